Background: an optimization exercise with open tools, aiming at small area, a short achievable clock period and few clock cycles. Do not read the settings as production practice. RTL that was checked went through simulation tests only; none was proved equivalent to the original. Runs are listed by start time; runs that overlapped did not see each other's results, and the first one shown may already differ from the original design. The series may have gaps, and a smaller design here may also do less where the tests do not look. No functional check of the RTL was part of runs 6 to 14. No activity file was given, so power comes from the tool's default toggle rates.

### flow/run.sh
#!/bin/bash
# synth_recipe.tcl (not shown) runs the flow's synth.tcl, then flattens the netlist and writes it again
# the make line also repeats each setting of config.mk as NAME=value (left out here)
make -C /OpenROAD-flow-scripts/flow DESIGN_CONFIG=/design/flow/config.mk WORK_HOME=/design/flow/orfs CLKGATE_MAP_FILE= SYNTH_SCRIPT=/design/flow/synth_recipe.tcl finish
### flow/config.mk
export PLATFORM = sky130hd
export DESIGN_NAME = nasa_scale_enc
export DESIGN_NICKNAME = nasa_scale_enc
export VERILOG_FILES = /design/flow/design.v
export SDC_FILE = /design/flow/constraint.sdc
export NUM_CORES = 4
export LEC_CHECK = 0
export CAP_MARGIN = 20
export CORE_MARGIN = 2
export CORE_UTILIZATION = 40
export SLEW_MARGIN = 20
### flow/constraint.sdc
create_clock -name core_clock -period 12.0 [get_ports {clk}]
set_input_delay 2.4000 -clock core_clock [delete_from_list [all_inputs] [get_ports {clk}]]
set_output_delay 2.4000 -clock core_clock [all_outputs]
set_load 0.01 [all_outputs]
### flow/design.v
module nasa_scale_enc (
    input  wire        clk,
    input  wire        rst,
    input  wire        start,
    input  wire [31:0] q_num,       
    input  wire [15:0] q_den,       
    input  wire [15:0] a_num,       
    input  wire [15:0] a_den,       
    input  wire [1:0]  width,       
    input  wire        is_signed,
    output wire        ready,
    output reg         done,
    output reg  [31:0] bytes_out,
    output reg         range_err
);
    localparam NB = 48;              
    localparam [1:0] S_IDLE = 2'd0,
                     S_DIV  = 2'd1,
                     S_FIN  = 2'd2;
    reg [1:0]    state;
    reg [5:0]    step;
    reg          neg;                
    reg [NB-1:0] quo;                
    reg [32:0]   rem;
    reg [31:0]   den;
    reg [1:0]    w_r;
    reg          s_r;
    wire [31:0] q_mag = q_num[31] ? (~q_num + 32'd1) : q_num;
    wire [NB-1:0] n_mag = q_mag * a_den;
    wire [31:0] d_val  = q_den * a_num;
    wire [32:0] rem_sh  = {rem[31:0], quo[NB-1]};
    wire [33:0] rem_sub = {1'b0, rem_sh} - {2'b0, den};
    wire        q_bit   = !rem_sub[33];
    wire [33:0] rem2   = {rem, 1'b0};
    wire        rnd_up = (rem2 > {2'b0, den}) || ((rem2 == {2'b0, den}) && quo[0]);
    wire [NB:0] mag    = {1'b0, quo} + {{NB{1'b0}}, rnd_up};
    wire        is_zero = (mag == 0);
    wire [NB+1:0] p    = (neg && !is_zero) ? -{1'b0, mag} : {1'b0, mag};
    reg          in_range;
    reg [31:0]   bytes_v;
    always @* begin
        case (w_r)
            2'd0: begin
                if (s_r) in_range = (neg && !is_zero) ? (mag <= 49'd128)        : (mag <= 49'd127);
                else     in_range = (neg && !is_zero) ? 1'b0                    : (mag <= 49'd255);
                bytes_v = {24'd0, p[7:0]};
            end
            2'd1: begin
                if (s_r) in_range = (neg && !is_zero) ? (mag <= 49'd32768)      : (mag <= 49'd32767);
                else     in_range = (neg && !is_zero) ? 1'b0                    : (mag <= 49'd65535);
                bytes_v = {16'd0, p[15:0]};
            end
            default: begin
                if (s_r) in_range = (neg && !is_zero) ? (mag <= 49'd2147483648) : (mag <= 49'd2147483647);
                else     in_range = (neg && !is_zero) ? 1'b0                    : (mag <= 49'd4294967295);
                bytes_v = p[31:0];
            end
        endcase
    end
    assign ready = (state == S_IDLE);
    always @(posedge clk) begin
        if (rst) begin
            state     <= S_IDLE;
            step      <= 6'd0;
            neg       <= 1'b0;
            quo       <= {NB{1'b0}};
            rem       <= 33'd0;
            den       <= 32'd0;
            w_r       <= 2'd0;
            s_r       <= 1'b0;
            done      <= 1'b0;
            bytes_out <= 32'd0;
            range_err <= 1'b0;
        end else begin
            done <= 1'b0;
            case (state)
                S_IDLE: begin
                    if (start) begin
                        neg   <= q_num[31];
                        quo   <= n_mag;
                        rem   <= 33'd0;
                        den   <= d_val;
                        w_r   <= width;
                        s_r   <= is_signed;
                        step  <= 6'd0;
                        state <= S_DIV;
                    end
                end
                S_DIV: begin
                    rem  <= q_bit ? rem_sub[32:0] : rem_sh;
                    quo  <= {quo[NB-2:0], q_bit};
                    step <= step + 6'd1;
                    if (step == NB - 1) state <= S_FIN;
                end
                S_FIN: begin
                    done      <= 1'b1;
                    range_err <= !in_range;
                    bytes_out <= in_range ? bytes_v : 32'd0;
                    state     <= S_IDLE;
                end
                default: state <= S_IDLE;
            endcase
        end
    end
endmodule
==> impl_metrics.prom, run 1 <==
# TYPE chip_impl_metric gauge
chip_impl_metric{name="layout.filler_cells",unit=""} 8719
chip_impl_metric{name="clock_insertion_delay_worst_skew",unit="ns"} 0.44
chip_impl_metric{name="synth_area",unit="um^2"} 34830
chip_impl_metric{name="ys_seq_area_share",unit="%"} 9.140
chip_impl_metric{name="fmax",unit="MHz"} 87.82
chip_impl_info{name="postSynth.topFlopCell",value="dfxtp_1"} 1
chip_impl_info{name="tritoncts",value="done"} 1
chip_impl_info{name="ctsRootBufferMaster",value="clkbuf_16"} 1
chip_impl_metric{name="cts.clk_slew.worst_paths",unit="ns"} 0.07
chip_impl_info{name="layout_commonest_cell",value="inv_1"} 1
chip_impl_metric{name="tightestPinTransition",unit="ns"} 1.092
chip_impl_metric{name="setup_viol_count_final",unit=""} 0
chip_impl_metric{name="setup_total_negative_slack",unit="ns"} 0
chip_impl_metric{name="buffers_on_ports",unit=""} 120
chip_impl_info{name="rsz0062_at_grt",value="no"} 1
chip_impl_metric{name="drc_violations_left",unit=""} 0
chip_impl_info{name="cell_at_the_slowest_stage_of_the_critical_path",value="fa_1"} 1
chip_impl_metric{name="routedWlPerCell",unit="um"} 17.27
chip_impl_metric{name="fin_worst_skew",unit="ns"} 0.01376
chip_impl_metric{name="area_growth",unit="%"} 8.414
chip_impl_metric{name="finalMaxSlewViolations",unit=""} 0
chip_impl_info{name="hold_path_class",value="flop to flop"} 1
chip_impl_metric{name="fin_nets",unit=""} 5072
chip_impl_metric{name="number_of_distinct_standard_cells_referenced_by_the_synthesized_netlist",unit=""} 84
chip_impl_metric{name="finalWirelength",unit="um"} 91210
chip_impl_metric{name="tritoncts_buffer_count",unit=""} 17
chip_impl_metric{name="post_cts_hold_buffer_count",unit=""} 0
chip_impl_info{name="critical-path-top-cell-by-count",value="fa_1"} 1
chip_impl_metric{name="h-tree-depth",unit=""} 4
chip_impl_metric{name="via_per_inst",unit=""} 5.204
chip_impl_metric{name="dieArea",unit="um^2"} 89440
chip_impl_metric{name="worstPathMaxFanout",unit=""} 8
chip_impl_metric{name="slew_headroom",unit="%"} 26.96
chip_impl_info{name="startpoint_type",value="input port"} 1
chip_impl_metric{name="drv_cap",unit=""} 0
chip_impl_metric{name="shortest_period_the_worst_path_allows",unit="ns"} 11.39
chip_impl_metric{name="chipHeight",unit="um"} 299.1
chip_impl_metric{name="grt_pass1_wl",unit="um"} 152600
chip_impl_metric{name="mappedNetlistNets",unit=""} 5098
chip_impl_metric{name="share_of_post_route_cells_with_drive_strength_above_1",unit="%"} 3.322
chip_impl_metric{name="clock-sinks",unit=""} 159
chip_impl_metric{name="grt_usage",unit="%"} 21.03
chip_impl_metric{name="timing.critical_path.slowest_cell_delay",unit="ns"} 0.59
chip_impl_metric{name="async_reset_ff_share",unit="%"} 0
chip_impl_metric{name="post_cts_resize_count",unit=""} 0
chip_impl_metric{name="1st_iter_drt_viols",unit=""} 1715
chip_impl_metric{name="count_of_tritonroute_iterations_in_the_first_routing_pass",unit=""} 5
chip_impl_metric{name="start_util",unit="%"} 40.27
chip_impl_metric{name="post_synth.cell_area_avg",unit="um^2"} 8.418
chip_impl_info{name="most-common-layout-cells",value="inv_1 (714), nand2_1 (638), fa_1 (613)"} 1
chip_impl_metric{name="netlist_instances",unit=""} 4137
chip_impl_metric{name="critical_path.n_buffers_inverters",unit=""} 4
chip_impl_metric{name="pin_count_of_the_biggest_net_entering_global_routing",unit=""} 62
chip_impl_metric{name="antenna_found_initial",unit=""} 1
chip_impl_info{name="critPathKind",value="input port to flop"} 1
chip_impl_metric{name="routed-via-count",unit=""} 27480
chip_impl_metric{name="num_io_pins",unit=""} 121
chip_impl_metric{name="ys.warnings.count",unit=""} 1
chip_impl_metric{name="fin_crit_sh",unit="%"} 94.90
chip_impl_metric{name="grt_overflow",unit=""} 0
chip_impl_info{name="run_status",value="no timing/DRC/antenna violations"} 1
chip_impl_metric{name="synth_edf_count",unit=""} 0
chip_impl_info{name="timing.critical_path.max_delay_family",value="adder cells"} 1
chip_impl_metric{name="place_congestion",unit=""} 0.8793
chip_impl_metric{name="die_x",unit="um"} 299.1
chip_impl_metric{name="cp.arrival",unit="ns"} 11.75
chip_impl_metric{name="max-clock-path-buffers",unit=""} 2
chip_impl_metric{name="hpwl",unit="um"} 70730
chip_impl_metric{name="floorplan.rows",unit=""} 108
chip_impl_metric{name="final_hold_viol_count",unit=""} 0
chip_impl_metric{name="antenna_violating_nets_post_route",unit=""} 0
chip_impl_metric{name="core",unit="um^2"} 86480
chip_impl_metric{name="vias_in_the_first_global_route",unit=""} 28310
chip_impl_metric{name="post_cts.repair.setup_buffers",unit=""} 0
chip_impl_metric{name="timing.critical_path.required",unit="ns"} 12.36
chip_impl_metric{name="ys_ff_latch",unit=""} 159
chip_impl_info{name="setup.worst_path.end_class",value="flop"} 1
## metal layers
metal  track usage, %  share of wire (%)  routed length, um
met1            30.22                 47              42620
met2            34.28                 47              42550
met3            2.515                5.0               4604
met4            4.119                1.6               1432
met5                0                  0                  0
## layout make-up
| class | count | area, um^2 | area share, % |
|---|---|---|---|
| Multi-Input combinational cell | 3052 | 28320 | 75.00 |
| Antenna cell | 1 | 2.502 | 0.006628 |
| Clock inverter | 11 | 128.9 | 0.3413 |
| Clock buffer | 21 | 470.5 | 1.246 |
| Tap cell | 1155 | 1445 | 3.828 |
| Sequential cell | 159 | 3183 | 8.431 |
| Timing Repair Buffer | 167 | 1530 | 4.053 |
| Inverter | 714 | 2680 | 7.098 |
## worst paths after layout
kind         startpoint       endpoint  slack [ns]  cells past startpoint
max            q_num[2]        quo[44]        0.61                     31
min reg2reg     den[29]        den[29]        0.45                      2
max reg2reg     den[16]  bytes_out[23]        4.43                     25
min             den[29]        den[29]        0.45                      2
## flip-flops by register name, indices dropped and copies added (netlist names)
| name | flops |
|---|---|
| neg | 1 |
| den | 32 |
| done | 1 |
| step | 6 |
| w_r | 2 |
| range_err | 1 |
| s_r | 1 |
| bytes_out | 32 |
| quo | 48 |
| rem | 33 |
| state | 2 |
## worst min-delay path, cell delays in order, from the launching register on
cell,delay [ns]
dfxtp_1,0.31
nand2_1,0.05
a21oi_1,0.05
## cell families (layout without fill, tap and decap cells)
family          Yosys count  after routing  synth area share [%]
fa+ha+maj               875            875                 44.65
flops                   159            159                 9.140
compound gates          554            554                 10.58
simple gates           1393           1393                 19.63
buf+inv                 926            913                 10.08
xor+xnor                195            195                 4.904
mux                      35             35                 1.010
other cells               0              1                     0
## synth_stat cells, types with 42 or more instances
master,n,area [um^2]
nor3_1,42,210.2
a21oi_1,161,805.8
inv_1,714,2680
clkbuf_1,182,683.2
xor2_1,64,560.5
xnor2_1,131,1147
nand3_1,59,295.3
nand2_1,639,2399
and2_1,329,2058
o21ai_0,95,475.5
a21o_1,46,345.3
fa_1,613,12270
nor2_1,135,506.7
ha_1,262,3278
dfxtp_1,159,3183
## metrics by stage
| stage | hold WS [ns] | utilization, % | cell area (um^2) | setup WS (ns) | std cells |
|---|---|---|---|---|---|
| after floorplan | 0.4319 | - | 34830 | 1.467 | 4137 |
| after global placement | 0.4404 | 42.84 | 37050 | 0.5003 | 5245 |
| after detailed placement | 0.4472 | 42.87 | 37080 | 0.2619 | 5246 |
| after CTS | 0.4549 | 43.57 | 37680 | 0.6863 | 5278 |
| after global routing | 0.4736 | 43.65 | 37750 | 0.1048 | 5279 |
| final | 0.4497 | 43.66 | 37760 | 0.6125 | 5280 |
Testbench counts, summed over its fixed seeds: cycles 160,008.
Power of run 1 is left out: the tool's default activity adds up to more than one toggle a clock period on the data nets, which glitch-free logic cannot reach.
==> run 2, diff against run 1 <==
==> flow/design.v (replaced) <==
module nasa_scale_enc (
    input  wire        clk,
    input  wire        rst,
    input  wire        start,
    input  wire [31:0] q_num,       
    input  wire [15:0] q_den,       
    input  wire [15:0] a_num,       
    input  wire [15:0] a_den,       
    input  wire [1:0]  width,       
    input  wire        is_signed,
    output wire        ready,
    output reg         done,
    output reg  [31:0] bytes_out,
    output reg         range_err
);
    localparam [1:0] S_IDLE = 2'd0,
                     S_MUL  = 2'd1,
                     S_DIV  = 2'd2,
                     S_FIN  = 2'd3;
    reg  [1:0]  state;
    reg  [5:0]  cnt;
    reg         neg;         
    reg  [1:0]  w_r;
    reg         s_r;
    reg         ovf_hi;      
    reg  [65:0] x;           
    reg  [31:0] qx;          
    reg  [31:0] pd;          
    wire [15:0] mr_or = a_den | a_num;
    reg  [3:0]  top;
    integer i;
    always @* begin
        top = 4'd0;
        for (i = 0; i < 16; i = i + 1)
            if (mr_or[i]) top = i[3:0];
    end
    wire        bn    = x[0];
    wire [32:0] sum_n = {1'b0, x[47:16]} + (bn ? {1'b0, qx} : 33'd0) + {32'd0, bn & neg};
    wire [47:0] pn_nx = {sum_n, x[15:1]};
    wire        bd    = pd[0];
    wire [16:0] sum_d = {1'b0, pd[31:16]} + (bd ? {1'b0, x[65:50]} : 17'd0);
    wire [31:0] pd_nx = {sum_d, pd[15:1]};
    wire [65:0] x_al = (w_r == 2'd0) ? {pn_nx[41:0], 24'd0} :
                       (w_r == 2'd1) ? {2'd0, pn_nx, 16'd0} :
                                       {18'd0, pn_nx};
    wire        hi_al = (w_r == 2'd0) && (|pn_nx[47:42]);
    wire [33:0] rem_sh = x[65:32];
    wire [34:0] diff   = {1'b0, rem_sh} - {3'd0, pd};
    wire        q_bit  = !diff[34];
    wire [31:0] quo    = x[32:1];
    wire        half   = x[0];
    wire        rnd_up = half && ((|x[65:33]) || quo[0]);
    wire [33:0] p      = ({2'd0, quo} ^ {34{neg}}) + {33'd0, rnd_up ^ neg};
    reg         in_range;
    reg  [31:0] bytes_v;
    always @* begin
        case (w_r)
            2'd0: begin
                in_range = s_r ? (&p[33:7] | ~|p[33:7]) : ~|p[33:8];
                bytes_v  = {24'd0, p[7:0]};
            end
            2'd1: begin
                in_range = s_r ? (&p[33:15] | ~|p[33:15]) : ~|p[33:16];
                bytes_v  = {16'd0, p[15:0]};
            end
            default: begin
                in_range = s_r ? (&p[33:31] | ~|p[33:31]) : ~|p[33:32];
                bytes_v  = p[31:0];
            end
        endcase
    end
    wire [5:0] last_div = (w_r == 2'd0) ? 6'd9 : (w_r == 2'd1) ? 6'd17 : 6'd33;
    assign ready = (state == S_IDLE);
    always @(posedge clk) begin
        if (rst) begin
            state <= S_IDLE;
            done  <= 1'b0;
        end else begin
            done <= 1'b0;
            case (state)
                S_IDLE: begin
                    if (start) begin
                        x     <= {q_den, 2'd0, 32'd0, a_den};
                        pd    <= {16'd0, a_num};
                        qx    <= q_num ^ {32{q_num[31]}};
                        neg   <= q_num[31];
                        w_r   <= width;
                        s_r   <= is_signed;
                        cnt   <= {2'd0, top};
                        state <= S_MUL;
                    end
                end
                S_MUL: begin
                    pd <= pd_nx;
                    if (cnt == 6'd0) begin
                        x      <= x_al;
                        ovf_hi <= hi_al;
                        state  <= S_DIV;
                    end else begin
                        x[47:0] <= pn_nx;
                        cnt     <= cnt - 6'd1;
                    end
                end
                S_DIV: begin
                    x   <= {q_bit ? diff[32:0] : rem_sh[32:0], x[31:0], q_bit};
                    cnt <= cnt + 6'd1;
                    if (cnt == 6'd0 && (ovf_hi || q_bit)) begin
                        done      <= 1'b1;
                        range_err <= 1'b1;
                        bytes_out <= 32'd0;
                        state     <= S_IDLE;
                    end else if (cnt == last_div) begin
                        state <= S_FIN;
                    end
                end
                S_FIN: begin
                    done      <= 1'b1;
                    range_err <= !in_range;
                    bytes_out <= in_range ? bytes_v : 32'd0;
                    state     <= S_IDLE;
                end
            endcase
        end
    end
endmodule
==> impl_metrics.prom, run 2 <==
# TYPE chip_impl_metric gauge
chip_impl_info{name="layout_commonest_cell",value="nor2_1"} 1
chip_impl_metric{name="async_reset_ff_share",unit="%"} 0
chip_impl_info{name="postSynth.topFlopCell",value="edfxtp_1"} 1
chip_impl_metric{name="share_of_post_route_cells_with_drive_strength_above_1",unit="%"} 6.481
chip_impl_metric{name="power.combinational.fraction",unit="%"} 58.1
chip_impl_metric{name="total_leakage_power",unit="nW"} 6.512
chip_impl_metric{name="power",unit="W"} 0.004062
chip_impl_metric{name="fmax",unit="MHz"} 170.4
chip_impl_metric{name="power_per_cell_area",unit="nW/um^2"} 226.9
chip_impl_metric{name="synth_edf_count",unit=""} 173
chip_impl_info{name="synth.most_common_cell",value="nor2_1"} 1
chip_impl_metric{name="vdd_drop_max",unit="V"} 0.0001251
chip_impl_metric{name="max-clock-path-buffers",unit=""} 2
chip_impl_metric{name="grt_overflow",unit=""} 0
chip_impl_info{name="critical-path-top-cell-by-count",value="nand4_1"} 1
chip_impl_metric{name="clock_insertion_delay_worst_skew",unit="ns"} 0.48
chip_impl_metric{name="shortest_period_the_worst_path_allows",unit="ns"} 5.869
chip_impl_metric{name="tightestPinTransition",unit="ns"} 1.114
chip_impl_metric{name="floorplan.rows",unit=""} 72
chip_impl_metric{name="finalWirelength",unit="um"} 53530
chip_impl_metric{name="setup_total_negative_slack",unit="ns"} 0
chip_impl_info{name="rsz0062_at_grt",value="no"} 1
chip_impl_metric{name="num_io_pins",unit=""} 121
chip_impl_info{name="synthTopCellsByArea",value="edfxtp_1 (33%), ha_1 (7.1%), nor2_1 (4.5%)"} 1
chip_impl_metric{name="core",unit="um^2"} 38650
chip_impl_info{name="reg.largest.list",value="x: 66 flops, bytes_out: 32 flops, pd: 32 flops"} 1
chip_impl_metric{name="largest_register_ff_count",unit=""} 66
chip_impl_metric{name="tritoncts_buffer_count",unit=""} 17
chip_impl_metric{name="timing.critical_path.required",unit="ns"} 12.33
chip_impl_metric{name="pin_count_of_the_biggest_net_entering_global_routing",unit=""} 81
chip_impl_metric{name="antenna_violating_nets_post_route",unit=""} 0
chip_impl_metric{name="hpwl",unit="um"} 40630
chip_impl_metric{name="fin_worst_skew",unit="ns"} 0.01431
chip_impl_metric{name="critical_path.n_buffers_inverters",unit=""} 0
chip_impl_metric{name="dieArea",unit="um^2"} 40780
chip_impl_metric{name="switching_share",unit="%"} 48.29
chip_impl_metric{name="grt_usage",unit="%"} 25.86
chip_impl_metric{name="ys_seq_area_share",unit="%"} 33.53
chip_impl_metric{name="chipHeight",unit="um"} 201.9
chip_impl_metric{name="clock-sinks",unit=""} 176
chip_impl_metric{name="cts.clk_slew.worst_paths",unit="ns"} 0.08
chip_impl_metric{name="place_congestion",unit=""} 0.9497
chip_impl_metric{name="power.share.sequential",unit="%"} 26.9
chip_impl_metric{name="synth_area",unit="um^2"} 15670
chip_impl_info{name="synth_area_leader_cell",value="edfxtp_1"} 1
chip_impl_metric{name="worstPathMaxFanout",unit=""} 9
chip_impl_metric{name="timing.critical_path.slowest_cell_delay",unit="ns"} 0.64
chip_impl_info{name="cell_at_the_slowest_stage_of_the_critical_path",value="nor4_1"} 1
chip_impl_metric{name="finalMaxSlewViolations",unit=""} 0
chip_impl_info{name="critPathKind",value="flop to flop"} 1
chip_impl_metric{name="netlist_instances",unit=""} 1797
chip_impl_info{name="most-common-layout-cells",value="nor2_1 (184), edfxtp_1 (173), nand2_1 (137)"} 1
chip_impl_metric{name="power_frac_clock",unit="%"} 15.0
chip_impl_info{name="run_status",value="no timing/DRC/antenna violations"} 1
chip_impl_info{name="ctsRootBufferMaster",value="clkbuf_16"} 1
chip_impl_info{name="setup.worst_path.end_class",value="flop"} 1
chip_impl_metric{name="1st_iter_drt_viols",unit=""} 1425
chip_impl_metric{name="area_growth",unit="%"} 14.24
chip_impl_metric{name="post_cts.repair.setup_buffers",unit=""} 0
chip_impl_metric{name="antenna_found_initial",unit=""} 1
chip_impl_metric{name="post_cts_hold_buffer_count",unit=""} 0
chip_impl_metric{name="ys.warnings.count",unit=""} 1
chip_impl_metric{name="post_cts_resize_count",unit=""} 0
chip_impl_metric{name="number_of_distinct_standard_cells_referenced_by_the_synthesized_netlist",unit=""} 90
chip_impl_metric{name="antenna_diodes",unit=""} 0
chip_impl_metric{name="post_synth.cell_area_avg",unit="um^2"} 8.721
chip_impl_info{name="synth_top_cells_by_count",value="nor2_1 (187), edfxtp_1 (173), nand2_1 (137), a21oi_1 (108), ha_1 (89)"} 1
chip_impl_metric{name="fin_nets",unit=""} 2034
chip_impl_info{name="largest_register",value="x"} 1
chip_impl_metric{name="buffers_on_ports",unit=""} 120
chip_impl_metric{name="synth_top_cell_area_share",unit="%"} 33.15
chip_impl_metric{name="h-tree-depth",unit=""} 4
chip_impl_metric{name="mappedNetlistNets",unit=""} 1977
chip_impl_metric{name="via_per_inst",unit=""} 6.088
chip_impl_metric{name="setup_viol_count_final",unit=""} 0
chip_impl_info{name="startpoint_type",value="flop"} 1
chip_impl_info{name="hold_path_class",value="flop to flop"} 1
chip_impl_metric{name="start_util",unit="%"} 40.55
chip_impl_metric{name="drc_violations_left",unit=""} 0
chip_impl_metric{name="die_x",unit="um"} 201.9
chip_impl_metric{name="fin_crit_sh",unit="%"} 48.91
chip_impl_metric{name="p_sw",unit="W"} 0.001962
chip_impl_metric{name="power.internal",unit="W"} 0.002101
chip_impl_info{name="timing.critical_path.max_delay_family",value="simple AND/OR/NAND/NOR gates"} 1
chip_impl_metric{name="routed-via-count",unit=""} 14520
chip_impl_metric{name="routedWlPerCell",unit="um"} 22.44
chip_impl_metric{name="final_hold_viol_count",unit=""} 0
chip_impl_metric{name="cp.arrival",unit="ns"} 6.20
chip_impl_metric{name="slew_headroom",unit="%"} 23.81
chip_impl_metric{name="vias_in_the_first_global_route",unit=""} 13180
chip_impl_metric{name="count_of_tritonroute_iterations_in_the_first_routing_pass",unit=""} 6
chip_impl_metric{name="drv_cap",unit=""} 0
chip_impl_metric{name="ys_ff_latch",unit=""} 176
chip_impl_metric{name="grt_pass1_wl",unit="um"} 80590
chip_impl_info{name="crit_path_cell_trace",value="nor4_1 -> nand4_1 -> nor4_1 -> nand4_1 -> nand2_1 -> xnor2_1 -> ha_1 -> nor2b_1 -> a22o_1 -> nand4_1 -> a211oi_1 -> mux2_2 -> a2111oi_0 -> nand4_1 -> o32a_2 -> a21boi_4 -> and2_1"} 1
chip_impl_info{name="tritoncts",value="done"} 1
[run 2: changes by cell type after synthesis, sizes merged, moves of 103 or more]
cell	before	now
fa	613	5
and2	329	65
edfxtp	0	173
clkbuf	184	81
nand2	639	137
inv	714	84
ha	262	89
dfxtp	159	3
[run 2: per-layer routing]
| layer | vias up | part of all wire (%) | GRT usage [%] |
|---|---|---|---|
| met5 | - | 0 | 0 |
| met4 | 0 | 2.8 | 9.007 |
| met3 | 85 | 7.9 | 4.902 |
| met2 | 611 | 43 | 38.28 |
| met1 | 6998 | 46 | 37.54 |
| li1 | 6825 | - | - |
[run 2: final timing paths]
check	slack [ns]	start	end	cells past startpoint
min	0.58	pd[5]	pd[4]	1
min reg2reg	0.58	pd[5]	pd[4]	1
max reg2reg	6.13	x[46]	bytes_out[3]	17
max	6.13	x[46]	bytes_out[3]	17
[run 2: layout make-up]
cell class	count	area (um^2)
clock inverter	14	180.2
fill	3745	20740
inverter	85	319.1
timing repair buffer	139	1339
clock buffer	18	429.2
tap	518	648.1
multi-input combinational	1435	9732
sequential	176	5255
[run 2: cells by family (layout without fill, tap and decap cells)]
family / after synthesis / count (layout) / synth area share (%)
and+or+nand+nor: 658 / 658 / 21.04
AOI/OAI and AO/OA: 488 / 488 / 21.40
buffers and inverters: 186 / 256 / 4.575
DFF: 176 / 176 / 33.53
xor gates and xnor gates: 126 / 126 / 7.042
adders and majority gates: 94 / 94 / 7.745
muxes: 69 / 69 / 4.671
[run 2: power by group through the flow]
| stage | Sequential (W) | Combinational [W] | Clock (W) |
|---|---|---|---|
| 2_1_floorplan | 0.000964 | 0.00173 | 0 |
| 3_3_place_gp | 0.00109 | 0.00230 | 0 |
| 3_5_place_dp | 0.00110 | 0.00231 | 0 |
| 4_1_cts | 0.00109 | 0.00233 | 0.000617 |
| 5_1_grt | 0.00111 | 0.00257 | 0.000637 |
| 6_report | 0.00109 | 0.00236 | 0.000609 |
[run 2: metrics by stage]
stage,utilization (%),setup slack (ns),cell area [um^2],std cells,hold slack [ns]
global placement,44.75,6.456,17290,2353,0.5625
global route,46.32,5.907,17900,2385,0.6063
floorplan,-,4.051,15670,1797,0.5293
CTS,46.32,6.327,17900,2385,0.5851
detailed placement,44.75,6.345,17290,2353,0.5679
finish,46.32,6.131,17900,2385,0.5831
[run 2: worst register-to-register path: stages (launching register included)]
cell and delay, ns:
edfxtp_1 0.46, nor4_1 0.64, nand4_1 0.26, nor4_1 0.27, nand4_1 0.18, nand2_1 0.15
xnor2_1 0.13, ha_1 0.28, nor2b_1 0.20, a22o_1 0.32, nand4_1 0.42, a211oi_1 0.55
mux2_2 0.41, a2111oi_0 0.42, nand4_1 0.16, o32a_2 0.45, a21boi_4 0.25, and2_1 0.18
Testbench counts for the RTL of run 2, summed over its fixed seeds: cycles 79,874.
==> run 3, diff against run 2 <==
==> flow/design.v (replaced) <==
module nasa_scale_enc (
    input  wire        clk,
    input  wire        rst,
    input  wire        start,
    input  wire [31:0] q_num,       
    input  wire [15:0] q_den,       
    input  wire [15:0] a_num,       
    input  wire [15:0] a_den,       
    input  wire [1:0]  width,       
    input  wire        is_signed,
    output wire        ready,
    output reg         done,
    output reg  [31:0] bytes_out,
    output reg         range_err
);
    localparam [1:0] S_IDLE = 2'd0,
                     S_MUL  = 2'd1,
                     S_DIV  = 2'd2,
                     S_FIN  = 2'd3;
    reg  [1:0]  state;
    reg  [4:0]  cnt;
    reg         neg;         
    reg  [1:0]  w_r;
    reg         s_r;
    reg         ovf_hi;      
    reg  [65:0] x;           
    reg  [33:0] qx;          
    reg  [31:0] pd;          
    wire [15:0] mr_or = a_den | a_num;
    reg  [3:0]  top;
    integer i;
    always @* begin
        top = 4'd0;
        for (i = 0; i < 16; i = i + 1)
            if (mr_or[i]) top = i[3:0];
    end
    wire        bn    = x[0];
    wire [32:0] sum_n = {1'b0, x[47:16]} + (bn ? {1'b0, qx[31:0]} : 33'd0) + {32'd0, bn & neg};
    wire [47:0] pn_nx = {sum_n, x[15:1]};
    wire        bd    = pd[0];
    wire [16:0] sum_d = {1'b0, pd[31:16]} + (bd ? {1'b0, x[65:50]} : 17'd0);
    wire [31:0] pd_nx = {sum_d, pd[15:1]};
    wire [65:0] x_al = (w_r == 2'd0) ? {pn_nx[41:0], 24'd0} :
                       (w_r == 2'd1) ? {2'd0, pn_nx, 16'd0} :
                                       {18'd0, pn_nx};
    wire        hi_al = (w_r == 2'd0) && (|pn_nx[47:42]);
    wire [33:0] rem4 = x[65:32];
    wire [35:0] t1   = {2'd0, rem4} - {4'd0, pd};
    wire [35:0] t2   = {2'd0, rem4} - {3'd0, pd, 1'b0};
    wire [35:0] t3   = {2'd0, rem4} - {2'd0, qx};
    wire        ge1  = !t1[35];
    wire        ge2  = !t2[35] && ge1;
    wire        ge3  = !t3[35] && ge1;    
    wire [31:0] rem_nx = ge3 ? t3[31:0] : ge2 ? t2[31:0] : ge1 ? t1[31:0] : rem4[31:0];
    wire [1:0]  dig    = ge3 ? 2'd3 : ge2 ? 2'd2 : ge1 ? 2'd1 : 2'd0;
    wire [33:0] d3     = {pd, 1'b0} + {2'd0, pd};
    wire [1:0]  frac   = x[1:0];
    wire [31:0] quo    = x[33:2];
    wire        rnd_up = frac[1] && (frac[0] || (|x[65:34]) || quo[0]);
    wire [33:0] p      = ({2'd0, quo} ^ {34{neg}}) + {33'd0, rnd_up ^ neg};
    reg         in_range;
    reg  [31:0] bytes_v;
    always @* begin
        case (w_r)
            2'd0: begin
                in_range = s_r ? (&p[33:7] | ~|p[33:7]) : ~|p[33:8];
                bytes_v  = {24'd0, p[7:0]};
            end
            2'd1: begin
                in_range = s_r ? (&p[33:15] | ~|p[33:15]) : ~|p[33:16];
                bytes_v  = {16'd0, p[15:0]};
            end
            default: begin
                in_range = s_r ? (&p[33:31] | ~|p[33:31]) : ~|p[33:32];
                bytes_v  = p[31:0];
            end
        endcase
    end
    wire [4:0] last_div = (w_r == 2'd0) ? 5'd5 : (w_r == 2'd1) ? 5'd9 : 5'd17;
    assign ready = (state == S_IDLE);
    always @(posedge clk) begin
        range_err <= (state != S_FIN) || !in_range;
        bytes_out <= (state == S_FIN && in_range) ? bytes_v : 32'd0;
    end
    always @(posedge clk) begin
        case (state)
            S_MUL: begin
                pd <= pd_nx;
                if (cnt == 5'd0) begin
                    x      <= x_al;
                    ovf_hi <= hi_al;
                end else begin
                    x[47:0] <= pn_nx;
                    cnt     <= cnt - 5'd1;
                end
            end
            S_DIV: begin
                x   <= {rem_nx, x[31:0], dig};
                cnt <= cnt + 5'd1;
                if (cnt == 5'd0) qx <= d3;
            end
            default: begin
                x   <= {q_den, 2'd0, 32'd0, a_den};
                pd  <= {16'd0, a_num};
                qx  <= {2'd0, q_num ^ {32{q_num[31]}}};
                neg <= q_num[31];
                w_r <= width;
                s_r <= is_signed;
                cnt <= {1'b0, top};
            end
        endcase
    end
    always @(posedge clk) begin
        if (rst) begin
            state <= S_IDLE;
            done  <= 1'b0;
        end else begin
            done <= 1'b0;
            case (state)
                S_IDLE: if (start) state <= S_MUL;
                S_MUL:  if (cnt == 5'd0) state <= S_DIV;
                S_DIV: begin
                    if (cnt == 5'd0 && (ovf_hi || ge1)) begin
                        done  <= 1'b1;
                        state <= S_IDLE;
                    end else if (cnt == last_div) begin
                        state <= S_FIN;
                    end
                end
                S_FIN: begin
                    done  <= 1'b1;
                    state <= S_IDLE;
                end
            endcase
        end
    end
endmodule
==> impl_metrics.prom, run 3 <==
# TYPE chip_impl_metric gauge
chip_impl_metric{name="fin_crit_sh",unit="%"} 55.83
chip_impl_metric{name="antenna_found_initial",unit=""} 0
chip_impl_metric{name="core",unit="um^2"} 48850
chip_impl_metric{name="pin_count_of_the_biggest_net_entering_global_routing",unit=""} 72
chip_impl_metric{name="vias_in_the_first_global_route",unit=""} 18350
chip_impl_info{name="hold_path_class",value="flop to flop"} 1
chip_impl_info{name="timing.hold.worst.start",value="state[1]"} 1
chip_impl_info{name="largest_register",value="x"} 1
chip_impl_info{name="synth_top_cells_by_count",value="nor2_1 (248), a21oi_1 (205), ha_1 (189), nand2_1 (169), o21ai_0 (150)"} 1
chip_impl_metric{name="grt_pass1_wl",unit="um"} 113200
chip_impl_metric{name="hpwl",unit="um"} 59660
chip_impl_metric{name="antenna_diodes",unit=""} 0
chip_impl_metric{name="cts.clk_slew.worst_paths",unit="ns"} 0.08
chip_impl_metric{name="slew_headroom",unit="%"} 29.65
chip_impl_metric{name="multiInputGateArea",unit="um^2"} 14320
chip_impl_metric{name="worstPathMaxFanout",unit=""} 13
chip_impl_metric{name="grt_overflow",unit=""} 0
chip_impl_info{name="crit-reg2reg-launch",value="x[2]"} 1
chip_impl_metric{name="timing.critical_path.required",unit="ns"} 12.45
chip_impl_metric{name="via_per_inst",unit=""} 6.194
chip_impl_metric{name="async_reset_ff_share",unit="%"} 0
chip_impl_info{name="run_status",value="no timing/DRC/antenna violations"} 1
chip_impl_metric{name="rr_worst_depth",unit=""} 18
chip_impl_info{name="setup.worst_path.end_class",value="flop"} 1
chip_impl_info{name="reg.largest.list",value="x: 66 flops, qx: 34 flops"} 1
chip_impl_metric{name="floorplan.rows",unit=""} 81
chip_impl_metric{name="cp.arrival",unit="ns"} 7.15
chip_impl_metric{name="ys_seq_area_share",unit="%"} 22.77
chip_impl_metric{name="start_util",unit="%"} 40.50
chip_impl_metric{name="netlist_instances",unit=""} 2486
chip_impl_info{name="cp-startpoint",value="x[2]"} 1
chip_impl_metric{name="share_of_post_route_cells_with_drive_strength_above_1",unit="%"} 4.606
chip_impl_info{name="ctsRootBufferMaster",value="clkbuf_16"} 1
chip_impl_metric{name="mappedNetlistNets",unit=""} 2769
chip_impl_info{name="startpoint_type",value="flop"} 1
chip_impl_metric{name="number_of_distinct_standard_cells_referenced_by_the_synthesized_netlist",unit=""} 100
chip_impl_info{name="most-common-layout-cells",value="nor2_1 (247), a21oi_1 (203), ha_1 (187)"} 1
chip_impl_metric{name="tritoncts_buffer_count",unit=""} 17
chip_impl_metric{name="count_of_tritonroute_iterations_in_the_first_routing_pass",unit=""} 6
chip_impl_metric{name="1st_iter_drt_viols",unit=""} 1945
chip_impl_info{name="layout_commonest_cell",value="nor2_1"} 1
chip_impl_metric{name="max-clock-path-buffers",unit=""} 2
chip_impl_metric{name="post_cts_hold_buffer_count",unit=""} 0
chip_impl_metric{name="fmax",unit="MHz"} 149.3
chip_impl_metric{name="antenna_violating_nets_post_route",unit=""} 0
chip_impl_metric{name="finalMaxSlewViolations",unit=""} 0
chip_impl_metric{name="post_synth.cell_area_avg",unit="um^2"} 7.959
chip_impl_metric{name="dieArea",unit="um^2"} 51260
chip_impl_metric{name="place_congestion",unit=""} 1.034
chip_impl_metric{name="drc_violations_left",unit=""} 0
chip_impl_metric{name="area_growth",unit="%"} 11.59
chip_impl_info{name="critPathKind",value="flop to flop"} 1
chip_impl_metric{name="setup_total_negative_slack",unit="ns"} 0
chip_impl_metric{name="stdcell_count",unit=""} 3204
chip_impl_metric{name="synth_top_cell_area_share",unit="%"} 14.27
chip_impl_metric{name="finalWirelength",unit="um"} 75910
chip_impl_metric{name="synth_area",unit="um^2"} 19790
chip_impl_metric{name="routedWlPerCell",unit="um"} 23.69
chip_impl_metric{name="synth_edf_count",unit=""} 94
chip_impl_metric{name="shortest_period_the_worst_path_allows",unit="ns"} 6.700
chip_impl_metric{name="fin_nets",unit=""} 2810
chip_impl_info{name="rsz0062_at_grt",value="no"} 1
chip_impl_metric{name="clock_insertion_delay_worst_skew",unit="ns"} 0.52
chip_impl_metric{name="drv_cap",unit=""} 0
chip_impl_metric{name="grt_usage",unit="%"} 29.42
chip_impl_metric{name="largest_register_ff_count",unit=""} 66
chip_impl_metric{name="h-tree-depth",unit=""} 4
chip_impl_info{name="synth.most_common_cell",value="nor2_1"} 1
chip_impl_metric{name="chipHeight",unit="um"} 226.4
chip_impl_metric{name="setup_viol_count_final",unit=""} 0
chip_impl_metric{name="fin_worst_skew",unit="ns"} 0.01795
chip_impl_metric{name="ys.warnings.count",unit=""} 1
chip_impl_metric{name="place.detailed.instances",unit=""} 3171
chip_impl_metric{name="min_delay_path_depth",unit=""} 2
chip_impl_metric{name="final_hold_viol_count",unit=""} 0
chip_impl_metric{name="die_x",unit="um"} 226.4
chip_impl_info{name="tritoncts",value="done"} 1
chip_impl_info{name="synthTopCellsByArea",value="edfxtp_1 (14%), ha_1 (12%), dfxtp_1 (8.5%)"} 1
chip_impl_metric{name="ys_ff_latch",unit=""} 178
chip_impl_metric{name="tightestPinTransition",unit="ns"} 1.047
chip_impl_metric{name="routed-via-count",unit=""} 19850
chip_impl_metric{name="post_cts.repair.setup_buffers",unit=""} 0
chip_impl_metric{name="postLayoutCellArea",unit="um^2"} 22080
chip_impl_metric{name="post_cts_resize_count",unit=""} 0
chip_impl_metric{name="layout.filler_cells",unit=""} 4910
chip_impl_metric{name="num_io_pins",unit=""} 121
chip_impl_info{name="postSynth.topFlopCell",value="edfxtp_1"} 1
chip_impl_metric{name="placedInstanceArea",unit="um^2"} 21490
chip_impl_info{name="synth_area_leader_cell",value="edfxtp_1"} 1
chip_impl_metric{name="area.sequential",unit="um^2"} 4504
chip_impl_metric{name="clock-sinks",unit=""} 178
chip_impl_metric{name="buffers_on_ports",unit=""} 120
[run 3: cell count changes after synthesis, moves of 58 or more]
cell | previous run | this run
a21oi_1 | 108 | 205
edfxtp_1 | 173 | 94
o21ai_0 | 83 | 150
ha_1 | 89 | 189
nor2_1 | 187 | 248
dfxtp_1 | 3 | 84
xnor2_1 | 61 | 119
[run 3: kinds of logic (layout without fill, tap and decap cells)]
| family | after synthesis | after routing | share of synthesized area, % |
|---|---|---|---|
| AO/OA/AOI/OAI | 805 | 805 | 27.33 |
| AND/OR/NAND/NOR | 790 | 790 | 19.73 |
| buffers and inverters | 250 | 304 | 5.078 |
| XOR/XNOR | 209 | 209 | 9.321 |
| adder cells (fa/ha/maj) | 197 | 197 | 12.76 |
| flip-flops | 178 | 178 | 22.77 |
| multiplexers | 57 | 57 | 3.017 |
[run 3: per-layer routing]
metal  GRT usage, %  wire length (um)  up-vias
met4          10.59              2383        0
met1          41.58             34800     9536
met3          5.883              6561      123
met2          44.16             32170      900
li1               -                 -     9288
met5              0                 0        -
[run 3: path summary, 6_finish.rpt]
| check | end | slack (ns) |
|---|---|---|
| min reg2reg | state[1] | 0.55 |
| min | state[1] | 0.55 |
| max | bytes_out[2] | 5.30 |
| max reg2reg | bytes_out[2] | 5.30 |
[run 3: layout make-up]
class	count	share of cell area, %
Clock buffer	19	2.057
Timing Repair Buffer	140	6.132
Tap cell	664	3.763
Sequential cell	178	20.40
Clock inverter	13	0.5327
Inverter	132	2.244
Multi-Input combinational cell	2058	64.87
[run 3: worst max-delay path, stage by stage (launching register included)]
cell and delay, ns:
dfxtp_1 0.40, nor4_1 0.59, nand4_1 0.22, nor4_1 0.48, nand4_1 0.30, nand2_1 0.18
xnor2_1 0.16, ha_1 0.23, or4bb_1 0.52, a22oi_1 0.41, nand4_1 0.55, or2_1 0.52
xnor2_1 0.16, a2111oi_1 0.42, nand4_1 0.16, nor4b_1 0.40, a211oi_2 0.22, or3b_1 0.56
nor2_1 0.15
[run 3: stage by stage]
stage | utilization (%) | worst slack (ns) | hold WS [ns]
5_1_grt | 45.19 | 5.101 | 0.5981
4_1_cts | 45.16 | 5.596 | 0.5537
2_1_floorplan | - | 6.573 | 0.4703
6_report | 45.19 | 5.300 | 0.5523
3_5_place_dp | 43.99 | 5.647 | 0.5393
3_3_place_gp | 43.99 | 5.678 | 0.5247
Testbench counts for the RTL of run 3, summed over its fixed seeds: cycles 53,470.
Power of run 3 is not shown: the default activity estimate is doubtful for this run.
==> run 4, diff against run 3 <==
==> flow/design.v (replaced) <==
module nasa_scale_enc (
    input  wire        clk,
    input  wire        rst,
    input  wire        start,
    input  wire [31:0] q_num,       
    input  wire [15:0] q_den,       
    input  wire [15:0] a_num,       
    input  wire [15:0] a_den,       
    input  wire [1:0]  width,       
    input  wire        is_signed,
    output wire        ready,
    output reg         done,
    output wire [31:0] bytes_out,
    output reg         range_err
);
    reg         s_idle, s_mul, s_align, s_div, s_fin;
    reg         first;       
    reg  [5:0]  cnt;
    reg         neg;         
    reg  [1:0]  w_r;
    reg         s_r;
    reg         ovf_hi;      
    reg  [64:0] x;
    reg  [31:0] qx;          
    reg  [31:0] pd;          
    wire w8  = (w_r == 2'd0);
    wire w16 = (w_r == 2'd1);
    wire [15:0] mr_or = a_den | a_num;
    reg  [3:0]  top;
    integer i;
    always @* begin
        top = 4'd0;
        for (i = 0; i < 16; i = i + 1)
            if (mr_or[i]) top = i[3:0];
    end
    wire        bn   = x[0];
    wire [32:0] quo  = x[32:0];
    wire [33:0] add_a = s_mul ? {2'd0, x[47:16]} :
                        s_fin ? {2'd0, x[32:1] ^ {32{neg}}} :
                                {1'b0, x[64:32]};
    wire [33:0] add_b = s_mul ? {2'd0, bn ? qx : 32'd0} :
                        s_fin ? 34'd0 :
                                {2'b11, ~pd};
    wire        add_c = s_mul ? (bn & neg) : s_fin ? (rnd_c ^ neg) : 1'b1;
    wire [33:0] sum   = add_a + add_b + {33'd0, add_c};
    wire        q_bit = !sum[33];
    wire        bd    = pd[0];
    wire [16:0] sum_d = {1'b0, pd[31:16]} + (bd ? {1'b0, x[64:49]} : 17'd0);
    wire        r_nz  = |x[64:33];
    wire        rnd_c = x[0] && (r_nz || x[1]);
    wire [31:0] q     = x[32:1];
    wire hi7  = q[7],  hi15 = q[15], hi31 = q[31];
    wire lo7z = ~|q[6:0],  lo15z = ~|q[14:0],  lo31z = ~|q[30:0];
    wire lo7o = &q[6:0],   lo15o = &q[14:0],   lo31o = &q[30:0];
    wire hiK  = w8 ? hi7  : w16 ? hi15  : hi31;
    wire loKz = w8 ? lo7z : w16 ? lo15z : lo31z;
    wire loKo = w8 ? lo7o : w16 ? lo15o : lo31o;
    wire mag0 = !hiK && loKz && !rnd_c;                  
    wire in_range = s_r ? (neg ? (!hiK || (loKz && !rnd_c))            
                               : (!hiK && !(loKo && rnd_c)))           
                        : (neg ? mag0
                               : !(hiK && loKo && rnd_c));             
    assign ready = s_idle;
    assign bytes_out = range_err ? 32'd0 :
                       {x[31:16] & {16{!w8 && !w16}}, x[15:8] & {8{!w8}}, x[7:0]};
    wire [5:0] n_div = w8 ? 6'd9 : w16 ? 6'd17 : 6'd33;
    always @(posedge clk) begin
        if (s_idle) begin
            x   <= {q_den, 1'b0, 32'd0, a_den};
            pd  <= {16'd0, a_num};
            qx  <= q_num ^ {32{q_num[31]}};
            neg <= q_num[31];
            w_r <= width;
            s_r <= is_signed;
            cnt <= {2'd0, top};
        end
        if (s_mul) begin
            pd      <= {sum_d, pd[15:1]};
            x[47:0] <= {sum[32:0], x[15:1]};
            if (cnt == 6'd0) x[64:48] <= 17'd0;
            cnt     <= (cnt == 6'd0) ? n_div : cnt - 6'd1;
            ovf_hi  <= 1'b0;
        end
        if (s_align) begin
            x      <= w8 ? {x[40:0], 24'd0} : {1'b0, x[47:0], 16'd0};
            ovf_hi <= w8 && (|x[47:41]);
        end
        if (s_div) begin
            x         <= {q_bit ? sum[31:0] : x[63:32], x[31:0], q_bit};
            cnt       <= cnt - 6'd1;
            range_err <= 1'b1;
        end
        if (s_fin) begin
            x[31:0]   <= sum[31:0];
            range_err <= !in_range;
        end
    end
    always @(posedge clk) begin
        if (rst) begin
            s_idle  <= 1'b1;
            s_mul   <= 1'b0;
            s_align <= 1'b0;
            s_div   <= 1'b0;
            s_fin   <= 1'b0;
            done    <= 1'b0;
            first   <= 1'b0;
        end else begin
            done <= 1'b0;
            if (s_idle && start) begin
                s_idle <= 1'b0;
                s_mul  <= 1'b1;
            end
            if (s_mul && cnt == 6'd0) begin
                s_mul   <= 1'b0;
                s_align <= !w_r[1];
                s_div   <= w_r[1];
                first   <= 1'b1;
            end
            if (s_align) begin
                s_align <= 1'b0;
                s_div   <= 1'b1;
            end
            if (s_div) begin
                first <= 1'b0;
                if (first && (ovf_hi || q_bit)) begin
                    s_div  <= 1'b0;
                    s_idle <= 1'b1;
                    done   <= 1'b1;
                end else if (cnt == 6'd0) begin
                    s_div <= 1'b0;
                    s_fin <= 1'b1;
                end
            end
            if (s_fin) begin
                s_fin  <= 1'b0;
                s_idle <= 1'b1;
                done   <= 1'b1;
            end
        end
    end
endmodule
==> impl_metrics.prom, run 4 <==
# TYPE chip_impl_metric gauge
chip_impl_info{name="run_status",value="no timing/DRC/antenna violations"} 1
chip_impl_metric{name="drv_cap",unit=""} 0
chip_impl_metric{name="area_growth",unit="%"} 16.16
chip_impl_info{name="rsz0062_at_grt",value="no"} 1
chip_impl_metric{name="pin_count_of_the_biggest_net_entering_global_routing",unit=""} 85
chip_impl_info{name="most-common-layout-cells",value="nand2_1 (166), edfxtp_1 (123), clkdlybuf4s50_1 (119)"} 1
chip_impl_metric{name="drc_violations_left",unit=""} 0
chip_impl_metric{name="post_cts_hold_buffer_count",unit=""} 0
chip_impl_metric{name="tritoncts_buffer_count",unit=""} 17
chip_impl_metric{name="tightestPinTransition",unit="ns"} 1.059
chip_impl_metric{name="post_cts_resize_count",unit=""} 0
chip_impl_metric{name="via_per_inst",unit=""} 6.179
chip_impl_info{name="timing.hold.worst.start",value="first"} 1
chip_impl_metric{name="number_of_distinct_standard_cells_referenced_by_the_synthesized_netlist",unit=""} 73
chip_impl_metric{name="dieArea",unit="um^2"} 31490
chip_impl_metric{name="share_of_post_route_cells_with_drive_strength_above_1",unit="%"} 9.474
chip_impl_metric{name="h-tree-depth",unit=""} 4
chip_impl_metric{name="largest_register_ff_count",unit=""} 65
chip_impl_metric{name="setup_viol_count_final",unit=""} 0
chip_impl_metric{name="buffers_on_ports",unit=""} 120
chip_impl_info{name="largest_register",value="x"} 1
chip_impl_info{name="cp-startpoint",value="s_mul"} 1
chip_impl_info{name="layout_commonest_cell",value="nand2_1"} 1
chip_impl_metric{name="floorplan.rows",unit=""} 63
chip_impl_metric{name="ys.warnings.count",unit=""} 1
chip_impl_metric{name="post_synth.cell_area_avg",unit="um^2"} 8.619
chip_impl_metric{name="synth_edf_count",unit=""} 123
chip_impl_metric{name="vias_in_the_first_global_route",unit=""} 10430
chip_impl_metric{name="ys_seq_area_share",unit="%"} 34.69
chip_impl_metric{name="worstPathMaxFanout",unit=""} 78
chip_impl_metric{name="finalWirelength",unit="um"} 44380
chip_impl_info{name="hold_path_class",value="flop to flop"} 1
chip_impl_metric{name="grt_overflow",unit=""} 0
chip_impl_metric{name="fin_crit_sh",unit="%"} 46.89
chip_impl_metric{name="routedWlPerCell",unit="um"} 24.17
chip_impl_metric{name="final_hold_viol_count",unit=""} 0
chip_impl_metric{name="finalMaxSlewViolations",unit=""} 0
chip_impl_metric{name="grt_pass1_wl",unit="um"} 65720
chip_impl_metric{name="vdd_drop_max",unit="V"} 0.0001140
chip_impl_metric{name="fin_worst_skew",unit="ns"} 0.01764
chip_impl_metric{name="num_io_pins",unit=""} 121
chip_impl_metric{name="antenna_diodes",unit=""} 0
chip_impl_info{name="critPathKind",value="flop to flop"} 1
chip_impl_info{name="synth_area_leader_cell",value="edfxtp_1"} 1
chip_impl_metric{name="die_x",unit="um"} 177.4
chip_impl_info{name="postSynth.topFlopCell",value="edfxtp_1"} 1
chip_impl_metric{name="slew_headroom",unit="%"} 29.43
chip_impl_metric{name="power_per_cell_area",unit="nW/um^2"} 166.5
chip_impl_info{name="synth.most_common_cell",value="nand2_1"} 1
chip_impl_metric{name="place_congestion",unit=""} 0.9474
chip_impl_metric{name="fin_worst_hold_slack",unit="ns"} 0.5645
chip_impl_info{name="synth_top_cells_by_count",value="nand2_1 (166), edfxtp_1 (123), o21ai_0 (113), nor2_1 (112), a21oi_1 (111)"} 1
chip_impl_metric{name="cts.clk_slew.worst_paths",unit="ns"} 0.07
chip_impl_metric{name="ys_ff_latch",unit=""} 147
chip_impl_metric{name="shortest_period_the_worst_path_allows",unit="ns"} 5.626
chip_impl_info{name="ctsRootBufferMaster",value="clkbuf_16"} 1
chip_impl_metric{name="cp.arrival",unit="ns"} 5.90
chip_impl_metric{name="timing.critical_path.required",unit="ns"} 12.27
chip_impl_metric{name="antenna_found_initial",unit=""} 0
chip_impl_info{name="crit-reg2reg-launch",value="s_mul"} 1
chip_impl_metric{name="fin_nets",unit=""} 1572
chip_impl_metric{name="core",unit="um^2"} 29640
chip_impl_metric{name="count_of_tritonroute_iterations_in_the_first_routing_pass",unit=""} 6
chip_impl_metric{name="total_leakage_power",unit="nW"} 5.160
chip_impl_info{name="startpoint_type",value="flop"} 1
chip_impl_metric{name="clock_insertion_delay_worst_skew",unit="ns"} 0.44
chip_impl_metric{name="grt_usage",unit="%"} 27.92
chip_impl_metric{name="hpwl",unit="um"} 31820
chip_impl_metric{name="netlist_instances",unit=""} 1396
chip_impl_metric{name="start_util",unit="%"} 40.60
chip_impl_metric{name="antenna_violating_nets_post_route",unit=""} 0
chip_impl_metric{name="utilization",unit="%"} 47.16
chip_impl_metric{name="fmax",unit="MHz"} 177.7
chip_impl_metric{name="chipHeight",unit="um"} 177.4
chip_impl_info{name="setup.worst_path.end_class",value="flop"} 1
chip_impl_metric{name="1st_iter_drt_viols",unit=""} 1755
chip_impl_metric{name="max-clock-path-buffers",unit=""} 2
chip_impl_metric{name="routed-via-count",unit=""} 11340
chip_impl_metric{name="clock-sinks",unit=""} 147
chip_impl_metric{name="async_reset_ff_share",unit="%"} 0
chip_impl_metric{name="setup_total_negative_slack",unit="ns"} 0
chip_impl_info{name="tritoncts",value="done"} 1
chip_impl_metric{name="synth_top_cell_area_share",unit="%"} 30.70
chip_impl_metric{name="post_cts.repair.setup_buffers",unit=""} 0
chip_impl_info{name="reg.largest.list",value="x: 65 flops, pd: 32 flops, qx: 31 flops"} 1
chip_impl_info{name="synthTopCellsByArea",value="edfxtp_1 (31%), mux2_2 (6.6%), ha_1 (5.2%)"} 1
chip_impl_metric{name="synth_area",unit="um^2"} 12030
chip_impl_metric{name="mappedNetlistNets",unit=""} 1535
## run 4: changes by cell type after synthesis, sizes merged, moves of 58 or more
cell,change
nor2,-139
a21oi,-94
dfxtp,-60
xnor2,-58
inv,-100
ha,-139
## run 4: final timing paths
| check | endpoint | slack (ns) | cells after the start |
|---|---|---|---|
| worst max register to register | x[47] | 6.37 | 14 |
| worst min register to register | done | 0.56 | 2 |
| worst min-delay path | done | 0.56 | 2 |
| worst max-delay path | x[47] | 6.37 | 14 |
## run 4: final cells by class
type / count / area [um^2]
multi-input cells: 1103 / 7308
fillers: 2911 / 15660
clock buffers: 21 / 504.2
repair buffers: 134 / 1301
well taps: 390 / 488.0
inverters: 30 / 112.6
flip-flops and latches: 147 / 4180
clock inverters: 11 / 82.58
## run 4: logic make-up (layout without fill, tap and decap cells)
group	after synthesis	in the layout	synth area share [%]
compound gates	406	406	21.21
xor+xnor	106	106	7.778
fa+ha+maj	53	53	5.698
buf+inv	146	196	4.835
flops	147	147	34.69
mux	93	93	8.464
simple gates	445	445	17.32
## run 4: per-stage QoR
stage / area [um^2] / cells / setup WS (ns) / total power, W
floorplan: 12030 / 1396 / 7.932 / 0.001355
global placement: 13390 / 1804 / 6.650 / 0.001739
detailed placement: 13390 / 1804 / 6.547 / 0.001737
CTS: 13970 / 1836 / 6.513 / 0.002279
global route: 13980 / 1836 / 5.956 / 0.002406
finish: 13980 / 1836 / 6.374 / 0.002328
## run 4: layer usage
layer | vias up | wire (um) | GRT usage (%)
met5 | - | 0 | 0
met4 | 0 | 1336 | 9.495
met3 | 93 | 5185 | 7.412
met2 | 701 | 18790 | 41.00
met1 | 5366 | 19070 | 39.48
li1 | 5184 | - | -
## run 4: report_power, final
part           switching [W]  leakage, nW  internal [W]
clock               0.000238        0.290      0.000305
combinational       0.000628         3.39      0.000368
sequential          0.000147         1.48      0.000641
total                0.00101         5.16       0.00131
## run 4: worst max-delay path, stage by stage, from the launching register on
cell and delay, ns:
dfxtp_4 0.84, inv_1 0.62, nand2_1 0.39, buf_4 0.37, o21ai_0 0.16, ha_1 0.39
a211oi_1 0.33, o211ai_1 0.18, a221oi_2 0.38, nand3b_1 0.13, a31oi_1 0.28, o31ai_4 0.16
xnor2_4 0.84, nand2_1 0.12, a32oi_1 0.23
Testbench counts for the RTL of run 4, summed over its fixed seeds: cycles 81,973.
==> run 5, diff against run 4 <==
==> flow/flow/run.sh (new file) <==
#!/bin/bash
bash standard.sh SETUP_SLACK_MARGIN=8 finish > standard.log 2>&1
==> flow/standard.sh (new file) <==
#!/bin/bash
# synth_recipe.tcl (not shown) runs the flow's synth.tcl, then flattens the netlist and writes it again
# the make line also repeats each setting of config.mk as NAME=value (left out here)
make -C /OpenROAD-flow-scripts/flow DESIGN_CONFIG=/design/flow/config.mk WORK_HOME=/design/flow/orfs CLKGATE_MAP_FILE= SYNTH_SCRIPT=/design/flow/synth_recipe.tcl "${@:-finish}"
removed: flow/run.sh
==> impl_metrics.prom, run 5 <==
# TYPE chip_impl_metric gauge
chip_impl_metric{name="setup_viol_count_final",unit=""} 0
chip_impl_metric{name="buffers_on_ports",unit=""} 120
chip_impl_metric{name="worstPathMaxFanout",unit=""} 5
chip_impl_info{name="cell_at_the_slowest_stage_of_the_critical_path",value="edfxtp_1"} 1
chip_impl_metric{name="setup_total_negative_slack",unit="ns"} 0
chip_impl_metric{name="post_synth.cell_area_avg",unit="um^2"} 8.619
chip_impl_metric{name="vias_in_the_first_global_route",unit=""} 11180
chip_impl_metric{name="fin_worst_skew",unit="ns"} 0.01465
chip_impl_metric{name="cp.arrival",unit="ns"} 4.50
chip_impl_metric{name="count_of_tritonroute_iterations_in_the_first_routing_pass",unit=""} 6
chip_impl_info{name="crit_path_cell_trace",value="nor4_2 -> nand3_1 -> o31ai_4 -> a21o_1 -> a22oi_2 -> fa_2 -> nand2b_4 -> a21o_1 -> and2_4 -> o211ai_4 -> a31oi_4 -> o31ai_4 -> buf_6 -> xnor2_4 -> buf_12 -> mux2i_1 -> a21oi_1"} 1
chip_impl_metric{name="timing.critical_path.slowest_cell_delay",unit="ns"} 0.50
chip_impl_info{name="largest_register",value="x"} 1
chip_impl_info{name="critPathKind",value="flop to flop"} 1
chip_impl_metric{name="start_util",unit="%"} 40.60
chip_impl_metric{name="pin_count_of_the_biggest_net_entering_global_routing",unit=""} 99
chip_impl_metric{name="synth_edf_count",unit=""} 123
chip_impl_metric{name="dieArea",unit="um^2"} 31490
chip_impl_metric{name="finalWirelength",unit="um"} 48610
chip_impl_metric{name="largest_register_ff_count",unit=""} 65
chip_impl_metric{name="timing.critical_path.required",unit="ns"} 12.15
chip_impl_metric{name="1st_iter_drt_viols",unit=""} 1664
chip_impl_metric{name="netlist_instances",unit=""} 1396
chip_impl_metric{name="die_x",unit="um"} 177.4
chip_impl_info{name="synth_area_leader_cell",value="edfxtp_1"} 1
chip_impl_metric{name="finalMaxSlewViolations",unit=""} 0
chip_impl_metric{name="fmax",unit="MHz"} 229.7
chip_impl_metric{name="antenna_violating_nets_post_route",unit=""} 0
chip_impl_metric{name="async_reset_ff_share",unit="%"} 0
chip_impl_metric{name="total_leakage_power",unit="nW"} 6.119
chip_impl_metric{name="floorplan.rows",unit=""} 63
chip_impl_info{name="ctsRootBufferMaster",value="clkbuf_16"} 1
chip_impl_metric{name="hpwl",unit="um"} 31390
chip_impl_metric{name="slew_headroom",unit="%"} 27.38
chip_impl_info{name="layout_commonest_cell",value="nand2_1"} 1
chip_impl_info{name="synthTopCellsByArea",value="edfxtp_1 (31%), mux2_2 (6.6%), ha_1 (5.2%)"} 1
chip_impl_info{name="synth.most_common_cell",value="nand2_1"} 1
chip_impl_metric{name="fin_ws",unit="ns"} 7.647
chip_impl_metric{name="chipHeight",unit="um"} 177.4
chip_impl_info{name="reg.largest.list",value="x: 65 flops, pd: 32 flops, qx: 31 flops"} 1
chip_impl_metric{name="core",unit="um^2"} 29640
chip_impl_metric{name="fin_crit_sh",unit="%"} 36.28
chip_impl_info{name="startpoint_type",value="flop"} 1
chip_impl_metric{name="area_growth",unit="%"} 31.36
chip_impl_metric{name="grt_overflow",unit=""} 0
chip_impl_metric{name="share_of_post_route_cells_with_drive_strength_above_1",unit="%"} 25.08
chip_impl_info{name="timing.critical_path.max_delay_family",value="compound AO/OA/AOI/OAI gates"} 1
chip_impl_info{name="postSynth.topFlopCell",value="edfxtp_1"} 1
chip_impl_metric{name="cts.clk_slew.worst_paths",unit="ns"} 0.07
chip_impl_metric{name="layout.filler_cells",unit=""} 2701
chip_impl_metric{name="max-clock-path-buffers",unit=""} 2
chip_impl_metric{name="via_per_inst",unit=""} 6.313
chip_impl_metric{name="fin_nets",unit=""} 1669
chip_impl_metric{name="number_of_distinct_standard_cells_referenced_by_the_synthesized_netlist",unit=""} 73
chip_impl_metric{name="drv_cap",unit=""} 0
chip_impl_metric{name="power_per_cell_area",unit="nW/um^2"} 176.1
chip_impl_metric{name="tightestPinTransition",unit="ns"} 1.089
chip_impl_metric{name="vdd_drop_max",unit="V"} 0.0001068
chip_impl_metric{name="clock-sinks",unit=""} 147
chip_impl_metric{name="routed-via-count",unit=""} 12200
chip_impl_metric{name="grt_usage",unit="%"} 29.66
chip_impl_metric{name="h-tree-depth",unit=""} 4
chip_impl_info{name="hold_path_class",value="flop to flop"} 1
chip_impl_info{name="most-common-layout-cells",value="nand2_1 (147), edfxtp_1 (123), nor2_1 (108)"} 1
chip_impl_metric{name="final_hold_viol_count",unit=""} 0
chip_impl_metric{name="drc_violations_left",unit=""} 0
chip_impl_info{name="run_status",value="no timing/DRC/antenna violations"} 1
chip_impl_metric{name="clock_insertion_delay_worst_skew",unit="ns"} 0.45
chip_impl_metric{name="antenna_found_initial",unit=""} 1
chip_impl_metric{name="num_io_pins",unit=""} 121
chip_impl_metric{name="ys_seq_area_share",unit="%"} 34.69
chip_impl_metric{name="critical_path.n_buffers_inverters",unit=""} 2
chip_impl_info{name="synth_top_cells_by_count",value="nand2_1 (166), edfxtp_1 (123), o21ai_0 (113), nor2_1 (112), a21oi_1 (111)"} 1
chip_impl_metric{name="synth_top_cell_area_share",unit="%"} 30.70
chip_impl_metric{name="shortest_period_the_worst_path_allows",unit="ns"} 4.353
chip_impl_metric{name="mappedNetlistNets",unit=""} 1535
chip_impl_info{name="setup.worst_path.end_class",value="flop"} 1
chip_impl_info{name="rsz0062_at_grt",value="yes"} 1
chip_impl_info{name="tritoncts",value="done"} 1
chip_impl_metric{name="tritoncts_buffer_count",unit=""} 17
chip_impl_metric{name="place_congestion",unit=""} 0.9604
chip_impl_metric{name="multiInputGateArea",unit="um^2"} 8118
chip_impl_metric{name="ys_ff_latch",unit=""} 147
chip_impl_metric{name="synth_area",unit="um^2"} 12030
chip_impl_metric{name="antenna_diodes",unit=""} 0
chip_impl_metric{name="grt_pass1_wl",unit="um"} 69550
chip_impl_metric{name="ys.warnings.count",unit=""} 1
chip_impl_metric{name="routedWlPerCell",unit="um"} 25.15
chip_impl_metric{name="post-place-ws",unit="ns"} 6.201
chip_impl_metric{name="area.sequential",unit="um^2"} 4205
[run 5: logic make-up (layout without fill, tap and decap cells)]
kind of cell	after synthesis	after routing	share of synthesized area, %
mux	93	93	8.464
fa+ha+maj	53	53	5.698
simple gates	445	446	17.32
xor+xnor	106	106	7.778
buf+inv	146	292	4.835
compound gates	406	406	21.21
flops	147	147	34.69
[run 5: per-stage QoR]
step | total power [W] | std cells | util [%] | hold slack [ns] | cell area (um^2)
after floorplan | 0.001356 | 1396 | - | 0.4765 | 12040
after global routing | 0.002856 | 1933 | 53.33 | 0.5371 | 15810
after CTS | 0.002484 | 1899 | 50.87 | 0.5042 | 15080
after global placement | 0.001735 | 1805 | 45.17 | 0.4860 | 13390
final | 0.002783 | 1933 | 53.33 | 0.5258 | 15810
after detailed placement | 0.001731 | 1805 | 45.17 | 0.4915 | 13390
[run 5: worst paths after layout]
path | start | endpoint | slack, ns | cells past startpoint
max reg2reg | x[39] | x[34] | 7.65 | 17
min reg2reg | s_div | first | 0.53 | 1
max | x[39] | x[34] | 7.65 | 17
min | s_div | first | 0.53 | 1
[run 5: cell type report]
type / count / share of cell area [%]
Tap cell: 390 / 3.087
Inverter: 30 / 0.7362
Timing Repair Buffer: 229 / 14.45
Timing Repair inverter: 1 / 0.03166
Multi-Input combinational cell: 1104 / 51.36
Clock buffer: 19 / 2.937
Sequential cell: 147 / 26.60
Clock inverter: 13 / 0.7995
[run 5: power breakdown]
group | total [W] | switching [W] | internal (W)
Clock | 0.000557 | 0.000263 | 0.000294
Combinational | 0.00146 | 0.000829 | 0.000634
Sequential | 0.000763 | 0.000122 | 0.000641
[run 5: worst reg2reg max path: stages (launching register included)]
cell      delay [ns]
edfxtp_1        0.50
nor4_2          0.36
nand3_1         0.22
o31ai_4         0.39
a21o_1          0.18
a22oi_2         0.06
fa_2            0.40
nand2b_4        0.15
a21o_1          0.20
and2_4          0.16
o211ai_4        0.24
a31oi_4         0.14
o31ai_4         0.27
buf_6           0.16
xnor2_4         0.18
buf_12          0.18
mux2i_1         0.21
a21oi_1         0.09
[run 5: timing repair]
item                       in CTS  in global routing
setup buffers                  55                 29
pin swaps                      37                 58
setup endpoints to repair     103                 79
gates cloned                    7                  5
resized for setup             203                141
hold buffers                    0                  0
[run 5: routing by layer]
layer / track usage, % / wire [um] / part of all wire [%] / vias up
met1: 41.30 / 19560 / 40 / 5762
met2: 42.73 / 20400 / 42 / 837
met3: 8.248 / 5924 / 12 / 219
met5: 0 / 0 / 0 / -
li1: - / - / - / 5385
met4: 12.94 / 2728 / 5.6 / 0
==> run 6, diff against run 5 <==
--- a/flow/design.v
+++ b/flow/design.v
@@ -14,6 +14,7 @@
     output reg         range_err
 );
     reg         s_idle, s_mul, s_align, s_div, s_fin;
+    reg         mul1;        
     reg         first;       
     reg  [5:0]  cnt;
     reg         neg;         
@@ -25,7 +26,7 @@
     reg  [31:0] pd;          
     wire w8  = (w_r == 2'd0);
     wire w16 = (w_r == 2'd1);
-    wire [15:0] mr_or = a_den | a_num;
+    wire [15:0] mr_or = x[15:0] | pd[15:0];
     reg  [3:0]  top;
     integer i;
     always @* begin
@@ -61,8 +62,11 @@
                         : (neg ? mag0
                                : !(hiK && loKo && rnd_c));             
     assign ready = s_idle;
-    assign bytes_out = range_err ? 32'd0 :
-                       {x[31:16] & {16{!w8 && !w16}}, x[15:8] & {8{!w8}}, x[7:0]};
+    assign bytes_out = x[31:0];
+    wire [31:0] wmask = {{16{!w8 && !w16}}, {8{!w8}}, 8'hff};
+    wire       mul_last = mul1 ? ~|mr_or[15:1] : (cnt == 6'd0);
+    wire [3:0] top_m1   = top - 4'd1;
+    wire       ovf0     = first && (ovf_hi || q_bit);    
     wire [5:0] n_div = w8 ? 6'd9 : w16 ? 6'd17 : 6'd33;
     always @(posedge clk) begin
         if (s_idle) begin
@@ -72,13 +76,12 @@
             neg <= q_num[31];
             w_r <= width;
             s_r <= is_signed;
-            cnt <= {2'd0, top};
         end
         if (s_mul) begin
             pd      <= {sum_d, pd[15:1]};
             x[47:0] <= {sum[32:0], x[15:1]};
-            if (cnt == 6'd0) x[64:48] <= 17'd0;
-            cnt     <= (cnt == 6'd0) ? n_div : cnt - 6'd1;
+            if (mul_last) x[64:48] <= 17'd0;
+            cnt     <= mul_last ? n_div : mul1 ? {2'd0, top_m1} : cnt - 6'd1;
             ovf_hi  <= 1'b0;
         end
         if (s_align) begin
@@ -86,12 +89,12 @@
             ovf_hi <= w8 && (|x[47:41]);
         end
         if (s_div) begin
-            x         <= {q_bit ? sum[31:0] : x[63:32], x[31:0], q_bit};
+            x         <= {q_bit ? sum[31:0] : x[63:32], x[31:0] & {32{!ovf0}}, q_bit && !first};
             cnt       <= cnt - 6'd1;
             range_err <= 1'b1;
         end
         if (s_fin) begin
-            x[31:0]   <= sum[31:0];
+            x[31:0]   <= sum[31:0] & wmask & {32{in_range}};
             range_err <= !in_range;
         end
     end
@@ -104,13 +107,16 @@
             s_fin   <= 1'b0;
             done    <= 1'b0;
             first   <= 1'b0;
+            mul1    <= 1'b0;
         end else begin
             done <= 1'b0;
+            mul1 <= 1'b0;
             if (s_idle && start) begin
                 s_idle <= 1'b0;
                 s_mul  <= 1'b1;
+                mul1   <= 1'b1;
             end
-            if (s_mul && cnt == 6'd0) begin
+            if (s_mul && mul_last) begin
                 s_mul   <= 1'b0;
                 s_align <= !w_r[1];
                 s_div   <= w_r[1];
@@ -122,7 +128,7 @@
             end
             if (s_div) begin
                 first <= 1'b0;
-                if (first && (ovf_hi || q_bit)) begin
+                if (ovf0) begin
                     s_div  <= 1'b0;
                     s_idle <= 1'b1;
                     done   <= 1'b1;
==> impl_metrics.prom, run 6 <==
# TYPE chip_impl_metric gauge
chip_impl_info{name="run_status",value="no timing/DRC/antenna violations"} 1
chip_impl_info{name="synthTopCellsByArea",value="edfxtp_1 (30%), nand2_1 (6.8%), ha_1 (5.1%)"} 1
chip_impl_info{name="crit_path_cell_trace",value="nor4_1 -> nand4_1 -> o31ai_4 -> buf_4 -> o21ai_2 -> a2bb2oi_2 -> fa_2 -> nor2b_2 -> o31a_1 -> o211ai_1 -> a31o_2 -> a311o_1 -> a21oi_4 -> o211ai_4 -> buf_12 -> buf_16 -> mux2i_1 -> a21oi_1"} 1
chip_impl_metric{name="multiInputGateArea",unit="um^2"} 7757
chip_impl_info{name="ctsRootBufferMaster",value="clkbuf_16"} 1
chip_impl_metric{name="netlist_instances",unit=""} 1475
chip_impl_metric{name="synth_top_cell_area_share",unit="%"} 29.61
chip_impl_metric{name="power.internal",unit="W"} 0.001502
chip_impl_metric{name="drc_violations_left",unit=""} 0
chip_impl_metric{name="drv_cap",unit=""} 0
chip_impl_metric{name="routedWlPerCell",unit="um"} 25.69
chip_impl_metric{name="count_of_tritonroute_iterations_in_the_first_routing_pass",unit=""} 9
chip_impl_metric{name="total_leakage_power",unit="nW"} 6.180
chip_impl_info{name="postSynth.topFlopCell",value="edfxtp_1"} 1
chip_impl_metric{name="fin_nets",unit=""} 1732
chip_impl_metric{name="fin_ws",unit="ns"} 7.465
chip_impl_metric{name="fin_crit_sh",unit="%"} 37.79
chip_impl_metric{name="pin_count_of_the_biggest_net_entering_global_routing",unit=""} 66
chip_impl_info{name="startpoint_type",value="flop"} 1
chip_impl_metric{name="routed-via-count",unit=""} 12600
chip_impl_metric{name="antenna_violating_nets_post_route",unit=""} 0
chip_impl_metric{name="timing.critical_path.required",unit="ns"} 12.17
chip_impl_info{name="reg.largest.list",value="x: 65 flops, pd: 32 flops, qx: 31 flops"} 1
chip_impl_info{name="synth_area_leader_cell",value="edfxtp_1"} 1
chip_impl_metric{name="async_reset_ff_share",unit="%"} 0
chip_impl_metric{name="1st_iter_drt_viols",unit=""} 1778
chip_impl_metric{name="p_sw",unit="W"} 0.001154
chip_impl_metric{name="power_frac_clock",unit="%"} 21.7
chip_impl_metric{name="buffers_on_ports",unit=""} 120
chip_impl_metric{name="share_of_post_route_cells_with_drive_strength_above_1",unit="%"} 18.57
chip_impl_metric{name="vdd_drop_max",unit="V"} 0.00006657
chip_impl_info{name="hold_path_class",value="flop to flop"} 1
chip_impl_metric{name="floorplan.rows",unit=""} 64
chip_impl_metric{name="synth_edf_count",unit=""} 123
chip_impl_info{name="synth_top_cells_by_count",value="nand2_1 (227), edfxtp_1 (123), nor2_1 (119), o21ai_0 (108), a21oi_1 (98)"} 1
chip_impl_info{name="setup.worst_path.end_class",value="flop"} 1
chip_impl_metric{name="fmax",unit="MHz"} 220.5
chip_impl_metric{name="slew_headroom",unit="%"} 22.35
chip_impl_metric{name="cp.arrival",unit="ns"} 4.71
chip_impl_metric{name="ys_seq_area_share",unit="%"} 33.62
chip_impl_metric{name="layout.filler_cells",unit=""} 2895
chip_impl_metric{name="post_cts_hold_buffer_count",unit=""} 0
chip_impl_metric{name="fin_worst_skew",unit="ns"} 0.01280
chip_impl_info{name="most-common-layout-cells",value="nand2_1 (213), edfxtp_1 (123), nor2_1 (117)"} 1
chip_impl_metric{name="grt_overflow",unit=""} 0
chip_impl_metric{name="post-place-ws",unit="ns"} 6.172
chip_impl_info{name="largest_register",value="x"} 1
chip_impl_info{name="tritoncts",value="done"} 1
chip_impl_info{name="critPathKind",value="flop to flop"} 1
chip_impl_metric{name="area.sequential",unit="um^2"} 4214
chip_impl_metric{name="via_per_inst",unit=""} 6.297
chip_impl_metric{name="mappedNetlistNets",unit=""} 1615
chip_impl_metric{name="timing.critical_path.slowest_cell_delay",unit="ns"} 0.39
chip_impl_metric{name="hpwl",unit="um"} 33260
chip_impl_metric{name="power.combinational.fraction",unit="%"} 51.0
chip_impl_metric{name="setup_total_negative_slack",unit="ns"} 0
chip_impl_metric{name="tightestPinTransition",unit="ns"} 1.161
chip_impl_metric{name="synth_area",unit="um^2"} 12470
chip_impl_metric{name="switching_share",unit="%"} 43.45
chip_impl_metric{name="finalMaxSlewViolations",unit=""} 0
chip_impl_metric{name="antenna_diodes",unit=""} 0
chip_impl_metric{name="vias_in_the_first_global_route",unit=""} 11610
chip_impl_metric{name="place_congestion",unit=""} 0.9513
chip_impl_metric{name="dieArea",unit="um^2"} 32610
chip_impl_metric{name="max-clock-path-buffers",unit=""} 2
chip_impl_metric{name="shortest_period_the_worst_path_allows",unit="ns"} 4.535
chip_impl_metric{name="final_hold_viol_count",unit=""} 0
chip_impl_metric{name="ys.warnings.count",unit=""} 1
chip_impl_metric{name="post_synth.cell_area_avg",unit="um^2"} 8.456
chip_impl_metric{name="cts.clk_slew.worst_paths",unit="ns"} 0.08
chip_impl_metric{name="clock-sinks",unit=""} 148
chip_impl_metric{name="chipHeight",unit="um"} 180.6
chip_impl_info{name="synth.most_common_cell",value="nand2_1"} 1
chip_impl_info{name="layout_commonest_cell",value="nand2_1"} 1
chip_impl_metric{name="largest_register_ff_count",unit=""} 65
chip_impl_metric{name="setup_viol_count_final",unit=""} 0
chip_impl_metric{name="antenna_found_initial",unit=""} 0
chip_impl_info{name="cell_at_the_slowest_stage_of_the_critical_path",value="dfxtp_1"} 1
chip_impl_info{name="rsz0062_at_grt",value="yes"} 1
chip_impl_metric{name="worstPathMaxFanout",unit=""} 5
chip_impl_metric{name="start_util",unit="%"} 40.67
chip_impl_metric{name="die_x",unit="um"} 180.6
chip_impl_metric{name="power_per_cell_area",unit="nW/um^2"} 169.7
chip_impl_metric{name="utilization",unit="%"} 51.03
chip_impl_metric{name="number_of_distinct_standard_cells_referenced_by_the_synthesized_netlist",unit=""} 79
chip_impl_metric{name="grt_pass1_wl",unit="um"} 74620
chip_impl_metric{name="num_io_pins",unit=""} 121
chip_impl_metric{name="ys_ff_latch",unit=""} 148
chip_impl_metric{name="tritoncts_buffer_count",unit=""} 17
chip_impl_metric{name="clock_insertion_delay_worst_skew",unit="ns"} 0.45
chip_impl_metric{name="grt_usage",unit="%"} 30.35
chip_impl_metric{name="finalWirelength",unit="um"} 51410
chip_impl_metric{name="h-tree-depth",unit=""} 4
chip_impl_metric{name="power.share.sequential",unit="%"} 27.3
chip_impl_metric{name="area_growth",unit="%"} 25.47
chip_impl_metric{name="core",unit="um^2"} 30670
run 6: critical path: cells and delay by family, from the launching register on:
kind,cells,cell delay (ns)
flops,1,0.39
mux,1,0.21
compound gates,10,2.29
fa+ha+maj,1,0.27
buf+inv,3,0.44
simple gates,3,0.66
run 6: path summary, 6_finish.rpt:
kind,cells past startpoint,slack [ns],endpoint,start
max reg2reg,18,7.46,x[37],x[57]
max,18,7.46,x[37],x[57]
min reg2reg,2,0.53,s_idle,s_fin
min,2,0.53,s_idle,s_fin
run 6: layout make-up:
type,count,area share [%]
Sequential cell,148,26.93
Timing Repair inverter,1,0.03198
Multi-Input combinational cell,1147,49.57
Inverter,30,0.7675
Clock inverter,15,1.175
Tap cell,396,3.166
Clock buffer,17,2.718
Timing Repair Buffer,247,15.65
run 6: kinds of logic (layout without fill, tap and decap cells):
group / Yosys count / count (layout) / share of synthesized area (%)
AO/OA/AOI/OAI: 386 / 387 / 20.59
AND/OR/NAND/NOR: 526 / 526 / 19.29
adder cells (fa/ha/maj): 54 / 54 / 5.597
buffers and inverters: 181 / 310 / 7.172
multiplexers: 79 / 79 / 6.631
XOR/XNOR: 101 / 101 / 7.092
flip-flops: 148 / 148 / 33.62
run 6: repair_timing:
action | CTS | global route
gates cloned | 5 | 2
pin swaps | 46 | 19
endpoints found under the setup margin | 94 | 75
gates resized for setup | 92 | 34
setup buffers | 90 | 7
run 6: through the flow:
| stage | hold WS [ns] | std cells | total power [W] | cell area [um^2] |
|---|---|---|---|---|
| floorplan | 0.4905 | 1475 | 0.001430 | 12500 |
| global placement | 0.5493 | 1865 | 0.001809 | 13600 |
| detailed placement | 0.5502 | 1865 | 0.001815 | 13600 |
| CTS | 0.5657 | 1992 | 0.002566 | 15430 |
| global route | 0.5484 | 2001 | 0.002732 | 15650 |
| finish | 0.5265 | 2001 | 0.002656 | 15650 |
run 6: power by group through the flow:
| stage | Sequential [W] | Clock [W] | Combinational (W) |
|---|---|---|---|
| global route | 0.000727 | 0.000600 | 0.00141 |
| CTS | 0.000718 | 0.000579 | 0.00127 |
| global placement | 0.000801 | 0 | 0.00101 |
| floorplan | 0.000695 | 0 | 0.000735 |
| detailed placement | 0.000801 | 0 | 0.00101 |
| finish | 0.000725 | 0.000577 | 0.00136 |
run 6: per-layer routing:
metal	up-vias	part of all wire, %	wire [um]	global-route usage [%]
met5	-	0	0	0
met4	0	4.7	2439	12.65
met3	178	13	6707	8.953
met2	907	41	21280	44.29
met1	5971	41	20990	41.80
li1	5544	-	-	-
==> run 7, diff against run 6 <==
==> flow/flow/run.sh (replaced) <==
#!/bin/bash
bash standard.sh SETUP_SLACK_MARGIN=9 finish > standard.log 2>&1
==> impl_metrics.prom, run 7 <==
# TYPE chip_impl_metric gauge
chip_impl_metric{name="tightestPinTransition",unit="ns"} 0.9676
chip_impl_metric{name="fin_nets",unit=""} 1769
chip_impl_metric{name="timing.critical_path.required",unit="ns"} 12.17
chip_impl_metric{name="antenna_diodes",unit=""} 0
chip_impl_metric{name="num_io_pins",unit=""} 121
chip_impl_metric{name="grt_usage",unit="%"} 30.65
chip_impl_metric{name="routedWlPerCell",unit="um"} 24.95
chip_impl_metric{name="post_synth.cell_area_avg",unit="um^2"} 8.456
chip_impl_metric{name="clock_insertion_delay_worst_skew",unit="ns"} 0.45
chip_impl_metric{name="max-clock-path-buffers",unit=""} 2
chip_impl_info{name="startpoint_type",value="flop"} 1
chip_impl_metric{name="setup_total_negative_slack",unit="ns"} 0
chip_impl_metric{name="drc_violations_left",unit=""} 0
chip_impl_metric{name="post_cts_hold_buffer_count",unit=""} 0
chip_impl_metric{name="ys.warnings.count",unit=""} 1
chip_impl_metric{name="antenna_found_initial",unit=""} 0
chip_impl_metric{name="final_hold_viol_count",unit=""} 0
chip_impl_metric{name="drv_cap",unit=""} 0
chip_impl_metric{name="die_x",unit="um"} 180.6
chip_impl_info{name="rsz0062_at_grt",value="yes"} 1
chip_impl_metric{name="fin_worst_hold_slack",unit="ns"} 0.6052
chip_impl_info{name="layout_commonest_cell",value="nand2_1"} 1
chip_impl_metric{name="worstPathMaxFanout",unit=""} 8
chip_impl_metric{name="async_reset_ff_share",unit="%"} 0
chip_impl_metric{name="core",unit="um^2"} 30670
chip_impl_info{name="cell_at_the_slowest_stage_of_the_critical_path",value="o31ai_4"} 1
chip_impl_metric{name="power_frac_clock",unit="%"} 20.3
chip_impl_metric{name="cp.arrival",unit="ns"} 4.66
chip_impl_metric{name="finalWirelength",unit="um"} 50860
chip_impl_metric{name="finalMaxSlewViolations",unit=""} 0
chip_impl_metric{name="1st_iter_drt_viols",unit=""} 1913
chip_impl_metric{name="synth_top_cell_area_share",unit="%"} 29.61
chip_impl_metric{name="utilization",unit="%"} 52.67
chip_impl_metric{name="chipHeight",unit="um"} 180.6
chip_impl_info{name="run_status",value="no timing/DRC/antenna violations"} 1
chip_impl_metric{name="routed-via-count",unit=""} 12620
chip_impl_metric{name="netlist_instances",unit=""} 1475
chip_impl_info{name="postSynth.topFlopCell",value="edfxtp_1"} 1
chip_impl_metric{name="cts.clk_slew.worst_paths",unit="ns"} 0.08
chip_impl_info{name="most-common-layout-cells",value="nand2_1 (214), edfxtp_1 (123), nor2_1 (117)"} 1
chip_impl_metric{name="vdd_drop_max",unit="V"} 0.00007965
chip_impl_metric{name="fmax",unit="MHz"} 222.6
chip_impl_metric{name="clock-sinks",unit=""} 148
chip_impl_metric{name="share_of_post_route_cells_with_drive_strength_above_1",unit="%"} 24.79
chip_impl_info{name="largest_register",value="x"} 1
chip_impl_metric{name="start_util",unit="%"} 40.67
chip_impl_metric{name="mappedNetlistNets",unit=""} 1615
chip_impl_info{name="reg.largest.list",value="x: 65 flops, pd: 32 flops, qx: 31 flops"} 1
chip_impl_metric{name="synth_area",unit="um^2"} 12470
chip_impl_metric{name="power.share.sequential",unit="%"} 26.3
chip_impl_metric{name="area_growth",unit="%"} 29.51
chip_impl_metric{name="via_per_inst",unit=""} 6.194
chip_impl_metric{name="fin_worst_skew",unit="ns"} 0.01495
chip_impl_metric{name="power.internal",unit="W"} 0.001526
chip_impl_metric{name="shortest_period_the_worst_path_allows",unit="ns"} 4.492
chip_impl_metric{name="ys_ff_latch",unit=""} 148
chip_impl_metric{name="switching_share",unit="%"} 44.31
chip_impl_info{name="crit_path_cell_trace",value="nor4_4 -> nand4_1 -> o31ai_4 -> buf_4 -> o21ai_2 -> a2bb2oi_2 -> fa_2 -> nor2b_2 -> o31a_1 -> o211ai_1 -> a31o_2 -> a311o_1 -> a21oi_4 -> o211ai_4 -> buf_8 -> buf_12 -> mux2i_4 -> a21oi_2"} 1
chip_impl_metric{name="slew_headroom",unit="%"} 35.03
chip_impl_metric{name="power.combinational.fraction",unit="%"} 53.4
chip_impl_info{name="hold_path_class",value="flop to flop"} 1
chip_impl_metric{name="largest_register_ff_count",unit=""} 65
chip_impl_metric{name="setup_viol_count_final",unit=""} 0
chip_impl_metric{name="vias_in_the_first_global_route",unit=""} 11840
chip_impl_metric{name="pin_count_of_the_biggest_net_entering_global_routing",unit=""} 78
chip_impl_metric{name="fin_ws",unit="ns"} 7.508
chip_impl_info{name="synthTopCellsByArea",value="edfxtp_1 (30%), nand2_1 (6.8%), ha_1 (5.1%)"} 1
chip_impl_metric{name="antenna_violating_nets_post_route",unit=""} 0
chip_impl_metric{name="synth_edf_count",unit=""} 123
chip_impl_metric{name="floorplan.rows",unit=""} 64
chip_impl_metric{name="count_of_tritonroute_iterations_in_the_first_routing_pass",unit=""} 8
chip_impl_metric{name="tritoncts_buffer_count",unit=""} 17
chip_impl_metric{name="postLayoutCellArea",unit="um^2"} 16150
chip_impl_info{name="synth_top_cells_by_count",value="nand2_1 (227), edfxtp_1 (123), nor2_1 (119), o21ai_0 (108), a21oi_1 (98)"} 1
chip_impl_metric{name="total_leakage_power",unit="nW"} 6.394
chip_impl_metric{name="place_congestion",unit=""} 0.9402
chip_impl_metric{name="hpwl",unit="um"} 33020
chip_impl_info{name="setup.worst_path.end_class",value="flop"} 1
chip_impl_metric{name="placedInstanceArea",unit="um^2"} 13620
chip_impl_metric{name="h-tree-depth",unit=""} 4
chip_impl_info{name="synth_area_leader_cell",value="edfxtp_1"} 1
chip_impl_info{name="tritoncts",value="done"} 1
chip_impl_metric{name="grt_pass1_wl",unit="um"} 75530
chip_impl_metric{name="ys_seq_area_share",unit="%"} 33.62
chip_impl_info{name="ctsRootBufferMaster",value="clkbuf_16"} 1
chip_impl_info{name="synth.most_common_cell",value="nand2_1"} 1
chip_impl_metric{name="number_of_distinct_standard_cells_referenced_by_the_synthesized_netlist",unit=""} 79
chip_impl_metric{name="buffers_on_ports",unit=""} 120
chip_impl_metric{name="fin_crit_sh",unit="%"} 37.44
chip_impl_info{name="critPathKind",value="flop to flop"} 1
chip_impl_metric{name="timing.critical_path.slowest_cell_delay",unit="ns"} 0.40
chip_impl_metric{name="post-place-ws",unit="ns"} 6.527
chip_impl_metric{name="dieArea",unit="um^2"} 32610
chip_impl_metric{name="grt_overflow",unit=""} 0
chip_impl_metric{name="p_sw",unit="W"} 0.001214
chip_impl_metric{name="power_per_cell_area",unit="nW/um^2"} 169.6
==> run 7: cell type report <==
type	instances	area [um^2]
fill	2775	14520
timing repair buffer	284	2735
tap	396	495.5
sequential	148	4233
inverter	30	112.6
clock inverter	15	166.4
clock buffer	17	425.4
multi-input combinational	1148	7986
==> run 7: worst paths after layout <==
check             slack (ns)  endpoint  depth (start not counted)   from
hold / removal          0.61     x[49]                          2  x[48]
hold reg to reg         0.61     x[49]                          2  x[48]
setup reg to reg        7.51     x[36]                         18  x[49]
setup / recovery        7.51     x[36]                         18  x[49]
==> run 7: kinds of logic after synthesis <==
logic type               count (synthesis)  synth area share [%]
adder cells (fa/ha/maj)                 54                 5.597
XOR/XNOR                               101                 7.092
buffers and inverters                  181                 7.172
flip-flops                             148                 33.62
AND/OR/NAND/NOR                        526                 19.29
multiplexers                            79                 6.631
AO/OA/AOI/OAI                          386                 20.59
==> run 7: worst max-delay path, delay by kind of cell (launching register included) <==
| kind | cells | cell delay (ns) |
|---|---|---|
| fa+ha+maj | 1 | 0.26 |
| mux | 1 | 0.22 |
| flops | 1 | 0.36 |
| simple gates | 3 | 0.59 |
| buf+inv | 3 | 0.52 |
| compound gates | 10 | 2.26 |
==> run 7: metrics by stage <==
step / cells / power, W
floorplan: 1475 / 0.001445
detailed placement: 1861 / 0.001822
global route: 2038 / 0.002830
global placement: 1861 / 0.001819
finish: 2038 / 0.002740
CTS: 2019 / 0.002608
==> run 7: timing repair <==
action,4_1_cts,5_1_grt
gates resized for setup,296,83
gates cloned,2,0
setup endpoints to repair,194,115
setup buffers,124,19
pin swaps,34,28
==> run 7: routing by layer <==
metal | GRT usage (%) | vias up | part of all wire, %
met1 | 41.98 | 5976 | 40
met4 | 12.03 | 0 | 4.6
li1 | - | 5640 | -
met2 | 44.92 | 846 | 42
met3 | 9.600 | 161 | 13
met5 | 0 | - | 0
==> run 7: power by group through the flow <==
stage | Combinational (W) | Clock (W) | Sequential, W
2_1_floorplan | 0.000750 | 0 | 0.000695
3_3_place_gp | 0.00102 | 0 | 0.000796
3_5_place_dp | 0.00103 | 0 | 0.000796
4_1_cts | 0.00134 | 0.000558 | 0.000712
5_1_grt | 0.00152 | 0.000582 | 0.000723
6_report | 0.00146 | 0.000558 | 0.000720
==> run 8, diff against run 7 <==
--- a/flow/design.v
+++ b/flow/design.v
@@ -21,12 +21,13 @@
     reg  [1:0]  w_r;
     reg         s_r;
     reg         ovf_hi;      
-    reg  [64:0] x;
+    reg         rnd;         
+    reg  [65:0] x;
     reg  [31:0] qx;          
     reg  [31:0] pd;          
     wire w8  = (w_r == 2'd0);
     wire w16 = (w_r == 2'd1);
-    wire [15:0] mr_or = x[15:0] | pd[15:0];
+    wire [15:0] mr_or = x[31:16] | pd[15:0];
     reg  [3:0]  top;
     integer i;
     always @* begin
@@ -34,21 +35,17 @@
         for (i = 0; i < 16; i = i + 1)
             if (mr_or[i]) top = i[3:0];
     end
-    wire        bn   = x[0];
-    wire [32:0] quo  = x[32:0];
-    wire [33:0] add_a = s_mul ? {2'd0, x[47:16]} :
+    wire        bn    = x[16];
+    wire        sub   = first || !x[65];
+    wire [33:0] add_a = x[65:32] & {34{!s_fin}};
+    wire [33:0] add_b = s_mul ? {2'd0, qx & {32{bn}}} :
                         s_fin ? {2'd0, x[32:1] ^ {32{neg}}} :
-                                {1'b0, x[64:32]};
-    wire [33:0] add_b = s_mul ? {2'd0, bn ? qx : 32'd0} :
-                        s_fin ? 34'd0 :
-                                {2'b11, ~pd};
-    wire        add_c = s_mul ? (bn & neg) : s_fin ? (rnd_c ^ neg) : 1'b1;
+                                {{2{sub}}, pd ^ {32{sub}}};
+    wire        add_c = s_mul ? (bn & neg) : s_fin ? (rnd ^ neg) : sub;
     wire [33:0] sum   = add_a + add_b + {33'd0, add_c};
     wire        q_bit = !sum[33];
     wire        bd    = pd[0];
-    wire [16:0] sum_d = {1'b0, pd[31:16]} + (bd ? {1'b0, x[64:49]} : 17'd0);
-    wire        r_nz  = |x[64:33];
-    wire        rnd_c = x[0] && (r_nz || x[1]);
+    wire [16:0] sum_d = {1'b0, pd[31:16]} + (bd ? {1'b0, x[15:0]} : 17'd0);
     wire [31:0] q     = x[32:1];
     wire hi7  = q[7],  hi15 = q[15], hi31 = q[31];
     wire lo7z = ~|q[6:0],  lo15z = ~|q[14:0],  lo31z = ~|q[30:0];
@@ -56,21 +53,21 @@
     wire hiK  = w8 ? hi7  : w16 ? hi15  : hi31;
     wire loKz = w8 ? lo7z : w16 ? lo15z : lo31z;
     wire loKo = w8 ? lo7o : w16 ? lo15o : lo31o;
-    wire mag0 = !hiK && loKz && !rnd_c;                  
-    wire in_range = s_r ? (neg ? (!hiK || (loKz && !rnd_c))            
-                               : (!hiK && !(loKo && rnd_c)))           
+    wire mag0 = !hiK && loKz && !rnd;                    
+    wire in_range = s_r ? (neg ? (!hiK || (loKz && !rnd))              
+                               : (!hiK && !(loKo && rnd)))             
                         : (neg ? mag0
-                               : !(hiK && loKo && rnd_c));             
+                               : !(hiK && loKo && rnd));               
     assign ready = s_idle;
     assign bytes_out = x[31:0];
     wire [31:0] wmask = {{16{!w8 && !w16}}, {8{!w8}}, 8'hff};
     wire       mul_last = mul1 ? ~|mr_or[15:1] : (cnt == 6'd0);
     wire [3:0] top_m1   = top - 4'd1;
     wire       ovf0     = first && (ovf_hi || q_bit);    
-    wire [5:0] n_div = w8 ? 6'd9 : w16 ? 6'd17 : 6'd33;
+    wire [5:0] n_div    = w8 ? 6'd9 : w16 ? 6'd17 : 6'd33;
     always @(posedge clk) begin
         if (s_idle) begin
-            x   <= {q_den, 1'b0, 32'd0, a_den};
+            x   <= {34'd0, a_den, q_den};
             pd  <= {16'd0, a_num};
             qx  <= q_num ^ {32{q_num[31]}};
             neg <= q_num[31];
@@ -78,20 +75,21 @@
             s_r <= is_signed;
         end
         if (s_mul) begin
-            pd      <= {sum_d, pd[15:1]};
-            x[47:0] <= {sum[32:0], x[15:1]};
-            if (mul_last) x[64:48] <= 17'd0;
-            cnt     <= mul_last ? n_div : mul1 ? {2'd0, top_m1} : cnt - 6'd1;
-            ovf_hi  <= 1'b0;
+            pd       <= {sum_d, pd[15:1]};
+            x[65:16] <= {2'd0, sum[32:0], x[31:17]};
+            if (mul_last) x[15:0] <= 16'd0;
+            cnt      <= mul_last ? n_div : mul1 ? {2'd0, top_m1} : cnt - 6'd1;
+            ovf_hi   <= 1'b0;
         end
         if (s_align) begin
-            x      <= w8 ? {x[40:0], 24'd0} : {1'b0, x[47:0], 16'd0};
-            ovf_hi <= w8 && (|x[47:41]);
+            x      <= w8 ? {x[57:0], 8'd0} : {16'd0, x[65:16]};
+            ovf_hi <= w8 && (|x[63:57]);
         end
         if (s_div) begin
-            x         <= {q_bit ? sum[31:0] : x[63:32], x[31:0] & {32{!ovf0}}, q_bit && !first};
+            x         <= {sum[32:0], x[31:0] & {32{!ovf0}}, q_bit && !first};
             cnt       <= cnt - 6'd1;
             range_err <= 1'b1;
+            rnd       <= q_bit && ((|sum[31:0]) || x[0]);
         end
         if (s_fin) begin
             x[31:0]   <= sum[31:0] & wmask & {32{in_range}};
@@ -118,8 +116,8 @@
             end
             if (s_mul && mul_last) begin
                 s_mul   <= 1'b0;
-                s_align <= !w_r[1];
-                s_div   <= w_r[1];
+                s_align <= !w16;
+                s_div   <= w16;
                 first   <= 1'b1;
             end
             if (s_align) begin
==> flow/flow/run.sh (replaced) <==
#!/bin/bash
bash standard.sh SETUP_SLACK_MARGIN=8 finish > standard.log 2>&1
==> impl_metrics.prom, run 8 <==
# TYPE chip_impl_metric gauge
chip_impl_info{name="run_status",value="no timing/DRC/antenna violations"} 1
chip_impl_metric{name="1st_iter_drt_viols",unit=""} 1751
chip_impl_metric{name="synth_area",unit="um^2"} 12330
chip_impl_metric{name="core",unit="um^2"} 30430
chip_impl_metric{name="post_synth.cell_area_avg",unit="um^2"} 8.823
chip_impl_metric{name="start_util",unit="%"} 40.51
chip_impl_metric{name="hpwl",unit="um"} 34500
chip_impl_metric{name="synth_edf_count",unit=""} 126
chip_impl_metric{name="async_reset_ff_share",unit="%"} 0
chip_impl_metric{name="stdcell_count",unit=""} 1893
chip_impl_metric{name="routedWlPerCell",unit="um"} 26.08
chip_impl_info{name="synthTopCellsByArea",value="edfxtp_1 (31%), xnor2_1 (5.5%), ha_1 (5.3%)"} 1
chip_impl_info{name="reg.largest.list",value="x: 66 flops, pd: 32 flops, qx: 31 flops"} 1
chip_impl_info{name="setup.worst_path.end_class",value="flop"} 1
chip_impl_metric{name="pin_count_of_the_biggest_net_entering_global_routing",unit=""} 91
chip_impl_info{name="timing.critical_path.max_delay_family",value="simple AND/OR/NAND/NOR gates"} 1
chip_impl_metric{name="grt_overflow",unit=""} 0
chip_impl_metric{name="drc_violations_left",unit=""} 0
chip_impl_info{name="ctsRootBufferMaster",value="clkbuf_16"} 1
chip_impl_metric{name="h-tree-depth",unit=""} 4
chip_impl_metric{name="via_per_inst",unit=""} 6.315
chip_impl_metric{name="cts.clk_slew.worst_paths",unit="ns"} 0.07
chip_impl_metric{name="clock_insertion_delay_worst_skew",unit="ns"} 0.45
chip_impl_info{name="layout_commonest_cell",value="nand2_1"} 1
chip_impl_metric{name="die_x",unit="um"} 179.5
chip_impl_metric{name="max-clock-path-buffers",unit=""} 2
chip_impl_info{name="synth_top_cells_by_count",value="nand2_1 (128), edfxtp_1 (126), nor2_1 (116), o21ai_0 (108), clkbuf_1 (99)"} 1
chip_impl_metric{name="power_per_cell_area",unit="nW/um^2"} 174.6
chip_impl_metric{name="clock-sinks",unit=""} 150
chip_impl_metric{name="antenna_violating_nets_post_route",unit=""} 0
chip_impl_metric{name="rr_worst_depth",unit=""} 16
chip_impl_info{name="worst_r2r_endpoint",value="rnd"} 1
chip_impl_metric{name="tritoncts_buffer_count",unit=""} 17
chip_impl_metric{name="vdd_drop_max",unit="V"} 0.00009810
chip_impl_info{name="critPathKind",value="flop to flop"} 1
chip_impl_info{name="hold-path-endpoint",value="x[0]"} 1
chip_impl_metric{name="finalMaxSlewViolations",unit=""} 0
chip_impl_metric{name="worst_reg_to_reg_setup_slack",unit="ns"} 6.98
chip_impl_metric{name="cp.arrival",unit="ns"} 5.21
chip_impl_info{name="cp-startpoint",value="neg"} 1
chip_impl_metric{name="largest_register_ff_count",unit=""} 66
chip_impl_info{name="synth_area_leader_cell",value="edfxtp_1"} 1
chip_impl_info{name="tritoncts",value="done"} 1
chip_impl_metric{name="shortest_period_the_worst_path_allows",unit="ns"} 5.024
chip_impl_metric{name="ys_ff_latch",unit=""} 150
chip_impl_metric{name="fin_nets",unit=""} 1624
chip_impl_metric{name="synth_top_cell_area_share",unit="%"} 30.70
chip_impl_metric{name="chipHeight",unit="um"} 179.5
chip_impl_info{name="timing.hold.worst.start",value="first"} 1
chip_impl_metric{name="grt_pass1_wl",unit="um"} 72170
chip_impl_metric{name="timing.critical_path.slowest_cell_delay",unit="ns"} 0.52
chip_impl_metric{name="fin_worst_skew",unit="ns"} 0.02102
chip_impl_metric{name="ys.warnings.count",unit=""} 1
chip_impl_metric{name="critical_path.n_buffers_inverters",unit=""} 3
chip_impl_info{name="crit-reg2reg-launch",value="neg"} 1
chip_impl_info{name="startpoint_type",value="flop"} 1
chip_impl_metric{name="number_of_distinct_standard_cells_referenced_by_the_synthesized_netlist",unit=""} 72
chip_impl_metric{name="grt_usage",unit="%"} 29.62
chip_impl_info{name="crit_path_cell_trace",value="buf_12 -> xnor2_1 -> mux2_2 -> o21ai_2 -> fa_2 -> inv_1 -> fa_1 -> inv_1 -> or4_1 -> or3_1 -> a2111o_1 -> or4_1 -> or4_4 -> or4b_4 -> nor4_4 -> a21oi_2"} 1
chip_impl_metric{name="num_io_pins",unit=""} 121
chip_impl_info{name="hold_path_class",value="flop to flop"} 1
chip_impl_metric{name="count_of_tritonroute_iterations_in_the_first_routing_pass",unit=""} 6
chip_impl_info{name="rsz0062_at_grt",value="yes"} 1
chip_impl_metric{name="dieArea",unit="um^2"} 32230
chip_impl_metric{name="ys_seq_area_share",unit="%"} 34.60
chip_impl_metric{name="final_hold_viol_count",unit=""} 0
chip_impl_metric{name="setup_total_negative_slack",unit="ns"} 0
chip_impl_metric{name="area_growth",unit="%"} 24.40
chip_impl_metric{name="share_of_post_route_cells_with_drive_strength_above_1",unit="%"} 17.91
chip_impl_metric{name="place.detailed.instances",unit=""} 1804
chip_impl_info{name="cell_at_the_slowest_stage_of_the_critical_path",value="fa_1"} 1
chip_impl_metric{name="tightestPinTransition",unit="ns"} 0.9356
chip_impl_metric{name="netlist_instances",unit=""} 1397
chip_impl_metric{name="mappedNetlistNets",unit=""} 1538
chip_impl_metric{name="fmax",unit="MHz"} 199.1
chip_impl_metric{name="total_leakage_power",unit="nW"} 5.754
chip_impl_metric{name="drv_cap",unit=""} 0
chip_impl_info{name="most-common-layout-cells",value="nand2_1 (127), edfxtp_1 (126), nor2_1 (111)"} 1
chip_impl_metric{name="antenna_found_initial",unit=""} 1
chip_impl_info{name="synth.most_common_cell",value="nand2_1"} 1
chip_impl_metric{name="vias_in_the_first_global_route",unit=""} 11340
chip_impl_metric{name="routed-via-count",unit=""} 11950
chip_impl_metric{name="fin_crit_sh",unit="%"} 41.86
chip_impl_metric{name="slew_headroom",unit="%"} 36.64
chip_impl_metric{name="floorplan.rows",unit=""} 64
chip_impl_metric{name="finalWirelength",unit="um"} 49360
chip_impl_info{name="postSynth.topFlopCell",value="edfxtp_1"} 1
chip_impl_info{name="largest_register",value="x"} 1
chip_impl_metric{name="post_cts_hold_buffer_count",unit=""} 0
chip_impl_metric{name="buffers_on_ports",unit=""} 120
chip_impl_metric{name="place_congestion",unit=""} 0.9641
chip_impl_metric{name="min_delay_path_depth",unit=""} 1
chip_impl_metric{name="setup_viol_count_final",unit=""} 0
chip_impl_metric{name="worstPathMaxFanout",unit=""} 7
chip_impl_metric{name="timing.critical_path.required",unit="ns"} 12.19
[run 8: changes by cell type after synthesis, moves of 14 or more]
cell      previous run  this run
nand2_1            227       128
nor2b_1             11        63
a311oi_1             4        18
a221o_2             15         0
o211ai_1            25         1
clkbuf_1            76        99
a221o_1              3        30
nand3_1             34        12
a211oi_1             7        39
a21oi_1             98        59
xnor2_1             49        78
mux2i_1             50        18
[run 8: worst max path at each step]
stage	to	depth (start not counted)
final	rnd	16
after global routing	rnd	16
after CTS	rnd	16
after detailed placement	rnd	15
after global placement	rnd	15
after floorplan	rnd	17
[run 8: cells by family after synthesis]
| logic type | count (synthesis) | synth area share, % |
|---|---|---|
| mux | 54 | 4.751 |
| compound gates | 386 | 21.58 |
| fa+ha+maj | 56 | 5.847 |
| flops | 150 | 34.60 |
| buf+inv | 176 | 6.395 |
| xor+xnor | 132 | 9.380 |
| simple gates | 443 | 17.45 |
[run 8: layout make-up]
type	instances	area (um^2)
inverter	33	123.9
tap	396	495.5
antenna	1	2.502
fill	2866	15100
sequential	150	4292
multi-input combinational	1071	7749
clock inverter	14	177.7
clock buffer	18	439.2
timing repair buffer	210	2054
[run 8: power by group]
| part | internal, W | leakage, nW | switching [W] | total (W) |
|---|---|---|---|---|
| Clock | 0.000322 | 0.307 | 0.000260 | 0.000583 |
| Sequential | 0.000660 | 1.52 | 0.000115 | 0.000776 |
| Combinational | 0.000528 | 3.93 | 0.000791 | 0.00132 |
[run 8: what timing repair did]
action	CTS	global route
setup buffers	31	23
endpoints found under the setup margin	92	67
pin swaps	7	23
gates cloned	2	0
gates resized for setup	86	86
[run 8: per-layer routing]
layer | wire length [um] | track usage, %
met3 | 5784 | 7.395
met1 | 19620 | 40.16
met4 | 2759 | 14.37
met5 | 0 | 0
met2 | 21200 | 44.09
[run 8: per-stage QoR]
step	worst slack, ns	hold WS, ns	utilization [%]	power (W)	area [um^2]
after floorplan	7.210	0.4324	-	0.001443	12360
after global placement	6.521	0.5801	44.83	0.001866	13640
after detailed placement	6.409	0.5755	44.83	0.001861	13640
after CTS	7.094	0.5469	48.70	0.002519	14820
after global routing	6.840	0.5622	50.38	0.002771	15330
final	6.976	0.5528	50.39	0.002677	15330
==> run 9, diff against run 8 <==
--- a/flow/design.v
+++ b/flow/design.v
@@ -13,7 +13,7 @@
     output wire [31:0] bytes_out,
     output reg         range_err
 );
-    reg         s_idle, s_mul, s_align, s_div, s_fin;
+    reg         s_idle, s_mul, s_align, s_div, s_rnd, s_fin;
     reg         mul1;        
     reg         first;       
     reg  [5:0]  cnt;
@@ -89,7 +89,9 @@
             x         <= {sum[32:0], x[31:0] & {32{!ovf0}}, q_bit && !first};
             cnt       <= cnt - 6'd1;
             range_err <= 1'b1;
-            rnd       <= q_bit && ((|sum[31:0]) || x[0]);
+        end
+        if (s_rnd) begin
+            rnd <= x[0] && ((|x[64:33]) || x[1]);
         end
         if (s_fin) begin
             x[31:0]   <= sum[31:0] & wmask & {32{in_range}};
@@ -102,6 +104,7 @@
             s_mul   <= 1'b0;
             s_align <= 1'b0;
             s_div   <= 1'b0;
+            s_rnd   <= 1'b0;
             s_fin   <= 1'b0;
             done    <= 1'b0;
             first   <= 1'b0;
@@ -132,8 +135,12 @@
                     done   <= 1'b1;
                 end else if (cnt == 6'd0) begin
                     s_div <= 1'b0;
-                    s_fin <= 1'b1;
+                    s_rnd <= 1'b1;
                 end
+            end
+            if (s_rnd) begin
+                s_rnd <= 1'b0;
+                s_fin <= 1'b1;
             end
             if (s_fin) begin
                 s_fin  <= 1'b0;
==> impl_metrics.prom, run 9 <==
# TYPE chip_impl_metric gauge
chip_impl_metric{name="chipHeight",unit="um"} 181.6
chip_impl_metric{name="utilization",unit="%"} 52.18
chip_impl_metric{name="grt_usage",unit="%"} 31.44
chip_impl_metric{name="tightestPinTransition",unit="ns"} 0.9959
chip_impl_metric{name="core",unit="um^2"} 31310
chip_impl_metric{name="synth_top_cell_area_share",unit="%"} 30.00
chip_impl_metric{name="max-clock-path-buffers",unit=""} 2
chip_impl_metric{name="place_congestion",unit=""} 0.9658
chip_impl_metric{name="timing.critical_path.required",unit="ns"} 12.27
chip_impl_info{name="postSynth.topFlopCell",value="edfxtp_1"} 1
chip_impl_metric{name="die_x",unit="um"} 181.6
chip_impl_metric{name="dieArea",unit="um^2"} 32970
chip_impl_info{name="cp-startpoint",value="neg"} 1
chip_impl_metric{name="setup_viol_count_final",unit=""} 0
chip_impl_metric{name="floorplan.rows",unit=""} 65
chip_impl_metric{name="drc_violations_left",unit=""} 0
chip_impl_metric{name="via_per_inst",unit=""} 6.407
chip_impl_metric{name="pin_count_of_the_biggest_net_entering_global_routing",unit=""} 82
chip_impl_metric{name="num_io_pins",unit=""} 121
chip_impl_metric{name="drv_cap",unit=""} 0
chip_impl_info{name="hold-path-endpoint",value="rnd"} 1
chip_impl_metric{name="total_leakage_power",unit="nW"} 6.222
chip_impl_metric{name="power_per_cell_area",unit="nW/um^2"} 178.2
chip_impl_metric{name="ys_seq_area_share",unit="%"} 33.96
chip_impl_metric{name="vias_in_the_first_global_route",unit=""} 11930
chip_impl_metric{name="netlist_instances",unit=""} 1417
chip_impl_info{name="synth.most_common_cell",value="nand2_1"} 1
chip_impl_metric{name="layout.filler_cells",unit=""} 2850
chip_impl_info{name="synthTopCellsByArea",value="edfxtp_1 (30%), xnor2_1 (6.0%), ha_1 (5.2%)"} 1
chip_impl_info{name="layout_commonest_cell",value="nand2_1"} 1
chip_impl_metric{name="synth_area",unit="um^2"} 12610
chip_impl_metric{name="hpwl",unit="um"} 35800
chip_impl_metric{name="fin_crit_sh",unit="%"} 34.43
chip_impl_metric{name="worst_reg_to_reg_setup_slack",unit="ns"} 7.87
chip_impl_info{name="most-common-layout-cells",value="nand2_1 (154), edfxtp_1 (126), clkdlybuf4s50_1 (115)"} 1
chip_impl_metric{name="number_of_distinct_standard_cells_referenced_by_the_synthesized_netlist",unit=""} 83
chip_impl_metric{name="post_synth.cell_area_avg",unit="um^2"} 8.901
chip_impl_metric{name="1st_iter_drt_viols",unit=""} 1838
chip_impl_metric{name="buffers_on_ports",unit=""} 120
chip_impl_metric{name="finalWirelength",unit="um"} 53180
chip_impl_info{name="critPathKind",value="flop to flop"} 1
chip_impl_metric{name="vdd_drop_max",unit="V"} 0.00008424
chip_impl_metric{name="synth_edf_count",unit=""} 126
chip_impl_metric{name="area_growth",unit="%"} 29.54
chip_impl_metric{name="min_delay_path_depth",unit=""} 0
chip_impl_metric{name="final_hold_viol_count",unit=""} 0
chip_impl_info{name="timing.hold.worst.start",value="s_rnd"} 1
chip_impl_info{name="run_status",value="no timing/DRC/antenna violations"} 1
chip_impl_metric{name="grt_pass1_wl",unit="um"} 77460
chip_impl_metric{name="antenna_found_initial",unit=""} 2
chip_impl_metric{name="start_util",unit="%"} 40.28
chip_impl_metric{name="fmax",unit="MHz"} 242.0
chip_impl_metric{name="h-tree-depth",unit=""} 4
chip_impl_info{name="crit-reg2reg-launch",value="neg"} 1
chip_impl_info{name="largest_register",value="x"} 1
chip_impl_metric{name="share_of_post_route_cells_with_drive_strength_above_1",unit="%"} 23.64
chip_impl_info{name="startpoint_type",value="flop"} 1
chip_impl_metric{name="shortest_period_the_worst_path_allows",unit="ns"} 4.132
chip_impl_info{name="worst_r2r_endpoint",value="x[29]"} 1
chip_impl_metric{name="ys.warnings.count",unit=""} 1
chip_impl_metric{name="routed-via-count",unit=""} 12560
chip_impl_metric{name="multiInputGateArea",unit="um^2"} 8413
chip_impl_metric{name="tritoncts_buffer_count",unit=""} 17
chip_impl_info{name="rsz0062_at_grt",value="yes"} 1
chip_impl_metric{name="fin_worst_skew",unit="ns"} 0.01608
chip_impl_metric{name="worstPathMaxFanout",unit=""} 6
chip_impl_metric{name="ys_ff_latch",unit=""} 151
chip_impl_metric{name="clock-sinks",unit=""} 151
chip_impl_info{name="ctsRootBufferMaster",value="clkbuf_16"} 1
chip_impl_metric{name="routedWlPerCell",unit="um"} 27.13
chip_impl_metric{name="cp.arrival",unit="ns"} 4.40
chip_impl_metric{name="async_reset_ff_share",unit="%"} 0
chip_impl_metric{name="setup_total_negative_slack",unit="ns"} 0
chip_impl_metric{name="mappedNetlistNets",unit=""} 1558
chip_impl_info{name="setup.worst_path.end_class",value="flop"} 1
chip_impl_metric{name="area.sequential",unit="um^2"} 4313
chip_impl_metric{name="rr_worst_depth",unit=""} 18
chip_impl_metric{name="slew_headroom",unit="%"} 33.61
chip_impl_info{name="tritoncts",value="done"} 1
chip_impl_info{name="reg.largest.list",value="x: 66 flops, pd: 32 flops, qx: 31 flops"} 1
chip_impl_metric{name="largest_register_ff_count",unit=""} 66
chip_impl_metric{name="clock_insertion_delay_worst_skew",unit="ns"} 0.44
chip_impl_info{name="hold_path_class",value="flop to flop"} 1
chip_impl_metric{name="post_cts_hold_buffer_count",unit=""} 0
chip_impl_metric{name="fin_nets",unit=""} 1685
chip_impl_info{name="synth_top_cells_by_count",value="nand2_1 (157), edfxtp_1 (126), o21ai_0 (100), xnor2_1 (86), clkbuf_1 (72)"} 1
chip_impl_info{name="synth_area_leader_cell",value="edfxtp_1"} 1
chip_impl_metric{name="grt_overflow",unit=""} 0
chip_impl_metric{name="cts.clk_slew.worst_paths",unit="ns"} 0.08
chip_impl_metric{name="finalMaxSlewViolations",unit=""} 0
chip_impl_metric{name="count_of_tritonroute_iterations_in_the_first_routing_pass",unit=""} 8
chip_impl_metric{name="antenna_violating_nets_post_route",unit=""} 0
-- run 9: cell types whose count changed after synthesis, sizes merged, moves of 10 or more --
cell,delta
a211oi,+12
nor2,-46
a21oi,+12
o21ai,-11
clkbuf,-26
nand2,+29
nand3,+10
buf,+15
inv,+13
a221oi,-10
-- run 9: kinds of logic (layout without fill, tap and decap cells) --
family                   Yosys count  after routing  synth area share (%)
XOR/XNOR                         134            134                 9.305
AO/OA/AOI/OAI                    386            386                 21.06
flip-flops                       151            151                 33.96
multiplexers                      58             58                 4.980
other                              0              1                     0
buffers and inverters            176            313                 6.368
AND/OR/NAND/NOR                  456            459                 18.60
adder cells (fa/ha/maj)           56             56                 5.724
-- run 9: worst max-delay path: stages (launching register included) --
cell      delay [ns]
edfxtp_1        0.45
buf_12          0.18
xnor2_1         0.25
mux2_4          0.22
o21ai_4         0.06
fa_2            0.41
buf_4           0.14
buf_4           0.14
a211oi_4        0.28
nor4b_4         0.10
nor3_4          0.23
a21oi_4         0.13
o21ai_4         0.28
and4b_2         0.32
nor3_4          0.05
buf_4           0.15
buf_4           0.13
or2_4           0.26
o221ai_1        0.19
-- run 9: power breakdown --
part / switching (W) / internal [W]
combinational: 0.000897 / 0.000645
clock: 0.000271 / 0.000297
sequential: 0.000131 / 0.000669
-- run 9: layout make-up --
| cell class | instances | share of cell area, % |
|---|---|---|
| Multi-Input combinational cell | 1093 | 51.49 |
| Sequential cell | 151 | 26.40 |
| Timing Repair Buffer | 237 | 14.40 |
| Tap cell | 402 | 3.078 |
| Clock buffer | 18 | 2.627 |
| Inverter | 44 | 1.026 |
| Clock inverter | 14 | 0.9725 |
| Antenna cell | 1 | 0.01532 |
-- run 9: worst max path at each step --
stage          slack, ns  endpoint  cells past startpoint
3_5_place_dp        6.76     x[20]                     15
5_1_grt             7.78     x[30]                     17
2_1_floorplan       8.01     x[30]                     18
4_1_cts             7.89     x[30]                     17
6_report            7.87     x[29]                     18
3_3_place_gp        6.87     x[20]                     15
-- run 9: metrics by stage --
step	cells	total power, W	hold slack [ns]	worst slack (ns)	area [um^2]
after detailed placement	1835	0.001942	0.4973	6.764	13930
final	1960	0.002911	0.5402	7.868	16340
after CTS	1941	0.002693	0.5180	7.885	15630
after floorplan	1417	0.001504	0.4486	8.015	12670
after global placement	1835	0.001946	0.5013	6.866	13930
after global routing	1959	0.003000	0.5305	7.777	16340
-- run 9: repair_timing --
item,in CTS,in global routing
pin swaps,47,37
setup buffers,68,18
resized for setup,151,129
endpoints found under the setup margin,92,87
cloned,6,0
-- run 9: routing by layer --
| layer | vias to the layer above | track usage, % | wire length (um) |
|---|---|---|---|
| li1 | 5433 | - | - |
| met1 | 5997 | 41.86 | 20760 |
| met2 | 893 | 46.57 | 22550 |
| met3 | 233 | 7.922 | 6328 |
| met4 | 2 | 17.59 | 3530 |
| met5 | - | 0 | 12 |
==> run 10, diff against run 9 <==
--- a/flow/design.v
+++ b/flow/design.v
@@ -39,20 +39,22 @@
     wire        sub   = first || !x[65];
     wire [33:0] add_a = x[65:32] & {34{!s_fin}};
     wire [33:0] add_b = s_mul ? {2'd0, qx & {32{bn}}} :
-                        s_fin ? {2'd0, x[32:1] ^ {32{neg}}} :
+                        s_fin ? {2'd0, x[32:1]} :
                                 {{2{sub}}, pd ^ {32{sub}}};
     wire        add_c = s_mul ? (bn & neg) : s_fin ? (rnd ^ neg) : sub;
     wire [33:0] sum   = add_a + add_b + {33'd0, add_c};
     wire        q_bit = !sum[33];
     wire        bd    = pd[0];
     wire [16:0] sum_d = {1'b0, pd[31:16]} + (bd ? {1'b0, x[15:0]} : 17'd0);
-    wire [31:0] q     = x[32:1];
-    wire hi7  = q[7],  hi15 = q[15], hi31 = q[31];
-    wire lo7z = ~|q[6:0],  lo15z = ~|q[14:0],  lo31z = ~|q[30:0];
-    wire lo7o = &q[6:0],   lo15o = &q[14:0],   lo31o = &q[30:0];
-    wire hiK  = w8 ? hi7  : w16 ? hi15  : hi31;
-    wire loKz = w8 ? lo7z : w16 ? lo15z : lo31z;
-    wire loKo = w8 ? lo7o : w16 ? lo15o : lo31o;
+    wire [31:0] qs    = x[32:1];
+    wire hi7  = qs[7],  hi15 = qs[15], hi31 = qs[31];
+    wire lo7z = ~|qs[6:0],  lo15z = ~|qs[14:0],  lo31z = ~|qs[30:0];
+    wire lo7o = &qs[6:0],   lo15o = &qs[14:0],   lo31o = &qs[30:0];
+    wire hiK  = neg ^ (w8 ? hi7  : w16 ? hi15  : hi31);
+    wire sz   = w8 ? lo7z : w16 ? lo15z : lo31z;
+    wire so   = w8 ? lo7o : w16 ? lo15o : lo31o;
+    wire loKz = neg ? so : sz;                           
+    wire loKo = neg ? sz : so;                           
     wire mag0 = !hiK && loKz && !rnd;                    
     wire in_range = s_r ? (neg ? (!hiK || (loKz && !rnd))              
                                : (!hiK && !(loKo && rnd)))             
@@ -86,12 +88,12 @@
             ovf_hi <= w8 && (|x[63:57]);
         end
         if (s_div) begin
-            x         <= {sum[32:0], x[31:0] & {32{!ovf0}}, q_bit && !first};
+            x         <= {sum[32:0], x[31:0] & {32{!ovf0}}, (q_bit ^ neg) && !first};
             cnt       <= cnt - 6'd1;
             range_err <= 1'b1;
         end
         if (s_rnd) begin
-            rnd <= x[0] && ((|x[64:33]) || x[1]);
+            rnd <= (x[0] ^ neg) && ((|x[64:33]) || (x[1] ^ neg));
         end
         if (s_fin) begin
             x[31:0]   <= sum[31:0] & wmask & {32{in_range}};
==> impl_metrics.prom, run 10 <==
# TYPE chip_impl_metric gauge
chip_impl_metric{name="pin_count_of_the_biggest_net_entering_global_routing",unit=""} 67
chip_impl_metric{name="antenna_diodes",unit=""} 0
chip_impl_info{name="rsz0062_at_grt",value="yes"} 1
chip_impl_info{name="run_status",value="no timing/DRC/antenna violations"} 1
chip_impl_metric{name="1st_iter_drt_viols",unit=""} 1734
chip_impl_metric{name="fmax",unit="MHz"} 234.1
chip_impl_metric{name="power_per_cell_area",unit="nW/um^2"} 176.9
chip_impl_metric{name="slew_headroom",unit="%"} 33.70
chip_impl_info{name="largest_register",value="x"} 1
chip_impl_info{name="synth.most_common_cell",value="edfxtp_1"} 1
chip_impl_metric{name="setup_total_negative_slack",unit="ns"} 0
chip_impl_info{name="synth_area_leader_cell",value="edfxtp_1"} 1
chip_impl_metric{name="synth_area",unit="um^2"} 12250
chip_impl_metric{name="fin_worst_skew",unit="ns"} 0.01810
chip_impl_metric{name="power.share.sequential",unit="%"} 29.0
chip_impl_metric{name="timing.critical_path.required",unit="ns"} 12.19
chip_impl_info{name="layout_commonest_cell",value="edfxtp_1"} 1
chip_impl_info{name="synthTopCellsByArea",value="edfxtp_1 (31%), xor2_1 (5.6%), ha_1 (5.2%)"} 1
chip_impl_metric{name="layout.filler_cells",unit=""} 2775
chip_impl_metric{name="hpwl",unit="um"} 32090
chip_impl_metric{name="switching_share",unit="%"} 42.98
chip_impl_metric{name="die_x",unit="um"} 179.0
chip_impl_info{name="crit_path_cell_trace",value="inv_2 -> nor2_4 -> buf_6 -> buf_16 -> xor2_1 -> nor2_1 -> a21oi_2 -> nor2_1 -> a21o_1 -> ha_1 -> a21oi_2 -> o211ai_1 -> o211ai_4 -> o211ai_4 -> nand3_2 -> o31ai_4 -> xnor2_4 -> o31ai_4 -> buf_6 -> a221o_1"} 1
chip_impl_metric{name="clock-sinks",unit=""} 151
chip_impl_metric{name="utilization",unit="%"} 50.90
chip_impl_metric{name="dieArea",unit="um^2"} 32040
chip_impl_metric{name="synth_edf_count",unit=""} 126
chip_impl_metric{name="place_congestion",unit=""} 0.9845
chip_impl_metric{name="area.sequential",unit="um^2"} 4313
chip_impl_metric{name="setup_viol_count_final",unit=""} 0
chip_impl_metric{name="grt_pass1_wl",unit="um"} 69700
chip_impl_metric{name="chipHeight",unit="um"} 179.0
chip_impl_info{name="most-common-layout-cells",value="edfxtp_1 (126), nor2_1 (121), clkdlybuf4s50_1 (115)"} 1
chip_impl_metric{name="async_reset_ff_share",unit="%"} 0
chip_impl_info{name="synth_top_cells_by_count",value="edfxtp_1 (126), nor2_1 (122), a21oi_1 (112), nand2_1 (90), xor2_1 (78)"} 1
chip_impl_metric{name="power.internal",unit="W"} 0.001558
chip_impl_metric{name="core",unit="um^2"} 30350
chip_impl_metric{name="floorplan.rows",unit=""} 64
chip_impl_metric{name="final_hold_viol_count",unit=""} 0
chip_impl_metric{name="post_synth.cell_area_avg",unit="um^2"} 9.196
chip_impl_info{name="critPathKind",value="flop to flop"} 1
chip_impl_metric{name="grt_overflow",unit=""} 0
chip_impl_metric{name="cts.clk_slew.worst_paths",unit="ns"} 0.09
chip_impl_metric{name="share_of_post_route_cells_with_drive_strength_above_1",unit="%"} 22.42
chip_impl_metric{name="antenna_found_initial",unit=""} 1
chip_impl_info{name="timing.critical_path.max_delay_family",value="compound AO/OA/AOI/OAI gates"} 1
chip_impl_metric{name="shortest_period_the_worst_path_allows",unit="ns"} 4.272
chip_impl_metric{name="number_of_distinct_standard_cells_referenced_by_the_synthesized_netlist",unit=""} 93
chip_impl_metric{name="multiInputGateArea",unit="um^2"} 7604
chip_impl_info{name="tritoncts",value="done"} 1
chip_impl_metric{name="ys_ff_latch",unit=""} 151
chip_impl_metric{name="finalMaxSlewViolations",unit=""} 0
chip_impl_info{name="cell_at_the_slowest_stage_of_the_critical_path",value="o31ai_4"} 1
chip_impl_metric{name="start_util",unit="%"} 40.36
chip_impl_info{name="reg.largest.list",value="x: 66 flops, pd: 32 flops, qx: 31 flops"} 1
chip_impl_metric{name="largest_register_ff_count",unit=""} 66
chip_impl_metric{name="p_sw",unit="W"} 0.001174
chip_impl_metric{name="fin_nets",unit=""} 1608
chip_impl_metric{name="antenna_violating_nets_post_route",unit=""} 0
chip_impl_info{name="postSynth.topFlopCell",value="edfxtp_1"} 1
chip_impl_metric{name="drv_cap",unit=""} 0
chip_impl_metric{name="num_io_pins",unit=""} 121
chip_impl_metric{name="h-tree-depth",unit=""} 4
chip_impl_metric{name="via_per_inst",unit=""} 6.225
chip_impl_metric{name="area_growth",unit="%"} 26.12
chip_impl_metric{name="fin_worst_hold_slack",unit="ns"} 0.5284
chip_impl_metric{name="drc_violations_left",unit=""} 0
chip_impl_metric{name="critical_path.n_buffers_inverters",unit=""} 4
chip_impl_metric{name="cp.arrival",unit="ns"} 4.46
chip_impl_metric{name="ys_seq_area_share",unit="%"} 34.97
chip_impl_info{name="setup.worst_path.end_class",value="flop"} 1
chip_impl_metric{name="power.combinational.fraction",unit="%"} 50.5
chip_impl_metric{name="synth_top_cell_area_share",unit="%"} 30.89
chip_impl_metric{name="total_leakage_power",unit="nW"} 6.213
chip_impl_metric{name="power_frac_clock",unit="%"} 20.4
chip_impl_metric{name="max-clock-path-buffers",unit=""} 2
chip_impl_metric{name="vdd_drop_max",unit="V"} 0.00009495
chip_impl_metric{name="mappedNetlistNets",unit=""} 1472
chip_impl_metric{name="clock_insertion_delay_worst_skew",unit="ns"} 0.45
chip_impl_metric{name="routedWlPerCell",unit="um"} 25.34
chip_impl_metric{name="timing.critical_path.slowest_cell_delay",unit="ns"} 0.43
chip_impl_metric{name="tritoncts_buffer_count",unit=""} 17
chip_impl_metric{name="fin_crit_sh",unit="%"} 35.60
chip_impl_metric{name="ys.warnings.count",unit=""} 1
chip_impl_metric{name="routed-via-count",unit=""} 11680
chip_impl_metric{name="grt_usage",unit="%"} 29.71
chip_impl_metric{name="worstPathMaxFanout",unit=""} 8
chip_impl_metric{name="vias_in_the_first_global_route",unit=""} 10960
chip_impl_metric{name="netlist_instances",unit=""} 1332
chip_impl_info{name="startpoint_type",value="flop"} 1
chip_impl_metric{name="tightestPinTransition",unit="ns"} 0.9945
chip_impl_info{name="hold_path_class",value="flop to flop"} 1
chip_impl_info{name="ctsRootBufferMaster",value="clkbuf_16"} 1
chip_impl_metric{name="finalWirelength",unit="um"} 47560
chip_impl_metric{name="buffers_on_ports",unit=""} 120
chip_impl_metric{name="count_of_tritonroute_iterations_in_the_first_routing_pass",unit=""} 5
==> run 10: changes by cell type after synthesis, moves of 8 or more <==
cell	previous run	this run
a211oi_1	48	36
a21oi_1	69	112
buf_2	15	3
clkbuf_1	72	60
inv_1	43	29
nand2_1	157	90
nor2_1	67	122
nor4_1	20	12
o21ai_0	100	66
xnor2_1	86	28
xor2_1	48	78
==> run 10: power by group through the flow <==
stage / Combinational (W) / Clock [W] / Sequential (W)
3_3_place_gp: 0.00103 / 0 / 0.000809
4_1_cts: 0.00124 / 0.000561 / 0.000782
5_1_grt: 0.00146 / 0.000579 / 0.000791
2_1_floorplan: 0.000738 / 0 / 0.000727
3_5_place_dp: 0.00103 / 0 / 0.000805
6_report: 0.00138 / 0.000559 / 0.000793
==> run 10: timing repair <==
item | CTS | global route
setup buffers | 70 | 18
gates resized for setup | 123 | 55
gates cloned | 5 | 0
setup endpoints to repair | 90 | 70
hold buffers | 0 | 0
pin swaps | 73 | 46
==> run 10: per-stage QoR <==
step	worst slack, ns	std cells	total power [W]	area (um^2)
after floorplan	7.943	1332	0.001465	12260
after global placement	7.063	1752	0.001838	13400
after detailed placement	6.995	1752	0.001840	13400
after CTS	7.833	1859	0.002588	15070
after global routing	7.680	1877	0.002828	15450
final	7.728	1877	0.002733	15450
==> run 10: layout make-up <==
type / count / area share [%]
repair buffers: 239 / 15.03
well taps: 396 / 3.207
clock inverters: 14 / 0.9638
flip-flops and latches: 151 / 27.92
inverters: 30 / 0.7451
multi-input cells: 1029 / 49.22
clock buffers: 18 / 2.916
==> run 10: layer usage <==
metal / part of all wire (%) / track usage (%) / vias up
met2: 43 / 44.70 / 784
met4: 4.4 / 11.79 / 0
li1: - / - / 5147
met1: 41 / 41.53 / 5607
met3: 12 / 6.255 / 146
met5: 0 / 0 / -
==> run 10: path summary, 6_finish.rpt <==
kind | from | endpoint | slack [ns] | cells after the start
hold / removal | s_rnd | s_fin | 0.53 | 1
hold reg to reg | s_rnd | s_fin | 0.53 | 1
setup / recovery | x[65] | x[17] | 7.73 | 20
setup reg to reg | x[65] | x[17] | 7.73 | 20
==> run 10: kinds of logic after synthesis <==
family                   after synthesis  synth area share (%)
AND/OR/NAND/NOR                      421                 17.46
AO/OA/AOI/OAI                        381                 21.26
XOR/XNOR                             107                 7.712
multiplexers                          65                 5.710
buffers and inverters                153                 7.191
adder cells (fa/ha/maj)               54                 5.700
flip-flops                           151                 34.97
==> run 11, diff against run 10 <==
--- a/flow/design.v
+++ b/flow/design.v
@@ -13,7 +13,7 @@
     output wire [31:0] bytes_out,
     output reg         range_err
 );
-    reg         s_idle, s_mul, s_align, s_div, s_rnd, s_fin;
+    reg         s_idle, s_mul, s_align, s_div, s_ovf, s_fin;
     reg         mul1;        
     reg         first;       
     reg  [5:0]  cnt;
@@ -21,7 +21,6 @@
     reg  [1:0]  w_r;
     reg         s_r;
     reg         ovf_hi;      
-    reg         rnd;         
     reg  [65:0] x;
     reg  [31:0] qx;          
     reg  [31:0] pd;          
@@ -41,6 +40,7 @@
     wire [33:0] add_b = s_mul ? {2'd0, qx & {32{bn}}} :
                         s_fin ? {2'd0, x[32:1]} :
                                 {{2{sub}}, pd ^ {32{sub}}};
+    wire        rnd   = (x[0] ^ neg) && ((|x[64:33]) || (x[1] ^ neg));
     wire        add_c = s_mul ? (bn & neg) : s_fin ? (rnd ^ neg) : sub;
     wire [33:0] sum   = add_a + add_b + {33'd0, add_c};
     wire        q_bit = !sum[33];
@@ -88,12 +88,12 @@
             ovf_hi <= w8 && (|x[63:57]);
         end
         if (s_div) begin
-            x         <= {sum[32:0], x[31:0] & {32{!ovf0}}, (q_bit ^ neg) && !first};
+            x         <= {sum[32:0], x[31:0], (q_bit ^ neg) && !first};
             cnt       <= cnt - 6'd1;
             range_err <= 1'b1;
         end
-        if (s_rnd) begin
-            rnd <= (x[0] ^ neg) && ((|x[64:33]) || (x[1] ^ neg));
+        if (s_ovf) begin
+            x[31:0]   <= 32'd0;
         end
         if (s_fin) begin
             x[31:0]   <= sum[31:0] & wmask & {32{in_range}};
@@ -106,7 +106,7 @@
             s_mul   <= 1'b0;
             s_align <= 1'b0;
             s_div   <= 1'b0;
-            s_rnd   <= 1'b0;
+            s_ovf   <= 1'b0;
             s_fin   <= 1'b0;
             done    <= 1'b0;
             first   <= 1'b0;
@@ -133,16 +133,16 @@
                 first <= 1'b0;
                 if (ovf0) begin
                     s_div  <= 1'b0;
-                    s_idle <= 1'b1;
-                    done   <= 1'b1;
+                    s_ovf  <= 1'b1;
                 end else if (cnt == 6'd0) begin
                     s_div <= 1'b0;
-                    s_rnd <= 1'b1;
+                    s_fin <= 1'b1;
                 end
             end
-            if (s_rnd) begin
-                s_rnd <= 1'b0;
-                s_fin <= 1'b1;
+            if (s_ovf) begin
+                s_ovf  <= 1'b0;
+                s_idle <= 1'b1;
+                done   <= 1'b1;
             end
             if (s_fin) begin
                 s_fin  <= 1'b0;
==> impl_metrics.prom, run 11 <==
# TYPE chip_impl_metric gauge
chip_impl_metric{name="core",unit="um^2"} 30350
chip_impl_metric{name="pin_count_of_the_biggest_net_entering_global_routing",unit=""} 90
chip_impl_metric{name="vdd_drop_max",unit="V"} 0.0001005
chip_impl_metric{name="num_io_pins",unit=""} 121
chip_impl_metric{name="netlist_instances",unit=""} 1372
chip_impl_metric{name="drc_violations_left",unit=""} 0
chip_impl_metric{name="antenna_found_initial",unit=""} 2
chip_impl_info{name="ctsRootBufferMaster",value="clkbuf_16"} 1
chip_impl_info{name="startpoint_type",value="flop"} 1
chip_impl_metric{name="antenna_violating_nets_post_route",unit=""} 0
chip_impl_metric{name="mappedNetlistNets",unit=""} 1512
chip_impl_metric{name="fmax",unit="MHz"} 236.7
chip_impl_metric{name="max-clock-path-buffers",unit=""} 2
chip_impl_metric{name="synth_edf_count",unit=""} 125
chip_impl_metric{name="cts.clk_slew.worst_paths",unit="ns"} 0.07
chip_impl_metric{name="layout.filler_cells",unit=""} 2831
chip_impl_metric{name="grt_overflow",unit=""} 0
chip_impl_metric{name="drv_cap",unit=""} 0
chip_impl_info{name="tritoncts",value="done"} 1
chip_impl_metric{name="count_of_tritonroute_iterations_in_the_first_routing_pass",unit=""} 6
chip_impl_info{name="setup.worst_path.end_class",value="flop"} 1
chip_impl_metric{name="start_util",unit="%"} 40.35
chip_impl_metric{name="fin_nets",unit=""} 1588
chip_impl_metric{name="h-tree-depth",unit=""} 4
chip_impl_metric{name="finalWirelength",unit="um"} 47250
chip_impl_metric{name="floorplan.rows",unit=""} 64
chip_impl_metric{name="post_cts_hold_buffer_count",unit=""} 0
chip_impl_metric{name="grt_pass1_wl",unit="um"} 69100
chip_impl_metric{name="ys_seq_area_share",unit="%"} 34.74
chip_impl_info{name="critPathKind",value="flop to flop"} 1
chip_impl_metric{name="via_per_inst",unit=""} 6.274
chip_impl_metric{name="share_of_post_route_cells_with_drive_strength_above_1",unit="%"} 20.40
chip_impl_metric{name="tightestPinTransition",unit="ns"} 0.9570
chip_impl_info{name="synthTopCellsByArea",value="edfxtp_1 (31%), xor2_1 (5.8%), ha_1 (5.2%)"} 1
chip_impl_info{name="synth_top_cells_by_count",value="edfxtp_1 (125), a21oi_1 (120), nand2_1 (106), o21ai_0 (87), nor2_1 (84)"} 1
chip_impl_metric{name="tritoncts_buffer_count",unit=""} 17
chip_impl_metric{name="utilization",unit="%"} 49.67
chip_impl_info{name="run_status",value="no timing/DRC/antenna violations"} 1
chip_impl_metric{name="setup_viol_count_final",unit=""} 0
chip_impl_metric{name="fin_crit_sh",unit="%"} 35.21
chip_impl_metric{name="ys.warnings.count",unit=""} 1
chip_impl_metric{name="slew_headroom",unit="%"} 35.81
chip_impl_metric{name="cp.arrival",unit="ns"} 4.39
chip_impl_metric{name="clock-sinks",unit=""} 150
chip_impl_metric{name="die_x",unit="um"} 179.0
chip_impl_metric{name="1st_iter_drt_viols",unit=""} 1744
chip_impl_metric{name="setup_total_negative_slack",unit="ns"} 0
chip_impl_metric{name="dieArea",unit="um^2"} 32030
chip_impl_info{name="reg.largest.list",value="x: 66 flops, pd: 32 flops, qx: 31 flops"} 1
chip_impl_metric{name="largest_register_ff_count",unit=""} 66
chip_impl_metric{name="number_of_distinct_standard_cells_referenced_by_the_synthesized_netlist",unit=""} 89
chip_impl_metric{name="shortest_period_the_worst_path_allows",unit="ns"} 4.225
chip_impl_metric{name="place_congestion",unit=""} 0.9805
chip_impl_metric{name="hpwl",unit="um"} 33250
chip_impl_metric{name="grt_usage",unit="%"} 29.35
chip_impl_info{name="rsz0062_at_grt",value="yes"} 1
chip_impl_metric{name="finalMaxSlewViolations",unit=""} 0
chip_impl_metric{name="synth_top_cell_area_share",unit="%"} 30.65
chip_impl_info{name="layout_commonest_cell",value="edfxtp_1"} 1
chip_impl_metric{name="synth_area",unit="um^2"} 12250
chip_impl_metric{name="routed-via-count",unit=""} 11670
chip_impl_metric{name="routedWlPerCell",unit="um"} 25.40
chip_impl_metric{name="async_reset_ff_share",unit="%"} 0
chip_impl_metric{name="buffers_on_ports",unit=""} 120
chip_impl_metric{name="total_leakage_power",unit="nW"} 5.716
chip_impl_metric{name="vias_in_the_first_global_route",unit=""} 11010
chip_impl_metric{name="fin_worst_skew",unit="ns"} 0.01821
chip_impl_metric{name="worstPathMaxFanout",unit=""} 17
chip_impl_info{name="synth_area_leader_cell",value="edfxtp_1"} 1
chip_impl_metric{name="ys_ff_latch",unit=""} 150
chip_impl_metric{name="area_growth",unit="%"} 23.09
chip_impl_metric{name="clock_insertion_delay_worst_skew",unit="ns"} 0.44
chip_impl_info{name="hold_path_class",value="flop to flop"} 1
chip_impl_metric{name="post_synth.cell_area_avg",unit="um^2"} 8.925
chip_impl_info{name="most-common-layout-cells",value="edfxtp_1 (125), clkdlybuf4s50_1 (117), a21oi_1 (102)"} 1
chip_impl_metric{name="chipHeight",unit="um"} 179.0
chip_impl_info{name="largest_register",value="x"} 1
chip_impl_info{name="synth.most_common_cell",value="edfxtp_1"} 1
chip_impl_metric{name="timing.critical_path.required",unit="ns"} 12.16
chip_impl_metric{name="power_per_cell_area",unit="nW/um^2"} 177.3
chip_impl_metric{name="final_hold_viol_count",unit=""} 0
chip_impl_info{name="postSynth.topFlopCell",value="edfxtp_1"} 1
[run 11: cell count changes after synthesis, moves of 8 or more]
cell      before  now
nor2_1       122   84
a221o_1       32   12
a211oi_1      36   23
o22ai_1        6   29
o21ai_0       66   87
clkbuf_1      60   81
nand2_1       90  106
a21oi_1      112  120
xnor2_1       28   19
o221a_2        0   11
nor3_1         9   29
a221oi_1      18    9
[run 11: cells by family after synthesis]
family	synth area share [%]
compound gates	23.35
xor+xnor	7.152
fa+ha+maj	5.701
buf+inv	6.182
flops	34.74
mux	4.935
simple gates	17.94
[run 11: per-stage QoR]
stage / hold WS (ns) / instances / setup slack, ns / power, W / area [um^2]
4_1_cts: 0.4568 / 1838 / 7.804 / 0.002504 / 14630
6_report: 0.4725 / 1860 / 7.775 / 0.002673 / 15070
3_5_place_dp: 0.4362 / 1772 / 7.209 / 0.001839 / 13460
3_3_place_gp: 0.4392 / 1772 / 7.295 / 0.001838 / 13460
2_1_floorplan: 0.4118 / 1372 / 7.952 / 0.001463 / 12250
5_1_grt: 0.4815 / 1857 / 7.556 / 0.002766 / 15070
[run 11: area by class of cell]
type,count,area (um^2),area share [%]
Antenna cell,3,7.507,0.04980
Clock buffer,18,429.2,2.847
Clock inverter,14,141.4,0.9380
Inverter,36,135.1,0.8965
Multi-Input combinational cell,1055,7794,51.71
Sequential cell,150,4289,28.46
Tap cell,396,495.5,3.287
Timing Repair Buffer,188,1782,11.82
[run 11: final timing paths]
| path | from | to | slack, ns | cells past startpoint |
|---|---|---|---|---|
| worst max register to register | x[65] | x[63] | 7.78 | 17 |
| worst min-delay path | s_ovf | s_ovf | 0.47 | 1 |
| worst max-delay path | x[65] | x[63] | 7.78 | 17 |
| worst min register to register | s_ovf | s_ovf | 0.47 | 1 |
[run 11: power breakdown]
part / total, W / internal [W] / switching [W]
registers: 0.000758 / 0.000660 / 0.0000974
clock network: 0.000539 / 0.000292 / 0.000247
logic: 0.00138 / 0.000555 / 0.000821
total: 0.00267 / 0.00151 / 0.00117
[run 11: critical path: stages (launching register included)]
cell and delay (ns):
edfxtp_1 0.43, inv_2 0.17, nor2_4 0.06, buf_12 0.17, xor2_1 0.14, nor2_1 0.09, a21oi_1 0.08, o21ai_0 0.48
ha_1 0.40, o21a_1 0.21, nor2_1 0.26, o31ai_4 0.15, nor4_4 0.36, o31ai_4 0.16, a221oi_2 0.31, xnor2_1 0.15
a221oi_2 0.23, a21oi_1 0.06
[run 11: per-layer routing]
metal	vias to the layer above	GRT usage, %	routed length (um)
met1	5615	39.17	18890
li1	5188	-	-
met3	130	7.061	5185
met4	0	14.60	2381
met5	-	0	0
met2	736	44.28	20800
[run 11: timing repair]
item | 4_1_cts | 5_1_grt
setup buffers | 33 | 19
setup endpoints to repair | 73 | 58
hold endpoints to repair | 0 | 0
pin swaps | 53 | 34
gates resized for setup | 85 | 60
gates cloned | 1 | 0
==> run 12, diff against run 11 <==
--- a/flow/design.v
+++ b/flow/design.v
@@ -13,7 +13,7 @@
     output wire [31:0] bytes_out,
     output reg         range_err
 );
-    reg         s_idle, s_mul, s_align, s_div, s_ovf, s_fin;
+    reg         s_idle, s_mul, s_chk, s_align, s_div, s_ovf, s_fin;
     reg         mul1;        
     reg         first;       
     reg  [5:0]  cnt;
@@ -35,7 +35,7 @@
             if (mr_or[i]) top = i[3:0];
     end
     wire        bn    = x[16];
-    wire        sub   = first || !x[65];
+    wire        sub   = first || s_chk || !x[65];
     wire [33:0] add_a = x[65:32] & {34{!s_fin}};
     wire [33:0] add_b = s_mul ? {2'd0, qx & {32{bn}}} :
                         s_fin ? {2'd0, x[32:1]} :
@@ -66,7 +66,7 @@
     wire       mul_last = mul1 ? ~|mr_or[15:1] : (cnt == 6'd0);
     wire [3:0] top_m1   = top - 4'd1;
     wire       ovf0     = first && (ovf_hi || q_bit);    
-    wire [5:0] n_div    = w8 ? 6'd9 : w16 ? 6'd17 : 6'd33;
+    wire [5:0] n_div    = w8 ? 6'd9 : 6'd17;
     always @(posedge clk) begin
         if (s_idle) begin
             x   <= {34'd0, a_den, q_den};
@@ -79,16 +79,17 @@
         if (s_mul) begin
             pd       <= {sum_d, pd[15:1]};
             x[65:16] <= {2'd0, sum[32:0], x[31:17]};
-            if (mul_last) x[15:0] <= 16'd0;
+            if (mul_last) x[15:0] <= {1'b0, {15{neg}}};
             cnt      <= mul_last ? n_div : mul1 ? {2'd0, top_m1} : cnt - 6'd1;
             ovf_hi   <= 1'b0;
         end
         if (s_align) begin
             x      <= w8 ? {x[57:0], 8'd0} : {16'd0, x[65:16]};
             ovf_hi <= w8 && (|x[63:57]);
+            if (!w8) cnt <= 6'd33;
         end
         if (s_div) begin
-            x         <= {sum[32:0], x[31:0], (q_bit ^ neg) && !first};
+            x         <= {sum[32:0], x[31:0], q_bit ^ neg};
             cnt       <= cnt - 6'd1;
             range_err <= 1'b1;
         end
@@ -104,6 +105,7 @@
         if (rst) begin
             s_idle  <= 1'b1;
             s_mul   <= 1'b0;
+            s_chk   <= 1'b0;
             s_align <= 1'b0;
             s_div   <= 1'b0;
             s_ovf   <= 1'b0;
@@ -121,9 +123,15 @@
             end
             if (s_mul && mul_last) begin
                 s_mul   <= 1'b0;
-                s_align <= !w16;
+                s_align <= w8;
+                s_chk   <= w_r[1];
                 s_div   <= w16;
                 first   <= 1'b1;
+            end
+            if (s_chk) begin
+                s_chk   <= 1'b0;
+                s_align <= q_bit;        
+                s_div   <= !q_bit;
             end
             if (s_align) begin
                 s_align <= 1'b0;
==> impl_metrics.prom, run 12 <==
# TYPE chip_impl_metric gauge
chip_impl_info{name="run_status",value="no timing/DRC/antenna violations"} 1
chip_impl_info{name="largest_register",value="x"} 1
chip_impl_info{name="layout_commonest_cell",value="nand2_1"} 1
chip_impl_metric{name="cts.clk_slew.worst_paths",unit="ns"} 0.08
chip_impl_metric{name="core",unit="um^2"} 29640
chip_impl_metric{name="drv_cap",unit=""} 0
chip_impl_metric{name="ys_seq_area_share",unit="%"} 35.09
chip_impl_metric{name="power_per_cell_area",unit="nW/um^2"} 186.5
chip_impl_metric{name="netlist_instances",unit=""} 1398
chip_impl_metric{name="finalMaxSlewViolations",unit=""} 0
chip_impl_info{name="crit-reg2reg-launch",value="x[43]"} 1
chip_impl_metric{name="worstPathMaxFanout",unit=""} 3
chip_impl_metric{name="share_of_post_route_cells_with_drive_strength_above_1",unit="%"} 21.63
chip_impl_metric{name="ys.warnings.count",unit=""} 1
chip_impl_metric{name="grt_overflow",unit=""} 0
chip_impl_info{name="reg.largest.list",value="x: 66 flops, pd: 32 flops, qx: 31 flops"} 1
chip_impl_metric{name="largest_register_ff_count",unit=""} 66
chip_impl_metric{name="place_congestion",unit=""} 0.9799
chip_impl_metric{name="timing.critical_path.slowest_cell_delay",unit="ns"} 0.41
chip_impl_metric{name="chipHeight",unit="um"} 177.3
chip_impl_info{name="synthTopCellsByArea",value="edfxtp_1 (30%), a21oi_1 (5.7%), xor2_1 (5.5%)"} 1
chip_impl_info{name="startpoint_type",value="flop"} 1
chip_impl_info{name="tritoncts",value="done"} 1
chip_impl_metric{name="h-tree-depth",unit=""} 4
chip_impl_info{name="synth_area_leader_cell",value="edfxtp_1"} 1
chip_impl_metric{name="num_io_pins",unit=""} 121
chip_impl_metric{name="total_leakage_power",unit="nW"} 6.083
chip_impl_metric{name="count_of_tritonroute_iterations_in_the_first_routing_pass",unit=""} 5
chip_impl_metric{name="async_reset_ff_share",unit="%"} 0
chip_impl_info{name="timing.hold.worst.start",value="s_ovf"} 1
chip_impl_metric{name="grt_pass1_wl",unit="um"} 69270
chip_impl_metric{name="fmax",unit="MHz"} 231.3
chip_impl_metric{name="fin_crit_sh",unit="%"} 36.02
chip_impl_info{name="cp-startpoint",value="x[43]"} 1
chip_impl_info{name="crit_path_cell_trace",value="nor4_2 -> nand4_1 -> nor3_4 -> o22ai_2 -> a22oi_2 -> fa_2 -> inv_2 -> fa_2 -> a21o_1 -> a21oi_4 -> o21ai_2 -> buf_4 -> a311o_1 -> nand2_1 -> nor3_1 -> o41ai_2 -> buf_4 -> o22ai_4 -> mux2_4"} 1
chip_impl_info{name="rsz0062_at_grt",value="yes"} 1
chip_impl_metric{name="layout.filler_cells",unit=""} 2774
chip_impl_info{name="setup.worst_path.end_class",value="flop"} 1
chip_impl_metric{name="finalWirelength",unit="um"} 47710
chip_impl_info{name="synth_top_cells_by_count",value="nand2_1 (147), a21oi_1 (137), edfxtp_1 (119), nor2_1 (101), o21ai_0 (89)"} 1
chip_impl_metric{name="hpwl",unit="um"} 32270
chip_impl_metric{name="vdd_drop_max",unit="V"} 0.0001005
chip_impl_metric{name="1st_iter_drt_viols",unit=""} 1509
chip_impl_metric{name="tightestPinTransition",unit="ns"} 1.089
chip_impl_metric{name="synth_top_cell_area_share",unit="%"} 29.76
chip_impl_metric{name="synth_edf_count",unit=""} 119
chip_impl_info{name="ctsRootBufferMaster",value="clkbuf_16"} 1
chip_impl_metric{name="number_of_distinct_standard_cells_referenced_by_the_synthesized_netlist",unit=""} 74
chip_impl_metric{name="pin_count_of_the_biggest_net_entering_global_routing",unit=""} 92
chip_impl_info{name="cell_at_the_slowest_stage_of_the_critical_path",value="edfxtp_1"} 1
chip_impl_info{name="postSynth.topFlopCell",value="edfxtp_1"} 1
chip_impl_info{name="hold_path_class",value="flop to flop"} 1
chip_impl_info{name="synth.most_common_cell",value="nand2_1"} 1
chip_impl_metric{name="shortest_period_the_worst_path_allows",unit="ns"} 4.323
chip_impl_metric{name="critical_path.n_buffers_inverters",unit=""} 3
chip_impl_metric{name="dieArea",unit="um^2"} 31420
chip_impl_metric{name="start_util",unit="%"} 40.51
chip_impl_metric{name="clock-sinks",unit=""} 151
chip_impl_metric{name="buffers_on_ports",unit=""} 120
chip_impl_info{name="critPathKind",value="flop to flop"} 1
chip_impl_metric{name="drc_violations_left",unit=""} 0
chip_impl_metric{name="routed-via-count",unit=""} 11790
chip_impl_metric{name="clock_insertion_delay_worst_skew",unit="ns"} 0.44
chip_impl_metric{name="cp.arrival",unit="ns"} 4.51
chip_impl_metric{name="slew_headroom",unit="%"} 27.29
chip_impl_metric{name="synth_area",unit="um^2"} 12010
chip_impl_metric{name="grt_usage",unit="%"} 29.77
chip_impl_metric{name="fin_nets",unit=""} 1657
chip_impl_metric{name="max-clock-path-buffers",unit=""} 2
chip_impl_metric{name="ys_ff_latch",unit=""} 151
chip_impl_metric{name="fin_worst_hold_slack",unit="ns"} 0.4566
chip_impl_metric{name="floorplan.rows",unit=""} 63
chip_impl_metric{name="die_x",unit="um"} 177.3
chip_impl_metric{name="tritoncts_buffer_count",unit=""} 17
chip_impl_info{name="timing.critical_path.max_delay_family",value="compound AO/OA/AOI/OAI gates"} 1
chip_impl_metric{name="fin_worst_skew",unit="ns"} 0.01111
chip_impl_metric{name="post_cts_hold_buffer_count",unit=""} 0
chip_impl_metric{name="setup_viol_count_final",unit=""} 0
chip_impl_metric{name="area_growth",unit="%"} 27.74
chip_impl_metric{name="mappedNetlistNets",unit=""} 1538
chip_impl_metric{name="via_per_inst",unit=""} 6.141
chip_impl_info{name="most-common-layout-cells",value="nand2_1 (141), edfxtp_1 (119), clkdlybuf4s50_1 (118)"} 1
chip_impl_metric{name="vias_in_the_first_global_route",unit=""} 11200
chip_impl_metric{name="antenna_found_initial",unit=""} 2
chip_impl_metric{name="routedWlPerCell",unit="um"} 24.85
chip_impl_metric{name="timing.critical_path.required",unit="ns"} 12.19
chip_impl_metric{name="antenna_violating_nets_post_route",unit=""} 0
chip_impl_metric{name="final_hold_viol_count",unit=""} 0
chip_impl_metric{name="post_synth.cell_area_avg",unit="um^2"} 8.589
chip_impl_metric{name="setup_total_negative_slack",unit="ns"} 0
chip_impl_metric{name="antenna_diodes",unit=""} 0
-- run 12: cell types whose count changed after synthesis, sizes merged, moves of 8 or more --
| cell | before | now |
|---|---|---|
| mux2i | 21 | 30 |
| nand3 | 21 | 13 |
| nor2 | 86 | 102 |
| a221o | 12 | 0 |
| a21oi | 125 | 138 |
| and2 | 28 | 20 |
| mux2 | 35 | 27 |
| nor2b | 67 | 53 |
| nand2 | 106 | 147 |
| xnor2 | 19 | 28 |
-- run 12: worst paths after layout --
path         cells after the start  slack (ns)    end
max                             19        7.68  x[49]
min                              1        0.46  s_ovf
max reg2reg                     19        7.68  x[49]
min reg2reg                      1        0.46  s_ovf
-- run 12: final cells by class --
cell class / instances / area, um^2 / area share [%]
tap: 390 / 488.0 / 3.181
clock inverter: 12 / 103.9 / 0.6771
clock buffer: 20 / 489.2 / 3.189
multi-input combinational: 1071 / 7672 / 50.02
sequential: 151 / 4252 / 27.72
timing repair buffer: 234 / 2175 / 14.18
inverter: 42 / 158.9 / 1.036
-- run 12: what timing repair did --
| item | CTS | global route |
|---|---|---|
| endpoints found under the setup margin | 76 | 54 |
| pin swaps | 55 | 60 |
| gates resized for setup | 105 | 81 |
| setup buffers | 51 | 44 |
| gates cloned | 1 | 0 |
-- run 12: power breakdown --
group | internal (W) | total, W | switching [W]
clock network | 0.000302 | 0.000561 | 0.000259
logic | 0.000666 | 0.00151 | 0.000848
registers | 0.000672 | 0.000786 | 0.000114
-- run 12: layer usage --
| metal | vias up | track usage (%) | wire (um) |
|---|---|---|---|
| met2 | 729 | 44.55 | 20740 |
| met5 | - | 0 | 0 |
| met1 | 5646 | 40.35 | 19320 |
| met4 | 0 | 13.22 | 2292 |
| li1 | 5290 | - | - |
| met3 | 125 | 7.732 | 5358 |
-- run 12: through the flow --
stage / utilization, % / worst slack (ns) / area [um^2] / total power [W] / cells
6_report: 51.75 / 7.677 / 15340 / 0.002861 / 1920
5_1_grt: 51.75 / 7.511 / 15340 / 0.002964 / 1920
4_1_cts: 49.46 / 7.695 / 14660 / 0.002623 / 1876
3_5_place_dp: 44.64 / 7.227 / 13230 / 0.001879 / 1792
3_3_place_gp: 44.64 / 7.297 / 13230 / 0.001880 / 1792
2_1_floorplan: - / 8.017 / 12030 / 0.001493 / 1398
-- run 12: kinds of logic (layout without fill, tap and decap cells) --
family                     Yosys count  in the layout  synth area share [%]
buffers and inverters              176            308                 6.523
muxes                               57             57                 5.033
xor gates and xnor gates           104            104                 7.586
and+or+nand+nor                    434            434                 17.22
adders and majority gates           54             54                 5.814
AOI/OAI and AO/OA                  422            422                 22.73
DFF                                151            151                 35.09
-- run 12: worst reg2reg max path: stages (launching register included) --
cell and delay [ns]:
edfxtp_1 0.41, nor4_2 0.36, nand4_1 0.24, nor3_4 0.23, o22ai_2 0.10, a22oi_2 0.18
fa_2 0.26, inv_2 0.04, fa_2 0.34, a21o_1 0.19, a21oi_4 0.17, o21ai_2 0.10
buf_4 0.17, a311o_1 0.30, nand2_1 0.09, nor3_1 0.05, o41ai_2 0.28, buf_4 0.20
o22ai_4 0.08, mux2_4 0.30
==> run 13, diff against run 12 <==
--- a/flow/design.v
+++ b/flow/design.v
@@ -41,7 +41,7 @@
                         s_fin ? {2'd0, x[32:1]} :
                                 {{2{sub}}, pd ^ {32{sub}}};
     wire        rnd   = (x[0] ^ neg) && ((|x[64:33]) || (x[1] ^ neg));
-    wire        add_c = s_mul ? (bn & neg) : s_fin ? (rnd ^ neg) : sub;
+    wire        add_c = s_mul ? (bn & neg) : s_fin ? 1'b1 : sub;
     wire [33:0] sum   = add_a + add_b + {33'd0, add_c};
     wire        q_bit = !sum[33];
     wire        bd    = pd[0];
@@ -97,7 +97,7 @@
             x[31:0]   <= 32'd0;
         end
         if (s_fin) begin
-            x[31:0]   <= sum[31:0] & wmask & {32{in_range}};
+            x[31:0]   <= ((rnd ^ neg) ? sum[31:0] : x[32:1]) & wmask & {32{in_range}};
             range_err <= !in_range;
         end
     end
==> impl_metrics.prom, run 13 <==
# TYPE chip_impl_metric gauge
chip_impl_metric{name="buffers_on_ports",unit=""} 120
chip_impl_metric{name="tritoncts_buffer_count",unit=""} 17
chip_impl_metric{name="antenna_found_initial",unit=""} 2
chip_impl_metric{name="placedInstanceArea",unit="um^2"} 13480
chip_impl_metric{name="yosys.area_share.xor_xnor",unit="%"} 7.429
chip_impl_metric{name="rr_worst_depth",unit=""} 17
chip_impl_info{name="synth.most_common_cell",value="nand2_1"} 1
chip_impl_info{name="crit-reg2reg-launch",value="x[65]"} 1
chip_impl_metric{name="layout.filler_cells",unit=""} 2860
chip_impl_metric{name="fin_worst_hold_slack",unit="ns"} 0.4416
chip_impl_metric{name="via_per_inst",unit=""} 6.346
chip_impl_metric{name="place_congestion",unit=""} 0.9756
chip_impl_metric{name="routed-via-count",unit=""} 12030
chip_impl_metric{name="vias_in_the_first_global_route",unit=""} 11180
chip_impl_metric{name="chipHeight",unit="um"} 179.1
chip_impl_info{name="startpoint_type",value="flop"} 1
chip_impl_metric{name="share_of_post_route_cells_with_drive_strength_above_1",unit="%"} 15.81
chip_impl_metric{name="number_of_distinct_standard_cells_referenced_by_the_synthesized_netlist",unit=""} 73
chip_impl_metric{name="ys_seq_area_share",unit="%"} 34.37
chip_impl_metric{name="synth_area",unit="um^2"} 12260
chip_impl_metric{name="total_leakage_power",unit="nW"} 5.871
chip_impl_metric{name="timing.critical_path.required",unit="ns"} 12.35
chip_impl_metric{name="slew_headroom",unit="%"} 30.52
chip_impl_metric{name="mappedNetlistNets",unit=""} 1564
chip_impl_metric{name="fin_crit_sh",unit="%"} 34.58
chip_impl_info{name="largest_register",value="x"} 1
chip_impl_metric{name="post_synth.cell_area_avg",unit="um^2"} 8.610
chip_impl_metric{name="antenna_violating_nets_post_route",unit=""} 0
chip_impl_metric{name="worstPathMaxFanout",unit=""} 17
chip_impl_metric{name="postLayoutCellArea",unit="um^2"} 14930
chip_impl_metric{name="die_x",unit="um"} 179.1
chip_impl_metric{name="count_of_tritonroute_iterations_in_the_first_routing_pass",unit=""} 6
chip_impl_metric{name="fmax",unit="MHz"} 241.0
chip_impl_info{name="run_status",value="no timing/DRC/antenna violations"} 1
chip_impl_metric{name="largest_register_ff_count",unit=""} 66
chip_impl_metric{name="grt_usage",unit="%"} 30.11
chip_impl_metric{name="synth.mux.area_fraction",unit="%"} 6.807
chip_impl_metric{name="dieArea",unit="um^2"} 32070
chip_impl_info{name="worst_r2r_endpoint",value="s_fin"} 1
chip_impl_metric{name="ys.warnings.count",unit=""} 1
chip_impl_metric{name="hpwl",unit="um"} 33080
chip_impl_info{name="rsz0062_at_grt",value="yes"} 1
chip_impl_info{name="most-common-layout-cells",value="nand2_1 (155), edfxtp_1 (119), clkdlybuf4s50_1 (118)"} 1
chip_impl_metric{name="power_per_cell_area",unit="nW/um^2"} 200.7
chip_impl_metric{name="fin_nets",unit=""} 1626
chip_impl_metric{name="finalWirelength",unit="um"} 48770
chip_impl_metric{name="utilization",unit="%"} 49.18
chip_impl_info{name="timing.hold.worst.start",value="s_ovf"} 1
chip_impl_metric{name="worst_reg_to_reg_setup_slack",unit="ns"} 7.85
chip_impl_metric{name="grt_overflow",unit=""} 0
chip_impl_metric{name="synthesized_area_fraction_occupied_by_ao_oa_aoi_and_oai_cells",unit="%"} 22.99
chip_impl_metric{name="synth_edf_count",unit=""} 119
chip_impl_metric{name="floorplan.rows",unit=""} 64
chip_impl_metric{name="vdd_drop_max",unit="V"} 0.0001057
chip_impl_info{name="critPathKind",value="flop to flop"} 1
chip_impl_info{name="hold_path_class",value="flop to flop"} 1
chip_impl_info{name="ctsRootBufferMaster",value="clkbuf_16"} 1
chip_impl_metric{name="drc_violations_left",unit=""} 0
chip_impl_metric{name="tightestPinTransition",unit="ns"} 1.038
chip_impl_metric{name="routedWlPerCell",unit="um"} 25.74
chip_impl_metric{name="core",unit="um^2"} 30350
chip_impl_metric{name="synth_top_cell_area_share",unit="%"} 29.15
chip_impl_metric{name="clock_insertion_delay_worst_skew",unit="ns"} 0.45
chip_impl_metric{name="cp.arrival",unit="ns"} 4.50
chip_impl_info{name="tritoncts",value="done"} 1
chip_impl_metric{name="num_io_pins",unit=""} 121
chip_impl_metric{name="synth-adder-area-share",unit="%"} 5.694
chip_impl_info{name="hold-path-endpoint",value="s_ovf"} 1
chip_impl_metric{name="cts.clk_slew.worst_paths",unit="ns"} 0.07
chip_impl_metric{name="area_growth",unit="%"} 21.75
chip_impl_metric{name="setup_total_negative_slack",unit="ns"} 0
chip_impl_metric{name="fin_worst_skew",unit="ns"} 0.01853
chip_impl_metric{name="max-clock-path-buffers",unit=""} 2
chip_impl_info{name="postSynth.topFlopCell",value="edfxtp_1"} 1
chip_impl_metric{name="start_util",unit="%"} 40.40
chip_impl_info{name="reg.largest.list",value="x: 66 flops, pd: 32 flops, qx: 31 flops"} 1
chip_impl_metric{name="min_delay_path_depth",unit=""} 1
chip_impl_metric{name="h-tree-depth",unit=""} 4
chip_impl_metric{name="antenna_diodes",unit=""} 0
chip_impl_metric{name="netlist_instances",unit=""} 1424
chip_impl_metric{name="grt_pass1_wl",unit="um"} 70780
chip_impl_metric{name="drv_cap",unit=""} 0
chip_impl_metric{name="1st_iter_drt_viols",unit=""} 1966
chip_impl_info{name="synth_top_cells_by_count",value="nand2_1 (156), a21oi_1 (119), edfxtp_1 (119), o21ai_0 (117), clkbuf_1 (94)"} 1
chip_impl_metric{name="setup_viol_count_final",unit=""} 0
chip_impl_metric{name="shortest_period_the_worst_path_allows",unit="ns"} 4.149
chip_impl_metric{name="pin_count_of_the_biggest_net_entering_global_routing",unit=""} 69
chip_impl_metric{name="async_reset_ff_share",unit="%"} 0
chip_impl_info{name="synth_comb_area_leader",value="compound AO/OA/AOI/OAI gates"} 1
chip_impl_metric{name="clock-sinks",unit=""} 151
chip_impl_info{name="layout_commonest_cell",value="nand2_1"} 1
chip_impl_metric{name="ys_ff_latch",unit=""} 151
chip_impl_metric{name="final_hold_viol_count",unit=""} 0
chip_impl_metric{name="yosys.area_share.simple",unit="%"} 16.33
chip_impl_info{name="setup.worst_path.end_class",value="flop"} 1
chip_impl_info{name="synth_area_leader_cell",value="edfxtp_1"} 1
chip_impl_metric{name="finalMaxSlewViolations",unit=""} 0
chip_impl_info{name="synthTopCellsByArea",value="edfxtp_1 (29%), xor2_1 (5.6%), dfxtp_1 (5.2%)"} 1
run 13: changes by cell type after synthesis, sizes merged, moves of 10 or more:
cell    delta
clkbuf    +14
mux2i     +14
nor2      -19
o21ai     +27
nand2     +10
a21oi     -18
buf       -10
run 13: how the worst max path moves through the flow:
stage	from	cells past startpoint	to
detailed placement	x[16]	14	x[0]
finish	x[65]	17	s_fin
global route	x[65]	18	x[61]
global placement	s_mul	14	x[0]
CTS	x[65]	18	x[0]
floorplan	x[65]	18	x[65]
run 13: cells by family after synthesis:
| family | after synthesis |
|---|---|
| AND/OR/NAND/NOR | 421 |
| adder cells (fa/ha/maj) | 54 |
| flip-flops | 151 |
| AO/OA/AOI/OAI | 440 |
| buffers and inverters | 175 |
| multiplexers | 79 |
| XOR/XNOR | 104 |
run 13: repair_timing:
action                                  4_1_cts  5_1_grt
hold buffers                                  0        0
gates resized for setup                      51       67
pin swaps                                    16       31
endpoints found under the setup margin       81       52
setup buffers                                29       13
gates cloned                                  3        0
run 13: power breakdown:
group	internal [W]	switching [W]
sequential	0.000690	0.000181
clock	0.000298	0.000250
combinational	0.000651	0.000925
run 13: layout make-up:
| type | count | area, um^2 | area share, % |
|---|---|---|---|
| clock buffers | 21 | 493.0 | 3.303 |
| clock inverters | 11 | 81.33 | 0.5448 |
| inverters | 37 | 138.9 | 0.9304 |
| multi-input cells | 1098 | 7655 | 51.28 |
| flip-flops and latches | 151 | 4263 | 28.56 |
| well taps | 396 | 495.5 | 3.319 |
| repair buffers | 181 | 1800 | 12.06 |
run 13: metrics by stage:
| step | cells | power (W) | worst slack [ns] |
|---|---|---|---|
| finish | 1895 | 0.002996 | 7.851 |
| global route | 1895 | 0.003110 | 7.696 |
| CTS | 1882 | 0.002790 | 7.946 |
| detailed placement | 1818 | 0.002171 | 7.326 |
| global placement | 1818 | 0.002164 | 7.467 |
| floorplan | 1424 | 0.001707 | 8.003 |
run 13: critical path: stages, from the launching register on:
cell and delay [ns]:
edfxtp_1 0.39, nor3b_4 0.27, buf_4 0.18, bufbuf_16 0.32, xor2_1 0.21, nand2_1 0.11
o21ai_0 0.13, o21ai_0 0.17, ha_1 0.49, nand2_1 0.11, or3_1 0.37, a21oi_1 0.14
a21o_1 0.17, o21ba_2 0.22, o211ai_1 0.09, buf_4 0.18, o21ai_1 0.23, nor4b_2 0.25
run 13: per-layer routing:
layer  part of all wire (%)  global-route usage (%)  routed length, um  vias to the layer above
met1                     40                   42.07              19720                     5731
met4                    5.0                   13.35               2428                        2
met2                     43                   44.10              20760                      815
li1                       -                       -                  -                     5303
met3                     12                   6.997               5853                      174
met5                  0.027                       0                 13                        -
==> run 14, diff against run 13 <==
==> flow/flow/run.sh (replaced) <==
#!/bin/bash
bash standard.sh SETUP_SLACK_MARGIN=8 TNS_END_PERCENT=0 finish > standard.log 2>&1
==> impl_metrics.prom, run 14 <==
# TYPE chip_impl_metric gauge
chip_impl_metric{name="ys_ff_latch",unit=""} 151
chip_impl_metric{name="async_reset_ff_share",unit="%"} 0
chip_impl_metric{name="worstPathMaxFanout",unit=""} 10
chip_impl_metric{name="num_io_pins",unit=""} 121
chip_impl_info{name="largest_register",value="x"} 1
chip_impl_metric{name="routed-via-count",unit=""} 11890
chip_impl_info{name="critPathKind",value="flop to output pin"} 1
chip_impl_info{name="crit_path_cell_trace",value="clkdlybuf4s50_1"} 1
chip_impl_metric{name="clock-sinks",unit=""} 151
chip_impl_metric{name="max-clock-path-buffers",unit=""} 2
chip_impl_metric{name="area_growth",unit="%"} 18.05
chip_impl_metric{name="timing.critical_path.required",unit="ns"} 9.60
chip_impl_info{name="run_status",value="no timing/DRC/antenna violations"} 1
chip_impl_metric{name="total_leakage_power",unit="nW"} 5.710
chip_impl_info{name="hold_path_class",value="flop to flop"} 1
chip_impl_metric{name="power.internal",unit="W"} 0.001541
chip_impl_metric{name="critical_path.n_buffers_inverters",unit=""} 1
chip_impl_metric{name="place_congestion",unit=""} 0.9454
chip_impl_metric{name="netlist_instances",unit=""} 1424
chip_impl_metric{name="finalMaxSlewViolations",unit=""} 0
chip_impl_metric{name="largest_register_ff_count",unit=""} 66
chip_impl_metric{name="power_frac_clock",unit="%"} 19.2
chip_impl_info{name="reg.largest.list",value="x: 66 flops, pd: 32 flops, qx: 31 flops"} 1
chip_impl_metric{name="buffers_on_ports",unit=""} 120
chip_impl_metric{name="share_of_post_route_cells_with_drive_strength_above_1",unit="%"} 11.10
chip_impl_metric{name="tritoncts_buffer_count",unit=""} 17
chip_impl_info{name="rsz0062_at_grt",value="yes"} 1
chip_impl_metric{name="slew_headroom",unit="%"} 31.28
chip_impl_metric{name="drv_cap",unit=""} 0
chip_impl_metric{name="cp.arrival",unit="ns"} 1.97
chip_impl_metric{name="power",unit="W"} 0.002813
chip_impl_info{name="most-common-layout-cells",value="nand2_1 (156), clkdlybuf4s50_1 (119), edfxtp_1 (119)"} 1
chip_impl_metric{name="vdd_drop_max",unit="V"} 0.00009043
chip_impl_metric{name="vias_in_the_first_global_route",unit=""} 11180
chip_impl_info{name="synth.most_common_cell",value="nand2_1"} 1
chip_impl_metric{name="antenna_found_initial",unit=""} 2
chip_impl_info{name="timing.critical_path.max_delay_family",value="flip-flops"} 1
chip_impl_metric{name="p_sw",unit="W"} 0.001272
chip_impl_metric{name="cts.clk_slew.worst_paths",unit="ns"} 0.07
chip_impl_metric{name="grt_overflow",unit=""} 0
chip_impl_info{name="synth_top_cells_by_count",value="nand2_1 (156), a21oi_1 (119), edfxtp_1 (119), o21ai_0 (117), clkbuf_1 (94)"} 1
chip_impl_metric{name="grt_pass1_wl",unit="um"} 69220
chip_impl_metric{name="start_util",unit="%"} 40.40
chip_impl_metric{name="synth_edf_count",unit=""} 119
chip_impl_metric{name="shortest_period_the_worst_path_allows",unit="ns"} 4.375
chip_impl_metric{name="1st_iter_drt_viols",unit=""} 1698
chip_impl_metric{name="tightestPinTransition",unit="ns"} 1.027
chip_impl_metric{name="ys_seq_area_share",unit="%"} 34.37
chip_impl_metric{name="dieArea",unit="um^2"} 32070
chip_impl_info{name="setup.worst_path.end_class",value="output pin"} 1
chip_impl_metric{name="core",unit="um^2"} 30350
chip_impl_metric{name="final_hold_viol_count",unit=""} 0
chip_impl_metric{name="count_of_tritonroute_iterations_in_the_first_routing_pass",unit=""} 5
chip_impl_metric{name="clock_insertion_delay_worst_skew",unit="ns"} 0.44
chip_impl_info{name="cell_at_the_slowest_stage_of_the_critical_path",value="edfxtp_1"} 1
chip_impl_metric{name="ys.warnings.count",unit=""} 1
chip_impl_metric{name="setup_viol_count_final",unit=""} 0
chip_impl_metric{name="fin_worst_skew",unit="ns"} 0.01313
chip_impl_info{name="synthTopCellsByArea",value="edfxtp_1 (29%), xor2_1 (5.6%), dfxtp_1 (5.2%)"} 1
chip_impl_metric{name="floorplan.rows",unit=""} 64
chip_impl_metric{name="synth_top_cell_area_share",unit="%"} 29.15
chip_impl_metric{name="chipHeight",unit="um"} 179.1
chip_impl_metric{name="h-tree-depth",unit=""} 4
chip_impl_metric{name="power.combinational.fraction",unit="%"} 48.8
chip_impl_info{name="startpoint_type",value="flop"} 1
chip_impl_metric{name="switching_share",unit="%"} 45.21
chip_impl_metric{name="synth_area",unit="um^2"} 12260
chip_impl_metric{name="fin_crit_sh",unit="%"} 36.45
chip_impl_metric{name="grt_usage",unit="%"} 29.20
chip_impl_metric{name="power_per_cell_area",unit="nW/um^2"} 194.4
chip_impl_metric{name="antenna_diodes",unit=""} 0
chip_impl_metric{name="antenna_violating_nets_post_route",unit=""} 0
chip_impl_metric{name="pin_count_of_the_biggest_net_entering_global_routing",unit=""} 91
chip_impl_metric{name="number_of_distinct_standard_cells_referenced_by_the_synthesized_netlist",unit=""} 73
chip_impl_metric{name="hpwl",unit="um"} 32590
chip_impl_metric{name="post_synth.cell_area_avg",unit="um^2"} 8.610
chip_impl_info{name="synth_area_leader_cell",value="edfxtp_1"} 1
chip_impl_info{name="tritoncts",value="done"} 1
chip_impl_metric{name="routedWlPerCell",unit="um"} 25.11
chip_impl_metric{name="via_per_inst",unit=""} 6.319
chip_impl_metric{name="fin_nets",unit=""} 1613
chip_impl_metric{name="drc_violations_left",unit=""} 0
chip_impl_metric{name="mappedNetlistNets",unit=""} 1564
chip_impl_info{name="ctsRootBufferMaster",value="clkbuf_16"} 1
chip_impl_info{name="layout_commonest_cell",value="nand2_1"} 1
chip_impl_metric{name="fmax",unit="MHz"} 228.6
chip_impl_metric{name="timing.critical_path.slowest_cell_delay",unit="ns"} 0.85
chip_impl_metric{name="setup_total_negative_slack",unit="ns"} 0
chip_impl_metric{name="die_x",unit="um"} 179.1
chip_impl_metric{name="power.share.sequential",unit="%"} 32.1
chip_impl_info{name="postSynth.topFlopCell",value="edfxtp_1"} 1
chip_impl_metric{name="finalWirelength",unit="um"} 47270
-- run 14: routing by layer --
layer	GRT usage (%)	wire length, um	vias to the layer above	part of all wire, %
met5	0	13	-	0.028
met4	11.08	1816	2	3.8
met3	6.340	5490	141	12
met2	43.72	20380	710	43
met1	41.03	19570	5767	41
li1	-	-	5273	-
-- run 14: worst register-to-register path: stages (launching register included) --
cell      delay (ns)
dfxtp_4         0.38
nor3b_4         0.25
buf_6           0.14
buf_12          0.13
xor2_2          0.13
nand2_1         0.06
o21ai_0         0.08
o21ai_1         0.11
fa_2            0.41
fa_2            0.41
a21oi_2         0.17
o21ai_2         0.10
a311oi_4        0.32
o31a_4          0.21
a21o_4          0.15
a21o_4          0.14
a211oi_1        0.07
or3_1           0.41
a32oi_1         0.22
o21ai_1         0.08
-- run 14: worst paths after layout --
check	cells past startpoint	slack (ns)	endpoint	from
hold reg to reg	1	0.44	s_ovf	s_ovf
setup reg to reg	19	7.78	x[61]	s_chk
hold / removal	1	0.44	s_ovf	s_ovf
setup / recovery	1	7.63	bytes_out[23]	x[23]
-- run 14: final cells by class --
type / instances / area (um^2)
clock buffers: 22 / 488.0
clock inverters: 10 / 80.08
fillers: 2918 / 15880
inverters: 37 / 138.9
multi-input cells: 1098 / 7368
flip-flops and latches: 151 / 4230
well taps: 396 / 495.5
repair buffers: 168 / 1673
-- run 14: cells by family (layout without fill, tap and decap cells) --
family	count (synthesis)	in the layout	share of synthesized area, %
AOI/OAI and AO/OA	440	440	22.99
buffers and inverters	175	237	6.378
muxes	79	79	6.807
adders and majority gates	54	54	5.694
xor gates and xnor gates	104	104	7.429
DFF	151	151	34.37
and+or+nand+nor	421	421	16.33
-- run 14: per-stage QoR --
step,hold slack [ns],instance area (um^2),setup slack (ns),util [%],instances
after floorplan,0.4145,12330,7.999,-,1424
after global placement,0.4281,13490,7.313,44.45,1820
after detailed placement,0.4315,13490,7.166,44.45,1820
after CTS,0.4411,14150,7.647,46.61,1857
after global routing,0.4866,14470,7.573,47.69,1882
final,0.4439,14470,7.625,47.69,1882
-- run 14: power groups by stage --
stage          Clock, W  Combinational (W)  Sequential (W)
6_report       0.000539            0.00137        0.000903
5_1_grt        0.000563            0.00149        0.000896
4_1_cts        0.000542            0.00129        0.000889
3_5_place_dp          0            0.00126        0.000902
3_3_place_gp          0            0.00125        0.000908
2_1_floorplan         0           0.000943        0.000760
-- run 14: repair_timing --
action                     CTS  global route
setup buffers                4            23
cloned                       1             2
setup endpoints to repair   84            84
hold buffers                 0             0
pin swaps                    1            11
resized for setup            8            28
==> run 15, diff against run 14 <==
--- a/flow/design.v
+++ b/flow/design.v
@@ -89,7 +89,7 @@
             if (!w8) cnt <= 6'd33;
         end
         if (s_div) begin
-            x         <= {sum[32:0], x[31:0], q_bit ^ neg};
+            x         <= {sum[32:0], x[31:0], first ? (neg && !cnt[5]) : (q_bit ^ neg)};
             cnt       <= cnt - 6'd1;
             range_err <= 1'b1;
         end
==> flow/flow/run.sh (replaced) <==
#!/bin/bash
bash standard.sh SETUP_SLACK_MARGIN=8 finish > standard.log 2>&1
==> impl_metrics.prom, run 15 <==
# TYPE chip_impl_metric gauge
chip_impl_metric{name="clock-sinks",unit=""} 151
chip_impl_metric{name="synth_edf_count",unit=""} 119
chip_impl_metric{name="min_delay_path_depth",unit=""} 1
chip_impl_metric{name="place_congestion",unit=""} 0.9572
chip_impl_metric{name="grt_usage",unit="%"} 28.67
chip_impl_metric{name="area_growth",unit="%"} 22.77
chip_impl_info{name="reg.largest.list",value="x: 66 flops, pd: 32 flops, qx: 31 flops"} 1
chip_impl_metric{name="clock_insertion_delay_worst_skew",unit="ns"} 0.44
chip_impl_info{name="startpoint_type",value="flop"} 1
chip_impl_metric{name="postLayoutCellArea",unit="um^2"} 15430
chip_impl_metric{name="via_per_inst",unit=""} 6.248
chip_impl_metric{name="final_hold_viol_count",unit=""} 0
chip_impl_metric{name="share_of_post_route_cells_with_drive_strength_above_1",unit="%"} 17.21
chip_impl_metric{name="setup_viol_count_final",unit=""} 0
chip_impl_metric{name="tritoncts_buffer_count",unit=""} 17
chip_impl_metric{name="ys_seq_area_share",unit="%"} 33.54
chip_impl_metric{name="hpwl",unit="um"} 33490
chip_impl_metric{name="grt_overflow",unit=""} 0
chip_impl_info{name="synthTopCellsByArea",value="edfxtp_1 (28%), xor2_1 (5.9%), o21ai_0 (5.4%)"} 1
chip_impl_metric{name="fin_worst_hold_slack",unit="ns"} 0.4376
chip_impl_metric{name="start_util",unit="%"} 40.86
chip_impl_info{name="tritoncts",value="done"} 1
chip_impl_metric{name="post_synth.cell_area_avg",unit="um^2"} 8.653
chip_impl_metric{name="setup_total_negative_slack",unit="ns"} 0
chip_impl_metric{name="drc_violations_left",unit=""} 0
chip_impl_metric{name="routedWlPerCell",unit="um"} 24.82
chip_impl_metric{name="placedInstanceArea",unit="um^2"} 13810
chip_impl_metric{name="number_of_distinct_standard_cells_referenced_by_the_synthesized_netlist",unit=""} 82
chip_impl_info{name="synth_area_leader_cell",value="edfxtp_1"} 1
chip_impl_metric{name="ys.warnings.count",unit=""} 1
chip_impl_metric{name="finalMaxSlewViolations",unit=""} 0
chip_impl_metric{name="h-tree-depth",unit=""} 4
chip_impl_info{name="run_status",value="no timing/DRC/antenna violations"} 1
chip_impl_metric{name="shortest_period_the_worst_path_allows",unit="ns"} 4.010
chip_impl_metric{name="fin_crit_sh",unit="%"} 33.42
chip_impl_metric{name="fin_nets",unit=""} 1678
chip_impl_info{name="hold_path_class",value="flop to flop"} 1
chip_impl_metric{name="chipHeight",unit="um"} 181.2
chip_impl_info{name="postSynth.topFlopCell",value="edfxtp_1"} 1
chip_impl_info{name="worst_r2r_endpoint",value="x[51]"} 1
chip_impl_metric{name="grt_pass1_wl",unit="um"} 71270
chip_impl_info{name="synth_top_cells_by_count",value="nand2_1 (160), o21ai_0 (136), edfxtp_1 (119), a21oi_1 (105), nor2_1 (90)"} 1
chip_impl_info{name="crit_path_cell_trace",value="clkdlybuf4s50_1"} 1
chip_impl_info{name="layout_commonest_cell",value="nand2_1"} 1
chip_impl_metric{name="cp.depth",unit=""} 1
chip_impl_metric{name="async_reset_ff_share",unit="%"} 0
chip_impl_metric{name="synth_top_cell_area_share",unit="%"} 28.44
chip_impl_info{name="cell_at_the_slowest_stage_of_the_critical_path",value="clkdlybuf4s50_1"} 1
chip_impl_info{name="rsz0062_at_grt",value="yes"} 1
chip_impl_metric{name="buffers_on_ports",unit=""} 120
chip_impl_metric{name="power_per_cell_area",unit="nW/um^2"} 203.6
chip_impl_info{name="setup.worst_path.end_class",value="output pin"} 1
chip_impl_metric{name="pin_count_of_the_biggest_net_entering_global_routing",unit=""} 77
chip_impl_metric{name="place.detailed.instances",unit=""} 1857
chip_impl_metric{name="rr_worst_depth",unit=""} 18
chip_impl_metric{name="slew_headroom",unit="%"} 26.40
chip_impl_info{name="critPathKind",value="flop to output pin"} 1
chip_impl_metric{name="stdcell_count",unit=""} 1949
chip_impl_info{name="largest_register",value="x"} 1
chip_impl_metric{name="num_io_pins",unit=""} 121
chip_impl_metric{name="mappedNetlistNets",unit=""} 1592
chip_impl_metric{name="timing.critical_path.required",unit="ns"} 9.60
chip_impl_metric{name="total_leakage_power",unit="nW"} 6.087
chip_impl_metric{name="cp.arrival",unit="ns"} 1.61
chip_impl_metric{name="timing.critical_path.slowest_cell_delay",unit="ns"} 0.62
chip_impl_metric{name="cts.clk_slew.worst_paths",unit="ns"} 0.07
chip_impl_metric{name="netlist_instances",unit=""} 1452
chip_impl_metric{name="tightestPinTransition",unit="ns"} 1.100
chip_impl_metric{name="die_x",unit="um"} 181.2
chip_impl_metric{name="vdd_drop_max",unit="V"} 0.00009898
chip_impl_metric{name="finalWirelength",unit="um"} 48380
chip_impl_metric{name="synth_area",unit="um^2"} 12560
chip_impl_metric{name="drv_cap",unit=""} 0
chip_impl_info{name="synth.most_common_cell",value="nand2_1"} 1
chip_impl_metric{name="critical_path.n_buffers_inverters",unit=""} 1
chip_impl_metric{name="count_of_tritonroute_iterations_in_the_first_routing_pass",unit=""} 6
chip_impl_info{name="ctsRootBufferMaster",value="clkbuf_16"} 1
chip_impl_metric{name="antenna_violating_nets_post_route",unit=""} 0
chip_impl_metric{name="post_cts_hold_buffer_count",unit=""} 0
chip_impl_metric{name="fmax",unit="MHz"} 249.4
chip_impl_metric{name="worst_reg_to_reg_setup_slack",unit="ns"} 7.99
chip_impl_info{name="hold-path-endpoint",value="s_ovf"} 1
chip_impl_metric{name="ys_ff_latch",unit=""} 151
chip_impl_metric{name="dieArea",unit="um^2"} 32840
chip_impl_metric{name="largest_register_ff_count",unit=""} 66
chip_impl_metric{name="fin_worst_skew",unit="ns"} 0.01065
chip_impl_info{name="most-common-layout-cells",value="nand2_1 (157), edfxtp_1 (119), clkdlybuf4s50_1 (115)"} 1
chip_impl_metric{name="utilization",unit="%"} 50.17
chip_impl_metric{name="core",unit="um^2"} 30750
chip_impl_metric{name="antenna_found_initial",unit=""} 2
chip_impl_metric{name="floorplan.rows",unit=""} 64
chip_impl_metric{name="1st_iter_drt_viols",unit=""} 1774
chip_impl_info{name="timing.hold.worst.start",value="s_ovf"} 1
chip_impl_metric{name="max-clock-path-buffers",unit=""} 2
chip_impl_info{name="timing.critical_path.max_delay_family",value="buffers and inverters"} 1
chip_impl_info{name="crit-reg2reg-launch",value="x[65]"} 1
chip_impl_metric{name="worstPathMaxFanout",unit=""} 8
chip_impl_metric{name="vias_in_the_first_global_route",unit=""} 11320
chip_impl_metric{name="routed-via-count",unit=""} 12180
[run 15: worst max path at each step]
stage | from | end | slack, ns
floorplan | first | x[18] | 8.00
global placement | x[65] | s_fin | 7.55
detailed placement | x[65] | x[18] | 7.48
CTS | x[24] | bytes_out[24] | 8.00
global route | x[65] | x[51] | 7.87
finish | x[12] | bytes_out[12] | 7.99
[run 15: final cells by class]
class                      count  area (um^2)
inverter                      33        127.6
multi-input combinational   1125         7904
antenna                        2        5.005
tap                          396        495.5
fill                        2960        15320
clock buffer                  18        429.2
sequential                   151         4245
timing repair inverter         1        5.005
timing repair buffer         209         1992
clock inverter                14        222.7
[run 15: power breakdown]
part,internal (W),total (W),switching (W)
sequential,0.000690,0.000850,0.000161
clock,0.000372,0.000617,0.000245
combinational,0.000699,0.00167,0.000975
[run 15: cells by family (layout without fill, tap and decap cells)]
group / Yosys count / count (layout) / synth area share (%)
flops: 151 / 151 / 33.54
simple gates: 438 / 438 / 17.24
fa+ha+maj: 54 / 54 / 5.557
mux: 79 / 79 / 6.622
buf+inv: 176 / 275 / 6.801
compound gates: 450 / 450 / 22.99
xor+xnor: 104 / 104 / 7.250
other cells: 0 / 2 / 0
[run 15: stage by stage]
step,power (W),worst slack (ns)
after detailed placement,0.002202,7.480
after CTS,0.002899,8.000
final,0.003141,7.990
after global routing,0.003259,7.868
after global placement,0.002199,7.552
after floorplan,0.001720,8.000
[run 15: timing repair]
| item | in CTS | in global routing |
|---|---|---|
| pin swaps | 19 | 41 |
| setup buffers | 23 | 32 |
| setup endpoints to repair | 71 | 54 |
| gates resized for setup | 51 | 85 |
| cloned | 3 | 0 |
[run 15: layer usage]
metal / track usage, % / vias up / routed length [um] / share of wire [%]
met5: 0 / - / 26 / 0.054
met4: 12.39 / 4 / 1969 / 4.1
met3: 6.652 / 138 / 5688 / 12
met2: 42.11 / 767 / 20450 / 42
met1: 40.15 / 5807 / 20240 / 42
li1: - / 5462 / - / -
Testbench counts for the RTL of run 15, summed over its fixed seeds: cycles 78,008.
==> run 16, diff against run 15 <==
--- a/flow/design.v
+++ b/flow/design.v
@@ -35,7 +35,7 @@
             if (mr_or[i]) top = i[3:0];
     end
     wire        bn    = x[16];
-    wire        sub   = first || s_chk || !x[65];
+    wire        sub   = !x[65];
     wire [33:0] add_a = x[65:32] & {34{!s_fin}};
     wire [33:0] add_b = s_mul ? {2'd0, qx & {32{bn}}} :
                         s_fin ? {2'd0, x[32:1]} :
@@ -142,7 +142,8 @@
                 if (ovf0) begin
                     s_div  <= 1'b0;
                     s_ovf  <= 1'b1;
-                end else if (cnt == 6'd0) begin
+                end
+                if (cnt == 6'd0) begin
                     s_div <= 1'b0;
                     s_fin <= 1'b1;
                 end
==> impl_metrics.prom, run 16 <==
# TYPE chip_impl_metric gauge
chip_impl_metric{name="fin_worst_skew",unit="ns"} 0.01530
chip_impl_metric{name="1st_iter_drt_viols",unit=""} 1446
chip_impl_metric{name="synth-adder-area-share",unit="%"} 5.702
chip_impl_metric{name="drc_violations_left",unit=""} 0
chip_impl_info{name="layout_commonest_cell",value="nor2_1"} 1
chip_impl_metric{name="shortest_period_the_worst_path_allows",unit="ns"} 3.978
chip_impl_metric{name="setup_total_negative_slack",unit="ns"} 0
chip_impl_metric{name="grt_overflow",unit=""} 0
chip_impl_metric{name="die_x",unit="um"} 180.2
chip_impl_metric{name="critical_path.n_buffers_inverters",unit=""} 1
chip_impl_info{name="reg.largest.list",value="x: 66 flops, pd: 32 flops, qx: 31 flops"} 1
chip_impl_metric{name="ys.warnings.count",unit=""} 1
chip_impl_metric{name="count_of_tritonroute_iterations_in_the_first_routing_pass",unit=""} 6
chip_impl_metric{name="fmax",unit="MHz"} 251.4
chip_impl_metric{name="h-tree-depth",unit=""} 4
chip_impl_metric{name="ys_ff_latch",unit=""} 151
chip_impl_metric{name="timing.critical_path.slowest_cell_delay",unit="ns"} 0.60
chip_impl_metric{name="routed-via-count",unit=""} 12260
chip_impl_metric{name="share_of_post_route_cells_with_drive_strength_above_1",unit="%"} 14.32
chip_impl_metric{name="pin_count_of_the_biggest_net_entering_global_routing",unit=""} 85
chip_impl_metric{name="gr-usage-met1",unit="%"} 39.63
chip_impl_metric{name="cp.arrival",unit="ns"} 1.58
chip_impl_info{name="crit-reg2reg-launch",value="x[65]"} 1
chip_impl_metric{name="place_congestion",unit=""} 0.9190
chip_impl_metric{name="start_util",unit="%"} 40.60
chip_impl_metric{name="routedWlPerCell",unit="um"} 25.58
chip_impl_metric{name="clock_insertion_delay_worst_skew",unit="ns"} 0.44
chip_impl_info{name="postSynth.topFlopCell",value="edfxtp_1"} 1
chip_impl_metric{name="ys_seq_area_share",unit="%"} 33.93
chip_impl_metric{name="post_synth.cell_area_avg",unit="um^2"} 8.560
chip_impl_metric{name="worst_reg_to_reg_setup_slack",unit="ns"} 8.07
chip_impl_metric{name="area_growth",unit="%"} 20.72
chip_impl_info{name="setup.worst_path.end_class",value="output pin"} 1
chip_impl_info{name="timing.hold.worst.start",value="s_ovf"} 1
chip_impl_metric{name="chipHeight",unit="um"} 180.2
chip_impl_metric{name="fin_nets",unit=""} 1649
chip_impl_metric{name="yosys.area_share.xor_xnor",unit="%"} 7.736
chip_impl_metric{name="synth_edf_count",unit=""} 119
chip_impl_metric{name="buffers_on_ports",unit=""} 120
chip_impl_metric{name="area.sequential",unit="um^2"} 4260
chip_impl_metric{name="worstPathMaxFanout",unit=""} 8
chip_impl_metric{name="setup_viol_count_final",unit=""} 0
chip_impl_metric{name="grt.met3_usage",unit="%"} 9.256
chip_impl_metric{name="final_hold_viol_count",unit=""} 0
chip_impl_metric{name="grt_pass1_wl",unit="um"} 72010
chip_impl_info{name="most-common-layout-cells",value="nor2_1 (137), a21oi_1 (129), edfxtp_1 (119)"} 1
chip_impl_metric{name="slew_headroom",unit="%"} 25.10
chip_impl_info{name="startpoint_type",value="flop"} 1
chip_impl_metric{name="max-clock-path-buffers",unit=""} 2
chip_impl_metric{name="post_cts_hold_buffer_count",unit=""} 0
chip_impl_info{name="grt.busiest_layer",value="met2"} 1
chip_impl_metric{name="cp.depth",unit=""} 1
chip_impl_metric{name="vdd_drop_max",unit="V"} 0.0001067
chip_impl_metric{name="tightestPinTransition",unit="ns"} 1.122
chip_impl_metric{name="synth.mux.area_fraction",unit="%"} 5.268
chip_impl_metric{name="async_reset_ff_share",unit="%"} 0
chip_impl_info{name="largest_register",value="x"} 1
chip_impl_info{name="hold-path-endpoint",value="s_ovf"} 1
chip_impl_metric{name="synth_top_cell_area_share",unit="%"} 28.77
chip_impl_info{name="timing.critical_path.max_delay_family",value="buffers and inverters"} 1
chip_impl_metric{name="largest_register_ff_count",unit=""} 66
chip_impl_metric{name="dieArea",unit="um^2"} 32480
chip_impl_info{name="critPathKind",value="flop to output pin"} 1
chip_impl_metric{name="number_of_distinct_standard_cells_referenced_by_the_synthesized_netlist",unit=""} 77
chip_impl_metric{name="vias_in_the_first_global_route",unit=""} 11450
chip_impl_info{name="synth_comb_area_leader",value="compound AO/OA/AOI/OAI gates"} 1
chip_impl_metric{name="clock-sinks",unit=""} 151
chip_impl_metric{name="utilization",unit="%"} 49.02
chip_impl_metric{name="grt_usage",unit="%"} 29.32
chip_impl_metric{name="cts.clk_slew.worst_paths",unit="ns"} 0.07
chip_impl_info{name="synth_area_leader_cell",value="edfxtp_1"} 1
chip_impl_info{name="synthTopCellsByArea",value="edfxtp_1 (29%), xor2_1 (5.9%), a21oi_1 (5.8%)"} 1
chip_impl_metric{name="drv_cap",unit=""} 0
chip_impl_metric{name="netlist_instances",unit=""} 1451
chip_impl_info{name="ctsRootBufferMaster",value="clkbuf_16"} 1
chip_impl_info{name="rsz0062_at_grt",value="yes"} 1
chip_impl_metric{name="multiInputGateArea",unit="um^2"} 7701
chip_impl_metric{name="yosys.area_share.simple",unit="%"} 17.45
chip_impl_metric{name="rr_worst_depth",unit=""} 16
chip_impl_info{name="synth_top_cells_by_count",value="a21oi_1 (145), nor2_1 (139), edfxtp_1 (119), nand2_1 (107), o21ai_0 (105)"} 1
chip_impl_info{name="cell_at_the_slowest_stage_of_the_critical_path",value="clkdlybuf4s50_1"} 1
chip_impl_info{name="synth.most_common_cell",value="a21oi_1"} 1
chip_impl_metric{name="grt_use_met2",unit="%"} 42.89
chip_impl_metric{name="floorplan.rows",unit=""} 64
chip_impl_info{name="crit_path_cell_trace",value="clkdlybuf4s50_1"} 1
chip_impl_info{name="tritoncts",value="done"} 1
chip_impl_info{name="hold_path_class",value="flop to flop"} 1
chip_impl_metric{name="antenna_violating_nets_post_route",unit=""} 0
chip_impl_metric{name="power",unit="W"} 0.003000
chip_impl_metric{name="min_delay_path_depth",unit=""} 1
chip_impl_metric{name="fin_crit_sh",unit="%"} 33.15
chip_impl_metric{name="antenna_found_initial",unit=""} 1
chip_impl_metric{name="synthesized_area_fraction_occupied_by_ao_oa_aoi_and_oai_cells",unit="%"} 23.57
chip_impl_metric{name="hpwl",unit="um"} 33520
chip_impl_metric{name="core",unit="um^2"} 30590
chip_impl_metric{name="via_per_inst",unit=""} 6.380
chip_impl_metric{name="finalMaxSlewViolations",unit=""} 0
chip_impl_metric{name="finalWirelength",unit="um"} 49170
chip_impl_metric{name="synth_area",unit="um^2"} 12420
chip_impl_metric{name="total_leakage_power",unit="nW"} 5.794
chip_impl_metric{name="power_per_cell_area",unit="nW/um^2"} 200.1
chip_impl_metric{name="mappedNetlistNets",unit=""} 1591
chip_impl_metric{name="num_io_pins",unit=""} 121
chip_impl_metric{name="tritoncts_buffer_count",unit=""} 17
chip_impl_metric{name="layout.filler_cells",unit=""} 2960
chip_impl_info{name="worst_r2r_endpoint",value="s_div"} 1
chip_impl_metric{name="timing.critical_path.required",unit="ns"} 9.60
chip_impl_info{name="run_status",value="no timing/DRC/antenna violations"} 1
## run 16: cell count changes after synthesis, moves of 5 or more
cell,delta
nand2_1,-53
nor2_1,+49
a21oi_1,+40
o21ai_0,-31
clkbuf_1,+25
mux2i_1,-14
buf_2,-12
nor2b_1,+10
a31oi_1,+8
inv_1,-6
a22oi_1,-5
nor4_2,-5
## run 16: kinds of logic after synthesis
group                    after synthesis
AO/OA/AOI/OAI                        459
XOR/XNOR                             108
adder cells (fa/ha/maj)               55
buffers and inverters                172
flip-flops                           151
multiplexers                          62
AND/OR/NAND/NOR                      444
## run 16: power breakdown
| part | switching (W) | internal, W | total, W |
|---|---|---|---|
| clock | 0.000223 | 0.000335 | 0.000557 |
| combinational | 0.000915 | 0.000641 | 0.00156 |
| sequential | 0.000191 | 0.000695 | 0.000886 |
## run 16: worst max-delay path by stage
| stage | start | to | slack, ns |
|---|---|---|---|
| floorplan | x[65] | x[53] | 8.01 |
| global placement | x[16] | x[57] | 7.25 |
| detailed placement | x[16] | x[57] | 7.17 |
| CTS | x[65] | x[52] | 7.92 |
| global route | x[65] | x[52] | 7.91 |
| finish | x[12] | bytes_out[12] | 8.02 |
## run 16: what timing repair did
action,in CTS,in global routing
endpoints found under the setup margin,83,50
setup buffers,27,13
resized for setup,43,71
gates cloned,3,0
hold endpoints to repair,0,0
pin swaps,6,29
## run 16: metrics by stage
step                hold WS (ns)  worst slack [ns]  instances  cell area, um^2
CTS                       0.5013             7.923       1905            14640
detailed placement        0.4887             7.169       1843            13620
global route              0.5142             7.907       1918            14980
floorplan                 0.4121             8.009       1451            12440
global placement          0.4823             7.247       1843            13620
finish                    0.5078             8.022       1922            14990
## run 16: area by class of cell
type,instances,share of cell area (%)
flip-flops and latches,151,28.41
inverters,28,0.7009
clock inverters,5,0.3838
diodes,4,0.06676
clock buffers,27,3.647
multi-input cells,1129,51.36
well taps,396,3.304
repair buffers,182,12.12
## run 16: metal layers
layer | wire, um | vias up
met3 | 6100 | 144
met5 | 0 | -
met2 | 21020 | 786
met1 | 19810 | 5908
met4 | 2236 | 0
li1 | - | 5424
Testbench counts for the RTL of run 16, summed over its fixed seeds: cycles 78,008.
==> run 17, diff against run 16 <==
--- a/flow/design.v
+++ b/flow/design.v
@@ -16,6 +16,7 @@
     reg         s_idle, s_mul, s_chk, s_align, s_div, s_ovf, s_fin;
     reg         mul1;        
     reg         first;       
+    reg         chk2;        
     reg  [5:0]  cnt;
     reg         neg;         
     reg  [1:0]  w_r;
@@ -84,9 +85,9 @@
             ovf_hi   <= 1'b0;
         end
         if (s_align) begin
-            x      <= w8 ? {x[57:0], 8'd0} : {16'd0, x[65:16]};
+            x      <= w8 ? {x[57:0], 8'd0} : {8'd0, x[65:8]};
             ovf_hi <= w8 && (|x[63:57]);
-            if (!w8) cnt <= 6'd33;
+            if (!w8) cnt <= chk2 ? 6'd33 : 6'd25;
         end
         if (s_div) begin
             x         <= {sum[32:0], x[31:0], first ? (neg && !cnt[5]) : (q_bit ^ neg)};
@@ -113,6 +114,7 @@
             done    <= 1'b0;
             first   <= 1'b0;
             mul1    <= 1'b0;
+            chk2    <= 1'b0;
         end else begin
             done <= 1'b0;
             mul1 <= 1'b0;
@@ -127,6 +129,7 @@
                 s_chk   <= w_r[1];
                 s_div   <= w16;
                 first   <= 1'b1;
+                chk2    <= 1'b0;
             end
             if (s_chk) begin
                 s_chk   <= 1'b0;
@@ -135,7 +138,9 @@
             end
             if (s_align) begin
                 s_align <= 1'b0;
-                s_div   <= 1'b1;
+                s_chk   <= w_r[1] && !chk2;
+                s_div   <= !w_r[1] || chk2;
+                chk2    <= 1'b1;
             end
             if (s_div) begin
                 first <= 1'b0;
==> impl_metrics.prom, run 17 <==
# TYPE chip_impl_metric gauge
chip_impl_metric{name="placedInstanceArea",unit="um^2"} 13660
chip_impl_metric{name="count_of_tritonroute_iterations_in_the_first_routing_pass",unit=""} 7
chip_impl_info{name="tritoncts",value="done"} 1
chip_impl_metric{name="number_of_distinct_standard_cells_referenced_by_the_synthesized_netlist",unit=""} 77
chip_impl_metric{name="async_reset_ff_share",unit="%"} 0
chip_impl_metric{name="post_synth.cell_area_avg",unit="um^2"} 8.614
chip_impl_metric{name="clock-sinks",unit=""} 152
chip_impl_metric{name="synth_top_cell_area_share",unit="%"} 28.63
chip_impl_metric{name="buffers_on_ports",unit=""} 120
chip_impl_info{name="setup.worst_path.end_class",value="flop"} 1
chip_impl_metric{name="post_cts_hold_buffer_count",unit=""} 0
chip_impl_info{name="critical-path-top-cell-by-count",value="o21ai_2"} 1
chip_impl_metric{name="tritoncts_buffer_count",unit=""} 17
chip_impl_metric{name="pin_count_of_the_biggest_net_entering_global_routing",unit=""} 74
chip_impl_metric{name="setup_viol_count_final",unit=""} 0
chip_impl_metric{name="grt_overflow",unit=""} 0
chip_impl_info{name="ctsRootBufferMaster",value="clkbuf_16"} 1
chip_impl_metric{name="largest_register_ff_count",unit=""} 66
chip_impl_metric{name="setup_total_negative_slack",unit="ns"} 0
chip_impl_info{name="critPathKind",value="flop to flop"} 1
chip_impl_metric{name="layout.filler_cells",unit=""} 2930
chip_impl_info{name="reg.largest.list",value="x: 66 flops, pd: 32 flops, qx: 31 flops"} 1
chip_impl_info{name="timing.critical_path.max_delay_family",value="compound AO/OA/AOI/OAI gates"} 1
chip_impl_metric{name="critical_path.n_buffers_inverters",unit=""} 3
chip_impl_metric{name="max-clock-path-buffers",unit=""} 2
chip_impl_metric{name="fin_crit_sh",unit="%"} 33.53
chip_impl_metric{name="start_util",unit="%"} 40.70
chip_impl_metric{name="via_per_inst",unit=""} 6.255
chip_impl_info{name="synthTopCellsByArea",value="edfxtp_1 (29%), a21oi_1 (6.1%), dfxtp_1 (5.3%)"} 1
chip_impl_metric{name="fin_worst_skew",unit="ns"} 0.01480
chip_impl_info{name="synth_top_cells_by_count",value="a21oi_1 (153), nor2_1 (127), nand2_1 (123), edfxtp_1 (119), o21ai_0 (90)"} 1
chip_impl_metric{name="power_per_cell_area",unit="nW/um^2"} 172.8
chip_impl_metric{name="slew_headroom",unit="%"} 24.49
chip_impl_info{name="startpoint_type",value="flop"} 1
chip_impl_metric{name="share_of_post_route_cells_with_drive_strength_above_1",unit="%"} 17.85
chip_impl_metric{name="chipHeight",unit="um"} 180.7
chip_impl_metric{name="antenna_found_initial",unit=""} 0
chip_impl_metric{name="synth_edf_count",unit=""} 119
chip_impl_metric{name="ys.warnings.count",unit=""} 1
chip_impl_metric{name="1st_iter_drt_viols",unit=""} 1611
chip_impl_info{name="most-common-layout-cells",value="a21oi_1 (132), nor2_1 (126), nand2_1 (123)"} 1
chip_impl_metric{name="vias_in_the_first_global_route",unit=""} 11150
chip_impl_info{name="crit_path_cell_trace",value="buf_4 -> buf_12 -> xor2_1 -> nor2_1 -> a21oi_1 -> o21ai_2 -> ha_1 -> a211oi_2 -> o21ai_2 -> a2111oi_4 -> o21ai_2 -> o211ai_2 -> buf_4 -> a21oi_2 -> a21oi_2 -> xnor2_2 -> mux2i_1 -> o21ai_1"} 1
chip_impl_metric{name="dieArea",unit="um^2"} 32630
chip_impl_metric{name="num_io_pins",unit=""} 121
chip_impl_info{name="largest_register",value="x"} 1
chip_impl_metric{name="area_growth",unit="%"} 21.61
chip_impl_metric{name="cp.arrival",unit="ns"} 4.19
chip_impl_metric{name="vdd_drop_max",unit="V"} 0.0001354
chip_impl_metric{name="place.detailed.instances",unit=""} 1841
chip_impl_metric{name="antenna_violating_nets_post_route",unit=""} 0
chip_impl_metric{name="postLayoutCellArea",unit="um^2"} 15180
chip_impl_metric{name="netlist_instances",unit=""} 1449
chip_impl_metric{name="shortest_period_the_worst_path_allows",unit="ns"} 4.023
chip_impl_metric{name="stdcell_count",unit=""} 1931
chip_impl_metric{name="drv_cap",unit=""} 0
chip_impl_info{name="postSynth.topFlopCell",value="edfxtp_1"} 1
chip_impl_metric{name="utilization",unit="%"} 49.49
chip_impl_metric{name="routed-via-count",unit=""} 12080
chip_impl_metric{name="synth_area",unit="um^2"} 12480
chip_impl_info{name="synth.most_common_cell",value="a21oi_1"} 1
chip_impl_info{name="cell_at_the_slowest_stage_of_the_critical_path",value="a2111oi_4"} 1
chip_impl_metric{name="routedWlPerCell",unit="um"} 24.99
chip_impl_info{name="run_status",value="no timing/DRC/antenna violations"} 1
chip_impl_metric{name="drc_violations_left",unit=""} 0
chip_impl_metric{name="fin_worst_hold_slack",unit="ns"} 0.4726
chip_impl_metric{name="timing.critical_path.required",unit="ns"} 12.17
chip_impl_info{name="rsz0062_at_grt",value="yes"} 1
chip_impl_metric{name="ys_ff_latch",unit=""} 152
chip_impl_metric{name="cts.clk_slew.worst_paths",unit="ns"} 0.08
chip_impl_metric{name="finalMaxSlewViolations",unit=""} 0
chip_impl_metric{name="tightestPinTransition",unit="ns"} 1.128
chip_impl_metric{name="worstPathMaxFanout",unit=""} 9
chip_impl_metric{name="total_leakage_power",unit="nW"} 5.991
chip_impl_metric{name="grt_usage",unit="%"} 28.28
chip_impl_metric{name="ys_seq_area_share",unit="%"} 33.92
chip_impl_metric{name="clock_insertion_delay_worst_skew",unit="ns"} 0.44
chip_impl_metric{name="finalWirelength",unit="um"} 48260
chip_impl_metric{name="die_x",unit="um"} 180.7
chip_impl_metric{name="timing.critical_path.slowest_cell_delay",unit="ns"} 0.46
chip_impl_metric{name="place_congestion",unit=""} 0.9517
chip_impl_metric{name="fmax",unit="MHz"} 248.5
chip_impl_metric{name="fin_nets",unit=""} 1662
chip_impl_metric{name="final_hold_viol_count",unit=""} 0
chip_impl_metric{name="antenna_diodes",unit=""} 0
chip_impl_metric{name="mappedNetlistNets",unit=""} 1589
chip_impl_info{name="synth_area_leader_cell",value="edfxtp_1"} 1
chip_impl_metric{name="core",unit="um^2"} 30670
chip_impl_metric{name="floorplan.rows",unit=""} 64
chip_impl_metric{name="hpwl",unit="um"} 33380
chip_impl_metric{name="h-tree-depth",unit=""} 4
chip_impl_info{name="hold_path_class",value="flop to flop"} 1
chip_impl_metric{name="grt_pass1_wl",unit="um"} 70130
chip_impl_info{name="layout_commonest_cell",value="a21oi_1"} 1
-- run 17: cell count changes in the layout (fill, tap and decap cells not counted), moves of 11 or more --
cell	previous run	this run
buf_4	43	64
mux2_2	27	49
nand2_1	107	123
o21ai_0	83	69
nor2_1	137	126
inv_1	26	37
-- run 17: area by class of cell --
| class | instances | area, um^2 | share of cell area (%) |
|---|---|---|---|
| Timing Repair Buffer | 196 | 1902 | 12.53 |
| Multi-Input combinational cell | 1118 | 7810 | 51.45 |
| Inverter | 37 | 138.9 | 0.9149 |
| Clock buffer | 17 | 425.4 | 2.802 |
| Clock inverter | 15 | 131.4 | 0.8655 |
| Sequential cell | 152 | 4277 | 28.17 |
| Tap cell | 396 | 495.5 | 3.264 |
-- run 17: cells by family (layout without fill, tap and decap cells) --
group	count (synthesis)	in the layout	synth area share, %
and+or+nand+nor	434	435	16.86
muxes	89	89	7.628
AOI/OAI and AO/OA	437	437	22.10
adders and majority gates	54	54	5.593
DFF	152	152	33.92
xor gates and xnor gates	103	103	7.227
buffers and inverters	180	265	6.666
-- run 17: path summary, 6_finish.rpt --
kind	from	endpoint	slack (ns)	depth (start not counted)
worst min register to register	s_ovf	s_ovf	0.47	1
worst min-delay path	s_ovf	s_ovf	0.47	1
worst max register to register	x[65]	x[31]	7.98	18
worst max-delay path	x[65]	x[31]	7.98	18
-- run 17: where the power goes --
group	switching (W)	internal (W)	total [W]
sequential	0.000133	0.000671	0.000804
combinational	0.000736	0.000542	0.00128
clock	0.000266	0.000275	0.000541
-- run 17: per-layer routing --
metal / share of wire, % / wire, um / track usage (%) / vias to the layer above
met5: 0 / 0 / 0 / -
met4: 4.2 / 2028 / 11.77 / 0
met3: 10 / 5014 / 5.942 / 129
met2: 44 / 21380 / 42.49 / 737
met1: 41 / 19840 / 39.38 / 5823
li1: - / - / - / 5390
-- run 17: repair_timing --
| item | in CTS | in global routing |
|---|---|---|
| pin swaps | 7 | 41 |
| setup endpoints to repair | 86 | 47 |
| setup buffers | 23 | 31 |
| resized for setup | 55 | 68 |
| gates cloned | 2 | 2 |
-- run 17: per-stage QoR --
stage / total power [W] / setup slack (ns)
4_1_cts: 0.002459 / 7.855
2_1_floorplan: 0.001488 / 8.008
6_report: 0.002623 / 7.977
3_3_place_gp: 0.001865 / 6.985
5_1_grt: 0.002734 / 7.855
3_5_place_dp: 0.001864 / 6.986
Testbench counts for the RTL of run 17, summed over its fixed seeds: cycles 76,081.
==> run 18, diff against run 17 <==
==> flow/flow/run.sh (replaced) <==
#!/bin/bash
bash standard.sh SETUP_SLACK_MARGIN=8 TNS_END_PERCENT=0 finish > standard.log 2>&1
==> impl_metrics.prom, run 18 <==
# TYPE chip_impl_metric gauge
chip_impl_info{name="worst_r2r_endpoint",value="s_div"} 1
chip_impl_metric{name="grt_overflow",unit=""} 0
chip_impl_metric{name="count_of_tritonroute_iterations_in_the_first_routing_pass",unit=""} 8
chip_impl_metric{name="antenna_diodes",unit=""} 0
chip_impl_info{name="synth_top_cells_by_count",value="a21oi_1 (153), nor2_1 (127), nand2_1 (123), edfxtp_1 (119), o21ai_0 (90)"} 1
chip_impl_info{name="crit-reg2reg-launch",value="x[65]"} 1
chip_impl_metric{name="synth.mux.area_fraction",unit="%"} 7.628
chip_impl_info{name="startpoint_type",value="flop"} 1
chip_impl_metric{name="timing.critical_path.required",unit="ns"} 9.60
chip_impl_info{name="tritoncts",value="done"} 1
chip_impl_metric{name="fmax",unit="MHz"} 230.8
chip_impl_info{name="timing.critical_path.max_delay_family",value="flip-flops"} 1
chip_impl_metric{name="synth-adder-area-share",unit="%"} 5.593
chip_impl_metric{name="finalMaxSlewViolations",unit=""} 0
chip_impl_metric{name="grt_pass1_wl",unit="um"} 69380
chip_impl_metric{name="slew_headroom",unit="%"} 26.80
chip_impl_info{name="run_status",value="no timing/DRC/antenna violations"} 1
chip_impl_info{name="synth_comb_area_leader",value="compound AO/OA/AOI/OAI gates"} 1
chip_impl_metric{name="netlist_instances",unit=""} 1449
chip_impl_metric{name="chipHeight",unit="um"} 180.7
chip_impl_metric{name="synth_edf_count",unit=""} 119
chip_impl_metric{name="fin_nets",unit=""} 1618
chip_impl_metric{name="buffers_on_ports",unit=""} 120
chip_impl_metric{name="drc_violations_left",unit=""} 0
chip_impl_info{name="critPathKind",value="flop to output pin"} 1
chip_impl_info{name="hold_path_class",value="flop to flop"} 1
chip_impl_metric{name="setup_viol_count_final",unit=""} 0
chip_impl_info{name="setup.worst_path.end_class",value="output pin"} 1
chip_impl_info{name="ctsRootBufferMaster",value="clkbuf_16"} 1
chip_impl_metric{name="worstPathMaxFanout",unit=""} 10
chip_impl_metric{name="routedWlPerCell",unit="um"} 25.07
chip_impl_info{name="reg.largest.list",value="x: 66 flops, pd: 32 flops, qx: 31 flops"} 1
chip_impl_metric{name="start_util",unit="%"} 40.70
chip_impl_metric{name="timing.critical_path.slowest_cell_delay",unit="ns"} 0.82
chip_impl_metric{name="core",unit="um^2"} 30670
chip_impl_metric{name="routed-via-count",unit=""} 11790
chip_impl_info{name="synth.most_common_cell",value="a21oi_1"} 1
chip_impl_metric{name="shortest_period_the_worst_path_allows",unit="ns"} 4.332
chip_impl_metric{name="mappedNetlistNets",unit=""} 1589
chip_impl_metric{name="via_per_inst",unit=""} 6.245
chip_impl_metric{name="place.detailed.instances",unit=""} 1841
chip_impl_info{name="most-common-layout-cells",value="a21oi_1 (149), nor2_1 (126), nand2_1 (123)"} 1
chip_impl_metric{name="share_of_post_route_cells_with_drive_strength_above_1",unit="%"} 11.13
chip_impl_metric{name="pin_count_of_the_biggest_net_entering_global_routing",unit=""} 77
chip_impl_metric{name="dieArea",unit="um^2"} 32630
chip_impl_metric{name="worst_reg_to_reg_setup_slack",unit="ns"} 7.74
chip_impl_metric{name="final_hold_viol_count",unit=""} 0
chip_impl_metric{name="place_congestion",unit=""} 0.9517
chip_impl_metric{name="drv_cap",unit=""} 0
chip_impl_metric{name="ys_seq_area_share",unit="%"} 33.92
chip_impl_info{name="crit_path_cell_trace",value="clkdlybuf4s50_1"} 1
chip_impl_info{name="timing.hold.worst.start",value="s_ovf"} 1
chip_impl_metric{name="synth_area",unit="um^2"} 12480
chip_impl_metric{name="antenna_found_initial",unit=""} 0
chip_impl_metric{name="ys_ff_latch",unit=""} 152
chip_impl_metric{name="clock_insertion_delay_worst_skew",unit="ns"} 0.44
chip_impl_metric{name="min_delay_path_depth",unit=""} 1
chip_impl_metric{name="cts.clk_slew.worst_paths",unit="ns"} 0.08
chip_impl_metric{name="1st_iter_drt_viols",unit=""} 1543
chip_impl_metric{name="floorplan.rows",unit=""} 64
chip_impl_metric{name="yosys.area_share.xor_xnor",unit="%"} 7.227
chip_impl_info{name="largest_register",value="x"} 1
chip_impl_metric{name="vdd_drop_max",unit="V"} 0.0001325
chip_impl_metric{name="power_per_cell_area",unit="nW/um^2"} 170.8
chip_impl_metric{name="max-clock-path-buffers",unit=""} 2
chip_impl_metric{name="power",unit="W"} 0.002475
chip_impl_metric{name="tightestPinTransition",unit="ns"} 1.093
chip_impl_info{name="hold-path-endpoint",value="s_ovf"} 1
chip_impl_metric{name="async_reset_ff_share",unit="%"} 0
chip_impl_metric{name="antenna_violating_nets_post_route",unit=""} 0
chip_impl_metric{name="yosys.area_share.simple",unit="%"} 16.86
chip_impl_info{name="postSynth.topFlopCell",value="edfxtp_1"} 1
chip_impl_metric{name="fin_worst_skew",unit="ns"} 0.01403
chip_impl_info{name="cp-startpoint",value="x[26]"} 1
chip_impl_metric{name="num_io_pins",unit=""} 121
chip_impl_metric{name="critical_path.n_buffers_inverters",unit=""} 1
chip_impl_metric{name="clock-sinks",unit=""} 152
chip_impl_metric{name="hpwl",unit="um"} 33380
chip_impl_metric{name="total_leakage_power",unit="nW"} 5.691
chip_impl_info{name="rsz0062_at_grt",value="yes"} 1
chip_impl_metric{name="setup_total_negative_slack",unit="ns"} 0
chip_impl_metric{name="fin_crit_sh",unit="%"} 36.10
chip_impl_info{name="layout_commonest_cell",value="a21oi_1"} 1
chip_impl_metric{name="largest_register_ff_count",unit=""} 66
chip_impl_metric{name="p_sw",unit="W"} 0.001080
chip_impl_metric{name="area_growth",unit="%"} 16.11
chip_impl_info{name="synthTopCellsByArea",value="edfxtp_1 (29%), a21oi_1 (6.1%), dfxtp_1 (5.3%)"} 1
chip_impl_metric{name="power.combinational.fraction",unit="%"} 45.1
chip_impl_metric{name="number_of_distinct_standard_cells_referenced_by_the_synthesized_netlist",unit=""} 77
chip_impl_metric{name="tritoncts_buffer_count",unit=""} 17
chip_impl_metric{name="power_frac_clock",unit="%"} 21.8
chip_impl_info{name="cell_at_the_slowest_stage_of_the_critical_path",value="edfxtp_1"} 1
chip_impl_metric{name="synth_top_cell_area_share",unit="%"} 28.63
chip_impl_metric{name="grt_usage",unit="%"} 28.02
chip_impl_metric{name="die_x",unit="um"} 180.7
chip_impl_metric{name="power.share.sequential",unit="%"} 33.1
chip_impl_metric{name="switching_share",unit="%"} 43.63
chip_impl_metric{name="ys.warnings.count",unit=""} 1
chip_impl_metric{name="power.internal",unit="W"} 0.001395
chip_impl_info{name="synth_area_leader_cell",value="edfxtp_1"} 1
chip_impl_metric{name="stdcell_count",unit=""} 1887
chip_impl_metric{name="vias_in_the_first_global_route",unit=""} 10980
chip_impl_metric{name="synthesized_area_fraction_occupied_by_ao_oa_aoi_and_oai_cells",unit="%"} 22.10
chip_impl_metric{name="finalWirelength",unit="um"} 47310
chip_impl_metric{name="rr_worst_depth",unit=""} 16
chip_impl_metric{name="post_synth.cell_area_avg",unit="um^2"} 8.614
chip_impl_metric{name="cp.arrival",unit="ns"} 1.93
chip_impl_metric{name="h-tree-depth",unit=""} 4
==> run 18: cell counts after synthesis <==
No cell type changed its count.
==> run 18: area by class of cell <==
class                   count  area [um^2]
repair buffers            152         1536
clock inverters            15        131.4
fillers                  2979        16180
inverters                  37        138.9
flip-flops and latches    152         4248
clock buffers              17        425.4
well taps                 396        495.5
multi-input cells        1118         7517
==> run 18: kinds of logic (layout without fill, tap and decap cells) <==
kind of cell | after synthesis | in the layout
adders and majority gates | 54 | 54
AOI/OAI and AO/OA | 437 | 437
and+or+nand+nor | 434 | 435
buffers and inverters | 180 | 221
muxes | 89 | 89
DFF | 152 | 152
xor gates and xnor gates | 103 | 103
==> run 18: worst max-delay path by stage <==
| stage | endpoint | slack, ns | cells after the start |
|---|---|---|---|
| floorplan | x[61] | 8.01 | 19 |
| global placement | x[56] | 6.98 | 14 |
| detailed placement | x[56] | 6.99 | 14 |
| CTS | bytes_out[22] | 7.71 | 1 |
| global route | x[62] | 7.62 | 16 |
| finish | bytes_out[26] | 7.67 | 1 |
==> run 18: power groups by stage <==
stage / Sequential (W) / Clock (W) / Combinational, W
2_1_floorplan: 0.000728 / 0 / 0.000760
4_1_cts: 0.000808 / 0.000543 / 0.00107
5_1_grt: 0.000819 / 0.000564 / 0.00120
6_report: 0.000820 / 0.000540 / 0.00112
3_3_place_gp: 0.000828 / 0 / 0.00104
3_5_place_dp: 0.000826 / 0 / 0.00104
==> run 18: timing repair <==
action,in CTS,in global routing
pin swaps,1,5
hold buffers,0,0
endpoints found under the setup margin,86,74
gates resized for setup,14,15
setup buffers,7,4
cloned,1,2
==> run 18: worst reg2reg max path: cells and delay by family, from the launching register on <==
| kind | cells | cell delay (ns) |
|---|---|---|
| simple gates | 2 | 0.22 |
| buf+inv | 2 | 0.50 |
| compound gates | 10 | 2.42 |
| fa+ha+maj | 1 | 0.39 |
| flops | 1 | 0.44 |
| xor+xnor | 1 | 0.17 |
==> run 18: through the flow <==
step           hold WS (ns)  area, um^2  utilization [%]  setup slack (ns)
2_1_floorplan        0.4165       12500                -             8.008
3_3_place_gp         0.4567       13660            44.55             6.985
3_5_place_dp         0.4589       13660            44.55             6.986
4_1_cts              0.4673       14380            46.88             7.713
5_1_grt              0.4771       14490            47.25             7.615
6_report             0.4886       14490            47.25             7.668
==> run 18: per-layer routing <==
metal / track usage (%) / vias up / routed length (um)
li1: - / 5296 / -
met1: 39.40 / 5635 / 19710
met2: 42.45 / 738 / 20840
met3: 5.679 / 116 / 5069
met4: 10.29 / 0 / 1688
met5: 0 / - / 0
==> run 19, diff against run 18 <==
==> flow/run.sh (new file) <==
#!/bin/bash
# synth_recipe.tcl (not shown) runs the flow's synth.tcl, then flattens the netlist and writes it again
# the make line also repeats each setting of config.mk as NAME=value (left out here)
make -C /OpenROAD-flow-scripts/flow DESIGN_CONFIG=/design/flow/config.mk WORK_HOME=/design/flow/orfs CLKGATE_MAP_FILE= SYNTH_SCRIPT=/design/flow/synth_recipe.tcl finish
removed: flow/flow/run.sh
removed: flow/standard.sh
==> impl_metrics.prom, run 19 <==
# TYPE chip_impl_metric gauge
chip_impl_metric{name="clock_insertion_delay_worst_skew",unit="ns"} 0.44
chip_impl_info{name="synth.most_common_cell",value="a21oi_1"} 1
chip_impl_metric{name="setup_total_negative_slack",unit="ns"} 0
chip_impl_metric{name="antenna_violating_nets_post_route",unit=""} 0
chip_impl_metric{name="synth_top_cell_area_share",unit="%"} 28.63
chip_impl_metric{name="grt_pass1_wl",unit="um"} 68520
chip_impl_info{name="reg.largest.list",value="x: 66 flops, pd: 32 flops, qx: 31 flops"} 1
chip_impl_metric{name="number_of_distinct_standard_cells_referenced_by_the_synthesized_netlist",unit=""} 77
chip_impl_info{name="largest_register",value="x"} 1
chip_impl_metric{name="tritoncts_buffer_count",unit=""} 17
chip_impl_metric{name="post_cts_resize_count",unit=""} 0
chip_impl_metric{name="final_hold_viol_count",unit=""} 0
chip_impl_metric{name="grt_overflow",unit=""} 0
chip_impl_metric{name="max-clock-path-buffers",unit=""} 2
chip_impl_metric{name="synthesized_area_fraction_occupied_by_ao_oa_aoi_and_oai_cells",unit="%"} 22.10
chip_impl_info{name="run_status",value="no timing/DRC/antenna violations"} 1
chip_impl_metric{name="routedWlPerCell",unit="um"} 24.77
chip_impl_metric{name="dieArea",unit="um^2"} 32630
chip_impl_metric{name="yosys.area_share.xor_xnor",unit="%"} 7.227
chip_impl_metric{name="cts.clk_slew.worst_paths",unit="ns"} 0.07
chip_impl_metric{name="floorplan.rows",unit=""} 64
chip_impl_metric{name="share_of_post_route_cells_with_drive_strength_above_1",unit="%"} 9.649
chip_impl_metric{name="total_leakage_power",unit="nW"} 5.593
chip_impl_metric{name="antenna_found_initial",unit=""} 1
chip_impl_info{name="hold_path_class",value="flop to flop"} 1
chip_impl_metric{name="antenna_diodes",unit=""} 0
chip_impl_metric{name="finalMaxSlewViolations",unit=""} 0
chip_impl_metric{name="drc_violations_left",unit=""} 0
chip_impl_metric{name="ys_seq_area_share",unit="%"} 33.92
chip_impl_metric{name="worstPathMaxFanout",unit=""} 80
chip_impl_metric{name="fin_nets",unit=""} 1609
chip_impl_info{name="tritoncts",value="done"} 1
chip_impl_metric{name="largest_register_ff_count",unit=""} 66
chip_impl_metric{name="post_synth.cell_area_avg",unit="um^2"} 8.614
chip_impl_metric{name="area_growth",unit="%"} 14.53
chip_impl_metric{name="via_per_inst",unit=""} 6.243
chip_impl_metric{name="place.detailed.instances",unit=""} 1846
chip_impl_metric{name="routed-via-count",unit=""} 11730
chip_impl_metric{name="synth_area",unit="um^2"} 12480
chip_impl_info{name="setup.worst_path.end_class",value="flop"} 1
chip_impl_metric{name="start_util",unit="%"} 40.70
chip_impl_metric{name="pin_count_of_the_biggest_net_entering_global_routing",unit=""} 81
chip_impl_info{name="ctsRootBufferMaster",value="clkbuf_16"} 1
chip_impl_info{name="critPathKind",value="flop to flop"} 1
chip_impl_metric{name="synth.mux.area_fraction",unit="%"} 7.628
chip_impl_metric{name="synth_edf_count",unit=""} 119
chip_impl_metric{name="1st_iter_drt_viols",unit=""} 1445
chip_impl_metric{name="ys_ff_latch",unit=""} 152
chip_impl_metric{name="h-tree-depth",unit=""} 4
chip_impl_metric{name="clock-sinks",unit=""} 152
chip_impl_metric{name="hpwl",unit="um"} 32980
chip_impl_metric{name="finalWirelength",unit="um"} 46510
chip_impl_metric{name="core",unit="um^2"} 30670
chip_impl_metric{name="die_x",unit="um"} 180.7
chip_impl_info{name="layout_commonest_cell",value="a21oi_1"} 1
chip_impl_info{name="startpoint_type",value="flop"} 1
chip_impl_metric{name="place_congestion",unit=""} 0.9535
chip_impl_metric{name="grt_usage",unit="%"} 27.64
chip_impl_metric{name="shortest_period_the_worst_path_allows",unit="ns"} 5.223
chip_impl_info{name="synth_area_leader_cell",value="edfxtp_1"} 1
chip_impl_metric{name="cp.arrival",unit="ns"} 5.38
chip_impl_metric{name="post_cts.repair.setup_buffers",unit=""} 0
chip_impl_metric{name="slew_headroom",unit="%"} 21.99
chip_impl_metric{name="num_io_pins",unit=""} 121
chip_impl_info{name="rsz0062_at_grt",value="no"} 1
chip_impl_metric{name="vdd_drop_max",unit="V"} 0.00009957
chip_impl_info{name="synthTopCellsByArea",value="edfxtp_1 (29%), a21oi_1 (6.1%), dfxtp_1 (5.3%)"} 1
chip_impl_metric{name="chipHeight",unit="um"} 180.7
chip_impl_metric{name="fin_worst_skew",unit="ns"} 0.01588
chip_impl_metric{name="fin_crit_sh",unit="%"} 43.52
chip_impl_metric{name="mappedNetlistNets",unit=""} 1589
chip_impl_info{name="synth_comb_area_leader",value="compound AO/OA/AOI/OAI gates"} 1
chip_impl_metric{name="drv_cap",unit=""} 0
chip_impl_metric{name="setup_viol_count_final",unit=""} 0
chip_impl_metric{name="async_reset_ff_share",unit="%"} 0
chip_impl_info{name="postSynth.topFlopCell",value="edfxtp_1"} 1
chip_impl_metric{name="netlist_instances",unit=""} 1449
chip_impl_metric{name="layout.filler_cells",unit=""} 3027
chip_impl_metric{name="synth-adder-area-share",unit="%"} 5.593
chip_impl_metric{name="tightestPinTransition",unit="ns"} 1.166
chip_impl_metric{name="fmax",unit="MHz"} 191.5
chip_impl_metric{name="timing.critical_path.required",unit="ns"} 12.16
chip_impl_metric{name="vias_in_the_first_global_route",unit=""} 10920
chip_impl_metric{name="utilization",unit="%"} 46.61
chip_impl_metric{name="power_per_cell_area",unit="nW/um^2"} 172.9
chip_impl_metric{name="buffers_on_ports",unit=""} 120
chip_impl_metric{name="count_of_tritonroute_iterations_in_the_first_routing_pass",unit=""} 16
chip_impl_metric{name="worst_reg_to_reg_setup_slack",unit="ns"} 6.78
chip_impl_info{name="most-common-layout-cells",value="a21oi_1 (153), nor2_1 (125), nand2_1 (123)"} 1
chip_impl_metric{name="yosys.area_share.simple",unit="%"} 16.86
chip_impl_info{name="synth_top_cells_by_count",value="a21oi_1 (153), nor2_1 (127), nand2_1 (123), edfxtp_1 (119), o21ai_0 (90)"} 1
chip_impl_metric{name="ys.warnings.count",unit=""} 1
chip_impl_metric{name="stdcell_count",unit=""} 1878
chip_impl_metric{name="post_cts_hold_buffer_count",unit=""} 0
run 19: worst max-delay path, stage by stage, from the launching register on:
cell      delay, ns
dfxtp_4        0.55
buf_4          0.65
nor2_1         0.10
a21oi_1        0.14
o21ai_0        0.13
fa_1           0.51
fa_1           0.50
a211oi_1       0.33
o21ai_0        0.22
nand3_1        0.14
a21boi_0       0.24
a31oi_2        0.41
o211ai_2       0.16
a31o_1         0.24
a21oi_1        0.21
xor2_1         0.23
a21boi_0       0.11
run 19: per-stage QoR:
stage	worst slack [ns]	hold slack [ns]	total power (W)	area, um^2
after global routing	6.412	0.4813	0.002573	14300
after floorplan	7.519	0.4165	0.001484	12480
final	6.777	0.4710	0.002472	14300
after CTS	6.852	0.4597	0.002442	14290
after global placement	6.974	0.4445	0.001866	13690
after detailed placement	6.935	0.4407	0.001862	13690
run 19: logic make-up after synthesis:
group,after synthesis
AO/OA/AOI/OAI,437
AND/OR/NAND/NOR,434
buffers and inverters,180
flip-flops,152
XOR/XNOR,103
multiplexers,89
adder cells (fa/ha/maj),54
run 19: path summary, 6_finish.rpt:
kind,cells past startpoint,endpoint,startpoint
setup / recovery,16,x[63],s_fin
hold / removal,1,s_ovf,s_ovf
setup reg to reg,16,x[63],s_fin
hold reg to reg,1,s_ovf,s_ovf
run 19: report_power, final:
group | total, W | internal (W) | switching [W]
combinational | 0.00107 | 0.000429 | 0.000641
clock | 0.000581 | 0.000329 | 0.000252
sequential | 0.000821 | 0.000669 | 0.000152
run 19: final cells by class:
type | count | area (um^2) | area share, %
clock buffer | 18 | 429.2 | 3.002
tap | 396 | 495.5 | 3.466
inverter | 37 | 138.9 | 0.9715
sequential | 152 | 4248 | 29.72
clock inverter | 14 | 171.4 | 1.199
multi-input combinational | 1117 | 7436 | 52.02
timing repair buffer | 144 | 1376 | 9.628
run 19: routing by layer:
layer	up-vias	track usage (%)	share of wire, %
li1	5273	-	-
met2	743	40.29	42
met4	0	13.94	5.1
met3	126	5.639	11
met5	-	0	0
met1	5583	38.67	42

-- static timing again, ports no longer ideal --
The flow's constraints put no driver on any port. The routed layouts listed below were extracted and timed again, unchanged, in two steps.
Step 1 assumes that a clkbuf_16 drives the clock port and a buf_2 every other input.
Step 2 moves the port delays by t, midway between the first and last clock arrival at a register: inputs arrive t later, outputs are due t later. That takes back most of the time a late clock gives input paths.
Slacks: ideal ports / drivers / drivers and shift; pairs: ideal ports / drivers.
| run | shift t [ns] | setup slack, ns | worst setup path after step 2 | slew at the worst register clock pin (ns) | pins driven straight from the clock port |
|---|---|---|---|---|---|
| run 1 | 0.488 | 0.612 / 0.555 / 0.067 | input to register | 0.07 / 0.07 | 1 |
| run 2 | 0.518 | 6.131 / 6.131 / 6.131 | register to register | 0.08 / 0.08 | 1 |
| run 3 | 0.563 | 5.300 / 5.300 / 5.300 | register to register | 0.08 / 0.08 | 1 |
| run 4 | 0.479 | 6.374 / 6.374 / 6.374 | register to register | 0.07 / 0.07 | 1 |
| run 5 | 0.487 | 7.647 / 7.647 / 7.647 | register to register | 0.08 / 0.08 | 1 |
| run 6 | 0.490 | 7.465 / 7.465 / 7.465 | register to register | 0.08 / 0.08 | 1 |
| run 7 | 0.489 | 7.508 / 7.508 / 7.508 | register to register | 0.08 / 0.08 | 1 |
| run 8 | 0.496 | 6.976 / 6.976 / 6.976 | register to register | 0.08 / 0.08 | 1 |
| run 9 | 0.483 | 7.868 / 7.868 / 7.834 | input to register | 0.08 / 0.08 | 1 |
| run 10 | 0.490 | 7.728 / 7.728 / 7.728 | register to register | 0.09 / 0.09 | 1 |
| run 11 | 0.482 | 7.775 / 7.775 / 7.775 | register to register | 0.08 / 0.08 | 1 |
| run 12 | 0.484 | 7.677 / 7.677 / 7.677 | register to register | 0.08 / 0.08 | 1 |
| run 13 | 0.495 | 7.851 / 7.851 / 7.686 | input to register | 0.08 / 0.08 | 1 |
| run 14 | 0.481 | 7.625 / 7.577 / 7.676 | input to register | 0.07 / 0.07 | 1 |
| run 15 | 0.483 | 7.990 / 7.941 / 7.979 | input to register | 0.07 / 0.07 | 1 |
| run 16 | 0.480 | 8.022 / 7.974 / 7.645 | input to register | 0.07 / 0.07 | 1 |
| run 17 | 0.483 | 7.977 / 7.968 / 7.724 | input to register | 0.08 / 0.08 | 1 |
| run 18 | 0.483 | 7.668 / 7.621 / 7.739 | register to register | 0.08 / 0.08 | 1 |
| run 19 | 0.484 | 6.777 / 6.777 / 6.777 | register to register | 0.07 / 0.07 | 1 |
After both steps setup and hold are still met in every run listed. For run 1, which loses most, drivers alone change the setup slack by -0.057 ns; drivers and shift together by -0.545 ns.
